Context: an optimization exercise on an open-source flow, tuned for small area, a short achievable clock period and few clock cycles. The choices shown serve that exercise and are no tape-out recipe. RTL that was checked went through simulation tests only; none was proved equivalent to the original. The runs stand in the order in which they began. Some may have run side by side, so a run need not build on the results above it, and the first need not be the original design. The series may have gaps, and a smaller design here may also do less where the tests do not look. The RTL of runs 1, 3 and 4 was laid out without a check of its function. Power and IR drop assume default switching activity.

[design/flow/config.mk]
export PLATFORM = sky130hd
export DESIGN_NAME = fcodec
export DESIGN_NICKNAME = fcodec
export VERILOG_FILES = /design/flow/design.v
export SDC_FILE = /design/flow/constraint.sdc
export NUM_CORES = 4
export LEC_CHECK = 0
export CAP_MARGIN = 20
export CORE_MARGIN = 2
export CORE_UTILIZATION = 40
export PLACE_DENSITY = 0.6
export SLEW_MARGIN = 20
[design/flow/constraint.sdc]
create_clock -name core_clock -period 8.0 [get_ports {clk}]
set_input_delay 1.6000 -clock core_clock [delete_from_list [all_inputs] [get_ports {clk}]]
set_output_delay 1.6000 -clock core_clock [all_outputs]
set_load 0.01 [all_outputs]
[design/flow/design.v]
module fcodec (
    input  wire         clk,
    input  wire         rst,             
    input  wire         cfg_variant_b,   
    input  wire         cfg_deadline,    
    input  wire [3:0]   cfg_retry_limit, 
    input  wire         cfg_rx_verify,
    input  wire         cfg_rx_unstuff,
    input  wire         cfg_b_countbyte, 
    input  wire         cmd_valid,
    output wire         cmd_ready,
    input  wire [7:0]   cmd_op,
    input  wire [2:0]   cmd_name,
    input  wire [7:0]   cmd_dev,
    input  wire [3:0]   cmd_count,
    input  wire [95:0]  cmd_values,      
    output reg          busy,
    output reg          done,
    output reg          err,
    output reg  [3:0]   fault,
    output reg  [1:0]   finfo,
    output reg  [2:0]   rcount,
    output reg          rvalid,
    output wire [101:0] rv,              
    output wire         tx_valid,
    input  wire         tx_ready,
    output wire [7:0]   tx_data,
    output wire         tx_last,
    input  wire         tx_fail,         
    output wire         rx_req,          
    input  wire         rx_valid,
    input  wire [7:0]   rx_data,
    input  wire         rx_end,          
    input  wire [1:0]   rx_status        
);
    localparam [3:0] F_NONE = 4'd0, F_UNKNOWN = 4'd1, F_TIMEOUT = 4'd2,
                     F_TRANSPORT = 4'd3, F_MALFORMED = 4'd4, F_BADCOUNT = 4'd5,
                     F_CHECKSUM = 4'd6, F_ILLEGAL = 4'd7;
    localparam [7:0] OP_WRREG = 8'h01, OP_RDREG = 8'h02, OP_RESET = 8'h0F;
    localparam [2:0] S_IDLE = 3'd0, S_CHECK = 3'd1, S_BUILD = 3'd2, S_SEND = 3'd3,
                     S_RXREQ = 3'd4, S_RXWAIT = 3'd5, S_DECODE = 3'd6, S_COMMIT = 3'd7;
    reg [2:0]  seq;
    reg [7:0]  op_r;
    reg [2:0]  name_r;
    reg [7:0]  dev_r;
    reg [3:0]  count_r;
    reg [15:0] wv [0:5];
    reg        sb;
    reg        nsb2;         
    reg [3:0]  tries;
    reg [15:0] addr_r;
    reg        cls_r;        
    reg        sent_ok;      
    reg [7:0]  txbuf [0:37];
    reg [5:0]  txlen;
    reg [4:0]  bidx;         
    reg [5:0]  tpos;         
    reg        esc_pend;     
    reg [7:0]  acc;          
    reg [5:0]  sidx;         
    reg [7:0]  rxbuf [0:63];
    reg [6:0]  rxlen;
    reg [6:0]  didx;
    reg        found;
    reg [6:0]  kpos;
    reg        escp;
    reg [7:0]  dsum;
    reg [7:0]  kcks;
    reg [15:0] stg [0:5];
    reg [16:0] rvr [0:5];
    integer i;
    assign cmd_ready = ~busy;
    genvar g;
    generate
        for (g = 0; g < 6; g = g + 1) begin : g_rv
            assign rv[17*g +: 17] = rvr[g];
        end
    endgenerate
    reg        lk_hit;
    reg [15:0] lk_addr;
    reg        lk_cls;
    always @(*) begin
        lk_hit  = 1'b1;
        lk_cls  = 1'b0;
        lk_addr = 16'd0;
        case (name_r)
            3'd0: lk_addr = 16'd1486;                
            3'd1: lk_addr = 16'd1498;                
            3'd2: lk_addr = 16'd1522;                
            3'd3: lk_addr = 16'd1546;                
            3'd4: begin lk_addr = 16'd1582; lk_cls = 1'b1; end   
            default: lk_hit = 1'b0;
        endcase
    end
    wire        is_wr   = (op_r == OP_WRREG);
    wire [15:0] sb_addr = addr_r + (sb ? 16'd8 : 16'd0);
    wire [16:0] id_a    = {1'b0, sb_addr} + (is_wr ? 17'd4096 : 17'd0);
    wire [3:0]  nv_b    = sb ? (count_r - 4'd4) : ((count_r > 4'd4) ? 4'd4 : count_r);
    reg [4:0] ulen;
    reg [4:0] cks_idx;
    always @(*) begin
        if (cfg_variant_b) begin
            ulen    = 5'd21;
            cks_idx = 5'd18;
        end else if (is_wr) begin
            ulen    = 5'd8 + {count_r, 1'b0};
            cks_idx = 5'd7 + {count_r, 1'b0};
        end else begin
            ulen    = 5'd9;
            cks_idx = 5'd8;
        end
    end
    reg [7:0] ub;
    reg [4:0] vk;
    reg [15:0] vv;
    always @(*) begin
        ub = 8'h00;
        vk = 5'd0;
        vv = 16'd0;
        if (!cfg_variant_b) begin
            case (bidx)
                5'd0: ub = 8'hEB;
                5'd1: ub = 8'h90;
                5'd2: ub = dev_r;
                5'd3: ub = is_wr ? ({3'b000, count_r, 1'b0} + 8'd3) : 8'h03;
                5'd4: ub = is_wr ? 8'h12 : 8'h11;
                5'd5: ub = addr_r[7:0];
                5'd6: ub = addr_r[15:8];
                default: begin
                    if (bidx == cks_idx) begin
                        ub = acc;
                    end else if (!is_wr) begin
                        ub = 8'h0C;
                    end else begin
                        vk = (bidx - 5'd7) >> 1;
                        vv = wv[vk[2:0]];
                        ub = bidx[0] ? vv[7:0] : vv[15:8];
                    end
                end
            endcase
        end else begin
            case (bidx)
                5'd0, 5'd1:   ub = 8'hAA;
                5'd2:         ub = 8'hFF;
                5'd3:         ub = {id_a[1:0], 6'h3F};
                5'd4:         ub = id_a[9:2];
                5'd5:         ub = {1'b0, id_a[16:10]};
                5'd14:        ub = is_wr ? {3'b000, nv_b, 1'b0} : (cfg_b_countbyte ? 8'd1 : 8'd0);
                5'd15:        ub = 8'h00;
                5'd16:        ub = 8'h01;
                5'd17:        ub = 8'h00;
                5'd18:        ub = acc;
                5'd19, 5'd20: ub = 8'h55;
                default: begin
                    vk = (bidx - 5'd6) >> 1;
                    if (is_wr) begin
                        if (vk < {1'b0, nv_b}) begin
                            vv = wv[(sb ? 3'd4 : 3'd0) + vk[2:0]];
                            ub = bidx[0] ? vv[15:8] : vv[7:0];
                        end
                    end else if (cfg_b_countbyte && bidx == 5'd6) begin
                        ub = sb ? 8'd4 : 8'd8;
                    end
                end
            endcase
        end
    end
    wire ub_reserved = (ub == 8'hAA) || (ub == 8'h55) || (ub == 8'hA5);
    wire in_stuff    = cfg_variant_b && (bidx >= 5'd2) && (bidx <= 5'd18);
    wire in_cks      = (bidx >= 5'd2) && (bidx < cks_idx);
    wire [7:0] db = rxbuf[didx[5:0]];
    reg        d_emit;
    reg        d_found_n;
    reg        d_escp_n;
    always @(*) begin
        d_emit    = 1'b0;
        d_found_n = found;
        d_escp_n  = escp;
        if (!cfg_variant_b) begin
            d_emit = 1'b1;
        end else if (!found) begin
            if (db == 8'hAA) begin
                d_emit    = 1'b1;
                d_found_n = 1'b1;
            end
        end else if (cfg_rx_unstuff && (kpos >= 7'd2) && !escp && (db == 8'hA5)) begin
            d_escp_n = 1'b1;
        end else begin
            d_emit   = 1'b1;
            d_escp_n = 1'b0;
        end
    end
    wire [6:0] fld_lo   = cfg_variant_b ? 7'd6  : 7'd7;
    wire [6:0] fld_hi   = cfg_variant_b ? 7'd13 : 7'd18;
    wire [6:0] sum_hi   = cfg_variant_b ? 7'd17 : 7'd18;
    wire [6:0] kcks_pos = cfg_variant_b ? 7'd18 : 7'd19;
    wire [6:0] need     = cfg_variant_b ? (cfg_rx_verify ? 7'd19 : 7'd14)
                                        : (cfg_rx_verify ? 7'd20 : 7'd19);
    wire [6:0] frel     = kpos - fld_lo;
    wire [2:0] fidx     = frel[3:1];
    function [16:0] sanitize;
        input        cls;
        input [15:0] u;
        begin
            if (!cls)
                sanitize = (u > 16'd6000) ? 17'd0 : {1'b0, u};
            else
                sanitize = (u > 16'd32768) ? {1'b1, u} : {1'b0, u};
        end
    endfunction
    assign tx_valid = (seq == S_SEND);
    assign tx_data  = txbuf[sidx];
    assign tx_last  = (sidx == txlen - 6'd1);
    assign rx_req   = (seq == S_RXREQ);
    task finish_fault;
        input [3:0] code;
        begin
            fault <= code;
            finfo <= {sent_ok, sb};
            err   <= 1'b1;
            done  <= 1'b1;
            busy  <= 1'b0;
            seq   <= S_IDLE;
        end
    endtask
    task start_build;
        begin
            bidx     <= 5'd0;
            tpos     <= 6'd0;
            esc_pend <= 1'b0;
            acc      <= 8'd0;
            seq      <= S_BUILD;
        end
    endtask
    always @(posedge clk) begin
        if (rst || (cmd_valid && cmd_op == OP_RESET)) begin
            seq     <= S_IDLE;
            busy    <= 1'b0;
            done    <= 1'b0;
            err     <= 1'b0;
            fault   <= F_NONE;
            finfo   <= 2'd0;
            rcount  <= 3'd0;
            rvalid  <= 1'b0;
            op_r    <= 8'd0;
            name_r  <= 3'd0;
            dev_r   <= 8'd0;
            count_r <= 4'd0;
            sb      <= 1'b0;
            nsb2    <= 1'b0;
            tries   <= 4'd0;
            addr_r  <= 16'd0;
            cls_r   <= 1'b0;
            sent_ok <= 1'b0;
            txlen   <= 6'd0;
            rxlen   <= 7'd0;
            acc     <= 8'd0;
            escp    <= 1'b0;
            sidx    <= 6'd0;
        end else begin
            case (seq)
                S_IDLE: begin
                    if (cmd_valid) begin
                        op_r    <= cmd_op;
                        name_r  <= cmd_name;
                        dev_r   <= cmd_dev;
                        count_r <= cmd_count;
                        for (i = 0; i < 6; i = i + 1)
                            wv[i] <= cmd_values[16*i +: 16];
                        busy    <= 1'b1;
                        done    <= 1'b0;
                        err     <= 1'b0;
                        fault   <= F_NONE;
                        finfo   <= 2'd0;
                        rvalid  <= 1'b0;
                        rcount  <= 3'd0;
                        sb      <= 1'b0;
                        sent_ok <= 1'b0;
                        seq     <= S_CHECK;
                    end
                end
                S_CHECK: begin
                    if (op_r != OP_WRREG && op_r != OP_RDREG) begin
                        finish_fault(F_ILLEGAL);
                    end else if (count_r == 4'd0 || count_r > 4'd6) begin
                        finish_fault(F_BADCOUNT);
                    end else if (!lk_hit) begin
                        finish_fault(F_UNKNOWN);
                    end else begin
                        addr_r <= lk_addr;
                        cls_r  <= lk_cls;
                        nsb2   <= cfg_variant_b && (count_r > 4'd4);
                        start_build;
                    end
                end
                S_BUILD: begin
                    if (in_stuff && ub_reserved && !esc_pend) begin
                        txbuf[tpos] <= 8'hA5;
                        tpos        <= tpos + 6'd1;
                        esc_pend    <= 1'b1;
                    end else begin
                        txbuf[tpos] <= ub;
                        tpos        <= tpos + 6'd1;
                        esc_pend    <= 1'b0;
                        if (in_cks)
                            acc <= acc + ub;
                        if (bidx == ulen - 5'd1) begin
                            txlen <= tpos + 6'd1;
                            sidx  <= 6'd0;
                            seq   <= S_SEND;
                        end else begin
                            bidx <= bidx + 5'd1;
                        end
                    end
                end
                S_SEND: begin
                    if (tx_ready) begin
                        sidx <= sidx + 6'd1;
                        if (tx_last) begin
                            if (tx_fail) begin
                                finish_fault(F_TRANSPORT);
                            end else begin
                                sent_ok <= 1'b1;
                                tries   <= 4'd0;
                                seq     <= S_RXREQ;
                            end
                        end
                    end
                end
                S_RXREQ: begin
                    rxlen <= 7'd0;
                    seq   <= S_RXWAIT;
                end
                S_RXWAIT: begin
                    if (rx_valid) begin
                        if (rxlen < 7'd64) begin
                            rxbuf[rxlen[5:0]] <= rx_data;
                            rxlen <= rxlen + 7'd1;
                        end
                    end else if (rx_end) begin
                        if (rx_status[1]) begin
                            finish_fault(F_TRANSPORT);
                        end else if (rx_status[0] || rxlen == 7'd0) begin
                            if (cfg_deadline) begin
                                finish_fault(F_TIMEOUT);
                            end else if (cfg_retry_limit != 4'd0 &&
                                         ({1'b0, tries} + 5'd1) >= {1'b0, cfg_retry_limit}) begin
                                finish_fault(F_TIMEOUT);
                            end else begin
                                tries <= tries + 4'd1;
                                seq   <= S_RXREQ;
                            end
                        end else if (is_wr) begin
                            if (!sb && nsb2) begin
                                sb <= 1'b1;
                                start_build;
                            end else begin
                                done <= 1'b1;
                                busy <= 1'b0;
                                seq  <= S_IDLE;
                            end
                        end else begin
                            didx  <= 7'd0;
                            found <= 1'b0;
                            kpos  <= 7'd0;
                            escp  <= 1'b0;
                            dsum  <= 8'd0;
                            kcks  <= 8'd0;
                            seq   <= S_DECODE;
                        end
                    end
                end
                S_DECODE: begin
                    if (didx < rxlen) begin
                        didx  <= didx + 7'd1;
                        found <= d_found_n;
                        escp  <= d_escp_n;
                        if (d_emit) begin
                            kpos <= kpos + 7'd1;
                            if (kpos >= 7'd2 && kpos <= sum_hi)
                                dsum <= dsum + db;
                            if (kpos == kcks_pos)
                                kcks <= db;
                            if (kpos >= fld_lo && kpos <= fld_hi) begin
                                if (!cfg_variant_b) begin
                                    if (frel[0]) stg[fidx][15:8] <= db;
                                    else         stg[fidx][7:0]  <= db;
                                end else if (!sb) begin
                                    if (frel[0]) stg[fidx][15:8] <= db;
                                    else         stg[fidx][7:0]  <= db;
                                end else if (fidx < 3'd2) begin
                                    if (frel[0]) stg[fidx + 3'd4][15:8] <= db;
                                    else         stg[fidx + 3'd4][7:0]  <= db;
                                end
                            end
                        end
                    end else begin
                        if (cfg_variant_b && !found) begin
                            finish_fault(F_MALFORMED);
                        end else if (kpos < need) begin
                            finish_fault(F_MALFORMED);
                        end else if (cfg_rx_verify && dsum != kcks) begin
                            finish_fault(F_CHECKSUM);
                        end else if (!sb && nsb2) begin
                            sb <= 1'b1;
                            start_build;
                        end else begin
                            seq <= S_COMMIT;
                        end
                    end
                end
                S_COMMIT: begin
                    for (i = 0; i < 6; i = i + 1)
                        if (i < count_r)
                            rvr[i] <= sanitize(cls_r, stg[i]);
                    rcount <= count_r[2:0];
                    rvalid <= 1'b1;
                    done   <= 1'b1;
                    busy   <= 1'b0;
                    seq    <= S_IDLE;
                end
                default: seq <= S_IDLE;
            endcase
        end
    end
endmodule
[design/flow/run.sh]
#!/bin/bash
# synth_recipe.tcl (not shown) runs the flow's synth.tcl, then flattens the netlist and writes it again
# the make line also repeats each setting of config.mk as NAME=value (left out here)
make -C /OpenROAD-flow-scripts/flow DESIGN_CONFIG=/design/flow/config.mk WORK_HOME=/design/flow/orfs CLKGATE_MAP_FILE= SYNTH_SCRIPT=/design/flow/synth_recipe.tcl finish
==> out/metrics.yaml, run 1 <==
status:
  status: "no timing/DRC/antenna violations"
yosys:
  yosysUniqueCellTypes: 85
  synth.largest_area_cell: "edfxtp_1"
  yosysSeqAreaShare_pct: 69.3
  synth_top_cell_area_share_pct: 65.7
  ys_ff_latch: 1246
  ys.flop_type: "edfxtp_1"
  netlist_top_cells_count: "edfxtp_1, mux4_2, nor2_1"
  synth_area_um2: 52700
  synth_area_leaders: "edfxtp_1, mux4_2, dfxtp_1"
  avgSynthCellArea_um2: 16.3
  synth.net_count: 3453
  synthesis.instances: 3230
  ys_warn_count: 3
  yosysMostFrequentCell: "edfxtp_1"
  synth-async-reset-ratio_pct: 0
  synth_edf_count: 1153
drt:
  wirelength_um: 137000
  drc: 0
  drt-pass1-iter-count: 7
  drtIter0Drc: 3268
  antenna_left: 0
  wl_per_cell_um: 25.5
  via_count: 30200
  drt-vias-per-instance: 5.61
worst_setup_path:
  crit_path_end_kind: "register"
  cp.required_ns: 8.69
  crit_type: "register to register"
  start_kind: "register"
  reg2reg_depth: 21
  crit_arrival_ns: 6.90
  path_max_fanout: 30
clock_tree:
  cts-resized-gates: 0
  clk_latency_ns: 0.77
  cts_root_buffer: "clkbuf_16"
  cts.sinks: 1246
  cts_made_buffers: 131
  clk_pin_slew_ns: 0.06
  postCtsHoldBufs: 0
  htree_levels: 4
  postCtsSetupRepairBufs: 0
  cts_max_path_buffers: 3
  cts_tree: "built"
cells_and_area:
  nets: 3742
  area_delta_synth_final_pct: 16.9
  drive_gt1_share_pct: 15.8
  stdcell_count: 5378
sta:
  worst_slew_pin_slew_ns: 1.12
  setup_viol: 0
  fin_crit_ns: 6.22
  grt_setup_unrepaired: "false"
  final_hold_viol_count: 0
  max-slew-margin-rel_pct: 24.8
  slew_violations: 0
  setup_tns_ns: 0
  fin_skew_ns: 0.0333
  period_share_pct: 77.7
  fmax_mhz: 161
floorplanning:
  pin_count: 272
  coreArea_um2: 131000
  start_util_pct: 40.2
  die_w_um: 367
  dieArea_um2: 135000
  dieHeight_um: 367
  fp-row-count: 133
global_routing:
  grt_usage_pct: 20.2
  grt_pass1_vias: 30100
  grt_max_degree: 65
  antenna_found_initial: 12
  grt.overflow.total: 0
  grt_first_pass_wirelength_um: 202000
power_and_ir_drop:
  p_per_area_nw_per_um2: 256
  peakVddDrop_mv: 0.176
  total_power_mw: 15.8
  leakage_nw: 19.8
place:
  dp_cells: 5141
  port-buffer-count: 270
  routabilityCongestion: 0.909
  place_hpwl_um: 93500
job:
  cap_violations: 0
min_path:
  min_path_type: "register to register"
  holdPathStages: 2
## placed cells by master (no fill, tap or decap), types with 12 or more instances in the layout
cell type / Yosys / layout
and3_1: 15 / 15
inv_1: 67 / 67
nand2_1: 149 / 149
dfxtp_1: 93 / 88
a21o_1: 16 / 16
a221oi_1: 15 / 15
nand2b_1: 22 / 22
nand3b_1: 12 / 12
o211ai_1: 19 / 19
nand3_1: 80 / 80
a21oi_1: 118 / 115
a211oi_1: 24 / 22
a41oi_1: 14 / 13
ha_1: 76 / 76
mux2i_1: 36 / 36
nand4_1: 27 / 27
a22oi_1: 15 / 15
clkbuf_1: 133 / 44
nor2_1: 255 / 252
xnor2_1: 33 / 32
nor3_1: 35 / 34
mux2_2: 20 / 20
o21ai_0: 64 / 64
clkinv_1: 3 / 17
or3_1: 13 / 13
a31oi_1: 21 / 21
nor2b_1: 91 / 91
clkbuf_16: 0 / 136
or4_1: 12 / 12
clkdlybuf4s50_1: 0 / 261
edfxtp_1: 1153 / 1153
and2_1: 29 / 29
buf_4: 2 / 67
nor4_1: 35 / 34
mux4_2: 257 / 257
xor2_1: 39 / 39
## where the power goes
group	total (mW)	internal (mW)	leakage, nW	switching [mW]
Clock	5.86	3.33	1.99	2.52
Combinational	2.47	0.914	6.57	1.55
Sequential	7.46	7.27	11.2	0.189
## critical path, stage by stage (launching register included)
cell and delay (ns):
edfxtp_1 0.32, buf_4 0.31, ha_1 0.46, xor2_1 0.46, inv_1 0.27, ha_1 0.35, o211ai_1 0.09, o311a_1 0.36
nor4b_2 0.61, nor4b_1 0.65, nor2_1 0.24, inv_1 0.11, ha_1 0.22, a21o_1 0.18, a21oi_1 0.22, o21bai_1 0.09
a21oi_1 0.22, o21ai_0 0.17, xnor2_1 0.16, nand2b_1 0.08, or4_1 0.47, o211ai_1 0.10
## metrics by stage
stage	utilization (%)	instance area, um2	hold slack (ns)	setup slack (ns)
5_1_grt	47.0	61600	0.484	1.35
6_report	47.0	61600	0.458	1.78
2_1_floorplan	-	52700	0.436	0.799
3_5_place_dp	43.8	57400	0.450	1.66
3_3_place_gp	43.8	57400	0.442	1.62
4_1_cts	47.0	61600	0.460	1.79
## final timing paths
path,to,slack [ns],start
setup / recovery,acc[7],1.78,bidx[2]
hold / removal,op_r[7],0.46,op_r[7]
setup reg to reg,acc[7],1.78,bidx[2]
hold reg to reg,op_r[7],0.46,op_r[7]
## cell families after synthesis
family	Yosys count	share of synthesized area, %
fa+ha+maj	78	1.88
other cells	1	0.00712
compound gates	446	5.79
xor+xnor	73	1.24
buf+inv	251	1.89
flops	1246	69.3
mux	313	12.1
simple gates	822	7.84
## registers in the layout (all words and copies together), names as in the netlist, 8 cells and up, named ones only
| name | flops |
|---|---|
| op_r | 8 |
| kcks | 8 |
| dev_r | 8 |
| stg | 96 |
| acc | 8 |
| dsum | 8 |
| rxbuf | 512 |
| rvr | 102 |
| txbuf | 304 |
| wv | 96 |
## routing by layer
metal  global-route usage (%)  vias to the layer above  share of wire, %
li1                         -                    13400                 -
met1                     27.7                    15400                43
met2                     31.5                     1090                47
met3                     4.99                      235               7.1
met4                     7.21                       14               3.3
met5                        0                        -             0.070
## final cells by class
type	instances	area [um2]
well taps	1755	2200
inverters	70	263
fillers	11200	69500
flip-flops and latches	1246	36500
clock inverters	41	439
clock buffers	189	3690
diodes	7	17.5
multi-input cells	1733	15300
repair buffers	337	3210
==> run 2, diff against run 1 <==
==> design/flow/design.v (replaced) <==
module fcodec (
    input  wire         clk,
    input  wire         rst,             
    input  wire         cfg_variant_b,   
    input  wire         cfg_deadline,    
    input  wire [3:0]   cfg_retry_limit, 
    input  wire         cfg_rx_verify,
    input  wire         cfg_rx_unstuff,
    input  wire         cfg_b_countbyte, 
    input  wire         cmd_valid,
    output wire         cmd_ready,
    input  wire [7:0]   cmd_op,
    input  wire [2:0]   cmd_name,
    input  wire [7:0]   cmd_dev,
    input  wire [3:0]   cmd_count,
    input  wire [95:0]  cmd_values,      
    output reg          busy,
    output reg          done,
    output reg          err,
    output reg  [3:0]   fault,
    output reg  [1:0]   finfo,
    output reg  [2:0]   rcount,
    output reg          rvalid,
    output wire [101:0] rv,              
    output reg          tx_valid,
    input  wire         tx_ready,
    output reg  [7:0]   tx_data,
    output reg          tx_last,
    input  wire         tx_fail,         
    output reg          rx_req,          
    input  wire         rx_valid,
    input  wire [7:0]   rx_data,
    input  wire         rx_end,          
    input  wire [1:0]   rx_status        
);
    localparam [3:0] F_NONE = 4'd0, F_UNKNOWN = 4'd1, F_TIMEOUT = 4'd2,
                     F_TRANSPORT = 4'd3, F_MALFORMED = 4'd4, F_BADCOUNT = 4'd5,
                     F_CHECKSUM = 4'd6, F_ILLEGAL = 4'd7;
    localparam [7:0] OP_WRREG = 8'h01, OP_RDREG = 8'h02, OP_RESET = 8'h0F;
    reg        is_wr;
    reg [2:0]  name_r;
    reg [7:0]  dev_r;
    reg [2:0]  cnt;
    reg        vb, uns, cb, ver;
    reg        sb;           
    reg        waiting;      
    reg [3:0]  tries;
    reg [4:0]  gidx;         
    reg        gesc;         
    reg [7:0]  acc;          
    reg [7:0]  rxq;
    reg        rxvq;
    reg        rx_any;
    reg        found;
    reg        escp;
    reg [4:0]  kpos;         
    reg [7:0]  dsum;
    reg        cks_ok;
    reg [7:0]  lo_q;
    reg [16:0] rvr [0:5];
    integer i;
    assign cmd_ready = ~busy;
    genvar g;
    generate
        for (g = 0; g < 6; g = g + 1) begin : g_rv
            assign rv[17*g +: 17] = rvr[g];
        end
    endgenerate
    wire kill   = rst | (cmd_valid && cmd_op == OP_RESET);
    wire accept = cmd_valid && !busy;
    wire op_ok  = (cmd_op == OP_WRREG) || (cmd_op == OP_RDREG);
    wire cnt_ok = (cmd_count != 4'd0) && (cmd_count <= 4'd6);
    wire nm_ok  = (cmd_name <= 3'd4);
    wire [3:0] chk_fault = !op_ok ? F_ILLEGAL : !cnt_ok ? F_BADCOUNT :
                           !nm_ok ? F_UNKNOWN : F_NONE;
    reg [15:0] addr;
    always @(*) begin
        case (name_r)
            3'd0:    addr = 16'd1486;
            3'd1:    addr = 16'd1498;
            3'd2:    addr = 16'd1522;
            3'd3:    addr = 16'd1546;
            default: addr = 16'd1582;
        endcase
    end
    wire        cls     = (name_r == 3'd4);
    wire        nsb2    = vb && (cnt > 3'd4);
    wire [15:0] sb_addr = addr + (sb ? 16'd8 : 16'd0);
    wire [16:0] id_a    = {1'b0, sb_addr} + (is_wr ? 17'd4096 : 17'd0);
    wire [2:0]  nv_b    = sb ? (cnt - 3'd4) : ((cnt > 3'd4) ? 3'd4 : cnt);
    reg [4:0] ulen_m1;
    reg [4:0] cks_idx;
    always @(*) begin
        if (vb) begin
            ulen_m1 = 5'd20;
            cks_idx = 5'd18;
        end else if (is_wr) begin
            ulen_m1 = 5'd7 + {1'b0, cnt, 1'b0};
            cks_idx = 5'd7 + {1'b0, cnt, 1'b0};
        end else begin
            ulen_m1 = 5'd8;
            cks_idx = 5'd8;
        end
    end
    reg [7:0]  ub;
    reg [4:0]  vk;
    reg [15:0] vv;
    always @(*) begin
        ub = 8'h00;
        vk = 5'd0;
        vv = 16'd0;
        if (!vb) begin
            case (gidx)
                5'd0: ub = 8'hEB;
                5'd1: ub = 8'h90;
                5'd2: ub = dev_r;
                5'd3: ub = is_wr ? ({4'b0000, cnt, 1'b0} + 8'd3) : 8'h03;
                5'd4: ub = is_wr ? 8'h12 : 8'h11;
                5'd5: ub = addr[7:0];
                5'd6: ub = addr[15:8];
                default: begin
                    if (gidx == cks_idx) begin
                        ub = acc;
                    end else if (!is_wr) begin
                        ub = 8'h0C;
                    end else begin
                        vk = (gidx - 5'd7) >> 1;
                        vv = rvr[vk[2:0]][15:0];
                        ub = gidx[0] ? vv[7:0] : vv[15:8];
                    end
                end
            endcase
        end else begin
            case (gidx)
                5'd0, 5'd1:   ub = 8'hAA;
                5'd2:         ub = 8'hFF;
                5'd3:         ub = {id_a[1:0], 6'h3F};
                5'd4:         ub = id_a[9:2];
                5'd5:         ub = {1'b0, id_a[16:10]};
                5'd14:        ub = is_wr ? {4'b0000, nv_b, 1'b0} : (cb ? 8'd1 : 8'd0);
                5'd15:        ub = 8'h00;
                5'd16:        ub = 8'h01;
                5'd17:        ub = 8'h00;
                5'd18:        ub = acc;
                5'd19, 5'd20: ub = 8'h55;
                default: begin
                    vk = (gidx - 5'd6) >> 1;
                    if (is_wr) begin
                        if (vk < {2'b00, nv_b}) begin
                            vv = rvr[(sb ? 3'd4 : 3'd0) + vk[2:0]][15:0];
                            ub = gidx[0] ? vv[15:8] : vv[7:0];
                        end
                    end else if (cb && gidx == 5'd6) begin
                        ub = sb ? 8'd4 : 8'd8;
                    end
                end
            endcase
        end
    end
    wire ub_reserved = (ub == 8'hAA) || (ub == 8'h55) || (ub == 8'hA5);
    wire g_stuff     = vb && (gidx >= 5'd2) && (gidx <= 5'd18) && !gesc && ub_reserved;
    wire g_in_cks    = (gidx >= 5'd2) && (gidx < cks_idx);
    wire [7:0] g_byte = g_stuff ? 8'hA5 : ub;
    wire       g_last = !g_stuff && (gidx == ulen_m1);
    reg d_emit, d_found_n, d_escp_n;
    always @(*) begin
        d_emit    = 1'b0;
        d_found_n = found;
        d_escp_n  = escp;
        if (!vb) begin
            d_emit = 1'b1;
        end else if (!found) begin
            if (rxq == 8'hAA) begin
                d_emit    = 1'b1;
                d_found_n = 1'b1;
            end
        end else if (uns && (kpos >= 5'd2) && !escp && (rxq == 8'hA5)) begin
            d_escp_n = 1'b1;
        end else begin
            d_emit   = 1'b1;
            d_escp_n = 1'b0;
        end
    end
    wire [4:0] sum_hi   = vb ? 5'd17 : 5'd18;
    wire [4:0] kcks_pos = vb ? 5'd18 : 5'd19;
    wire [4:0] need     = vb ? (ver ? 5'd19 : 5'd14) : (ver ? 5'd20 : 5'd19);
    wire       d_take   = rxvq && d_emit;
    wire [4:0] kpos_n   = (d_take && kpos != 5'd31) ? kpos + 5'd1 : kpos;
    wire       found_n  = rxvq ? d_found_n : found;
    wire       any_n    = rx_any | rxvq;
    wire       cks_ok_n = (d_take && kpos == kcks_pos) ? (rxq == dsum) : cks_ok;
    wire       f_hi  = vb ? (kpos[0] && kpos >= 5'd7 && kpos <= 5'd13)
                          : (!kpos[0] && kpos >= 5'd8 && kpos <= 5'd18);
    wire [4:0] f_rel = vb ? (kpos - 5'd7) : (kpos - 5'd8);
    wire [2:0] f_k   = (vb && sb) ? (f_rel[3:1] + 3'd4) : f_rel[3:1];
    wire       f_wr  = d_take && f_hi && !is_wr && !(vb && sb && f_rel[3:1] >= 3'd2);
    wire [15:0] f_u  = {rxq, lo_q};
    wire [16:0] f_san = !cls ? ((f_u > 16'd6000) ? 17'd0 : {1'b0, f_u})
                             : ((f_u > 16'd32768) ? {1'b1, f_u} : {1'b0, f_u});
    wire rx_live = busy && waiting && !rx_req;
    task complete;
        input [3:0] code;
        input [1:0] info;
        begin
            fault <= code;
            finfo <= info;
            err   <= (code != F_NONE);
            done  <= 1'b1;
            busy  <= 1'b0;
        end
    endtask
    task start_frame;
        begin
            tx_valid <= 1'b1;
            tx_data  <= vb ? 8'hAA : 8'hEB;
            tx_last  <= 1'b0;
            gidx     <= 5'd1;
            gesc     <= 1'b0;
            acc      <= 8'd0;
            waiting  <= 1'b0;
        end
    endtask
    task start_attempt;
        begin
            rx_req <= 1'b1;
            rx_any <= 1'b0;
            found  <= 1'b0;
            escp   <= 1'b0;
            kpos   <= 5'd0;
            dsum   <= 8'd0;
            cks_ok <= 1'b0;
        end
    endtask
    always @(posedge clk) begin
        rxq  <= rx_data;
        rxvq <= rx_valid && rx_live;
        if (!busy) begin
            vb  <= cfg_variant_b;
            uns <= cfg_rx_unstuff;
            cb  <= cfg_b_countbyte;
            ver <= cfg_rx_verify;
        end
        if (kill) begin
            busy     <= 1'b0;
            done     <= 1'b0;
            err      <= 1'b0;
            fault    <= F_NONE;
            finfo    <= 2'd0;
            rcount   <= 3'd0;
            rvalid   <= 1'b0;
            tx_valid <= 1'b0;
            rx_req   <= 1'b0;
        end else if (!busy) begin
            if (cmd_valid) begin
                is_wr  <= (cmd_op == OP_WRREG);
                name_r <= cmd_name;
                dev_r  <= cmd_dev;
                cnt    <= cmd_count[2:0];
                for (i = 0; i < 6; i = i + 1)
                    rvr[i] <= {1'b0, cmd_values[16*i +: 16]};
                sb     <= 1'b0;
                rvalid <= 1'b0;
                rcount <= 3'd0;
                finfo  <= 2'd0;
                fault  <= chk_fault;
                err    <= (chk_fault != F_NONE);
                done   <= (chk_fault != F_NONE);
                busy   <= (chk_fault == F_NONE);
                if (chk_fault == F_NONE) begin
                    tx_valid <= 1'b1;
                    tx_data  <= cfg_variant_b ? 8'hAA : 8'hEB;
                    tx_last  <= 1'b0;
                    gidx     <= 5'd1;
                    gesc     <= 1'b0;
                    acc      <= 8'd0;
                    waiting  <= 1'b0;
                end
            end
        end else if (!waiting) begin
            if (tx_ready) begin
                if (tx_last) begin
                    tx_valid <= 1'b0;
                    if (tx_fail) begin
                        complete(F_TRANSPORT, {sb, sb});
                    end else begin
                        waiting <= 1'b1;
                        tries   <= 4'd0;
                        start_attempt;
                    end
                end else begin
                    tx_data <= g_byte;
                    tx_last <= g_last;
                    if (g_stuff) begin
                        gesc <= 1'b1;
                    end else begin
                        gesc <= 1'b0;
                        gidx <= gidx + 5'd1;
                        if (g_in_cks)
                            acc <= acc + ub;
                    end
                end
            end
        end else begin
            rx_req <= 1'b0;
            if (rxvq) begin
                rx_any <= 1'b1;
                found  <= d_found_n;
                escp   <= d_escp_n;
                if (d_emit) begin
                    kpos <= kpos_n;
                    lo_q <= rxq;
                    if (kpos >= 5'd2 && kpos <= sum_hi)
                        dsum <= dsum + rxq;
                    cks_ok <= cks_ok_n;
                end
            end
            if (f_wr)
                rvr[f_k] <= f_san;
            if (rx_end && !rx_req) begin
                if (rx_status[1]) begin
                    complete(F_TRANSPORT, {1'b1, sb});
                end else if (rx_status[0] || !any_n) begin
                    if (cfg_deadline) begin
                        complete(F_TIMEOUT, {1'b1, sb});
                    end else if (cfg_retry_limit != 4'd0 &&
                                 ({1'b0, tries} + 5'd1) >= {1'b0, cfg_retry_limit}) begin
                        complete(F_TIMEOUT, {1'b1, sb});
                    end else begin
                        tries <= tries + 4'd1;
                        start_attempt;
                    end
                end else if (!is_wr && vb && !found_n) begin
                    complete(F_MALFORMED, {1'b1, sb});
                end else if (!is_wr && kpos_n < need) begin
                    complete(F_MALFORMED, {1'b1, sb});
                end else if (!is_wr && ver && !cks_ok_n) begin
                    complete(F_CHECKSUM, {1'b1, sb});
                end else if (!sb && nsb2) begin
                    sb <= 1'b1;
                    start_frame;
                end else begin
                    complete(F_NONE, 2'b00);
                    if (!is_wr) begin
                        rvalid <= 1'b1;
                        rcount <= cnt;
                    end
                end
            end
        end
    end
endmodule
==> run 2 against run 1 <==
Effect of this change:
- still clean
- count of clock-buffer cells in the layout is 154 lower
- largest cell class is now multi-input combinational cells
- largest power group unchanged
- critical path depth is 2 lower
- clock skew is 0.022 ns higher
==> out/metrics.yaml, run 2 <==
sta:
  fin_crit_ns: 5.52  # -0.696 ns
  max-slew-margin-rel_pct: 29.8  # +5.0 points
  setup_viol: 0  # unchanged
  final_hold_viol_count: 0  # unchanged
  setup_tns_ns: 0  # unchanged
  period_share_pct: 69.0  # -8.7 points
  fmax_mhz: 181  # +13%
  slew_violations: 0  # unchanged
  setup_ws_ns: 2.48  # +0.696 ns
  fin_skew_ns: 0.0555  # +0.0222 ns
  whs_ns: 0.468  # +0.0102 ns
  grt_setup_unrepaired: "false"
  worst_slew_pin_slew_ns: 1.05  # -0.0710 ns
yosys:
  ys_warn_count: 1  # -2
  synthesis.instances: 1229  # -62%
  synth.net_count: 1426  # -59%
  synth-async-reset-ratio_pct: 0  # unchanged
  netlist_top_cells_count: "edfxtp_1, nand2_1, nor2_1"
  ys_ff_latch: 230  # -82%
  synth_edf_count: 207  # -82%
  synth_area_um2: 13900  # -74%
  yosysSeqAreaShare_pct: 48.0  # -21 points
  synth.largest_area_cell: "edfxtp_1"
  ys.flop_type: "edfxtp_1"
  avgSynthCellArea_um2: 11.3  # -31%
  yosysUniqueCellTypes: 99  # +16%
  synth_area_leaders: "edfxtp_1, mux4_2, ha_1"
  synth_top_cell_area_share_pct: 44.7  # -21 points
  yosysMostFrequentCell: "edfxtp_1"
global_routing:
  grt.overflow.total: 0  # unchanged
  grt_first_pass_wirelength_um: 71800  # -64%
  grt_usage_pct: 26.5  # +6.2 points
  grt_pass1_vias: 11600  # -62%
  antenna_found_initial: 0  # -12
  grt_max_degree: 35  # -46%
place:
  dpl_worst_slack_ns: 2.10  # +0.435 ns
  place_hpwl_um: 36300  # -61%
  dp_cells: 1908  # -63%
  port-buffer-count: 270  # unchanged
  routabilityCongestion: 0.927  # +2.0%
floorplanning:
  start_util_pct: 40.5  # +0.32 points
  coreArea_um2: 34400  # -74%
  dieHeight_um: 191  # -48%
  die_w_um: 191  # -48%
  dieArea_um2: 36300  # -73%
  pin_count: 272  # unchanged
  fp-row-count: 68  # -49%
cells_and_area:
  final_cell_mix: "clkdlybuf4s50_1, edfxtp_1, nand2_1"
  final_common_cell: "clkdlybuf4s50_1"
  num_antenna_cells: 0  # -7
  stdcell_count: 1960  # -64%
  drive_gt1_share_pct: 11.7  # -4.1 points
  fin_util_pct: 52.4  # +5.4 points
  area_delta_synth_final_pct: 29.4
  largest_register_ffs: 134  # -74%
  n_fill_cell: 3063  # -73%
  nets: 1680  # -55%
drt:
  drt-vias-per-instance: 5.88  # +4.8%
  wl_per_cell_um: 24.7  # -3.3%
  via_count: 11500  # -62%
  antenna_left: 0  # unchanged
  wirelength_um: 48300  # -65%
  drtIter0Drc: 1161  # -64%
  drt-pass1-iter-count: 5  # -2
  drc: 0  # unchanged
clock_tree:
  postCtsSetupRepairBufs: 0  # unchanged
  cts.sinks: 230  # -82%
  clk_latency_ns: 0.60  # -0.17 ns
  clk_pin_slew_ns: 0.06  # about the same
  cts-resized-gates: 0  # unchanged
  postCtsHoldBufs: 0  # unchanged
  cts_tree: "built"
  cts_max_path_buffers: 3  # unchanged
  htree_levels: 1  # -3
  cts_made_buffers: 28  # -79%
  cts_root_buffer: "clkbuf_16"
worst_setup_path:
  crit_type: "register to register"
  path_max_fanout: 19  # -37%
  crit_arrival_ns: 5.79  # -1.11 ns
  start_kind: "register"
  crit_path_end_kind: "register"
  cp.required_ns: 8.27  # -0.42 ns
power_and_ir_drop:
  peakVddDrop_mv: 0.141  # -20%
  p_per_area_nw_per_um2: 162  # -37%
  leakage_nw: 6.45  # -67%
job:
  cap_violations: 0  # unchanged
status:
  status: "no timing/DRC/antenna violations"
min_path:
  min_path_type: "register to register"
[run 2: critical path, cell delays in order (launching register included)]
cell and delay (ns):
edfxtp_1 0.69, buf_4 0.33, ha_1 0.49, xor2_4 0.34, buf_4 0.39, mux4_2 0.56, a22oi_1 0.36, o2111ai_1 0.22
nand2_1 0.22, inv_1 0.07, ha_1 0.27, a21o_1 0.17, a21oi_1 0.21, o21bai_1 0.09, a21oi_1 0.23, o21bai_1 0.09
a21oi_1 0.18, xnor2_1 0.15, xnor2_1 0.13, nor2_1 0.05
[run 2: cell families (layout without fill, tap and decap cells)]
kind of cell	after synthesis	after routing	share of synthesized area, %
other	1	1	0.0269
xor gates and xnor gates	37	37	2.62
DFF	230	230	48.0
AOI/OAI and AO/OA	280	280	13.1
muxes	91	91	12.6
and+or+nand+nor	406	406	14.8
adders and majority gates	52	52	4.78
buffers and inverters	132	408	4.12
[run 2: routing by layer]
metal  wire length [um]  global-route usage (%)  up-vias
met2              21800                    41.7      636
met3               4330                    5.19      100
met1              20400                    36.2     5616
met5                  0                       0        -
met4               1850                    9.96        0
li1                   -                       -     5171
[run 2: through the flow]
step | total power [mW] | area (um2)
floorplan | 1.50 | 13900
detailed placement | 1.68 | 17100
finish | 2.93 | 18000
global placement | 1.68 | 17100
CTS | 2.94 | 18000
global route | 3.00 | 18000
[run 2: path summary, 6_finish.rpt]
kind / start / endpoint / slack [ns] / cells past startpoint
worst max-delay path: gidx[1] / acc[7] / 2.48 / 19
worst min-delay path: finfo[0] / finfo[0] / 0.47 / 1
worst max register to register: gidx[1] / acc[7] / 2.48 / 19
worst min register to register: finfo[0] / finfo[0] / 0.47 / 1
[run 2: layout make-up]
type | count | area, um2 | area share, %
Multi-Input combinational cell | 867 | 6740 | 37.4
Sequential cell | 230 | 6680 | 37.1
Timing Repair Buffer | 292 | 2870 | 15.9
Clock buffer | 35 | 757 | 4.20
Tap cell | 455 | 569 | 3.16
Inverter | 64 | 240 | 1.33
Clock inverter | 17 | 169 | 0.938
[run 2: where the power goes]
part / internal, mW / switching [mW]
Clock: 0.738 / 0.530
Sequential: 1.34 / 0.0378
Combinational: 0.152 / 0.127
Testbench counts for the RTL of run 2, summed over its fixed seeds: cycles 99,641.
==> run 3, diff against run 2 <==
--- a/design/flow/design.v
+++ b/design/flow/design.v
@@ -102,66 +102,67 @@
             cks_idx = 5'd8;
         end
     end
-    reg [7:0]  ub;
-    reg [4:0]  vk;
-    reg [15:0] vv;
+    wire [15:0] v0 = rvr[0][15:0], v1 = rvr[1][15:0], v2 = rvr[2][15:0],
+                v3 = rvr[3][15:0], v4 = rvr[4][15:0], v5 = rvr[5][15:0];
+    wire [15:0] pb0 = sb ? v4 : v0;      
+    wire [15:0] pb1 = sb ? v5 : v1;
+    wire        bw1 = is_wr && (nv_b >= 3'd1);
+    wire        bw2 = is_wr && (nv_b >= 3'd2);
+    wire        bw3 = is_wr && (nv_b >= 3'd3);
+    wire        bw4 = is_wr && (nv_b >= 3'd4);
+    reg [7:0] nb;
     always @(*) begin
-        ub = 8'h00;
-        vk = 5'd0;
-        vv = 16'd0;
+        nb = 8'h00;
         if (!vb) begin
             case (gidx)
-                5'd0: ub = 8'hEB;
-                5'd1: ub = 8'h90;
-                5'd2: ub = dev_r;
-                5'd3: ub = is_wr ? ({4'b0000, cnt, 1'b0} + 8'd3) : 8'h03;
-                5'd4: ub = is_wr ? 8'h12 : 8'h11;
-                5'd5: ub = addr[7:0];
-                5'd6: ub = addr[15:8];
-                default: begin
-                    if (gidx == cks_idx) begin
-                        ub = acc;
-                    end else if (!is_wr) begin
-                        ub = 8'h0C;
-                    end else begin
-                        vk = (gidx - 5'd7) >> 1;
-                        vv = rvr[vk[2:0]][15:0];
-                        ub = gidx[0] ? vv[7:0] : vv[15:8];
-                    end
-                end
+                5'd0:  nb = 8'h90;
+                5'd1:  nb = dev_r;
+                5'd2:  nb = is_wr ? ({4'b0000, cnt, 1'b0} + 8'd3) : 8'h03;
+                5'd3:  nb = is_wr ? 8'h12 : 8'h11;
+                5'd4:  nb = addr[7:0];
+                5'd5:  nb = addr[15:8];
+                5'd6:  nb = is_wr ? v0[7:0] : 8'h0C;
+                5'd7:  nb = v0[15:8];
+                5'd8:  nb = v1[7:0];
+                5'd9:  nb = v1[15:8];
+                5'd10: nb = v2[7:0];
+                5'd11: nb = v2[15:8];
+                5'd12: nb = v3[7:0];
+                5'd13: nb = v3[15:8];
+                5'd14: nb = v4[7:0];
+                5'd15: nb = v4[15:8];
+                5'd16: nb = v5[7:0];
+                5'd17: nb = v5[15:8];
+                default: nb = 8'h00;
             endcase
         end else begin
             case (gidx)
-                5'd0, 5'd1:   ub = 8'hAA;
-                5'd2:         ub = 8'hFF;
-                5'd3:         ub = {id_a[1:0], 6'h3F};
-                5'd4:         ub = id_a[9:2];
-                5'd5:         ub = {1'b0, id_a[16:10]};
-                5'd14:        ub = is_wr ? {4'b0000, nv_b, 1'b0} : (cb ? 8'd1 : 8'd0);
-                5'd15:        ub = 8'h00;
-                5'd16:        ub = 8'h01;
-                5'd17:        ub = 8'h00;
-                5'd18:        ub = acc;
-                5'd19, 5'd20: ub = 8'h55;
-                default: begin
-                    vk = (gidx - 5'd6) >> 1;
-                    if (is_wr) begin
-                        if (vk < {2'b00, nv_b}) begin
-                            vv = rvr[(sb ? 3'd4 : 3'd0) + vk[2:0]][15:0];
-                            ub = gidx[0] ? vv[15:8] : vv[7:0];
-                        end
-                    end else if (cb && gidx == 5'd6) begin
-                        ub = sb ? 8'd4 : 8'd8;
-                    end
-                end
+                5'd0:  nb = 8'hAA;
+                5'd1:  nb = 8'hFF;
+                5'd2:  nb = {id_a[1:0], 6'h3F};
+                5'd3:  nb = id_a[9:2];
+                5'd4:  nb = {1'b0, id_a[16:10]};
+                5'd5:  nb = bw1 ? pb0[7:0] : (!is_wr && cb) ? (sb ? 8'd4 : 8'd8) : 8'h00;
+                5'd6:  nb = bw1 ? pb0[15:8] : 8'h00;
+                5'd7:  nb = bw2 ? pb1[7:0]  : 8'h00;
+                5'd8:  nb = bw2 ? pb1[15:8] : 8'h00;
+                5'd9:  nb = bw3 ? v2[7:0]   : 8'h00;
+                5'd10: nb = bw3 ? v2[15:8]  : 8'h00;
+                5'd11: nb = bw4 ? v3[7:0]   : 8'h00;
+                5'd12: nb = bw4 ? v3[15:8]  : 8'h00;
+                5'd13: nb = is_wr ? {4'b0000, nv_b, 1'b0} : (cb ? 8'd1 : 8'd0);
+                5'd15: nb = 8'h01;
+                5'd18, 5'd19: nb = 8'h55;
+                default: nb = 8'h00;
             endcase
         end
     end
-    wire ub_reserved = (ub == 8'hAA) || (ub == 8'h55) || (ub == 8'hA5);
+    wire n_cks = vb ? (gidx == 5'd17) : (gidx == cks_idx - 5'd1);
+    reg  [7:0] ub_q;     
+    wire ub_reserved = (ub_q == 8'hAA) || (ub_q == 8'h55) || (ub_q == 8'hA5);
     wire g_stuff     = vb && (gidx >= 5'd2) && (gidx <= 5'd18) && !gesc && ub_reserved;
     wire g_in_cks    = (gidx >= 5'd2) && (gidx < cks_idx);
-    wire [7:0] g_byte = g_stuff ? 8'hA5 : ub;
-    wire       g_last = !g_stuff && (gidx == ulen_m1);
+    wire [7:0] acc_n = acc + (g_in_cks ? ub_q : 8'h00);
     reg d_emit, d_found_n, d_escp_n;
     always @(*) begin
         d_emit    = 1'b0;
@@ -209,37 +210,67 @@
             busy  <= 1'b0;
         end
     endtask
-    task start_frame;
-        begin
-            tx_valid <= 1'b1;
-            tx_data  <= vb ? 8'hAA : 8'hEB;
-            tx_last  <= 1'b0;
-            gidx     <= 5'd1;
-            gesc     <= 1'b0;
-            acc      <= 8'd0;
-            waiting  <= 1'b0;
+    always @(posedge clk) begin
+        rxq  <= rx_data;
+        rxvq <= rx_valid && rx_live;
+        if (!busy) begin
+            vb     <= cfg_variant_b;
+            uns    <= cfg_rx_unstuff;
+            cb     <= cfg_b_countbyte;
+            ver    <= cfg_rx_verify;
+            is_wr  <= (cmd_op == OP_WRREG);
+            name_r <= cmd_name;
+            dev_r  <= cmd_dev;
+            cnt    <= cmd_count[2:0];
+            sb     <= 1'b0;
+            waiting <= 1'b0;
+        end
+        if (!busy || !waiting)
+            tries <= 4'd0;
+        if (accept)
+            for (i = 0; i < 6; i = i + 1)
+                rvr[i] <= {1'b0, cmd_values[16*i +: 16]};
+        if (!busy || waiting) begin
+            tx_data <= (busy ? vb : cfg_variant_b) ? 8'hAA : 8'hEB;
+            tx_last <= 1'b0;
+            gidx    <= 5'd1;
+            gesc    <= 1'b0;
+            acc     <= 8'd0;
+            ub_q    <= (busy ? vb : cfg_variant_b) ? 8'hAA : 8'h90;
+        end else if (tx_ready && !tx_last) begin
+            if (g_stuff) begin
+                tx_data <= 8'hA5;
+                gesc    <= 1'b1;
+            end else begin
+                tx_data <= ub_q;
+                tx_last <= (gidx == ulen_m1);
+                gesc    <= 1'b0;
+                gidx    <= gidx + 5'd1;
+                acc     <= acc_n;
+                ub_q    <= n_cks ? acc_n : nb;
+            end
         end
-    endtask
-    task start_attempt;
-        begin
-            rx_req <= 1'b1;
+        if (rx_req) begin
             rx_any <= 1'b0;
             found  <= 1'b0;
             escp   <= 1'b0;
             kpos   <= 5'd0;
             dsum   <= 8'd0;
             cks_ok <= 1'b0;
+        end else if (rxvq) begin
+            rx_any <= 1'b1;
+            found  <= d_found_n;
+            escp   <= d_escp_n;
+            if (d_emit) begin
+                kpos <= kpos_n;
+                lo_q <= rxq;
+                if (kpos >= 5'd2 && kpos <= sum_hi)
+                    dsum <= dsum + rxq;
+                cks_ok <= cks_ok_n;
+            end
         end
-    endtask
-    always @(posedge clk) begin
-        rxq  <= rx_data;
-        rxvq <= rx_valid && rx_live;
-        if (!busy) begin
-            vb  <= cfg_variant_b;
-            uns <= cfg_rx_unstuff;
-            cb  <= cfg_b_countbyte;
-            ver <= cfg_rx_verify;
-        end
+        if (f_wr)
+            rvr[f_k] <= f_san;
         if (kill) begin
             busy     <= 1'b0;
             done     <= 1'b0;
@@ -252,70 +283,27 @@
             rx_req   <= 1'b0;
         end else if (!busy) begin
             if (cmd_valid) begin
-                is_wr  <= (cmd_op == OP_WRREG);
-                name_r <= cmd_name;
-                dev_r  <= cmd_dev;
-                cnt    <= cmd_count[2:0];
-                for (i = 0; i < 6; i = i + 1)
-                    rvr[i] <= {1'b0, cmd_values[16*i +: 16]};
-                sb     <= 1'b0;
-                rvalid <= 1'b0;
-                rcount <= 3'd0;
-                finfo  <= 2'd0;
-                fault  <= chk_fault;
-                err    <= (chk_fault != F_NONE);
-                done   <= (chk_fault != F_NONE);
-                busy   <= (chk_fault == F_NONE);
-                if (chk_fault == F_NONE) begin
-                    tx_valid <= 1'b1;
-                    tx_data  <= cfg_variant_b ? 8'hAA : 8'hEB;
-                    tx_last  <= 1'b0;
-                    gidx     <= 5'd1;
-                    gesc     <= 1'b0;
-                    acc      <= 8'd0;
-                    waiting  <= 1'b0;
-                end
+                rvalid   <= 1'b0;
+                rcount   <= 3'd0;
+                finfo    <= 2'd0;
+                fault    <= chk_fault;
+                err      <= (chk_fault != F_NONE);
+                done     <= (chk_fault != F_NONE);
+                busy     <= (chk_fault == F_NONE);
+                tx_valid <= (chk_fault == F_NONE);
             end
         end else if (!waiting) begin
-            if (tx_ready) begin
-                if (tx_last) begin
-                    tx_valid <= 1'b0;
-                    if (tx_fail) begin
-                        complete(F_TRANSPORT, {sb, sb});
-                    end else begin
-                        waiting <= 1'b1;
-                        tries   <= 4'd0;
-                        start_attempt;
-                    end
+            if (tx_ready && tx_last) begin
+                tx_valid <= 1'b0;
+                if (tx_fail) begin
+                    complete(F_TRANSPORT, {sb, sb});
                 end else begin
-                    tx_data <= g_byte;
-                    tx_last <= g_last;
-                    if (g_stuff) begin
-                        gesc <= 1'b1;
-                    end else begin
-                        gesc <= 1'b0;
-                        gidx <= gidx + 5'd1;
-                        if (g_in_cks)
-                            acc <= acc + ub;
-                    end
+                    waiting <= 1'b1;
+                    rx_req  <= 1'b1;
                 end
             end
         end else begin
             rx_req <= 1'b0;
-            if (rxvq) begin
-                rx_any <= 1'b1;
-                found  <= d_found_n;
-                escp   <= d_escp_n;
-                if (d_emit) begin
-                    kpos <= kpos_n;
-                    lo_q <= rxq;
-                    if (kpos >= 5'd2 && kpos <= sum_hi)
-                        dsum <= dsum + rxq;
-                    cks_ok <= cks_ok_n;
-                end
-            end
-            if (f_wr)
-                rvr[f_k] <= f_san;
             if (rx_end && !rx_req) begin
                 if (rx_status[1]) begin
                     complete(F_TRANSPORT, {1'b1, sb});
@@ -326,8 +314,8 @@
                                  ({1'b0, tries} + 5'd1) >= {1'b0, cfg_retry_limit}) begin
                         complete(F_TIMEOUT, {1'b1, sb});
                     end else begin
-                        tries <= tries + 4'd1;
-                        start_attempt;
+                        tries  <= tries + 4'd1;
+                        rx_req <= 1'b1;
                     end
                 end else if (!is_wr && vb && !found_n) begin
                     complete(F_MALFORMED, {1'b1, sb});
@@ -336,8 +324,9 @@
                 end else if (!is_wr && ver && !cks_ok_n) begin
                     complete(F_CHECKSUM, {1'b1, sb});
                 end else if (!sb && nsb2) begin
-                    sb <= 1'b1;
-                    start_frame;
+                    sb       <= 1'b1;
+                    tx_valid <= 1'b1;
+                    waiting  <= 1'b0;
                 end else begin
                     complete(F_NONE, 2'b00);
                     if (!is_wr) begin
==> run 3 against run 2 <==
Effect of this change:
- clock power shrank 13%
- routed wire length shrank 1.1%
- combinational power grew 15%
- highest routed layer is now met5
- count of clock-buffer cells in the layout grew 4
- synthesized cell count shrank 5.9%
- still clean on timing, DRC and antenna
==> out/metrics.yaml, run 3 <==
worst_setup_path:
  cp_common_cell: "a21oi_1"
  crit_arrival_ns: 5.11  # -0.68 ns
  path_max_fanout: 28  # +9
  cp_slowest_stage_delay_ns: 1.09  # +0.40 ns
  cp.required_ns: 8.38  # +0.11 ns
  crit_path_end_kind: "register"
  start_kind: "register"
  crit_type: "register to register"
  crit_path_top_delay_cell: "edfxtp_1"
  cp_cell_sequence: "inv_1 > o21ai_0 > ha_1 > nand2_1 > a21oi_1 > a2111oi_1 > buf_4 > nand2_1 > inv_1 > ha_1 > a21o_1 > a21oi_1 > o21ai_0 > o211ai_1 > a21oi_1 > xor3_1 > a31oi_1"
yosys:
  synth_top_cell_area_share_pct: 34.9  # -9.8 points
  synth_area_um2: 12400  # -11%
  avgSynthCellArea_um2: 10.7  # -5.2%
  yosysUniqueCellTypes: 92  # -7.1%
  synth_area_leaders: "edfxtp_1, dfxtp_1, mux2_2"
  ys_ff_latch: 206  # -10%
  ys.flop_type: "edfxtp_1"
  ys_warn_count: 1  # unchanged
  yosysMostFrequentCell: "edfxtp_1"
  synth.net_count: 1350  # -5.3%
  yosysSeqAreaShare_pct: 44.9  # -3.1 points
  netlist_top_cells_count: "edfxtp_1, mux2_2, nand2_1"
  synthesis.instances: 1156  # -5.9%
  synth_edf_count: 144  # -30%
  synth-async-reset-ratio_pct: 0  # unchanged
  synth.largest_area_cell: "edfxtp_1"
job:
  cap_violations: 0  # unchanged
sta:
  setup_viol: 0  # unchanged
  setup_tns_ns: 0  # unchanged
  fin_crit_ns: 4.73  # -0.787 ns
  fmax_mhz: 211  # +17%
  grt_setup_unrepaired: "false"
  worst_slew_pin_slew_ns: 1.13  # +0.0736 ns
  slew_violations: 0  # unchanged
  fin_skew_ns: 0.0190  # -0.0365 ns
  period_share_pct: 59.2  # -9.8 points
  final_hold_viol_count: 0  # unchanged
  max-slew-margin-rel_pct: 24.9  # -4.9 points
drt:
  drt-vias-per-instance: 6.04  # +2.8%
  drtIter0Drc: 1067  # -8.1%
  drt-pass1-iter-count: 8  # +3
  antenna_left: 0  # unchanged
  wirelength_um: 47800  # -1.1%
  wl_per_cell_um: 26.2  # +6.1%
  via_count: 11000  # -4.2%
  drc: 0  # unchanged
floorplanning:
  pin_count: 272  # unchanged
  dieHeight_um: 180  # -5.5%
  dieArea_um2: 32400  # -11%
  coreArea_um2: 30600  # -11%
  start_util_pct: 40.6  # +0.060 points
  fp-row-count: 64  # -5.9%
  die_w_um: 180  # -5.5%
place:
  place_hpwl_um: 36400  # +0.23%
  placed_area_um2: 15500  # -9.1%
  routabilityCongestion: 0.978  # +5.5%
  port-buffer-count: 270  # unchanged
power_and_ir_drop:
  p_per_area_nw_per_um2: 165  # +1.4%
  peakVddDrop_mv: 0.136  # -3.6%
  total_power_mw: 2.69  # -8.1%
  leakage_nw: 5.93  # -8.2%
clock_tree:
  cts_max_path_buffers: 3  # unchanged
  cts-resized-gates: 0  # unchanged
  cts.sinks: 206  # -10%
  postCtsHoldBufs: 0  # unchanged
  cts_tree: "built"
  clk_latency_ns: 0.55  # -0.05 ns
  clk_pin_slew_ns: 0.06  # about the same
  cts_made_buffers: 25  # -11%
  cts_root_buffer: "clkbuf_16"
  htree_levels: 1  # unchanged
  postCtsSetupRepairBufs: 0  # unchanged
cells_and_area:
  n_fill_cell: 2709  # -12%
  area_delta_synth_final_pct: 31.6
  seqCellArea_um2: 5570  # -17%
  multiInputGateArea_um2: 6420  # -4.7%
  largest_register_ffs: 102  # -24%
  drive_gt1_share_pct: 13.8  # +2.1 points
  final_common_cell: "clkdlybuf4s50_1"
  nets: 1605  # -4.5%
  final_area_um2: 16300  # -9.4%
  final_cell_mix: "clkdlybuf4s50_1, edfxtp_1, mux2_2"
global_routing:
  grt_pass1_vias: 11000  # -4.6%
  busiest_layer: "met2"
  met1_usage_pct: 36.4  # +0.20 points
  grt_first_pass_wirelength_um: 70400  # -1.9%
  grt_util_met3_pct: 7.42  # +2.2 points
  antenna_found_initial: 3  # +3
  grt_max_degree: 41  # +17%
  grtUsageMet2_pct: 45.7  # +4.0 points
  grt_usage_pct: 28.5  # +2.1 points
  grt.overflow.total: 0  # unchanged
min_path:
  min_path_type: "register to register"
status:
  status: "no timing/DRC/antenna violations"
-- run 3: cell types whose count changed in the layout (fill, tap and decap cells not counted), moves of 19 or more --
cell / delta
mux4_2: -67
inv_1: -20
dfxtp_1: +38
o21ai_1: -41
a21oi_1: -26
nand2_1: -51
edfxtp_1: -63
mux2_2: +97
nor2_1: -34
mux2i_1: +19
-- run 3: kinds of logic (layout without fill, tap and decap cells) --
family	after synthesis	in the layout	share of synthesized area [%]
AND/OR/NAND/NOR	345	345	15.6
other	1	2	0.0302
AO/OA/AOI/OAI	271	271	16.0
XOR/XNOR	34	34	2.52
adder cells (fa/ha/maj)	49	49	5.06
multiplexers	140	140	12.3
flip-flops	206	206	44.9
buffers and inverters	110	384	3.65
-- run 3: cell type report --
class | instances | share of cell area, %
inverters | 42 | 0.966
diodes | 1 | 0.0153
repair buffers | 296 | 17.7
clock buffers | 39 | 4.59
flip-flops and latches | 206 | 34.1
clock inverters | 7 | 0.238
well taps | 396 | 3.03
multi-input cells | 840 | 39.3
-- run 3: routing by layer --
layer | wire [um] | part of all wire, % | up-vias
li1 | - | - | 4972
met1 | 19500 | 41 | 5345
met2 | 21800 | 46 | 589
met3 | 4170 | 8.7 | 136
met4 | 2340 | 4.9 | 2
met5 | 13 | 0.027 | -
-- run 3: per-stage QoR --
step	instances	utilization, %	hold slack, ns	setup slack (ns)
final	1827	53.4	0.460	3.27
after global routing	1826	53.4	0.489	2.93
after CTS	1825	53.3	0.459	3.33
after detailed placement	1779	50.8	0.446	3.35
after global placement	1779	50.7	0.432	3.47
after floorplan	1156	-	0.423	3.46
-- run 3: power by group --
part / leakage [nW] / switching, mW / internal [mW]
sequential: 1.94 / 0.0744 / 1.20
combinational: 3.59 / 0.138 / 0.182
clock: 0.394 / 0.456 / 0.642
total: 5.93 / 0.668 / 2.02
-- run 3: critical path, delay by kind of cell, from the launching register on --
family / cells / cell delay [ns]
compound gates: 9 / 1.66
flops: 1 / 1.09
buf+inv: 3 / 0.77
fa+ha+maj: 2 / 0.51
xor+xnor: 1 / 0.37
simple gates: 2 / 0.16
-- run 3: final timing paths --
path	startpoint	to	slack, ns	cells after the start
max	is_wr	ub_q[7]	3.27	17
min	acc[6]	acc[6]	0.46	2
max reg2reg	is_wr	ub_q[7]	3.27	17
min reg2reg	acc[6]	acc[6]	0.46	2
==> run 4, diff against run 3 <==
--- a/design/flow/design.v
+++ b/design/flow/design.v
@@ -44,22 +44,23 @@
     reg        vb, uns, cb, ver;
     reg        sb;           
     reg        waiting;      
-    reg [3:0]  tries;
+    reg [3:0]  rem;          
     reg [4:0]  gidx;         
+    reg [7:0]  ub_q;         
     reg        gesc;         
-    reg [7:0]  acc;          
+    reg [7:0]  sum;
     reg [7:0]  rxq;
     reg        rxvq;
     reg        rx_any;
     reg        found;
     reg        escp;
     reg [4:0]  kpos;         
-    reg [7:0]  dsum;
     reg        cks_ok;
-    reg [7:0]  lo_q;
+    reg [7:0]  lo_q;         
     reg [16:0] rvr [0:5];
     integer i;
-    assign cmd_ready = ~busy;
+    reg ready_r;             
+    assign cmd_ready = ready_r;
     genvar g;
     generate
         for (g = 0; g < 6; g = g + 1) begin : g_rv
@@ -73,34 +74,29 @@
     wire nm_ok  = (cmd_name <= 3'd4);
     wire [3:0] chk_fault = !op_ok ? F_ILLEGAL : !cnt_ok ? F_BADCOUNT :
                            !nm_ok ? F_UNKNOWN : F_NONE;
-    reg [15:0] addr;
+    reg [11:0] sb_addr;
     always @(*) begin
-        case (name_r)
-            3'd0:    addr = 16'd1486;
-            3'd1:    addr = 16'd1498;
-            3'd2:    addr = 16'd1522;
-            3'd3:    addr = 16'd1546;
-            default: addr = 16'd1582;
+        case ({name_r, sb})
+            4'b000_0: sb_addr = 12'd1486;
+            4'b000_1: sb_addr = 12'd1494;
+            4'b001_0: sb_addr = 12'd1498;
+            4'b001_1: sb_addr = 12'd1506;
+            4'b010_0: sb_addr = 12'd1522;
+            4'b010_1: sb_addr = 12'd1530;
+            4'b011_0: sb_addr = 12'd1546;
+            4'b011_1: sb_addr = 12'd1554;
+            4'b100_1: sb_addr = 12'd1590;
+            default:  sb_addr = 12'd1582;
         endcase
     end
-    wire        cls     = (name_r == 3'd4);
-    wire        nsb2    = vb && (cnt > 3'd4);
-    wire [15:0] sb_addr = addr + (sb ? 16'd8 : 16'd0);
-    wire [16:0] id_a    = {1'b0, sb_addr} + (is_wr ? 17'd4096 : 17'd0);
-    wire [2:0]  nv_b    = sb ? (cnt - 3'd4) : ((cnt > 3'd4) ? 3'd4 : cnt);
-    reg [4:0] ulen_m1;
-    reg [4:0] cks_idx;
+    wire cls  = (name_r == 3'd4);
+    wire nsb2 = vb && (cnt > 3'd4);
+    reg [2:0] nv_b;
     always @(*) begin
-        if (vb) begin
-            ulen_m1 = 5'd20;
-            cks_idx = 5'd18;
-        end else if (is_wr) begin
-            ulen_m1 = 5'd7 + {1'b0, cnt, 1'b0};
-            cks_idx = 5'd7 + {1'b0, cnt, 1'b0};
-        end else begin
-            ulen_m1 = 5'd8;
-            cks_idx = 5'd8;
-        end
+        if (sb)
+            nv_b = {1'b0, cnt[1:0]};             
+        else
+            nv_b = (cnt > 3'd4) ? 3'd4 : cnt;
     end
     wire [15:0] v0 = rvr[0][15:0], v1 = rvr[1][15:0], v2 = rvr[2][15:0],
                 v3 = rvr[3][15:0], v4 = rvr[4][15:0], v5 = rvr[5][15:0];
@@ -117,10 +113,10 @@
             case (gidx)
                 5'd0:  nb = 8'h90;
                 5'd1:  nb = dev_r;
-                5'd2:  nb = is_wr ? ({4'b0000, cnt, 1'b0} + 8'd3) : 8'h03;
+                5'd2:  nb = is_wr ? {4'b0000, cnt + 3'd1, 1'b1} : 8'h03;
                 5'd3:  nb = is_wr ? 8'h12 : 8'h11;
-                5'd4:  nb = addr[7:0];
-                5'd5:  nb = addr[15:8];
+                5'd4:  nb = sb_addr[7:0];
+                5'd5:  nb = {4'b0000, sb_addr[11:8]};
                 5'd6:  nb = is_wr ? v0[7:0] : 8'h0C;
                 5'd7:  nb = v0[15:8];
                 5'd8:  nb = v1[7:0];
@@ -139,9 +135,9 @@
             case (gidx)
                 5'd0:  nb = 8'hAA;
                 5'd1:  nb = 8'hFF;
-                5'd2:  nb = {id_a[1:0], 6'h3F};
-                5'd3:  nb = id_a[9:2];
-                5'd4:  nb = {1'b0, id_a[16:10]};
+                5'd2:  nb = {sb_addr[1:0], 6'h3F};
+                5'd3:  nb = sb_addr[9:2];
+                5'd4:  nb = {5'b00000, is_wr, sb_addr[11:10]};
                 5'd5:  nb = bw1 ? pb0[7:0] : (!is_wr && cb) ? (sb ? 8'd4 : 8'd8) : 8'h00;
                 5'd6:  nb = bw1 ? pb0[15:8] : 8'h00;
                 5'd7:  nb = bw2 ? pb1[7:0]  : 8'h00;
@@ -150,19 +146,20 @@
                 5'd10: nb = bw3 ? v2[15:8]  : 8'h00;
                 5'd11: nb = bw4 ? v3[7:0]   : 8'h00;
                 5'd12: nb = bw4 ? v3[15:8]  : 8'h00;
-                5'd13: nb = is_wr ? {4'b0000, nv_b, 1'b0} : (cb ? 8'd1 : 8'd0);
+                5'd13: nb = is_wr ? {4'b0000, nv_b, 1'b0} : {7'd0, cb};
                 5'd15: nb = 8'h01;
                 5'd18, 5'd19: nb = 8'h55;
                 default: nb = 8'h00;
             endcase
         end
     end
-    wire n_cks = vb ? (gidx == 5'd17) : (gidx == cks_idx - 5'd1);
-    reg  [7:0] ub_q;     
+    wire [3:0] c3    = {1'b0, cnt} + 4'd3;
+    wire       w_hit = (gidx[4:1] == c3);
+    wire       n_cks = vb ? (gidx == 5'd17) : is_wr ? (w_hit && !gidx[0]) : (gidx == 5'd7);
+    wire       g_end = vb ? (gidx == 5'd20) : is_wr ? (w_hit &&  gidx[0]) : (gidx == 5'd8);
     wire ub_reserved = (ub_q == 8'hAA) || (ub_q == 8'h55) || (ub_q == 8'hA5);
     wire g_stuff     = vb && (gidx >= 5'd2) && (gidx <= 5'd18) && !gesc && ub_reserved;
-    wire g_in_cks    = (gidx >= 5'd2) && (gidx < cks_idx);
-    wire [7:0] acc_n = acc + (g_in_cks ? ub_q : 8'h00);
+    wire [7:0] sum_n = sum + (waiting ? rxq : ub_q);
     reg d_emit, d_found_n, d_escp_n;
     always @(*) begin
         d_emit    = 1'b0;
@@ -182,20 +179,30 @@
             d_escp_n = 1'b0;
         end
     end
-    wire [4:0] sum_hi   = vb ? 5'd17 : 5'd18;
     wire [4:0] kcks_pos = vb ? 5'd18 : 5'd19;
     wire [4:0] need     = vb ? (ver ? 5'd19 : 5'd14) : (ver ? 5'd20 : 5'd19);
     wire       d_take   = rxvq && d_emit;
     wire [4:0] kpos_n   = (d_take && kpos != 5'd31) ? kpos + 5'd1 : kpos;
+    wire       short_n  = d_take ? (kpos < need - 5'd1) : (kpos < need);    
     wire       found_n  = rxvq ? d_found_n : found;
     wire       any_n    = rx_any | rxvq;
-    wire       cks_ok_n = (d_take && kpos == kcks_pos) ? (rxq == dsum) : cks_ok;
-    wire       f_hi  = vb ? (kpos[0] && kpos >= 5'd7 && kpos <= 5'd13)
-                          : (!kpos[0] && kpos >= 5'd8 && kpos <= 5'd18);
-    wire [4:0] f_rel = vb ? (kpos - 5'd7) : (kpos - 5'd8);
-    wire [2:0] f_k   = (vb && sb) ? (f_rel[3:1] + 3'd4) : f_rel[3:1];
-    wire       f_wr  = d_take && f_hi && !is_wr && !(vb && sb && f_rel[3:1] >= 3'd2);
-    wire [15:0] f_u  = {rxq, lo_q};
+    wire       cks_ok_n = (d_take && kpos == kcks_pos) ? (rxq == sum) : cks_ok;
+    reg [5:0] f_en;
+    always @(*) begin
+        f_en = 6'd0;
+        if (!vb) begin
+            for (i = 0; i < 6; i = i + 1)
+                f_en[i] = (kpos == 5'd8 + 2*i);
+        end else if (!sb) begin
+            for (i = 0; i < 4; i = i + 1)
+                f_en[i] = (kpos == 5'd7 + 2*i);
+        end else begin
+            f_en[4] = (kpos == 5'd7);
+            f_en[5] = (kpos == 5'd9);
+        end
+    end
+    wire        f_wr  = d_take && !is_wr;
+    wire [15:0] f_u   = {rxq, lo_q};
     wire [16:0] f_san = !cls ? ((f_u > 16'd6000) ? 17'd0 : {1'b0, f_u})
                              : ((f_u > 16'd32768) ? {1'b1, f_u} : {1'b0, f_u});
     wire rx_live = busy && waiting && !rx_req;
@@ -208,25 +215,26 @@
             err   <= (code != F_NONE);
             done  <= 1'b1;
             busy  <= 1'b0;
+            ready_r <= 1'b1;
         end
     endtask
     always @(posedge clk) begin
         rxq  <= rx_data;
         rxvq <= rx_valid && rx_live;
         if (!busy) begin
-            vb     <= cfg_variant_b;
-            uns    <= cfg_rx_unstuff;
-            cb     <= cfg_b_countbyte;
-            ver    <= cfg_rx_verify;
-            is_wr  <= (cmd_op == OP_WRREG);
-            name_r <= cmd_name;
-            dev_r  <= cmd_dev;
-            cnt    <= cmd_count[2:0];
-            sb     <= 1'b0;
+            vb      <= cfg_variant_b;
+            uns     <= cfg_rx_unstuff;
+            cb      <= cfg_b_countbyte;
+            ver     <= cfg_rx_verify;
+            is_wr   <= (cmd_op == OP_WRREG);
+            name_r  <= cmd_name;
+            dev_r   <= cmd_dev;
+            cnt     <= cmd_count[2:0];
+            sb      <= 1'b0;
             waiting <= 1'b0;
         end
         if (!busy || !waiting)
-            tries <= 4'd0;
+            rem <= cfg_deadline ? 4'd1 : cfg_retry_limit;
         if (accept)
             for (i = 0; i < 6; i = i + 1)
                 rvr[i] <= {1'b0, cmd_values[16*i +: 16]};
@@ -235,7 +243,6 @@
             tx_last <= 1'b0;
             gidx    <= 5'd1;
             gesc    <= 1'b0;
-            acc     <= 8'd0;
             ub_q    <= (busy ? vb : cfg_variant_b) ? 8'hAA : 8'h90;
         end else if (tx_ready && !tx_last) begin
             if (g_stuff) begin
@@ -243,11 +250,11 @@
                 gesc    <= 1'b1;
             end else begin
                 tx_data <= ub_q;
-                tx_last <= (gidx == ulen_m1);
+                tx_last <= g_end;
                 gesc    <= 1'b0;
                 gidx    <= gidx + 5'd1;
-                acc     <= acc_n;
-                ub_q    <= n_cks ? acc_n : nb;
+                sum     <= (gidx == 5'd1) ? 8'd0 : sum_n;
+                ub_q    <= n_cks ? sum_n : nb;
             end
         end
         if (rx_req) begin
@@ -255,24 +262,26 @@
             found  <= 1'b0;
             escp   <= 1'b0;
             kpos   <= 5'd0;
-            dsum   <= 8'd0;
+            sum    <= 8'd0;
             cks_ok <= 1'b0;
         end else if (rxvq) begin
             rx_any <= 1'b1;
             found  <= d_found_n;
             escp   <= d_escp_n;
             if (d_emit) begin
-                kpos <= kpos_n;
-                lo_q <= rxq;
-                if (kpos >= 5'd2 && kpos <= sum_hi)
-                    dsum <= dsum + rxq;
+                kpos   <= kpos_n;
+                lo_q   <= rxq;
+                if (kpos >= 5'd2)
+                    sum <= sum_n;
                 cks_ok <= cks_ok_n;
             end
         end
-        if (f_wr)
-            rvr[f_k] <= f_san;
+        for (i = 0; i < 6; i = i + 1)
+            if (f_wr && f_en[i])
+                rvr[i] <= f_san;
         if (kill) begin
             busy     <= 1'b0;
+            ready_r  <= 1'b1;
             done     <= 1'b0;
             err      <= 1'b0;
             fault    <= F_NONE;
@@ -290,6 +299,7 @@
                 err      <= (chk_fault != F_NONE);
                 done     <= (chk_fault != F_NONE);
                 busy     <= (chk_fault == F_NONE);
+                ready_r  <= (chk_fault != F_NONE);
                 tx_valid <= (chk_fault == F_NONE);
             end
         end else if (!waiting) begin
@@ -308,18 +318,16 @@
                 if (rx_status[1]) begin
                     complete(F_TRANSPORT, {1'b1, sb});
                 end else if (rx_status[0] || !any_n) begin
-                    if (cfg_deadline) begin
-                        complete(F_TIMEOUT, {1'b1, sb});
-                    end else if (cfg_retry_limit != 4'd0 &&
-                                 ({1'b0, tries} + 5'd1) >= {1'b0, cfg_retry_limit}) begin
+                    if (rem == 4'd1) begin
                         complete(F_TIMEOUT, {1'b1, sb});
                     end else begin
-                        tries  <= tries + 4'd1;
+                        if (rem != 4'd0)
+                            rem <= rem - 4'd1;
                         rx_req <= 1'b1;
                     end
                 end else if (!is_wr && vb && !found_n) begin
                     complete(F_MALFORMED, {1'b1, sb});
-                end else if (!is_wr && kpos_n < need) begin
+                end else if (!is_wr && short_n) begin
                     complete(F_MALFORMED, {1'b1, sb});
                 end else if (!is_wr && ver && !cks_ok_n) begin
                     complete(F_CHECKSUM, {1'b1, sb});
==> run 4 against run 3 <==
Effect of this change:
- clock power fell by 13%
- highest routed layer is now met4
- power shrank 8.3%
- synthesized cell count is 6.7% lower
- setup slack improved by 0.76 ns
- cell count down 5.9%
- design area down 6.7%
- critical path depth decreased by 9
- combinational power is 8.8% lower
- count of clock-buffer cells in the layout decreased by 22
- die area is 7.0% lower
- sequential share of layout area is 1.5 points higher
==> out/metrics.yaml, run 4 <==
clock_tree:
  cts.sinks: 199  # -3.4%
  clk_latency_ns: 0.46  # -0.09 ns
  cts-resized-gates: 0  # unchanged
  cts_max_path_buffers: 2  # -1
  postCtsSetupRepairBufs: 0  # unchanged
  htree_levels: 4  # +3
  cts_root_buffer: "clkbuf_16"
  clk_pin_slew_ns: 0.09  # +0.03 ns
  cts_made_buffers: 17  # -32%
  postCtsHoldBufs: 0  # unchanged
  cts_tree: "built"
yosys:
  yosysSeqAreaShare_pct: 47.1  # +2.2 points
  yosysMostFrequentCell: "edfxtp_1"
  synth.largest_area_cell: "edfxtp_1"
  synth_top_cell_area_share_pct: 37.5  # +2.7 points
  synth_area_um2: 11500  # -7.1%
  ys_ff_latch: 199  # -3.4%
  ys.flop_type: "edfxtp_1"
  yosysUniqueCellTypes: 80  # -13%
  synth.net_count: 1260  # -6.7%
  synth_edf_count: 144  # unchanged
  synth_area_leaders: "edfxtp_1, mux2_2, dfxtp_1"
  ys_warn_count: 2  # +1
  netlist_top_cells_count: "edfxtp_1, mux2_2, nor2_1"
  synthesis.instances: 1079  # -6.7%
  avgSynthCellArea_um2: 10.7  # -0.49%
  synth-async-reset-ratio_pct: 0  # unchanged
drt:
  antenna_left: 0  # unchanged
  drtIter0Drc: 1376  # +29%
  drt-pass1-iter-count: 8  # unchanged
  drc: 0  # unchanged
  wirelength_um: 47600  # -0.43%
  wl_per_cell_um: 27.7  # +5.8%
  drt-vias-per-instance: 6.15  # +1.7%
  via_count: 10600  # -4.3%
cells_and_area:
  n_fill_cell: 2586  # -4.5%
  area_delta_synth_final_pct: 32.2
  final_cell_mix: "clkdlybuf4s50_1, edfxtp_1, mux2_2"
  largest_register_ffs: 102  # unchanged
  num_antenna_cells: 0  # -1
  final_common_cell: "clkdlybuf4s50_1"
  final_area_um2: 15200  # -6.7%
  nets: 1503  # -6.4%
  drive_gt1_share_pct: 13.6  # -0.14 points
  fin_util_pct: 53.4  # about the same
floorplanning:
  pin_count: 272  # unchanged
  fp-row-count: 62  # -3.1%
  dieHeight_um: 174  # -3.5%
  dieArea_um2: 30200  # -7.0%
  die_w_um: 174  # -3.5%
  start_util_pct: 40.4  # -0.19 points
  coreArea_um2: 28500  # -6.7%
sta:
  period_share_pct: 49.7  # -9.4 points
  final_hold_viol_count: 0  # unchanged
  fin_crit_ns: 3.98  # -0.756 ns
  slew_violations: 0  # unchanged
  fin_skew_ns: 0.0223  # +0.00332 ns
  grt_setup_unrepaired: "false"
  max-slew-margin-rel_pct: 27.1  # +2.2 points
  worst_slew_pin_slew_ns: 1.09  # -0.0336 ns
  fmax_mhz: 251  # +19%
  setup_viol: 0  # unchanged
  setup_tns_ns: 0  # unchanged
global_routing:
  grt_pass1_vias: 10400  # -5.3%
  grtUsageMet2_pct: 47.5  # +1.8 points
  grt.overflow.total: 0  # unchanged
  met1_usage_pct: 43.2  # +6.7 points
  busiest_layer: "met2"
  antenna_found_initial: 0  # -3
  grt_max_degree: 43  # +4.9%
  grt_util_met3_pct: 7.94  # +0.52 points
  grt_first_pass_wirelength_um: 69900  # -0.73%
  grt_usage_pct: 31.1  # +2.6 points
job:
  cap_violations: 0  # unchanged
worst_setup_path:
  cp.required_ns: 8.07  # -0.31 ns
  crit_type: "register to register"
  crit_arrival_ns: 4.05  # -1.06 ns
  start_kind: "register"
  path_max_fanout: 18  # -36%
  crit_path_end_kind: "register"
status:
  status: "no timing/DRC/antenna violations"
place:
  port-buffer-count: 270  # unchanged
  routabilityCongestion: 0.970  # -0.79%
  place_hpwl_um: 35400  # -2.8%
  placed_area_um2: 14600  # -6.1%
power_and_ir_drop:
  peakVddDrop_mv: 0.144  # +6.3%
  p_per_area_nw_per_um2: 162  # -1.7%
  leakage_nw: 5.44  # -8.1%
min_path:
  min_path_type: "register to register"
==> run 4: cell types whose count changed after synthesis, moves of 11 or more <==
cell / previous run / this run
nor2_1: 63 / 82
inv_1: 42 / 24
a21oi_1: 32 / 46
and3_1: 15 / 31
mux2i_1: 40 / 20
mux2_2: 98 / 109
ha_1: 47 / 35
==> run 4: where the power goes <==
part           leakage (nW)  switching (mW)  internal, mW  total [mW]
combinational          3.25           0.124         0.168       0.292
sequential             1.89          0.0679          1.15        1.22
clock                 0.310           0.489         0.463       0.952
==> run 4: path summary, 6_finish.rpt <==
path | start | end | slack [ns] | depth (start not counted)
max | kpos[0] | rvr[2][0] | 4.02 | 8
min reg2reg | escp | escp | 0.45 | 2
min | escp | escp | 0.45 | 2
max reg2reg | kpos[0] | rvr[2][0] | 4.02 | 8
==> run 4: stage by stage <==
| stage | total power, mW | hold slack, ns | worst slack, ns | instances |
|---|---|---|---|---|
| 2_1_floorplan | 1.32 | 0.406 | 4.59 | 1079 |
| 3_3_place_gp | 1.53 | 0.436 | 4.12 | 1687 |
| 3_5_place_dp | 1.53 | 0.441 | 4.07 | 1687 |
| 4_1_cts | 2.47 | 0.454 | 4.06 | 1719 |
| 5_1_grt | 2.53 | 0.473 | 3.80 | 1719 |
| 6_report | 2.47 | 0.451 | 4.02 | 1719 |
==> run 4: kinds of logic after synthesis <==
| family | Yosys count | synth area share, % |
|---|---|---|
| AO/OA/AOI/OAI | 260 | 16.0 |
| XOR/XNOR | 28 | 2.13 |
| adder cells (fa/ha/maj) | 36 | 3.97 |
| buffers and inverters | 90 | 3.14 |
| flip-flops | 199 | 47.1 |
| multiplexers | 129 | 12.4 |
| other | 1 | 0.0325 |
| AND/OR/NAND/NOR | 336 | 15.2 |
==> run 4: worst max-delay path, stage by stage (launching register included) <==
cell	delay (ns)
dfxtp_1	0.50
inv_1	0.11
ha_1	0.22
or4_4	0.42
o21ai_2	0.13
o211ai_2	0.29
nor2_1	0.22
and3_1	0.88
nand2b_1	0.81
==> run 4: cell type report <==
| type | count | area, um2 | area share (%) |
|---|---|---|---|
| clock buffers | 17 | 425 | 2.79 |
| clock inverters | 15 | 215 | 1.41 |
| inverters | 26 | 97.6 | 0.641 |
| multi-input cells | 790 | 5750 | 37.7 |
| flip-flops and latches | 199 | 5430 | 35.6 |
| well taps | 384 | 480 | 3.15 |
| repair buffers | 288 | 2840 | 18.6 |
==> run 4: routing by layer <==
metal | vias to the layer above | routed length [um]
met5 | - | 0
met4 | 0 | 1750
met3 | 106 | 4770
met2 | 709 | 20900
met1 | 5121 | 20100
li1 | 4632 | -
==> run 5, diff against run 4 <==
--- a/design/flow/design.v
+++ b/design/flow/design.v
@@ -57,6 +57,8 @@
     reg [4:0]  kpos;         
     reg        cks_ok;
     reg [7:0]  lo_q;         
+    reg        lo_gt70;      
+    reg        lo_nz;        
     reg [16:0] rvr [0:5];
     integer i;
     reg ready_r;             
@@ -201,10 +203,12 @@
             f_en[5] = (kpos == 5'd9);
         end
     end
-    wire        f_wr  = d_take && !is_wr;
+    wire        f_wr  = rxvq && !is_wr;
     wire [15:0] f_u   = {rxq, lo_q};
-    wire [16:0] f_san = !cls ? ((f_u > 16'd6000) ? 17'd0 : {1'b0, f_u})
-                             : ((f_u > 16'd32768) ? {1'b1, f_u} : {1'b0, f_u});
+    wire        f_big = (rxq > 8'h17) || (rxq == 8'h17 && lo_gt70);
+    wire        f_neg = (rxq > 8'h80) || (rxq == 8'h80 && lo_nz);
+    wire [16:0] f_san = !cls ? (f_big ? 17'd0 : {1'b0, f_u})
+                             : {f_neg, f_u};
     wire rx_live = busy && waiting && !rx_req;
     task complete;
         input [3:0] code;
@@ -270,7 +274,9 @@
             escp   <= d_escp_n;
             if (d_emit) begin
                 kpos   <= kpos_n;
-                lo_q   <= rxq;
+                lo_q    <= rxq;
+                lo_gt70 <= (rxq > 8'h70);
+                lo_nz   <= (rxq != 8'h00);
                 if (kpos >= 5'd2)
                     sum <= sum_n;
                 cks_ok <= cks_ok_n;
==> design/flow/flow/run.sh (new file) <==
#!/bin/bash
# Standard ORFS layout (standard.sh, unchanged synthesis), with the
# port buffers inserted by global placement taken from the plain buffer
# sky130_fd_sc_hd__buf_1 instead of the default choice.
set -euo pipefail
export BUFFER_PORTS_ARGS="-buffer_cell sky130_fd_sc_hd__buf_1"
bash standard.sh finish > standard.log 2>&1
==> design/flow/standard.sh (new file) <==
#!/bin/bash
# synth_recipe.tcl (not shown) runs the flow's synth.tcl, then flattens the netlist and writes it again
# the make line also repeats each setting of config.mk as NAME=value (left out here)
make -C /OpenROAD-flow-scripts/flow DESIGN_CONFIG=/design/flow/config.mk WORK_HOME=/design/flow/orfs CLKGATE_MAP_FILE= SYNTH_SCRIPT=/design/flow/synth_recipe.tcl "${@:-finish}"
--- a/design/flow/config.mk
+++ b/design/flow/config.mk
@@ -9,4 +9,5 @@
 export CORE_MARGIN = 2
 export CORE_UTILIZATION = 40
 export PLACE_DENSITY = 0.6
+export SETUP_SLACK_MARGIN = 5
 export SLEW_MARGIN = 20
removed: design/flow/run.sh
==> run 5 against run 4 <==
Effect of this change:
- critical path depth is 1 lower
- core utilization fell by 3.5 points
- via count increased by 4.4%
- first-iteration DRC count fell by 15%
- worst hold slack gained 0.0066 ns
- power rose by 1.8%
- still clean
==> out/metrics.yaml, run 5 <==
worst_setup_path:
  setup.worst_path.start: "cmd_op[6]"
  start_kind: "primary input"
  crit_arrival_ns: 3.55  # -0.50 ns
  path_max_fanout: 3  # -15
  crit_path_end_kind: "register"
  crit_type: "primary input to register"
  cp.required_ns: 8.42  # +0.35 ns
  timing.rr.start: "gidx[0]"
cells_and_area:
  nets: 1606  # +6.9%
  area_delta_synth_final_pct: 22.6
  n_fill_cell: 2698  # +4.3%
  final_common_cell: "buf_1"
  final_cell_mix: "buf_1, nand2_1, edfxtp_1"
  num_antenna_cells: 0  # unchanged
  drive_gt1_share_pct: 11.4  # -2.3 points
  largest_register_ffs: 102  # unchanged
yosys:
  synth_edf_count: 146  # +1.4%
  ys_ff_latch: 201  # +1.0%
  avgSynthCellArea_um2: 9.60  # -10%
  ys.flop_type: "edfxtp_1"
  ys_warn_count: 2  # unchanged
  synthesis.instances: 1177  # +9.1%
  netlist_top_cells_count: "nand2_1, edfxtp_1, o21ai_0"
  synth.net_count: 1358  # +7.8%
  synth_area_um2: 11300  # -2.0%
  synth.largest_area_cell: "edfxtp_1"
  yosysSeqAreaShare_pct: 48.6  # +1.5 points
  synth-async-reset-ratio_pct: 0  # unchanged
  yosysMostFrequentCell: "nand2_1"
  synth_area_leaders: "edfxtp_1, dfxtp_1, o21ai_0"
  synth_top_cell_area_share_pct: 38.8  # +1.3 points
  yosysUniqueCellTypes: 81  # +1.3%
clock_tree:
  clk_latency_ns: 0.53  # +0.07 ns
  cts_made_buffers: 23  # +6
  cts_max_path_buffers: 3  # +1
  cts.sinks: 201  # +1.0%
  cts_tree: "built"
  clk_pin_slew_ns: 0.06  # -0.03 ns
  cts_root_buffer: "clkbuf_16"
  postCtsHoldBufs: 0  # unchanged
  htree_levels: 1  # -3
floorplanning:
  start_util_pct: 40.7  # +0.29 points
  die_w_um: 172  # -0.98%
  fp-row-count: 61  # -1.6%
  coreArea_um2: 27800  # -2.7%
  dieHeight_um: 172  # -0.98%
  dieArea_um2: 29600  # -1.9%
  pin_count: 272  # unchanged
place:
  port-buffer-count: 270  # unchanged
  dpl_worst_slack_ns: 4.16  # +0.0887 ns
  routabilityCongestion: 0.979  # +0.91%
  place_hpwl_um: 34200  # -3.3%
sta:
  slew_violations: 0  # unchanged
  max-slew-margin-rel_pct: 34.3  # +7.2 points
  setup_viol: 0  # unchanged
  worst_slew_pin_slew_ns: 0.982  # -0.112 ns
  period_share_pct: 39.1  # -11 points
  setup_ws_ns: 4.87  # +0.849 ns
  fmax_mhz: 320  # +27%
  fin_crit_ns: 3.13  # -0.849 ns
  setup_tns_ns: 0  # unchanged
  grt_setup_unrepaired: "true"
  fin_skew_ns: 0.0210  # -0.00131 ns
  final_hold_viol_count: 0  # unchanged
power_and_ir_drop:
  p_per_area_nw_per_um2: 181  # +12%
  peakVddDrop_mv: 0.128  # -11%
  leakage_nw: 4.97  # -8.7%
global_routing:
  antenna_found_initial: 0  # unchanged
  grt_max_degree: 39  # -9.3%
  grt_first_pass_wirelength_um: 65900  # -5.7%
  grt_usage_pct: 30.3  # -0.81 points
  grt.overflow.total: 0  # unchanged
  grt_pass1_vias: 10300  # -1.1%
min_path:
  min_path_type: "register to register"
  min_from: "err"
drt:
  antenna_left: 0  # unchanged
  wirelength_um: 45900  # -3.5%
  via_count: 11000  # +4.4%
  drt-pass1-iter-count: 6  # -2
  drtIter0Drc: 1175  # -15%
  drc: 0  # unchanged
  drt-vias-per-instance: 6.06  # -1.4%
  wl_per_cell_um: 25.2  # -8.8%
job:
  cap_violations: 0  # unchanged
status:
  status: "no timing/DRC/antenna violations"
[run 5: cell count changes after synthesis, sizes merged, moves of 7 or more]
cell    change
nand2     +113
o21ai     +104
mux2       -98
clkbuf     +19
and3       -16
nor2b      -13
a221oi     -10
mux2i      +10
nand2b      -9
a211oi      +8
nor2        -7
or2         +7
[run 5: stage by stage]
step / instance area, um2 / instances / hold WS [ns] / power [mW] / utilization (%)
floorplan: 11400 / 1177 / 0.403 / 1.29 / -
global placement: 12600 / 1760 / 0.443 / 1.39 / 45.5
CTS: 13700 / 1813 / 0.461 / 2.52 / 49.2
finish: 13900 / 1820 / 0.458 / 2.51 / 49.9
detailed placement: 12600 / 1760 / 0.451 / 1.39 / 45.5
global route: 13900 / 1820 / 0.493 / 2.59 / 49.9
[run 5: area by class of cell]
class	instances	area (um2)	share of cell area, %
Clock buffer	29	619	4.47
Clock inverter	13	185	1.34
Inverter	25	98.8	0.714
Multi-Input combinational cell	874	5720	41.3
Sequential cell	201	5510	39.8
Tap cell	378	473	3.41
Timing Repair Buffer	299	1240	8.98
Timing Repair inverter	1	5.00	0.0361
[run 5: cells by family (layout without fill, tap and decap cells)]
family                     count (synthesis)  in the layout  synth area share [%]
AOI/OAI and AO/OA                        352            353                  20.2
buffers and inverters                    103            367                  3.62
xor gates and xnor gates                  27             27                  2.09
DFF                                      201            201                  48.6
other                                      1              1                0.0332
muxes                                     41             41                  3.76
adders and majority gates                 36             36                  4.05
and+or+nand+nor                          416            416                  17.7
[run 5: worst paths after layout]
check             end  slack, ns  cells past startpoint
max          fault[2]       4.87                      7
min               err       0.46                      2
max reg2reg   ub_q[7]       5.08                      9
min reg2reg       err       0.46                      2
[run 5: critical path, stage by stage]
cell     delay, ns
buf_6         0.09
or4_4         0.53
or4_4         0.46
nor4_4        0.29
a21oi_1       0.11
or2_4         0.26
o221a_4       0.21
[run 5: where the power goes]
part / total (mW) / leakage (nW) / switching [mW] / internal [mW]
clock network: 1.13 / 0.397 / 0.445 / 0.682
registers: 1.19 / 1.90 / 0.0425 / 1.15
logic: 0.191 / 2.67 / 0.119 / 0.0718
[run 5: repair_timing]
action,in CTS,in global routing
gates cloned,2,0
pin swaps,8,9
setup buffers,9,7
gates resized for setup,38,31
hold endpoints to repair,0,0
setup endpoints to repair,151,42
[run 5: routing by layer]
layer  vias to the layer above  GRT usage, %  part of all wire, %
li1                       4929             -                    -
met1                      5357          43.9                   43
met2                       678          44.9                   43
met3                        71          7.53                   11
met4                         0          9.02                  2.9
met5                         -             0                    0
Testbench counts for the RTL of run 5, summed over its fixed seeds: cycles 99,641.
==> run 6, diff against run 5 <==
==> design/flow/run.sh (new file) <==
#!/bin/bash
# synth_recipe.tcl (not shown) runs the flow's synth.tcl, then flattens the netlist and writes it again
# the make line also repeats each setting of config.mk as NAME=value (left out here)
make -C /OpenROAD-flow-scripts/flow DESIGN_CONFIG=/design/flow/config.mk WORK_HOME=/design/flow/orfs CLKGATE_MAP_FILE= SYNTH_SCRIPT=/design/flow/synth_recipe.tcl finish
removed: design/flow/flow/run.sh
removed: design/flow/standard.sh
==> run 6 against run 5 <==
Effect of this change:
- still clean
- synthesized cell count is the same
- worst hold slack is essentially flat
- synthesized area is the same
- cell count grew 4.1%
- design area grew 15%
- die area is the same
- count of clock-buffer cells in the layout grew 1
- first-iteration DRC count grew 25%
- core utilization grew 7.4 points
- via count grew 2.2%
- sequential cell count is the same
- sequential power is essentially flat
- critical endpoint unchanged
==> out/metrics.yaml, run 6 <==
status:
  status: "no timing/DRC/antenna violations"
yosys:
  synth_xor_area_share_pct: 2.09  # unchanged
  synth_compound_area_share_pct: 20.2  # unchanged
  avgSynthCellArea_um2: 9.60  # unchanged
  netlist_top_cells_count: "nand2_1, edfxtp_1, o21ai_0"
  synth_comb_area_leader: "compound AO/OA/AOI/OAI gates"
  ys_ff_latch: 201  # unchanged
  synthesis.instances: 1177  # unchanged
  synth.net_count: 1358  # unchanged
  yosysMostFrequentCell: "nand2_1"
  synth_area_um2: 11300  # unchanged
  yosysSeqAreaShare_pct: 48.6  # unchanged
  ys_warn_count: 2  # unchanged
  ys.flop_type: "edfxtp_1"
  synth.largest_area_cell: "edfxtp_1"
  synth_edf_count: 146  # unchanged
  synthSimpleGateAreaFrac_pct: 17.7  # unchanged
  synth_top_cell_area_share_pct: 38.8  # unchanged
  synth_mux_area_share_pct: 3.76  # unchanged
  synth_area_leaders: "edfxtp_1, dfxtp_1, o21ai_0"
  yosysUniqueCellTypes: 81  # unchanged
  synth_fa_ha_area_share_pct: 4.05  # unchanged
  synth-async-reset-ratio_pct: 0  # unchanged
cells_and_area:
  seqCellArea_um2: 5510  # +0.14%
  nets: 1682  # +4.7%
  final_common_cell: "nand2_1"
  largest_register_ffs: 102  # unchanged
  final_area_um2: 15900  # +15%
  area_delta_synth_final_pct: 40.9
  multiInputGateArea_um2: 5810  # +1.6%
  n_fill_cell: 2508  # -7.0%
  drive_gt1_share_pct: 16.1  # +4.7 points
  final_cell_mix: "nand2_1, edfxtp_1, o21ai_0"
sta:
  fin_skew_ns: 0.00935  # -0.0116 ns
  setup_tns_ns: 0  # unchanged
  worst_slew_pin_slew_ns: 0.966  # -0.0159 ns
  slew_violations: 0  # unchanged
  period_share_pct: 40.2  # +1.0 points
  max-slew-margin-rel_pct: 35.3  # +1.1 points
  final_hold_viol_count: 0  # unchanged
  grt_setup_unrepaired: "true"
  setup_viol: 0  # unchanged
  fin_crit_ns: 3.21  # +0.0836 ns
  fmax_mhz: 311  # -2.6%
clock_tree:
  cts_max_path_buffers: 3  # unchanged
  cts_made_buffers: 21  # -8.7%
  htree_levels: 1  # unchanged
  cts.sinks: 201  # unchanged
  clk_pin_slew_ns: 0.06  # about the same
  postCtsHoldBufs: 0  # unchanged
  cts_root_buffer: "clkbuf_16"
  clk_latency_ns: 0.51  # -0.02 ns
  cts_tree: "built"
worst_setup_path:
  crit_path_end_kind: "register"
  crit_arrival_ns: 3.62  # +0.07 ns
  path_max_fanout: 3  # unchanged
  start_kind: "primary input"
  crit_type: "primary input to register"
  cp.required_ns: 8.40  # -0.02 ns
global_routing:
  grt_first_pass_wirelength_um: 66600  # +0.95%
  grt_max_degree: 35  # -10%
  grt.overflow.total: 0  # unchanged
  antenna_found_initial: 1  # +1
  grt_pass1_vias: 10500  # +2.2%
  grt_usage_pct: 30.5  # +0.16 points
floorplanning:
  fp-row-count: 61  # unchanged
  dieHeight_um: 172  # unchanged
  die_w_um: 172  # unchanged
  dieArea_um2: 29600  # unchanged
  coreArea_um2: 27800  # unchanged
  start_util_pct: 40.7  # unchanged
  pin_count: 272  # unchanged
drt:
  drc: 0  # unchanged
  drtIter0Drc: 1464  # +25%
  wl_per_cell_um: 24.6  # -2.5%
  drt-pass1-iter-count: 6  # unchanged
  drt-vias-per-instance: 5.95  # -1.9%
  wirelength_um: 46600  # +1.5%
  antenna_left: 0  # unchanged
  via_count: 11300  # +2.2%
power_and_ir_drop:
  share_comb_of_total_power_pct: 11.3  # +3.7 points
  p_sw_share_pct: 23.8  # -0.39 points
  power_switching_uw: 563  # -7.2%
  total_power_mw: 2.37  # -5.7%
  leakage_nw: 6.34  # +27%
  p_per_area_nw_per_um2: 149  # -18%
  peakVddDrop_mv: 0.132  # +3.4%
  p_seq_share_pct: 50.0  # +2.5 points
  power.internal_mw: 1.81  # -5.2%
  pwr-share-clk_pct: 38.7  # -6.2 points
place:
  routabilityCongestion: 1.07  # +9.8%
  port-buffer-count: 270  # unchanged
  place_hpwl_um: 35000  # +2.3%
  placed_area_um2: 14300  # +13%
job:
  cap_violations: 0  # unchanged
min_path:
  min_path_type: "register to register"
run 6: routing by layer:
| layer | vias up | part of all wire [%] | GRT usage, % | wire length (um) |
|---|---|---|---|---|
| met5 | - | 0 | 0 | 0 |
| met4 | 0 | 3.0 | 8.62 | 1380 |
| met3 | 81 | 11 | 6.13 | 5070 |
| met2 | 673 | 43 | 47.0 | 20200 |
| met1 | 5450 | 43 | 43.6 | 19900 |
| li1 | 5072 | - | - | - |
run 6: area by class of cell:
| class | instances | area share (%) |
|---|---|---|
| multi-input combinational | 874 | 36.5 |
| clock inverter | 8 | 0.409 |
| clock buffer | 30 | 3.51 |
| timing repair buffer | 378 | 21.3 |
| antenna | 1 | 0.0157 |
| sequential | 201 | 34.6 |
| tap | 378 | 2.97 |
| inverter | 25 | 0.621 |
run 6: metrics by stage:
step	instances	hold WS [ns]	util, %	setup WS, ns
after floorplan	1177	0.403	-	4.38
after global placement	1757	0.442	51.5	3.84
after detailed placement	1757	0.451	51.5	3.81
after CTS	1872	0.457	56.1	4.84
after global routing	1895	0.479	57.3	4.76
final	1895	0.458	57.3	4.79
run 6: path summary, 6_finish.rpt:
| kind | cells after the start | startpoint | to | slack [ns] |
|---|---|---|---|---|
| hold reg to reg | 2 | rvalid | rvalid | 0.46 |
| setup reg to reg | 8 | gidx[0] | ub_q[3] | 4.99 |
| setup / recovery | 7 | cmd_op[6] | fault[2] | 4.79 |
| hold / removal | 2 | rvalid | rvalid | 0.46 |
run 6: cells by family (layout without fill, tap and decap cells):
family                   count (synthesis)  after routing
AND/OR/NAND/NOR                        416            416
buffers and inverters                  103            441
flip-flops                             201            201
multiplexers                            41             41
other                                    1              2
adder cells (fa/ha/maj)                 36             36
XOR/XNOR                                27             27
AO/OA/AOI/OAI                          352            353
run 6: repair_timing:
| item | 4_1_cts | 5_1_grt |
|---|---|---|
| gates resized for setup | 196 | 45 |
| pin swaps | 12 | 15 |
| setup endpoints to repair | 300 | 122 |
| cloned | 0 | 1 |
| setup buffers | 77 | 21 |
run 6: worst max-delay path, stage by stage:
cell,delay [ns]
buf_6,0.09
or4_4,0.53
or4_4,0.46
nor4_4,0.34
a21oi_1,0.12
or2_4,0.26
o221a_4,0.21
run 6: power groups by stage:
stage / clock network [mW] / logic (mW) / registers [mW]
after global routing: 0.961 / 0.287 / 1.19
after global placement: 0 / 0.240 / 1.22
after floorplan: 0 / 0.0933 / 1.20
final: 0.916 / 0.269 / 1.18
after detailed placement: 0 / 0.241 / 1.21
after CTS: 0.925 / 0.258 / 1.18
==> run 7, diff against run 6 <==
--- a/design/flow/design.v
+++ b/design/flow/design.v
@@ -100,61 +100,42 @@
         else
             nv_b = (cnt > 3'd4) ? 3'd4 : cnt;
     end
-    wire [15:0] v0 = rvr[0][15:0], v1 = rvr[1][15:0], v2 = rvr[2][15:0],
-                v3 = rvr[3][15:0], v4 = rvr[4][15:0], v5 = rvr[5][15:0];
-    wire [15:0] pb0 = sb ? v4 : v0;      
-    wire [15:0] pb1 = sb ? v5 : v1;
-    wire        bw1 = is_wr && (nv_b >= 3'd1);
-    wire        bw2 = is_wr && (nv_b >= 3'd2);
-    wire        bw3 = is_wr && (nv_b >= 3'd3);
-    wire        bw4 = is_wr && (nv_b >= 3'd4);
-    reg [7:0] nb;
-    always @(*) begin
-        nb = 8'h00;
-        if (!vb) begin
-            case (gidx)
-                5'd0:  nb = 8'h90;
-                5'd1:  nb = dev_r;
-                5'd2:  nb = is_wr ? {4'b0000, cnt + 3'd1, 1'b1} : 8'h03;
-                5'd3:  nb = is_wr ? 8'h12 : 8'h11;
-                5'd4:  nb = sb_addr[7:0];
-                5'd5:  nb = {4'b0000, sb_addr[11:8]};
-                5'd6:  nb = is_wr ? v0[7:0] : 8'h0C;
-                5'd7:  nb = v0[15:8];
-                5'd8:  nb = v1[7:0];
-                5'd9:  nb = v1[15:8];
-                5'd10: nb = v2[7:0];
-                5'd11: nb = v2[15:8];
-                5'd12: nb = v3[7:0];
-                5'd13: nb = v3[15:8];
-                5'd14: nb = v4[7:0];
-                5'd15: nb = v4[15:8];
-                5'd16: nb = v5[7:0];
-                5'd17: nb = v5[15:8];
-                default: nb = 8'h00;
-            endcase
-        end else begin
-            case (gidx)
-                5'd0:  nb = 8'hAA;
-                5'd1:  nb = 8'hFF;
-                5'd2:  nb = {sb_addr[1:0], 6'h3F};
-                5'd3:  nb = sb_addr[9:2];
-                5'd4:  nb = {5'b00000, is_wr, sb_addr[11:10]};
-                5'd5:  nb = bw1 ? pb0[7:0] : (!is_wr && cb) ? (sb ? 8'd4 : 8'd8) : 8'h00;
-                5'd6:  nb = bw1 ? pb0[15:8] : 8'h00;
-                5'd7:  nb = bw2 ? pb1[7:0]  : 8'h00;
-                5'd8:  nb = bw2 ? pb1[15:8] : 8'h00;
-                5'd9:  nb = bw3 ? v2[7:0]   : 8'h00;
-                5'd10: nb = bw3 ? v2[15:8]  : 8'h00;
-                5'd11: nb = bw4 ? v3[7:0]   : 8'h00;
-                5'd12: nb = bw4 ? v3[15:8]  : 8'h00;
-                5'd13: nb = is_wr ? {4'b0000, nv_b, 1'b0} : {7'd0, cb};
-                5'd15: nb = 8'h01;
-                5'd18, 5'd19: nb = 8'h55;
-                default: nb = 8'h00;
-            endcase
+    wire [95:0] vals = {rvr[5][15:0], rvr[4][15:0], rvr[3][15:0],
+                        rvr[2][15:0], rvr[1][15:0], rvr[0][15:0]};
+    wire [3:0]  k2    = gidx[3:0] - 4'd5;                  
+    wire [3:0]  vi    = vb ? {k2[3] ^ sb, k2[2:0]} : (gidx[3:0] - 4'd6);
+    wire [7:0]  vbyte = vals[{vi, 3'b000} +: 8];
+    wire        bval  = is_wr && (k2[2:0] < {nv_b[1:0], 1'b0} || nv_b[2]);
+    wire pa = !vb;
+    wire [20:0] at;      
+    genvar gp;
+    generate
+        for (gp = 0; gp < 21; gp = gp + 1) begin : g_at
+            assign at[gp] = (gidx == gp);
         end
-    end
+    endgenerate
+    wire a_val = pa && (gidx >= 5'd6);                       
+    wire b_pay = vb && (gidx >= 5'd5) && (gidx <= 5'd12);    
+    wire [7:0] a_len = is_wr ? {4'b0000, cnt + 3'd1, 1'b1} : 8'h03;
+    wire [7:0] nb =
+          ({8{pa && at[0]}} & 8'h90)
+        | ({8{pa && at[1]}} & dev_r)
+        | ({8{pa && at[2]}} & a_len)
+        | ({8{pa && at[3]}} & {7'b0001000, !is_wr} | {8{pa && at[3] && is_wr}} & 8'h02)
+        | ({8{pa && at[4]}} & sb_addr[7:0])
+        | ({8{pa && at[5]}} & {4'b0000, sb_addr[11:8]})
+        | ({8{a_val && is_wr}} & vbyte)
+        | ({8{a_val && !is_wr}} & 8'h0C)
+        | ({8{vb && at[0]}} & 8'hAA)
+        | ({8{vb && at[1]}} & 8'hFF)
+        | ({8{vb && at[2]}} & {sb_addr[1:0], 6'h3F})
+        | ({8{vb && at[3]}} & sb_addr[9:2])
+        | ({8{vb && at[4]}} & {5'b00000, is_wr, sb_addr[11:10]})
+        | ({8{b_pay && bval}} & vbyte)
+        | ({8{vb && at[5] && !is_wr && cb}} & (sb ? 8'd4 : 8'd8))
+        | ({8{vb && at[13]}} & (is_wr ? {4'b0000, nv_b, 1'b0} : {7'd0, cb}))
+        | ({8{vb && at[15]}} & 8'h01)
+        | ({8{vb && (at[18] || at[19])}} & 8'h55);
     wire [3:0] c3    = {1'b0, cnt} + 4'd3;
     wire       w_hit = (gidx[4:1] == c3);
     wire       n_cks = vb ? (gidx == 5'd17) : is_wr ? (w_hit && !gidx[0]) : (gidx == 5'd7);
==> design/flow/flow/run.sh (new file) <==
#!/bin/bash
# Standard ORFS layout (standard.sh, unchanged synthesis), with the
# port buffers inserted by global placement taken from the plain buffer
# sky130_fd_sc_hd__buf_1 instead of the default choice.
set -euo pipefail
export BUFFER_PORTS_ARGS="-buffer_cell sky130_fd_sc_hd__buf_1"
bash standard.sh finish > standard.log 2>&1
==> design/flow/standard.sh (new file) <==
#!/bin/bash
# synth_recipe.tcl (not shown) runs the flow's synth.tcl, then flattens the netlist and writes it again
# the make line also repeats each setting of config.mk as NAME=value (left out here)
make -C /OpenROAD-flow-scripts/flow DESIGN_CONFIG=/design/flow/config.mk WORK_HOME=/design/flow/orfs CLKGATE_MAP_FILE= SYNTH_SCRIPT=/design/flow/synth_recipe.tcl "${@:-finish}"
--- a/design/flow/config.mk
+++ b/design/flow/config.mk
@@ -5,9 +5,12 @@
 export SDC_FILE = /design/flow/constraint.sdc
 export NUM_CORES = 4
 export LEC_CHECK = 0
+export ABC_AREA = 1
 export CAP_MARGIN = 20
 export CORE_MARGIN = 2
 export CORE_UTILIZATION = 40
+export CTS_CLUSTER_DIAMETER = 80
+export CTS_CLUSTER_SIZE = 25
 export PLACE_DENSITY = 0.6
 export SETUP_SLACK_MARGIN = 5
 export SLEW_MARGIN = 20
removed: design/flow/run.sh
==> run 7 against run 6 <==
Effect of this change:
- register-to-register slack gained 0.17 ns
- largest cell class is now flip-flops and latches
- sequential cell count is the same
- critical path depth shrank 4
- sequential share of layout area grew 6.6 points
- core utilization shrank 9.6 points
- die area grew 0.83%
- still clean
- critical path type unchanged
- cell count grew 5.8%
- sequential power is essentially flat
- routed wire length shrank 16%
- clock skew grew 0.027 ns
- non-clock buffer count shrank 92
- critical endpoint is now rvr[3][7]
==> out/metrics.yaml, run 7 <==
power_and_ir_drop:
  pwr-share-clk_pct: 34.4  # -4.3 points
  leakage_nw: 5.37  # -15%
  power_switching_uw: 579  # +2.9%
  peakVddDrop_mv: 0.136  # +2.8%
  p_sw_share_pct: 26.8  # +3.0 points
  p_per_area_nw_per_um2: 162  # +9.0%
  power.internal_mw: 1.58  # -12%
  share_comb_of_total_power_pct: 11.2  # about the same
  p_seq_share_pct: 54.3  # +4.3 points
cells_and_area:
  num_antenna_cells: 0  # -1
  final_cell_mix: "nand2_1, buf_1, o21ai_0"
  n_fill_cell: 2822  # +13%
  drive_gt1_share_pct: 8.42  # -7.7 points
  largest_register_ffs: 102  # unchanged
  final_common_cell: "nand2_1"
  nets: 1806  # +7.4%
  area_delta_synth_final_pct: 17.0
drt:
  antenna_left: 0  # unchanged
  via_count: 11000  # -2.9%
  drt-pass1-iter-count: 8  # +2
  drc: 0  # unchanged
  wirelength_um: 39100  # -16%
  drt-vias-per-instance: 5.46  # -8.2%
  drtIter0Drc: 1234  # -16%
  wl_per_cell_um: 19.5  # -21%
yosys:
  synth_area_leaders: "edfxtp_1, nand2_1, dfxtp_1"
  synth.largest_area_cell: "edfxtp_1"
  synth_top_cell_area_share_pct: 38.5  # -0.33 points
  synth_edf_count: 146  # unchanged
  ys_ff_latch: 201  # unchanged
  avgSynthCellArea_um2: 8.32  # -13%
  synth.net_count: 1556  # +15%
  yosysMostFrequentCell: "nand2_1"
  synthesis.instances: 1369  # +16%
  netlist_top_cells_count: "nand2_1, o21ai_0, edfxtp_1"
  synth_area_um2: 11400  # +0.85%
  yosysSeqAreaShare_pct: 48.2  # -0.41 points
  synth-async-reset-ratio_pct: 0  # unchanged
  ys.flop_type: "edfxtp_1"
  ys_warn_count: 2  # unchanged
  yosysUniqueCellTypes: 58  # -28%
global_routing:
  grt_pass1_vias: 10400  # -1.7%
  grt_max_degree: 50  # +43%
  antenna_found_initial: 0  # -1
  grt.overflow.total: 0  # unchanged
  grt_first_pass_wirelength_um: 59300  # -11%
  grt_usage_pct: 25.3  # -5.2 points
sta:
  fmax_mhz: 345  # +11%
  slew_violations: 0  # unchanged
  setup_tns_ns: 0  # unchanged
  setup_viol: 0  # unchanged
  fin_skew_ns: 0.0363  # +0.0270 ns
  worst_slew_pin_slew_ns: 0.997  # +0.0311 ns
  final_hold_viol_count: 0  # unchanged
  grt_setup_unrepaired: "false"
  setup_ws_ns: 5.10  # +0.317 ns
  fin_crit_ns: 2.90  # -0.317 ns
  period_share_pct: 36.2  # -4.0 points
  max-slew-margin-rel_pct: 33.5  # -1.9 points
min_path:
  min_path_type: "register to register"
floorplanning:
  dieArea_um2: 29800  # +0.83%
  pin_count: 272  # unchanged
  dieHeight_um: 173  # +0.42%
  fp-row-count: 61  # unchanged
  die_w_um: 173  # +0.42%
  start_util_pct: 40.8  # +0.12 points
  coreArea_um2: 27900  # +0.55%
place:
  place_hpwl_um: 29400  # -16%
  port-buffer-count: 270  # unchanged
  dpl_worst_slack_ns: 4.37  # +0.556 ns
  routabilityCongestion: 0.917  # -15%
worst_setup_path:
  path_max_fanout: 17  # +14
  start_kind: "primary input"
  crit_arrival_ns: 3.03  # -0.59 ns
  crit_path_end_kind: "register"
  cp.required_ns: 8.13  # -0.27 ns
  crit_type: "primary input to register"
clock_tree:
  cts_max_path_buffers: 3  # unchanged
  cts_made_buffers: 14  # -33%
  postCtsHoldBufs: 0  # unchanged
  clk_pin_slew_ns: 0.10  # +0.04 ns
  htree_levels: 1  # unchanged
  clk_latency_ns: 0.50  # about the same
  cts_tree: "built"
  cts.sinks: 201  # unchanged
  cts_root_buffer: "clkbuf_16"
job:
  cap_violations: 0  # unchanged
status:
  status: "no timing/DRC/antenna violations"
## run 7: changes by cell type after synthesis, sizes merged, moves of 24 or more
cell | before | now
nand2 | 188 | 313
inv | 24 | 136
nor2 | 75 | 143
nand3 | 24 | 76
o21ai | 147 | 183
clkbuf | 67 | 33
a22oi | 32 | 1
mux2i | 30 | 0
a21oi | 41 | 65
o211ai | 8 | 32
## run 7: cells by family after synthesis
logic type      synth area share, %
other cells                  0.0329
compound gates                 16.4
buf+inv                        6.63
xor+xnor                       1.46
fa+ha+maj                      4.68
flops                          48.2
simple gates                   22.7
## run 7: critical path: stages
cell,delay [ns]
buf_1,0.17
nand2_1,0.43
nand2_1,0.81
## run 7: path summary, 6_finish.rpt
| kind | startpoint | end | slack (ns) | cells after the start |
|---|---|---|---|---|
| max | cmd_valid | rvr[3][7] | 5.10 | 3 |
| max reg2reg | gidx[0] | ub_q[7] | 5.16 | 16 |
| min | tx_valid | tx_valid | 0.45 | 2 |
| min reg2reg | tx_valid | tx_valid | 0.45 | 2 |
## run 7: routing by layer
metal | vias to the layer above | GRT usage [%] | share of wire (%)
met4 | 0 | 9.32 | 4.1
met5 | - | 0 | 0
li1 | 5175 | - | -
met2 | 608 | 41.2 | 46
met1 | 5095 | 33.7 | 41
met3 | 76 | 4.62 | 9.6
## run 7: final cells by class
| cell class | count | area (um2) | share of cell area [%] |
|---|---|---|---|
| clock buffer | 18 | 387 | 2.90 |
| clock inverter | 6 | 46.3 | 0.347 |
| inverter | 137 | 531 | 3.98 |
| multi-input combinational | 977 | 5200 | 39.1 |
| sequential | 201 | 5500 | 41.2 |
| tap | 378 | 473 | 3.55 |
| timing repair buffer | 286 | 1180 | 8.84 |
| timing repair inverter | 2 | 12.5 | 0.0939 |
## run 7: metrics by stage
stage | instance area [um2] | power [mW] | std cells | hold WS (ns) | util (%)
3_3_place_gp | 12700 | 1.43 | 1969 | 0.437 | 45.4
5_1_grt | 13300 | 2.23 | 2005 | 0.476 | 47.7
4_1_cts | 13200 | 2.16 | 2000 | 0.455 | 47.4
6_report | 13300 | 2.16 | 2005 | 0.448 | 47.7
2_1_floorplan | 11400 | 1.33 | 1369 | 0.435 | -
3_5_place_dp | 12700 | 1.43 | 1969 | 0.443 | 45.4
## run 7: power groups by stage
stage | Clock, mW | Sequential, mW | Combinational [mW]
final | 0.745 | 1.18 | 0.243
after global routing | 0.779 | 1.18 | 0.269
after detailed placement | 0 | 1.20 | 0.229
after CTS | 0.754 | 1.17 | 0.236
after global placement | 0 | 1.20 | 0.227
after floorplan | 0 | 1.20 | 0.131
## run 7: timing repair
item,CTS,global route
pin swaps,0,1
gates resized for setup,18,19
endpoints found under the setup margin,158,61
gates cloned,2,0
setup buffers,5,5
Testbench counts for the RTL of run 7, summed over its fixed seeds: cycles 99,641.
==> run 8, diff against run 7 <==
--- a/design/flow/design.v
+++ b/design/flow/design.v
@@ -39,7 +39,6 @@
     localparam [7:0] OP_WRREG = 8'h01, OP_RDREG = 8'h02, OP_RESET = 8'h0F;
     reg        is_wr;
     reg [2:0]  name_r;
-    reg [7:0]  dev_r;
     reg [2:0]  cnt;
     reg        vb, uns, cb, ver;
     reg        sb;           
@@ -57,8 +56,8 @@
     reg [4:0]  kpos;         
     reg        cks_ok;
     reg [7:0]  lo_q;         
-    reg        lo_gt70;      
-    reg        lo_nz;        
+    wire       lo_gt70 = (lo_q > 8'h70);
+    wire       lo_nz   = (lo_q != 8'h00);
     reg [16:0] rvr [0:5];
     integer i;
     reg ready_r;             
@@ -100,11 +99,9 @@
         else
             nv_b = (cnt > 3'd4) ? 3'd4 : cnt;
     end
-    wire [95:0] vals = {rvr[5][15:0], rvr[4][15:0], rvr[3][15:0],
-                        rvr[2][15:0], rvr[1][15:0], rvr[0][15:0]};
-    wire [3:0]  k2    = gidx[3:0] - 4'd5;                  
-    wire [3:0]  vi    = vb ? {k2[3] ^ sb, k2[2:0]} : (gidx[3:0] - 4'd6);
-    wire [7:0]  vbyte = vals[{vi, 3'b000} +: 8];
+    wire [3:0]  k2     = gidx[3:0] - 4'd5;                 
+    wire        hi_sel = gidx[0] ^ vb;                     
+    wire [7:0]  vbyte  = hi_sel ? rvr[0][15:8] : rvr[0][7:0];
     wire        bval  = is_wr && (k2[2:0] < {nv_b[1:0], 1'b0} || nv_b[2]);
     wire pa = !vb;
     wire [20:0] at;      
@@ -119,7 +116,7 @@
     wire [7:0] a_len = is_wr ? {4'b0000, cnt + 3'd1, 1'b1} : 8'h03;
     wire [7:0] nb =
           ({8{pa && at[0]}} & 8'h90)
-        | ({8{pa && at[1]}} & dev_r)
+        | ({8{pa && at[1]}} & lo_q)
         | ({8{pa && at[2]}} & a_len)
         | ({8{pa && at[3]}} & {7'b0001000, !is_wr} | {8{pa && at[3] && is_wr}} & 8'h02)
         | ({8{pa && at[4]}} & sb_addr[7:0])
@@ -170,26 +167,22 @@
     wire       found_n  = rxvq ? d_found_n : found;
     wire       any_n    = rx_any | rxvq;
     wire       cks_ok_n = (d_take && kpos == kcks_pos) ? (rxq == sum) : cks_ok;
-    reg [5:0] f_en;
-    always @(*) begin
-        f_en = 6'd0;
-        if (!vb) begin
-            for (i = 0; i < 6; i = i + 1)
-                f_en[i] = (kpos == 5'd8 + 2*i);
-        end else if (!sb) begin
-            for (i = 0; i < 4; i = i + 1)
-                f_en[i] = (kpos == 5'd7 + 2*i);
-        end else begin
-            f_en[4] = (kpos == 5'd7);
-            f_en[5] = (kpos == 5'd9);
-        end
-    end
-    wire        f_wr  = rxvq && !is_wr;
+    wire        f_hi  = vb ? (kpos[0] && kpos >= 5'd7 && kpos <= (sb ? 5'd9 : 5'd13))
+                           : (!kpos[0] && kpos >= 5'd8 && kpos <= 5'd18);
+    wire        rx_shift = d_take && !is_wr && f_hi;
     wire [15:0] f_u   = {rxq, lo_q};
     wire        f_big = (rxq > 8'h17) || (rxq == 8'h17 && lo_gt70);
     wire        f_neg = (rxq > 8'h80) || (rxq == 8'h80 && lo_nz);
     wire [16:0] f_san = !cls ? (f_big ? 17'd0 : {1'b0, f_u})
                              : {f_neg, f_u};
+    wire g_adv    = busy && !waiting && tx_ready && !tx_last && !g_stuff;
+    wire nb_val   = vb ? (b_pay && bval) : (a_val && is_wr);
+    wire tx_shift = g_adv && nb_val && hi_sel;
+    wire b_rx     = vb && !is_wr;
+    wire shift    = tx_shift || rx_shift;
+    wire sh_lo    = shift && !(b_rx && sb);
+    wire sh_hi    = shift && !(b_rx && !sb);
+    wire ins3     = b_rx && !sb;
     wire rx_live = busy && waiting && !rx_req;
     task complete;
         input [3:0] code;
@@ -213,7 +206,7 @@
             ver     <= cfg_rx_verify;
             is_wr   <= (cmd_op == OP_WRREG);
             name_r  <= cmd_name;
-            dev_r   <= cmd_dev;
+            lo_q    <= cmd_dev;
             cnt     <= cmd_count[2:0];
             sb      <= 1'b0;
             waiting <= 1'b0;
@@ -256,16 +249,21 @@
             if (d_emit) begin
                 kpos   <= kpos_n;
                 lo_q    <= rxq;
-                lo_gt70 <= (rxq > 8'h70);
-                lo_nz   <= (rxq != 8'h00);
                 if (kpos >= 5'd2)
                     sum <= sum_n;
                 cks_ok <= cks_ok_n;
             end
         end
-        for (i = 0; i < 6; i = i + 1)
-            if (f_wr && f_en[i])
-                rvr[i] <= f_san;
+        if (sh_lo) begin
+            rvr[0] <= rvr[1];
+            rvr[1] <= rvr[2];
+            rvr[2] <= rvr[3];
+            rvr[3] <= ins3 ? f_san : rvr[4];
+        end
+        if (sh_hi) begin
+            rvr[4] <= rvr[5];
+            rvr[5] <= f_san;
+        end
         if (kill) begin
             busy     <= 1'b0;
             ready_r  <= 1'b1;
==> run 8 against run 7 <==
Effect of this change:
- still clean
- combinational power up 38%
- setup slack better by 0.033 ns
- cell count down 1.9%
- largest cell class is now multi-input combinational cells
==> out/metrics.yaml, run 8 <==
cells_and_area:
  stdcell_count: 1967  # -1.9%
  num_antenna_cells: 0  # unchanged
  n_fill_cell: 2659  # -5.8%
  drive_gt1_share_pct: 10.2  # +1.8 points
  largest_register_ffs: 102  # unchanged
  fin_util_pct: 49.2  # +1.5 points
  area_delta_synth_final_pct: 20.6
  nets: 1796  # -0.55%
  final_common_cell: "nand2_1"
  final_cell_mix: "nand2_1, buf_1, inv_1, edfxtp_1, nor2_1"
worst_setup_path:
  crit_path_end_kind: "register"
  crit_arrival_ns: 3.01  # -0.02 ns
  crit_type: "primary input to register"
  cp.required_ns: 8.15  # +0.02 ns
  path_max_fanout: 20  # +3
  start_kind: "primary input"
sta:
  setup_ws_ns: 5.14  # +0.0325 ns
  worst_slew_pin_slew_ns: 0.955  # -0.0417 ns
  period_share_pct: 35.8  # -0.41 points
  fmax_mhz: 349  # +1.1%
  grt_setup_unrepaired: "true"
  setup_viol: 0  # unchanged
  fin_skew_ns: 0.0147  # -0.0216 ns
  fin_crit_ns: 2.86  # -0.0325 ns
  slew_violations: 0  # unchanged
  final_hold_viol_count: 0  # unchanged
  setup_tns_ns: 0  # unchanged
  max-slew-margin-rel_pct: 36.3  # +2.9 points
power_and_ir_drop:
  peakVddDrop_mv: 0.144  # +6.1%
  leakage_nw: 5.50  # +2.5%
  p_per_area_nw_per_um2: 182  # +12%
yosys:
  yosysUniqueCellTypes: 56  # -3.4%
  avgSynthCellArea_um2: 8.13  # -2.3%
  ys.flop_type: "edfxtp_1"
  synthesis.instances: 1352  # -1.2%
  synth_edf_count: 128  # -12%
  yosysMostFrequentCell: "nand2_1"
  synth.net_count: 1535  # -1.3%
  synth_top_cell_area_share_pct: 35.0  # -3.5 points
  yosysSeqAreaShare_pct: 46.4  # -1.7 points
  ys_warn_count: 2  # unchanged
  synth_area_um2: 11000  # -3.5%
  netlist_top_cells_count: "nand2_1, inv_1, edfxtp_1"
  ys_ff_latch: 191  # -5.0%
  synth-async-reset-ratio_pct: 0  # unchanged
  synth.largest_area_cell: "edfxtp_1"
  synth_area_leaders: "edfxtp_1, nand2_1, dfxtp_1"
global_routing:
  grt_first_pass_wirelength_um: 55700  # -6.1%
  grt_usage_pct: 25.2  # -0.15 points
  grt_max_degree: 64  # +28%
  grt.overflow.total: 0  # unchanged
  antenna_found_initial: 0  # unchanged
  grt_pass1_vias: 9867  # -4.8%
place:
  dpl_worst_slack_ns: 3.73  # -0.640 ns
  port-buffer-count: 270  # unchanged
  place_hpwl_um: 26400  # -10%
  dp_cells: 1910  # -3.0%
  routabilityCongestion: 0.922  # +0.57%
clock_tree:
  cts_max_path_buffers: 2  # -1
  cts_root_buffer: "clkbuf_16"
  cts_made_buffers: 17  # +3
  htree_levels: 4  # +3
  clk_pin_slew_ns: 0.08  # -0.02 ns
  cts_tree: "built"
  cts.sinks: 191  # -5.0%
  clk_latency_ns: 0.44  # -0.06 ns
  postCtsHoldBufs: 0  # unchanged
drt:
  drtIter0Drc: 845  # -32%
  via_count: 10400  # -5.0%
  wl_per_cell_um: 18.5  # -5.2%
  drt-vias-per-instance: 5.29  # -3.2%
  antenna_left: 0  # unchanged
  drc: 0  # unchanged
  drt-pass1-iter-count: 5  # -3
  wirelength_um: 36300  # -7.0%
floorplanning:
  pin_count: 272  # unchanged
  dieArea_um2: 28800  # -3.4%
  start_util_pct: 40.8  # about the same
  dieHeight_um: 170  # -1.7%
  fp-row-count: 60  # -1.6%
  coreArea_um2: 27000  # -3.5%
  die_w_um: 170  # -1.7%
status:
  status: "no timing/DRC/antenna violations"
min_path:
  min_path_type: "register to register"
job:
  cap_violations: 0  # unchanged
==> run 8: power breakdown <==
| part | internal [mW] | total (mW) | switching (mW) |
|---|---|---|---|
| Clock | 0.486 | 0.928 | 0.442 |
| Sequential | 1.11 | 1.15 | 0.0481 |
| Combinational | 0.117 | 0.336 | 0.218 |
| Total | 1.71 | 2.42 | 0.708 |
==> run 8: cells by family (layout without fill, tap and decap cells) <==
family	after synthesis	count (layout)	share of synthesized area [%]
buffers and inverters	204	467	8.14
adders and majority gates	38	38	4.39
other	1	1	0.0341
AOI/OAI and AO/OA	211	211	10.6
xor gates and xnor gates	16	16	1.27
DFF	191	191	46.4
muxes	5	5	0.478
and+or+nand+nor	686	697	28.6
==> run 8: cell type report <==
cell class	count	area [um2]	area share [%]
Clock buffer	17	425	3.21
Multi-Input combinational cell	968	5330	40.2
Sequential cell	191	5120	38.6
Timing Repair Buffer	288	1190	8.97
Clock inverter	15	216	1.63
Tap cell	341	427	3.22
Inverter	147	558	4.21
==> run 8: worst paths after layout <==
| path | startpoint | end | slack (ns) | depth (start not counted) |
|---|---|---|---|---|
| worst max-delay path | tx_ready | rvr[1][5] | 5.14 | 9 |
| worst min-delay path | rx_any | rx_any | 0.46 | 2 |
| worst max register to register | gidx[0] | rvr[1][5] | 5.23 | 13 |
| worst min register to register | rx_any | rx_any | 0.46 | 2 |
==> run 8: timing repair <==
item,4_1_cts,5_1_grt
setup buffers,7,7
gates cloned,11,0
endpoints found under the setup margin,210,221
endpoints found under the hold margin,0,0
gates resized for setup,22,17
pin swaps,5,3
==> run 8: worst max-delay path, cell delays in order <==
cell	delay [ns]
buf_1	0.17
nand2_4	0.07
inv_2	0.07
nand2_4	0.06
nor2_4	0.17
nand3_4	0.15
nand2_8	0.21
nand2_8	0.20
nand2_8	0.27
==> run 8: layer usage <==
| layer | share of wire (%) | track usage (%) |
|---|---|---|
| met2 | 47 | 40.3 |
| met4 | 2.5 | 7.54 |
| met1 | 44 | 35.0 |
| met3 | 6.4 | 4.29 |
| met5 | 0 | 0 |
==> run 8: through the flow <==
| step | power, mW | cell area [um2] | hold slack (ns) |
|---|---|---|---|
| global route | 2.51 | 13300 | 0.482 |
| floorplan | 1.36 | 11000 | 0.432 |
| CTS | 2.42 | 13100 | 0.460 |
| detailed placement | 1.49 | 12200 | 0.448 |
| global placement | 1.49 | 12200 | 0.443 |
| finish | 2.42 | 13300 | 0.456 |
Testbench counts for the RTL of run 8, summed over its fixed seeds: cycles 99,641.
==> run 9, diff against run 8 <==
--- a/design/flow/design.v
+++ b/design/flow/design.v
@@ -99,9 +99,11 @@
         else
             nv_b = (cnt > 3'd4) ? 3'd4 : cnt;
     end
-    wire [3:0]  k2     = gidx[3:0] - 4'd5;                 
-    wire        hi_sel = gidx[0] ^ vb;                     
-    wire [7:0]  vbyte  = hi_sel ? rvr[0][15:8] : rvr[0][7:0];
+    wire [95:0] vals = {rvr[5][15:0], rvr[4][15:0], rvr[3][15:0],
+                        rvr[2][15:0], rvr[1][15:0], rvr[0][15:0]};
+    wire [3:0]  k2    = gidx[3:0] - 4'd5;                  
+    wire [3:0]  vi    = vb ? {k2[3] ^ sb, k2[2:0]} : (gidx[3:0] - 4'd6);
+    wire [7:0]  vbyte = vals[{vi, 3'b000} +: 8];
     wire        bval  = is_wr && (k2[2:0] < {nv_b[1:0], 1'b0} || nv_b[2]);
     wire pa = !vb;
     wire [20:0] at;      
@@ -167,22 +169,26 @@
     wire       found_n  = rxvq ? d_found_n : found;
     wire       any_n    = rx_any | rxvq;
     wire       cks_ok_n = (d_take && kpos == kcks_pos) ? (rxq == sum) : cks_ok;
-    wire        f_hi  = vb ? (kpos[0] && kpos >= 5'd7 && kpos <= (sb ? 5'd9 : 5'd13))
-                           : (!kpos[0] && kpos >= 5'd8 && kpos <= 5'd18);
-    wire        rx_shift = d_take && !is_wr && f_hi;
+    reg [5:0] f_en;
+    always @(*) begin
+        f_en = 6'd0;
+        if (!vb) begin
+            for (i = 0; i < 6; i = i + 1)
+                f_en[i] = (kpos == 5'd8 + 2*i);
+        end else if (!sb) begin
+            for (i = 0; i < 4; i = i + 1)
+                f_en[i] = (kpos == 5'd7 + 2*i);
+        end else begin
+            f_en[4] = (kpos == 5'd7);
+            f_en[5] = (kpos == 5'd9);
+        end
+    end
+    wire        f_wr  = rxvq && !is_wr;
     wire [15:0] f_u   = {rxq, lo_q};
     wire        f_big = (rxq > 8'h17) || (rxq == 8'h17 && lo_gt70);
     wire        f_neg = (rxq > 8'h80) || (rxq == 8'h80 && lo_nz);
     wire [16:0] f_san = !cls ? (f_big ? 17'd0 : {1'b0, f_u})
                              : {f_neg, f_u};
-    wire g_adv    = busy && !waiting && tx_ready && !tx_last && !g_stuff;
-    wire nb_val   = vb ? (b_pay && bval) : (a_val && is_wr);
-    wire tx_shift = g_adv && nb_val && hi_sel;
-    wire b_rx     = vb && !is_wr;
-    wire shift    = tx_shift || rx_shift;
-    wire sh_lo    = shift && !(b_rx && sb);
-    wire sh_hi    = shift && !(b_rx && !sb);
-    wire ins3     = b_rx && !sb;
     wire rx_live = busy && waiting && !rx_req;
     task complete;
         input [3:0] code;
@@ -254,16 +260,9 @@
                 cks_ok <= cks_ok_n;
             end
         end
-        if (sh_lo) begin
-            rvr[0] <= rvr[1];
-            rvr[1] <= rvr[2];
-            rvr[2] <= rvr[3];
-            rvr[3] <= ins3 ? f_san : rvr[4];
-        end
-        if (sh_hi) begin
-            rvr[4] <= rvr[5];
-            rvr[5] <= f_san;
-        end
+        for (i = 0; i < 6; i = i + 1)
+            if (f_wr && f_en[i])
+                rvr[i] <= f_san;
         if (kill) begin
             busy     <= 1'b0;
             ready_r  <= 1'b1;
==> run 9 against run 8 <==
Effect of this change:
- synthesized area increased by 0.69%
- power increased by 1.0%
- first-iteration DRC count is 47% higher
- largest power group unchanged
- via count rose by 5.3%
- sequential power about the same
- non-clock buffer count decreased by 2
- highest routed layer is now met5
- register-to-register slack got worse by 0.08 ns
- critical path depth is 4 lower
- sequential cell count is the same
==> out/metrics.yaml, run 9 <==
status:
  status: "no timing/DRC/antenna violations"
floorplanning:
  coreArea_um2: 27000  # +0.28%
  fp-row-count: 60  # unchanged
  dieHeight_um: 170  # +0.34%
  pin_count: 272  # unchanged
  die_w_um: 170  # +0.34%
  dieArea_um2: 29000  # +0.68%
  start_util_pct: 41.0  # +0.17 points
cells_and_area:
  seqCellArea_um2: 5110  # about the same
  multiInputGateArea_um2: 5230  # -1.8%
  drive_gt1_share_pct: 7.19  # -3.0 points
  final_common_cell: "nand2_1"
  largest_register_ffs: 102  # unchanged
  final_area_um2: 13100  # -1.3%
  n_fill_cell: 2785  # +4.7%
  final_cell_mix: "nand2_1, buf_1, o21ai_0"
  area_delta_synth_final_pct: 18.2
  nets: 1816  # +1.1%
min_path:
  min_path_type: "register to register"
yosys:
  synthesis.instances: 1382  # +2.2%
  ys_warn_count: 2  # unchanged
  synth.largest_area_cell: "edfxtp_1"
  avgSynthCellArea_um2: 8.01  # -1.5%
  synth_edf_count: 128  # unchanged
  synth_area_um2: 11100  # +0.69%
  ys_ff_latch: 191  # unchanged
  yosysMostFrequentCell: "nand2_1"
  netlist_top_cells_count: "nand2_1, o21ai_0, inv_1"
  ys.flop_type: "edfxtp_1"
  synth_top_cell_area_share_pct: 34.7  # -0.24 points
  synth.net_count: 1569  # +2.2%
  yosysSeqAreaShare_pct: 46.1  # -0.32 points
  yosysUniqueCellTypes: 55  # -1.8%
  synth-async-reset-ratio_pct: 0  # unchanged
  synth_area_leaders: "edfxtp_1, dfxtp_1, nand2_1"
sta:
  fin_skew_ns: 0.0184  # +0.00365 ns
  setup_ws_ns: 4.90  # -0.236 ns
  grt_setup_unrepaired: "true"
  max-slew-margin-rel_pct: 41.6  # +5.3 points
  period_share_pct: 38.7  # +3.0 points
  setup_viol: 0  # unchanged
  worst_slew_pin_slew_ns: 0.864  # -0.0908 ns
  setup_tns_ns: 0  # unchanged
  fmax_mhz: 323  # -7.6%
  final_hold_viol_count: 0  # unchanged
  whs_ns: 0.460  # +0.00377 ns
  slew_violations: 0  # unchanged
  fin_crit_ns: 3.10  # +0.236 ns
place:
  dpl_worst_slack_ns: 4.34  # +0.617 ns
  routabilityCongestion: 0.962  # +4.3%
  placed_area_um2: 12300  # +1.2%
  port-buffer-count: 270  # unchanged
  place_hpwl_um: 30100  # +14%
worst_setup_path:
  timing.rr.start: "is_wr"
  setup.worst_path.start: "cmd_valid"
  reg2reg_depth: 5  # -8
  crit_arrival_ns: 3.17  # +0.16 ns
  crit_path_end: "rvr[5][1]"
  path_max_fanout: 17  # -15%
  rr_endpoint: "rvr[3][14]"
  crit_type: "primary input to register"
  start_kind: "primary input"
  crit_path_end_kind: "register"
  r2r_setup_slack_ns: 5.15  # -0.08 ns
  cp.required_ns: 8.07  # -0.08 ns
clock_tree:
  cts.sinks: 191  # unchanged
  clk_latency_ns: 0.46  # +0.02 ns
  htree_levels: 4  # unchanged
  cts_tree: "built"
  cts_made_buffers: 17  # unchanged
  cts_root_buffer: "clkbuf_16"
  cts_max_path_buffers: 2  # unchanged
  clk_pin_slew_ns: 0.08  # about the same
global_routing:
  grt.overflow.total: 0  # unchanged
  grt_pass1_vias: 10300  # +4.5%
  grt_usage_pct: 26.7  # +1.6 points
  grt_first_pass_wirelength_um: 58500  # +5.0%
  grt_max_degree: 50  # -22%
  antenna_found_initial: 5  # +5
drt:
  antenna_left: 0  # unchanged
  drt-pass1-iter-count: 6  # +1
  drc: 0  # unchanged
  drt-vias-per-instance: 5.52  # +4.3%
  drtIter0Drc: 1238  # +47%
  wl_per_cell_um: 20.0  # +8.1%
  wirelength_um: 39600  # +9.1%
  via_count: 11000  # +5.3%
power_and_ir_drop:
  peakVddDrop_mv: 0.118  # -18%
  leakage_nw: 5.21  # -5.3%
  p_per_area_nw_per_um2: 187  # +2.4%
job:
  cap_violations: 0  # unchanged
[run 9: how the worst min path moves through the flow]
stage,from,endpoint,slack (ns),cells after the start
detailed placement,tx_valid,tx_valid,0.44,2
global route,tx_valid,tx_valid,0.49,2
global placement,tx_valid,tx_valid,0.44,2
CTS,tx_valid,tx_valid,0.46,2
floorplan,escp,escp,0.43,2
finish,tx_valid,tx_valid,0.46,2
[run 9: area by class of cell]
class | count | share of cell area [%]
inverter | 140 | 4.07
tap | 341 | 3.26
clock inverter | 15 | 1.38
multi-input combinational | 992 | 40.0
timing repair inverter | 1 | 0.0574
clock buffer | 17 | 3.25
antenna | 2 | 0.0383
sequential | 191 | 39.1
timing repair buffer | 286 | 8.87
[run 9: cell families (layout without fill, tap and decap cells)]
group / count (synthesis) / after routing / share of synthesized area [%]
AND/OR/NAND/NOR: 586 / 586 / 22.9
AO/OA/AOI/OAI: 344 / 344 / 17.5
adder cells (fa/ha/maj): 42 / 42 / 4.82
XOR/XNOR: 18 / 18 / 1.42
flip-flops: 191 / 191 / 46.1
buffers and inverters: 199 / 459 / 7.15
multiplexers: 1 / 1 / 0.0904
other: 1 / 3 / 0.0339
[run 9: worst max-delay path: stages]
cell and delay, ns:
buf_1 0.10, inv_1 0.07, nor2_1 0.14, clkinv_1 0.45, nand2_1 0.80
[run 9: power by group]
group	internal (mW)	leakage (nW)	total (mW)	switching, mW
registers	1.10	1.80	1.15	0.0461
logic	0.137	3.12	0.401	0.264
clock network	0.427	0.292	0.891	0.463
[run 9: through the flow]
| step | power, mW | utilization, % | std cells |
|---|---|---|---|
| floorplan | 1.40 | - | 1382 |
| global placement | 1.55 | 45.6 | 1943 |
| detailed placement | 1.55 | 45.6 | 1943 |
| CTS | 2.44 | 48.2 | 1983 |
| global route | 2.54 | 48.4 | 1984 |
| finish | 2.44 | 48.4 | 1985 |
[run 9: layer usage]
layer | up-vias | wire (um) | global-route usage [%]
met2 | 559 | 18500 | 44.7
met1 | 5083 | 16300 | 34.2
met4 | 4 | 1260 | 9.88
met5 | - | 27 | 0
met3 | 71 | 3560 | 5.51
li1 | 5238 | - | -
[run 9: repair_timing]
action	4_1_cts	5_1_grt
gates resized for setup	16	18
cloned	1	0
setup buffers	7	0
endpoints found under the setup margin	46	109
hold buffers	0	0
pin swaps	0	1
Testbench counts for the RTL of run 9, summed over its fixed seeds: cycles 99,641.
==> run 10, diff against run 9 <==
==> design/flow/design.v: back to that of run 8 <==
==> design/flow/flow/run.sh (replaced) <==
#!/bin/bash
# Standard ORFS layout (standard.sh, unchanged synthesis), with two
# changes to how the layout is optimised:
#  - the port buffers inserted at global placement are the plain buffer
#    sky130_fd_sc_hd__buf_1 instead of the default choice;
set -euo pipefail
export BUFFER_PORTS_ARGS="-buffer_cell sky130_fd_sc_hd__buf_1"
bash standard.sh SETUP_SLACK_MARGIN=5.3 finish > standard.log 2>&1
--- a/design/flow/config.mk
+++ b/design/flow/config.mk
@@ -6,11 +6,11 @@
 export NUM_CORES = 4
 export LEC_CHECK = 0
 export ABC_AREA = 1
-export CAP_MARGIN = 20
+export CAP_MARGIN = 50
 export CORE_MARGIN = 2
 export CORE_UTILIZATION = 40
 export CTS_CLUSTER_DIAMETER = 80
 export CTS_CLUSTER_SIZE = 25
 export PLACE_DENSITY = 0.6
 export SETUP_SLACK_MARGIN = 5
-export SLEW_MARGIN = 20
+export SLEW_MARGIN = 50
==> run 10 against run 9 <==
Effect of this change:
- sequential power about the same
- register-to-register slack improved by 0.19 ns
- clock power is 2% higher
- highest routed layer is now met4
- critical path type is now register to output port
- synthesized cell count fell by 2.2%
- global-route usage shrank 1.2 points
- non-clock buffer count increased by 35
- clock skew decreased by 0.0028 ns
- critical path depth shrank 4
- combinational power is about 10% lower
- sequential share of layout area down 2.5 points
- sequential cell count unchanged
- setup slack improved by 0.40 ns
==> out/metrics.yaml, run 10 <==
clock_tree:
  clk_latency_ns: 0.45  # about the same
  cts_max_path_buffers: 2  # unchanged
  cts.sinks: 191  # unchanged
  clk_pin_slew_ns: 0.09  # about the same
  cts_tree: "built"
  cts_made_buffers: 17  # unchanged
  htree_levels: 4  # unchanged
  cts_root_buffer: "clkbuf_16"
cells_and_area:
  nets: 1842  # +1.4%
  largest_register_ffs: 102  # unchanged
  multiInputGateArea_um2: 5710  # +9.1%
  fin_util_pct: 52.1  # +3.7 points
  final_cell_mix: "nand2_1, buf_1, edfxtp_1"
  drive_gt1_share_pct: 16.0  # +8.8 points
  n_fill_cell: 2564  # -7.9%
  num_antenna_cells: 0  # -2
  final_area_um2: 14000  # +7.3%
  stdcell_count: 2013  # +1.4%
  final_common_cell: "nand2_1"
  seqCellArea_um2: 5130  # +0.44%
  area_delta_synth_final_pct: 27.8
yosys:
  synth_area_leaders: "edfxtp_1, nand2_1, dfxtp_1"
  synth_top_cell_area_share_pct: 35.0  # +0.24 points
  yosysSeqAreaShare_pct: 46.4  # +0.32 points
  synth-async-reset-ratio_pct: 0  # unchanged
  ys_ff_latch: 191  # unchanged
  synth.net_count: 1535  # -2.2%
  netlist_top_cells_count: "nand2_1, inv_1, edfxtp_1"
  synth.largest_area_cell: "edfxtp_1"
  yosysMostFrequentCell: "nand2_1"
  ys.flop_type: "edfxtp_1"
  yosysUniqueCellTypes: 56  # +1.8%
  synthesis.instances: 1352  # -2.2%
  synth_edf_count: 128  # unchanged
  synth_area_um2: 11000  # -0.69%
  avgSynthCellArea_um2: 8.13  # +1.5%
  ys_warn_count: 2  # unchanged
power_and_ir_drop:
  power_switching_uw: 750  # -3.0%
  p_per_area_nw_per_um2: 172  # -7.8%
  p_seq_share_pct: 47.7  # +0.6 points
  peakVddDrop_mv: 0.119  # +1.2%
  power.internal_mw: 1.67  # about the same
  leakage_nw: 5.79  # +11%
  pwr-share-clk_pct: 37.4  # +0.9 points
  p_sw_share_pct: 31.0  # -0.63 points
  total_power_mw: 2.42  # -1.0%
  share_comb_of_total_power_pct: 14.8  # -1.6 points
floorplanning:
  coreArea_um2: 27000  # -0.28%
  fp-row-count: 60  # unchanged
  pin_count: 272  # unchanged
  dieHeight_um: 170  # -0.34%
  dieArea_um2: 28800  # -0.67%
  die_w_um: 170  # -0.34%
  start_util_pct: 40.8  # -0.17 points
global_routing:
  met1_usage_pct: 35.6  # +1.5 points
  grt_util_met3_pct: 4.69  # -0.82 points
  antenna_found_initial: 0  # -5
  grt_max_degree: 64  # +28%
  busiest_layer: "met2"
  grt_pass1_vias: 9758  # -5.3%
  grt_first_pass_wirelength_um: 56100  # -4.2%
  grtUsageMet2_pct: 39.7  # -5.0 points
  grt_usage_pct: 25.5  # -1.2 points
  grt.overflow.total: 0  # unchanged
sta:
  period_share_pct: 33.7  # -5.0 points
  grt_setup_unrepaired: "true"
  setup_viol: 0  # unchanged
  setup_tns_ns: 0  # unchanged
  final_hold_viol_count: 0  # unchanged
  fmax_mhz: 371  # +15%
  slew_violations: 0  # unchanged
  fin_skew_ns: 0.0156  # -0.00282 ns
  max-slew-margin-rel_pct: 47.1  # +5.4 points
  fin_crit_ns: 2.70  # -0.401 ns
  setup_ws_ns: 5.30  # +0.401 ns
  whs_ns: 0.469  # +0.00946 ns
  worst_slew_pin_slew_ns: 0.794  # -0.0706 ns
job:
  cap_violations: 0  # unchanged
place:
  dp_cells: 1912  # -1.6%
  place_hpwl_um: 26700  # -11%
  port-buffer-count: 270  # unchanged
  routabilityCongestion: 0.917  # -4.7%
  dpl_worst_slack_ns: 4.06  # -0.285 ns
  placed_area_um2: 12300  # -0.35%
status:
  status: "no timing/DRC/antenna violations"
drt:
  drtIter0Drc: 1042  # -16%
  drt-pass1-iter-count: 6  # unchanged
  wirelength_um: 38700  # -2.3%
  antenna_left: 0  # unchanged
  via_count: 10800  # -1.0%
  wl_per_cell_um: 19.2  # -3.6%
  drt-vias-per-instance: 5.39  # -2.4%
  drc: 0  # unchanged
worst_setup_path:
  crit_path_end_kind: "output port"
  cp_num_buf_inv: 1  # -2
  path_max_fanout: 2  # -15
  crit_arrival_ns: 1.10  # -2.07 ns
  cp.required_ns: 6.40  # -1.67 ns
  cp_cell_sequence: "clkbuf_2"
  cp_slowest_stage_delay_ns: 0.47  # -0.33 ns
  crit_path_top_delay_cell: "edfxtp_1"
  cp_top_family: "flip-flops"
  start_kind: "register"
  crit_type: "register to output port"
min_path:
  min_path_type: "register to register"
-- run 10: cell families after synthesis --
kind of cell             Yosys count  share of synthesized area (%)
AO/OA/AOI/OAI                    211                           10.6
XOR/XNOR                          16                           1.27
adder cells (fa/ha/maj)           38                           4.39
buffers and inverters            204                           8.14
flip-flops                       191                           46.4
multiplexers                       5                          0.478
other                              1                         0.0341
AND/OR/NAND/NOR                  686                           28.6
-- run 10: final cells by class --
type,count,share of cell area (%)
clock buffer,17,3.03
clock inverter,15,1.43
inverter,147,4.08
multi-input combinational,981,40.7
sequential,191,36.6
tap,341,3.04
timing repair buffer,321,11.2
-- run 10: path summary, 6_finish.rpt --
kind	from	endpoint	slack, ns	cells past startpoint
max	rvr[4][16]	rv[84]	5.30	1
max reg2reg	cnt[1]	rvr[4][0]	5.34	16
min	fault[0]	fault[0]	0.47	2
min reg2reg	fault[0]	fault[0]	0.47	2
-- run 10: timing repair --
action | 4_1_cts | 5_1_grt
gates cloned | 13 | 14
setup buffers | 19 | 23
gates resized for setup | 35 | 79
pin swaps | 11 | 29
endpoints found under the setup margin | 221 | 227
hold buffers | 0 | 0
-- run 10: layer usage --
layer / routed length [um] / up-vias
met5: 0 / -
met4: 1320 / 0
met3: 3000 / 77
met2: 17800 / 504
met1: 16600 / 5079
li1: - / 5182
-- run 10: tightest hold or removal path, cell delays in order (launching register included) --
cell and delay (ns):
dfxtp_1 0.31, nand2_1 0.06, a21oi_1 0.05
-- run 10: power groups by stage --
| stage | combinational (mW) | clock [mW] | sequential (mW) |
|---|---|---|---|
| 2_1_floorplan | 0.189 | 0 | 1.17 |
| 3_3_place_gp | 0.315 | 0 | 1.18 |
| 3_5_place_dp | 0.317 | 0 | 1.18 |
| 4_1_cts | 0.337 | 0.910 | 1.15 |
| 5_1_grt | 0.397 | 0.956 | 1.16 |
| 6_report | 0.359 | 0.905 | 1.15 |
Testbench counts for the RTL of run 10, summed over its fixed seeds: cycles 99,641.
==> run 11, diff against run 10 <==
--- a/design/flow/flow/run.sh
+++ b/design/flow/flow/run.sh
@@ -5,4 +5,4 @@
 #    sky130_fd_sc_hd__buf_1 instead of the default choice;
 set -euo pipefail
 export BUFFER_PORTS_ARGS="-buffer_cell sky130_fd_sc_hd__buf_1"
-bash standard.sh SETUP_SLACK_MARGIN=5.3 finish > standard.log 2>&1
+bash standard.sh SETUP_SLACK_MARGIN=5.2 finish > standard.log 2>&1
==> run 11 against run 10 <==
Effect of this change:
- highest routed layer unchanged
- fmax fell by 1.1%
- clock skew up 0.0041 ns
- core utilization shrank 0.91 points
- global-route usage down 0.075 points
- register-to-register slack got worse by 0.05 ns
- largest power group unchanged
- design area down 1.7%
- combinational power is essentially flat
- routed wire length up 0.22%
==> out/metrics.yaml, run 11 <==
status:
  status: "no timing/DRC/antenna violations"
worst_setup_path:
  cp_top_family: "flip-flops"
  path_max_fanout: 2  # unchanged
  crit_type: "register to output port"
  cp_cell_sequence: "buf_1"
  crit_arrival_ns: 1.13  # +0.03 ns
  start_kind: "register"
  crit_path_end_kind: "output port"
  cp_slowest_stage_delay_ns: 0.50  # +0.03 ns
  cp_num_buf_inv: 1  # unchanged
  crit_path_top_delay_cell: "edfxtp_1"
  cp.required_ns: 6.40  # about the same
yosys:
  yosysUniqueCellTypes: 56  # unchanged
  yosysSeqAreaShare_pct: 46.4  # unchanged
  synthesis.instances: 1352  # unchanged
  synth_top_cell_area_share_pct: 35.0  # unchanged
  synth_area_leaders: "edfxtp_1, nand2_1, dfxtp_1"
  netlist_top_cells_count: "nand2_1, inv_1, edfxtp_1"
  avgSynthCellArea_um2: 8.13  # unchanged
  synth.net_count: 1535  # unchanged
  synth_edf_count: 128  # unchanged
  yosysMostFrequentCell: "nand2_1"
  synth.largest_area_cell: "edfxtp_1"
  ys.flop_type: "edfxtp_1"
  ys_ff_latch: 191  # unchanged
  synth-async-reset-ratio_pct: 0  # unchanged
  synth_area_um2: 11000  # unchanged
  ys_warn_count: 2  # unchanged
global_routing:
  grt_max_degree: 64  # unchanged
  antenna_found_initial: 0  # unchanged
  grt_first_pass_wirelength_um: 56000  # -0.20%
  grt_usage_pct: 25.5  # -0.075 points
  grt.overflow.total: 0  # unchanged
  grt_pass1_vias: 9797  # +0.40%
cells_and_area:
  final_common_cell: "nand2_1"
  n_fill_cell: 2638  # +2.9%
  area_delta_synth_final_pct: 25.5
  final_cell_mix: "nand2_1, buf_1, edfxtp_1"
  num_antenna_cells: 0  # unchanged
  largest_register_ffs: 102  # unchanged
  drive_gt1_share_pct: 14.5  # -1.5 points
  nets: 1827  # -0.81%
  seqCellArea_um2: 5120  # -0.29%
  multiInputGateArea_um2: 5680  # -0.57%
  fin_util_pct: 51.2  # -0.91 points
clock_tree:
  cts.sinks: 191  # unchanged
  clk_pin_slew_ns: 0.09  # about the same
  cts_max_path_buffers: 2  # unchanged
  clk_latency_ns: 0.45  # about the same
  cts_root_buffer: "clkbuf_16"
  cts_made_buffers: 17  # unchanged
  cts_tree: "built"
  htree_levels: 4  # unchanged
  postCtsHoldBufs: 0  # unchanged
sta:
  max-slew-margin-rel_pct: 40.2  # -6.9 points
  setup_ws_ns: 5.27  # -0.0314 ns
  setup_viol: 0  # unchanged
  fin_crit_ns: 2.73  # +0.0314 ns
  worst_slew_pin_slew_ns: 0.897  # +0.103 ns
  fmax_mhz: 366  # -1.1%
  grt_setup_unrepaired: "true"
  slew_violations: 0  # unchanged
  setup_tns_ns: 0  # unchanged
  final_hold_viol_count: 0  # unchanged
  period_share_pct: 34.1  # +0.39 points
  fin_skew_ns: 0.0197  # +0.00412 ns
place:
  dpl_worst_slack_ns: 4.05  # -0.00323 ns
  port-buffer-count: 270  # unchanged
  routabilityCongestion: 0.894  # -2.5%
  place_hpwl_um: 26600  # -0.41%
drt:
  drt-pass1-iter-count: 5  # -1
  routed-wl-met2_um: 18100  # +1.8%
  top_layer: "met4"
  wl_per_cell_um: 19.4  # +0.98%
  drt-met1-wl_um: 16700  # +0.89%
  dr_wl_met3_um: 2900  # -3.6%
  drtIter0Drc: 931  # -11%
  drt-vias-per-instance: 5.37  # -0.38%
  wirelength_um: 38800  # +0.22%
  via_count: 10700  # -1.1%
  antenna_left: 0  # unchanged
  drc: 0  # unchanged
power_and_ir_drop:
  leakage_nw: 5.63  # -2.9%
  p_per_area_nw_per_um2: 173  # +0.33%
  peakVddDrop_mv: 0.109  # -8.7%
floorplanning:
  dieHeight_um: 170  # unchanged
  start_util_pct: 40.8  # unchanged
  coreArea_um2: 27000  # unchanged
  die_w_um: 170  # unchanged
  pin_count: 272  # unchanged
  dieArea_um2: 28800  # unchanged
  fp-row-count: 60  # unchanged
job:
  cap_violations: 0  # unchanged
min_path:
  min_path_type: "register to register"
## run 11: changes by cell type in the layout (fill, tap and decap cells not counted), moves of 4 or more
cell,previous run,this run
ha_1,32,36
inv_2,21,16
nand2_2,30,41
dfxtp_1,51,57
inv_1,120,125
buf_4,39,23
nand2_1,365,354
## run 11: routing by layer
metal  vias up  global-route usage, %
met2       475                   41.1
li1       5144                      -
met3        64                   4.87
met4         0                   8.14
met5         -                      0
met1      5037                   34.6
## run 11: what timing repair did
action / CTS / global route
pin swaps: 7 / 10
cloned: 10 / 17
resized for setup: 23 / 68
setup endpoints to repair: 219 / 216
setup buffers: 13 / 15
## run 11: final cells by class
cell class / count / area share [%]
Timing Repair Buffer: 305 / 10.3
Multi-Input combinational cell: 982 / 41.1
Clock inverter: 15 / 1.17
Tap cell: 341 / 3.09
Clock buffer: 17 / 3.08
Sequential cell: 191 / 37.1
Inverter: 147 / 4.14
## run 11: metrics by stage
step	std cells	hold slack [ns]	area, um2	power, mW
6_report	1998	0.462	13800	2.38
5_1_grt	1998	0.484	13800	2.47
3_3_place_gp	1911	0.441	12200	1.49
2_1_floorplan	1352	0.432	11100	1.36
3_5_place_dp	1911	0.449	12200	1.49
4_1_cts	1966	0.460	13200	2.37
## run 11: path summary, 6_finish.rpt
kind / cells past startpoint / from / endpoint / slack [ns]
worst max register to register: 7 / vb / rvr[3][0] / 5.29
worst min register to register: 2 / done / done / 0.46
worst min-delay path: 2 / done / done / 0.46
worst max-delay path: 1 / rvr[1][5] / rv[22] / 5.27
## run 11: kinds of logic after synthesis
logic type | after synthesis | share of synthesized area (%)
AO/OA/AOI/OAI | 211 | 10.6
XOR/XNOR | 16 | 1.27
adder cells (fa/ha/maj) | 38 | 4.39
buffers and inverters | 204 | 8.14
flip-flops | 191 | 46.4
multiplexers | 5 | 0.478
other | 1 | 0.0341
AND/OR/NAND/NOR | 686 | 28.6
## run 11: power by group
| part | switching (mW) | total [mW] | internal [mW] | leakage, nW |
|---|---|---|---|---|
| Combinational | 0.228 | 0.357 | 0.130 | 3.55 |
| Clock | 0.450 | 0.872 | 0.422 | 0.287 |
| Sequential | 0.0482 | 1.15 | 1.11 | 1.80 |
| Total | 0.726 | 2.38 | 1.66 | 5.63 |
==> run 12, diff against run 11 <==
--- a/design/flow/design.v
+++ b/design/flow/design.v
@@ -40,6 +40,7 @@
     reg        is_wr;
     reg [2:0]  name_r;
     reg [2:0]  cnt;
+    reg [2:0]  vrem;         
     reg        vb, uns, cb, ver;
     reg        sb;           
     reg        waiting;      
@@ -99,10 +100,9 @@
         else
             nv_b = (cnt > 3'd4) ? 3'd4 : cnt;
     end
-    wire [3:0]  k2     = gidx[3:0] - 4'd5;                 
     wire        hi_sel = gidx[0] ^ vb;                     
     wire [7:0]  vbyte  = hi_sel ? rvr[0][15:8] : rvr[0][7:0];
-    wire        bval  = is_wr && (k2[2:0] < {nv_b[1:0], 1'b0} || nv_b[2]);
+    wire        bval  = is_wr && (vrem != 3'd0);
     wire pa = !vb;
     wire [20:0] at;      
     genvar gp;
@@ -133,8 +133,7 @@
         | ({8{vb && at[13]}} & (is_wr ? {4'b0000, nv_b, 1'b0} : {7'd0, cb}))
         | ({8{vb && at[15]}} & 8'h01)
         | ({8{vb && (at[18] || at[19])}} & 8'h55);
-    wire [3:0] c3    = {1'b0, cnt} + 4'd3;
-    wire       w_hit = (gidx[4:1] == c3);
+    wire       w_hit = (vrem == 3'd0);
     wire       n_cks = vb ? (gidx == 5'd17) : is_wr ? (w_hit && !gidx[0]) : (gidx == 5'd7);
     wire       g_end = vb ? (gidx == 5'd20) : is_wr ? (w_hit &&  gidx[0]) : (gidx == 5'd8);
     wire ub_reserved = (ub_q == 8'hAA) || (ub_q == 8'h55) || (ub_q == 8'hA5);
@@ -176,7 +175,7 @@
     wire [16:0] f_san = !cls ? (f_big ? 17'd0 : {1'b0, f_u})
                              : {f_neg, f_u};
     wire g_adv    = busy && !waiting && tx_ready && !tx_last && !g_stuff;
-    wire nb_val   = vb ? (b_pay && bval) : (a_val && is_wr);
+    wire nb_val   = vb ? (b_pay && bval) : (a_val && bval);
     wire tx_shift = g_adv && nb_val && hi_sel;
     wire b_rx     = vb && !is_wr;
     wire shift    = tx_shift || rx_shift;
@@ -208,6 +207,7 @@
             name_r  <= cmd_name;
             lo_q    <= cmd_dev;
             cnt     <= cmd_count[2:0];
+            vrem    <= cmd_count[2:0];
             sb      <= 1'b0;
             waiting <= 1'b0;
         end
@@ -254,6 +254,8 @@
                 cks_ok <= cks_ok_n;
             end
         end
+        if (tx_shift)
+            vrem <= vrem - 3'd1;
         if (sh_lo) begin
             rvr[0] <= rvr[1];
             rvr[1] <= rvr[2];
--- a/design/flow/flow/run.sh
+++ b/design/flow/flow/run.sh
@@ -5,4 +5,4 @@
 #    sky130_fd_sc_hd__buf_1 instead of the default choice;
 set -euo pipefail
 export BUFFER_PORTS_ARGS="-buffer_cell sky130_fd_sc_hd__buf_1"
-bash standard.sh SETUP_SLACK_MARGIN=5.2 finish > standard.log 2>&1
+bash standard.sh SETUP_SLACK_MARGIN=5.3 finish > standard.log 2>&1
--- a/design/flow/config.mk
+++ b/design/flow/config.mk
@@ -8,7 +8,7 @@
 export ABC_AREA = 1
 export CAP_MARGIN = 50
 export CORE_MARGIN = 2
-export CORE_UTILIZATION = 40
+export CORE_UTILIZATION = 45
 export CTS_CLUSTER_DIAMETER = 80
 export CTS_CLUSTER_SIZE = 25
 export PLACE_DENSITY = 0.6
==> run 12 against run 11 <==
Effect of this change:
- fmax rose by 2.0%
- synthesized cell count fell by 1.5%
- still clean on timing, DRC and antenna
- die area fell by 13%
- routed wire length fell by 7.0%
- critical path depth did not move
- worst hold slack barely moved
==> out/metrics.yaml, run 12 <==
status:
  status: "no timing/DRC/antenna violations"
min_path:
  holdPathStages: 2  # unchanged
  min_from: "ready_r"
  holdPathEnd: "ready_r"
  min_path_type: "register to register"
yosys:
  synth_area_leaders: "edfxtp_1, nand2_1, dfxtp_1"
  avgSynthCellArea_um2: 8.01  # -1.5%
  yosysMostFrequentCell: "nand2_1"
  ys.flop_type: "edfxtp_1"
  netlist_top_cells_count: "nand2_1, inv_1, edfxtp_1"
  synth.net_count: 1514  # -1.4%
  ys_ff_latch: 194  # +1.6%
  synth.largest_area_cell: "edfxtp_1"
  yosysSeqAreaShare_pct: 48.7  # +2.3 points
  synth-async-reset-ratio_pct: 0  # unchanged
  synth_top_cell_area_share_pct: 36.9  # +1.9 points
  synth_area_um2: 10700  # -3.0%
  synthesis.instances: 1332  # -1.5%
  yosysUniqueCellTypes: 50  # -11%
  ys_warn_count: 2  # unchanged
  synth_edf_count: 131  # +2.3%
power_and_ir_drop:
  leakage_nw: 5.50  # -2.4%
  p_per_area_nw_per_um2: 176  # +2.0%
  peakVddDrop_mv: 0.122  # +12%
drt:
  drt-pass1-iter-count: 5  # unchanged
  wirelength_um: 36100  # -7.0%
  drtIter0Drc: 1284  # +38%
  drt-vias-per-instance: 5.39  # +0.39%
  antenna_left: 0  # unchanged
  drc: 0  # unchanged
  via_count: 10500  # -2.2%
  wl_per_cell_um: 18.5  # -4.6%
cells_and_area:
  final_common_cell: "nand2_1"
  final_cell_mix: "nand2_1, buf_1, inv_1"
  n_fill_cell: 2300  # -13%
  drive_gt1_share_pct: 8.42  # -6.1 points
  num_antenna_cells: 0  # unchanged
  largest_register_ffs: 102  # unchanged
  area_delta_synth_final_pct: 23.8
  nets: 1797  # -1.6%
floorplanning:
  coreArea_um2: 23400  # -13%
  dieArea_um2: 24900  # -13%
  dieHeight_um: 158  # -7.0%
  pin_count: 272  # unchanged
  fp-row-count: 56  # -6.7%
  die_w_um: 158  # -7.0%
  start_util_pct: 45.6  # +4.8 points
sta:
  fin_skew_ns: 0.0102  # -0.00953 ns
  setup_ws_ns: 5.32  # +0.0540 ns
  fmax_mhz: 374  # +2.0%
  worst_slew_pin_slew_ns: 0.670  # -0.227 ns
  setup_viol: 0  # unchanged
  slew_violations: 0  # unchanged
  fin_crit_ns: 2.68  # -0.0540 ns
  max-slew-margin-rel_pct: 55.4  # +15 points
  grt_setup_unrepaired: "false"
  final_hold_viol_count: 0  # unchanged
  period_share_pct: 33.4  # -0.68 points
  setup_tns_ns: 0  # unchanged
clock_tree:
  cts.sinks: 194  # +1.6%
  cts_tree: "built"
  cts_max_path_buffers: 2  # unchanged
  clk_pin_slew_ns: 0.08  # about the same
  cts_made_buffers: 17  # unchanged
  postCtsHoldBufs: 0  # unchanged
  clk_latency_ns: 0.45  # about the same
  htree_levels: 4  # unchanged
  cts_root_buffer: "clkbuf_16"
global_routing:
  grt.overflow.total: 0  # unchanged
  antenna_found_initial: 0  # unchanged
  grt_usage_pct: 28.3  # +2.9 points
  grt_pass1_vias: 9729  # -0.69%
  grt_max_degree: 65  # +1.6%
  grt_first_pass_wirelength_um: 53300  # -4.7%
worst_setup_path:
  crit_path_end_kind: "output port"
  crit_path_top_delay_cell: "edfxtp_1"
  cp_num_buf_inv: 1  # unchanged
  crit_arrival_ns: 1.08  # -0.05 ns
  start_kind: "register"
  cp.required_ns: 6.40  # about the same
  cp_cell_sequence: "buf_1"
  path_max_fanout: 2  # unchanged
  reg2reg_depth: 9  # +2
  crit_type: "register to output port"
  r2r_setup_slack_ns: 5.41  # +0.12 ns
  cp_top_family: "flip-flops"
  setup.worst_path.start: "rvr[3][8]"
  cp_slowest_stage_delay_ns: 0.40  # -0.10 ns
  timing.rr.start: "is_wr"
  rr_endpoint: "rvr[1][3]"
place:
  port-buffer-count: 270  # unchanged
  place_hpwl_um: 25000  # -5.8%
  dpl_worst_slack_ns: 3.77  # -0.286 ns
  routabilityCongestion: 0.895  # +0.15%
job:
  cap_violations: 0  # unchanged
run 12: worst max path at each step:
stage | end | slack [ns] | cells after the start
2_1_floorplan | rvr[0][0] | 4.99 | 9
3_3_place_gp | rvr[0][10] | 3.20 | 9
3_5_place_dp | rvr[0][2] | 3.77 | 9
4_1_cts | finfo[1] | 5.30 | 14
5_1_grt | rvr[1][6] | 5.28 | 9
6_report | rv[59] | 5.32 | 1
run 12: final cells by class:
type,instances,area (um2),area share [%]
clock buffer,21,493,3.73
clock inverter,11,110,0.834
inverter,148,571,4.32
multi-input combinational,960,5190,39.3
sequential,194,5220,39.5
tap,319,399,3.02
timing repair buffer,294,1230,9.30
run 12: kinds of logic after synthesis:
logic type | after synthesis | share of synthesized area, %
mux | 1 | 0.106
fa+ha+maj | 37 | 4.41
buf+inv | 199 | 7.74
simple gates | 678 | 27.2
xor+xnor | 10 | 0.821
other cells | 1 | 0.0352
compound gates | 212 | 11.0
flops | 194 | 48.7
run 12: routing by layer:
metal  vias to the layer above  global-route usage (%)  routed length, um
met5                         -                       0                  0
met4                         0                    7.72                739
met3                        55                    6.73               2990
met2                       461                    43.4              16500
met1                      4893                    40.3              15900
li1                       5078                       -                  -
run 12: worst min-delay path, cell delays in order, from the launching register on:
cell,delay [ns]
dfxtp_1,0.33
nand2_1,0.05
nand3_1,0.05
run 12: repair_timing:
action,4_1_cts,5_1_grt
gates cloned,18,3
endpoints found under the setup margin,232,234
setup buffers,10,10
pin swaps,9,3
resized for setup,27,34
run 12: report_power, final:
| group | switching (mW) | total, mW | internal (mW) |
|---|---|---|---|
| clock | 0.422 | 0.880 | 0.458 |
| sequential | 0.0419 | 1.16 | 1.12 |
| combinational | 0.187 | 0.282 | 0.0958 |
run 12: per-stage QoR:
step,utilization [%],instances,hold slack (ns),area [um2],total power [mW]
final,56.4,1947,0.463,13200,2.33
after global routing,56.4,1947,0.488,13200,2.41
after CTS,55.5,1934,0.460,13000,2.33
after detailed placement,51.0,1874,0.448,11900,1.45
after global placement,50.9,1874,0.439,11900,1.44
after floorplan,-,1332,0.432,10800,1.33
Testbench counts for the RTL of run 12, summed over its fixed seeds: cycles 99,641.
==> run 13, diff against run 12 <==
--- a/design/flow/design.v
+++ b/design/flow/design.v
@@ -50,6 +50,8 @@
     reg        gesc;         
     reg [7:0]  sum;
     reg [7:0]  rxq;
+    reg        rxq_aa, rxq_a5;   
+    reg        f_hi;             
     reg        rxvq;
     reg        rx_any;
     reg        found;
@@ -147,11 +149,11 @@
         if (!vb) begin
             d_emit = 1'b1;
         end else if (!found) begin
-            if (rxq == 8'hAA) begin
+            if (rxq_aa) begin
                 d_emit    = 1'b1;
                 d_found_n = 1'b1;
             end
-        end else if (uns && (kpos >= 5'd2) && !escp && (rxq == 8'hA5)) begin
+        end else if (uns && (kpos >= 5'd2) && !escp && rxq_a5) begin
             d_escp_n = 1'b1;
         end else begin
             d_emit   = 1'b1;
@@ -166,8 +168,8 @@
     wire       found_n  = rxvq ? d_found_n : found;
     wire       any_n    = rx_any | rxvq;
     wire       cks_ok_n = (d_take && kpos == kcks_pos) ? (rxq == sum) : cks_ok;
-    wire        f_hi  = vb ? (kpos[0] && kpos >= 5'd7 && kpos <= (sb ? 5'd9 : 5'd13))
-                           : (!kpos[0] && kpos >= 5'd8 && kpos <= 5'd18);
+    wire        f_hi_n = vb ? (kpos_n[0] && kpos_n >= 5'd7 && kpos_n <= (sb ? 5'd9 : 5'd13))
+                            : (!kpos_n[0] && kpos_n >= 5'd8 && kpos_n <= 5'd18);
     wire        rx_shift = d_take && !is_wr && f_hi;
     wire [15:0] f_u   = {rxq, lo_q};
     wire        f_big = (rxq > 8'h17) || (rxq == 8'h17 && lo_gt70);
@@ -196,7 +198,9 @@
         end
     endtask
     always @(posedge clk) begin
-        rxq  <= rx_data;
+        rxq    <= rx_data;
+        rxq_aa <= (rx_data == 8'hAA);
+        rxq_a5 <= (rx_data == 8'hA5);
         rxvq <= rx_valid && rx_live;
         if (!busy) begin
             vb      <= cfg_variant_b;
@@ -240,6 +244,7 @@
             found  <= 1'b0;
             escp   <= 1'b0;
             kpos   <= 5'd0;
+            f_hi   <= 1'b0;
             sum    <= 8'd0;
             cks_ok <= 1'b0;
         end else if (rxvq) begin
@@ -248,6 +253,7 @@
             escp   <= d_escp_n;
             if (d_emit) begin
                 kpos   <= kpos_n;
+                f_hi   <= f_hi_n;
                 lo_q    <= rxq;
                 if (kpos >= 5'd2)
                     sum <= sum_n;
==> run 13 against run 12 <==
Effect of this change:
- clock power is 2% higher
- sequential cell count is 3 higher
- cell count is 4.1% higher
- still clean
- critical endpoint is now rv[62]
- register-to-register slack worse by 0.04 ns
- fmax hardly changed
- power is 2.0% higher
- critical path type unchanged
- synthesized area is 2.3% higher
- core utilization is 2.5 points higher
==> out/metrics.yaml, run 13 <==
min_path:
  min_from: "done"
  min_path_type: "register to register"
  holdPathEnd: "done"
  holdPathStages: 2  # unchanged
floorplanning:
  coreArea_um2: 23600  # +0.90%
  dieArea_um2: 25500  # +2.3%
  die_w_um: 160  # +1.1%
  fp-row-count: 56  # unchanged
  dieHeight_um: 160  # +1.1%
  pin_count: 272  # unchanged
  start_util_pct: 46.2  # +0.65 points
worst_setup_path:
  cp.required_ns: 6.40  # about the same
  rr_endpoint: "rvr[2][13]"
  crit_type: "register to output port"
  crit_arrival_ns: 1.07  # about the same
  timing.rr.start: "gidx[1]"
  cp_top_family: "flip-flops"
  cp_slowest_stage_delay_ns: 0.46  # +0.06 ns
  cp_cell_sequence: "buf_1"
  reg2reg_depth: 16  # +7
  cp_num_buf_inv: 1  # unchanged
  path_max_fanout: 2  # unchanged
  crit_path_top_delay_cell: "edfxtp_1"
  crit_path_end_kind: "output port"
  cp.depth: 1  # unchanged
  start_kind: "register"
  r2r_setup_slack_ns: 5.37  # -0.04 ns
yosys:
  synth.net_count: 1571  # +3.8%
  ys.flop_type: "edfxtp_1"
  synth_edf_count: 131  # unchanged
  synth_comb_area_leader: "simple AND/OR/NAND/NOR gates"
  synth_xor_area_share_pct: 0.963  # +0.14 points
  avgSynthCellArea_um2: 7.85  # -1.9%
  ys_ff_latch: 197  # +1.5%
  netlist_top_cells_count: "nand2_1, inv_1, nand3_1"
  synth_fa_ha_area_share_pct: 4.20  # -0.22 points
  synth-async-reset-ratio_pct: 0  # unchanged
  synth_mux_area_share_pct: 0.378  # +0.27 points
  synthSimpleGateAreaFrac_pct: 29.0  # +1.8 points
  synth_area_um2: 10900  # +2.3%
  yosysUniqueCellTypes: 51  # +2.0%
  synth_compound_area_share_pct: 9.09  # -1.9 points
  ys_warn_count: 2  # unchanged
  synthesis.instances: 1390  # +4.4%
  synth_area_leaders: "edfxtp_1, nand2_1, dfxtp_1"
  synth.largest_area_cell: "edfxtp_1"
  yosysSeqAreaShare_pct: 48.2  # -0.56 points
  synth_top_cell_area_share_pct: 36.0  # -0.84 points
  yosysMostFrequentCell: "nand2_1"
place:
  routabilityCongestion: 0.933  # +4.2%
  port-buffer-count: 270  # unchanged
  dp_cells: 1932  # +3.1%
  placed_area_um2: 12200  # +2.0%
  place_hpwl_um: 25900  # +3.5%
  dpl_worst_slack_ns: 3.86  # +0.0887 ns
drt:
  via_count: 10900  # +3.6%
  wirelength_um: 37800  # +4.9%
  wl_per_cell_um: 18.7  # +0.76%
  antenna_left: 0  # unchanged
  drc: 0  # unchanged
  drt-pass1-iter-count: 5  # unchanged
  drtIter0Drc: 1124  # -12%
  drt-vias-per-instance: 5.36  # -0.51%
global_routing:
  grt_first_pass_wirelength_um: 56400  # +5.8%
  grt_max_degree: 71  # +9.2%
  grt_pass1_vias: 10100  # +3.8%
  antenna_found_initial: 0  # unchanged
  grt.overflow.total: 0  # unchanged
  grt_usage_pct: 28.5  # +0.15 points
clock_tree:
  cts_max_path_buffers: 2  # unchanged
  cts_root_buffer: "clkbuf_16"
  clk_latency_ns: 0.45  # about the same
  cts_made_buffers: 17  # unchanged
  postCtsHoldBufs: 0  # unchanged
  cts.sinks: 197  # +1.5%
  cts_tree: "built"
  clk_pin_slew_ns: 0.09  # about the same
  htree_levels: 4  # unchanged
sta:
  worst_slew_pin_slew_ns: 0.819  # +0.150 ns
  whs_ns: 0.465  # +0.00200 ns
  period_share_pct: 33.4  # about the same
  setup_viol: 0  # unchanged
  setup_tns_ns: 0  # unchanged
  fin_crit_ns: 2.67  # -0.00188 ns
  grt_setup_unrepaired: "true"
  slew_violations: 0  # unchanged
  fin_skew_ns: 0.0180  # +0.00781 ns
  setup_ws_ns: 5.33  # +0.00188 ns
  max-slew-margin-rel_pct: 45.4  # -10 points
  fmax_mhz: 374  # about the same
  final_hold_viol_count: 0  # unchanged
cells_and_area:
  final_common_cell: "nand2_1"
  area_delta_synth_final_pct: 27.5
  fin_util_pct: 58.9  # +2.5 points
  nets: 1875  # +4.3%
  final_cell_mix: "nand2_1, buf_1, inv_1"
  stdcell_count: 2027  # +4.1%
  final_area_um2: 13900  # +5.4%
  drive_gt1_share_pct: 11.5  # +3.1 points
  n_fill_cell: 2264  # -1.6%
  largest_register_ffs: 102  # unchanged
status:
  status: "no timing/DRC/antenna violations"
power_and_ir_drop:
  leakage_nw: 5.99  # +9.0%
  total_power_mw: 2.37  # +2.0%
  peakVddDrop_mv: 0.109  # -10%
  p_per_area_nw_per_um2: 170  # -3.2%
job:
  cap_violations: 0  # unchanged
run 13: final cells by class:
class / instances / area [um2] / share of cell area [%]
diodes: 1 / 2.50 / 0.0180
clock buffers: 19 / 464 / 3.34
clock inverters: 13 / 153 / 1.10
inverters: 162 / 624 / 4.49
multi-input cells: 1003 / 5550 / 39.9
flip-flops and latches: 197 / 5290 / 38.0
well taps: 319 / 399 / 2.87
repair buffers: 313 / 1440 / 10.3
run 13: kinds of logic after synthesis:
group	after synthesis
simple gates	747
xor+xnor	12
buf+inv	216
compound gates	177
fa+ha+maj	36
mux	4
flops	197
other cells	1
run 13: repair_timing:
item,4_1_cts,5_1_grt
gates resized for setup,43,73
setup buffers,17,18
gates cloned,20,7
setup endpoints to repair,230,228
pin swaps,9,22
run 13: per-layer routing:
layer	vias up	routed length (um)	global-route usage, %	part of all wire [%]
li1	5262	-	-	-
met1	5002	16600	39.9	44
met2	526	17000	44.2	45
met3	72	3120	5.09	8.2
met4	0	1060	10.5	2.8
met5	-	0	0	0
run 13: where the power goes:
group / switching (mW) / total (mW) / internal, mW
sequential: 0.0411 / 1.18 / 1.14
combinational: 0.191 / 0.298 / 0.106
clock: 0.437 / 0.896 / 0.459
run 13: worst max-delay path by stage:
| stage | startpoint | endpoint | slack (ns) |
|---|---|---|---|
| finish | rvr[3][11] | rv[62] | 5.33 |
| global route | kpos[0] | f_hi | 5.17 |
| CTS | gidx[1] | rvr[3][13] | 5.30 |
| detailed placement | tx_ready | rvr[0][6] | 3.86 |
| global placement | tx_ready | rvr[0][1] | 3.91 |
| floorplan | tx_ready | rvr[0][0] | 5.19 |
Testbench counts for the RTL of run 13, summed over its fixed seeds: cycles 99,641.
==> run 14, diff against run 13 <==
--- a/design/flow/design.v
+++ b/design/flow/design.v
@@ -50,8 +50,6 @@
     reg        gesc;         
     reg [7:0]  sum;
     reg [7:0]  rxq;
-    reg        rxq_aa, rxq_a5;   
-    reg        f_hi;             
     reg        rxvq;
     reg        rx_any;
     reg        found;
@@ -149,11 +147,11 @@
         if (!vb) begin
             d_emit = 1'b1;
         end else if (!found) begin
-            if (rxq_aa) begin
+            if (rxq == 8'hAA) begin
                 d_emit    = 1'b1;
                 d_found_n = 1'b1;
             end
-        end else if (uns && (kpos >= 5'd2) && !escp && rxq_a5) begin
+        end else if (uns && (kpos >= 5'd2) && !escp && (rxq == 8'hA5)) begin
             d_escp_n = 1'b1;
         end else begin
             d_emit   = 1'b1;
@@ -168,8 +166,8 @@
     wire       found_n  = rxvq ? d_found_n : found;
     wire       any_n    = rx_any | rxvq;
     wire       cks_ok_n = (d_take && kpos == kcks_pos) ? (rxq == sum) : cks_ok;
-    wire        f_hi_n = vb ? (kpos_n[0] && kpos_n >= 5'd7 && kpos_n <= (sb ? 5'd9 : 5'd13))
-                            : (!kpos_n[0] && kpos_n >= 5'd8 && kpos_n <= 5'd18);
+    wire        f_hi  = vb ? (kpos[0] && kpos >= 5'd7 && kpos <= (sb ? 5'd9 : 5'd13))
+                           : (!kpos[0] && kpos >= 5'd8 && kpos <= 5'd18);
     wire        rx_shift = d_take && !is_wr && f_hi;
     wire [15:0] f_u   = {rxq, lo_q};
     wire        f_big = (rxq > 8'h17) || (rxq == 8'h17 && lo_gt70);
@@ -198,9 +196,7 @@
         end
     endtask
     always @(posedge clk) begin
-        rxq    <= rx_data;
-        rxq_aa <= (rx_data == 8'hAA);
-        rxq_a5 <= (rx_data == 8'hA5);
+        rxq  <= rx_data;
         rxvq <= rx_valid && rx_live;
         if (!busy) begin
             vb      <= cfg_variant_b;
@@ -217,9 +213,6 @@
         end
         if (!busy || !waiting)
             rem <= cfg_deadline ? 4'd1 : cfg_retry_limit;
-        if (accept)
-            for (i = 0; i < 6; i = i + 1)
-                rvr[i] <= {1'b0, cmd_values[16*i +: 16]};
         if (!busy || waiting) begin
             tx_data <= (busy ? vb : cfg_variant_b) ? 8'hAA : 8'hEB;
             tx_last <= 1'b0;
@@ -244,7 +237,6 @@
             found  <= 1'b0;
             escp   <= 1'b0;
             kpos   <= 5'd0;
-            f_hi   <= 1'b0;
             sum    <= 8'd0;
             cks_ok <= 1'b0;
         end else if (rxvq) begin
@@ -253,7 +245,6 @@
             escp   <= d_escp_n;
             if (d_emit) begin
                 kpos   <= kpos_n;
-                f_hi   <= f_hi_n;
                 lo_q    <= rxq;
                 if (kpos >= 5'd2)
                     sum <= sum_n;
@@ -262,15 +253,16 @@
         end
         if (tx_shift)
             vrem <= vrem - 3'd1;
-        if (sh_lo) begin
-            rvr[0] <= rvr[1];
-            rvr[1] <= rvr[2];
-            rvr[2] <= rvr[3];
-            rvr[3] <= ins3 ? f_san : rvr[4];
-        end
-        if (sh_hi) begin
-            rvr[4] <= rvr[5];
-            rvr[5] <= f_san;
+        if (busy ? sh_lo : cmd_valid) begin
+            rvr[0] <= {rvr[1][16], busy ? rvr[1][15:0] : cmd_values[15:0]};
+            rvr[1] <= {rvr[2][16], busy ? rvr[2][15:0] : cmd_values[31:16]};
+            rvr[2] <= {rvr[3][16], busy ? rvr[3][15:0] : cmd_values[47:32]};
+            rvr[3] <= ins3 ? {f_san[16], busy ? f_san[15:0] : cmd_values[63:48]}
+                           : {rvr[4][16], busy ? rvr[4][15:0] : cmd_values[63:48]};
+        end
+        if (busy ? sh_hi : cmd_valid) begin
+            rvr[4] <= {rvr[5][16], busy ? rvr[5][15:0] : cmd_values[79:64]};
+            rvr[5] <= {f_san[16],  busy ? f_san[15:0]  : cmd_values[95:80]};
         end
         if (kill) begin
             busy     <= 1'b0;
==> run 14 against run 13 <==
Effect of this change:
- combinational power is 6% lower
- clock skew is 0.0077 ns higher
- sequential share of layout area is 2.9 points higher
- critical path type unchanged
- global-route usage is 1.4 points lower
- synthesized cell count is 6.9% lower
- largest cell class is now flip-flops and latches
- highest routed layer is now met5
- still clean on timing, DRC and antenna
- setup slack better by 0.0085 ns
- synthesized area is 4.4% lower
- cell count is 7.9% lower
- worst hold slack worse by 0.018 ns
- fmax is 0.32% higher
==> out/metrics.yaml, run 14 <==
drt:
  wirelength_um: 34300  # -9.3%
  drt-vias-per-instance: 5.40  # +0.82%
  wl_per_cell_um: 18.4  # -1.5%
  drt-pass1-iter-count: 6  # +1
  via_count: 10100  # -7.1%
  antenna_left: 0  # unchanged
  drtIter0Drc: 1049  # -6.7%
  drc: 0  # unchanged
power_and_ir_drop:
  leakage_nw: 5.45  # -9.0%
  p_seq_share_pct: 49.7  # about the same
  power_switching_uw: 673  # +0.50%
  p_sw_share_pct: 28.7  # +0.43 points
  peakVddDrop_mv: 0.119  # +8.8%
  total_power_mw: 2.35  # -1.0%
  p_per_area_nw_per_um2: 184  # +8.0%
  pwr-share-clk_pct: 38.3  # +0.5 points
  power.internal_mw: 1.67  # -1.6%
  share_comb_of_total_power_pct: 11.9  # -0.7 points
place:
  dp_cells: 1809  # -6.4%
  port-buffer-count: 270  # unchanged
  routabilityCongestion: 0.924  # -0.96%
  placed_area_um2: 11800  # -3.3%
  place_hpwl_um: 25200  # -2.8%
yosys:
  synth_area_leaders: "edfxtp_1, nand2_1, dfxtp_1"
  yosysMostFrequentCell: "nand2_1"
  ys_warn_count: 2  # unchanged
  avgSynthCellArea_um2: 8.06  # +2.7%
  ys_ff_latch: 194  # -1.5%
  ys.flop_type: "edfxtp_1"
  synth_area_um2: 10400  # -4.4%
  synth_top_cell_area_share_pct: 37.7  # +1.7 points
  synth.net_count: 1475  # -6.1%
  yosysUniqueCellTypes: 54  # +5.9%
  synth.largest_area_cell: "edfxtp_1"
  synth_edf_count: 131  # unchanged
  netlist_top_cells_count: "nand2_1, edfxtp_1, inv_1"
  synthesis.instances: 1294  # -6.9%
  synth-async-reset-ratio_pct: 0  # unchanged
  yosysSeqAreaShare_pct: 49.8  # +1.6 points
sta:
  fin_skew_ns: 0.0256  # +0.00768 ns
  max-slew-margin-rel_pct: 56.0  # +11 points
  slew_violations: 0  # unchanged
  final_hold_viol_count: 0  # unchanged
  fmax_mhz: 375  # +0.32%
  worst_slew_pin_slew_ns: 0.660  # -0.160 ns
  period_share_pct: 33.3  # -0.11 points
  setup_tns_ns: 0  # unchanged
  fin_crit_ns: 2.66  # -0.00850 ns
  grt_setup_unrepaired: "true"
  setup_viol: 0  # unchanged
cells_and_area:
  nets: 1750  # -6.7%
  final_common_cell: "nand2_1"
  largest_register_ffs: 102  # unchanged
  drive_gt1_share_pct: 7.84  # -3.6 points
  final_cell_mix: "nand2_1, buf_1, edfxtp_1"
  num_antenna_cells: 0  # -1
  stdcell_count: 1867  # -7.9%
  area_delta_synth_final_pct: 22.3
  final_area_um2: 12800  # -8.3%
clock_tree:
  cts_tree: "built"
  clk_pin_slew_ns: 0.09  # about the same
  htree_levels: 4  # unchanged
  cts_made_buffers: 17  # unchanged
  cts.sinks: 194  # -1.5%
  clk_latency_ns: 0.46  # about the same
  cts_max_path_buffers: 2  # unchanged
  cts_root_buffer: "clkbuf_16"
min_path:
  min_path_type: "register to register"
floorplanning:
  dieArea_um2: 24400  # -4.3%
  dieHeight_um: 156  # -2.2%
  fp-row-count: 55  # -1.8%
  die_w_um: 156  # -2.2%
  pin_count: 272  # unchanged
  coreArea_um2: 22700  # -3.8%
  start_util_pct: 45.9  # -0.27 points
worst_setup_path:
  crit_arrival_ns: 1.06  # about the same
  cp_slowest_stage_delay_ns: 0.45  # about the same
  start_kind: "register"
  path_max_fanout: 2  # unchanged
  crit_type: "register to output port"
  crit_path_top_delay_cell: "edfxtp_1"
  cp_cell_sequence: "buf_1"
  cp.required_ns: 6.40  # about the same
  cp_top_family: "flip-flops"
  cp_num_buf_inv: 1  # unchanged
  crit_path_end_kind: "output port"
global_routing:
  grt.overflow.total: 0  # unchanged
  antenna_found_initial: 1  # +1
  grt_max_degree: 103  # +45%
  grt_usage_pct: 27.1  # -1.4 points
  grt_first_pass_wirelength_um: 50600  # -10%
  grt_pass1_vias: 9197  # -8.9%
job:
  cap_violations: 0  # unchanged
status:
  status: "no timing/DRC/antenna violations"
[run 14: per-stage QoR]
| step | util, % | worst slack, ns | hold slack, ns |
|---|---|---|---|
| final | 56.2 | 5.34 | 0.447 |
| after global placement | 51.8 | 4.69 | 0.431 |
| after CTS | 54.7 | 5.24 | 0.451 |
| after global routing | 56.2 | 5.23 | 0.462 |
| after detailed placement | 51.9 | 4.67 | 0.444 |
| after floorplan | - | 5.21 | 0.432 |
[run 14: power groups by stage]
| stage | clock network (mW) | registers (mW) | logic (mW) |
|---|---|---|---|
| 3_3_place_gp | 0 | 1.19 | 0.256 |
| 2_1_floorplan | 0 | 1.19 | 0.144 |
| 4_1_cts | 0.906 | 1.17 | 0.262 |
| 6_report | 0.900 | 1.17 | 0.280 |
| 3_5_place_dp | 0 | 1.19 | 0.259 |
| 5_1_grt | 0.944 | 1.17 | 0.312 |
[run 14: final cells by class]
type                       count  area, um2
inverter                     138        527
multi-input combinational    928       4820
sequential                   194       5210
fill                        2256       9950
timing repair buffer         290       1230
tap                          285        357
clock inverter                15        191
clock buffer                  17        425
[run 14: routing by layer]
metal / global-route usage (%) / up-vias / wire length [um]
met5: 0 / - / 12
met4: 8.21 / 2 / 748
met3: 5.62 / 58 / 2930
met2: 40.9 / 456 / 15300
met1: 39.2 / 4672 / 15300
li1: - / 4899 / -
[run 14: worst paths after layout]
check             from  cells past startpoint  slack, ns    endpoint
max          rvr[4][9]                      1       5.34      rv[77]
min             rx_req                      1       0.45      rx_any
max reg2reg    gidx[0]                     11       5.48  rvr[1][15]
min reg2reg     rx_req                      1       0.45      rx_any
[run 14: timing repair]
action | in CTS | in global routing
setup buffers | 0 | 17
setup endpoints to repair | 123 | 129
cloned | 1 | 8
pin swaps | 2 | 7
hold buffers | 0 | 0
gates resized for setup | 6 | 20
[run 14: cells by family after synthesis]
family | after synthesis | synth area share, %
compound gates | 181 | 9.62
xor+xnor | 10 | 0.839
fa+ha+maj | 36 | 4.39
buf+inv | 181 | 6.73
flops | 194 | 49.8
mux | 3 | 0.288
other cells | 1 | 0.0359
simple gates | 688 | 28.3
Testbench counts for the RTL of run 14, summed over its fixed seeds: cycles 99,641.
==> run 15, diff against run 14 <==
--- a/design/flow/design.v
+++ b/design/flow/design.v
@@ -101,7 +101,8 @@
             nv_b = (cnt > 3'd4) ? 3'd4 : cnt;
     end
     wire        hi_sel = gidx[0] ^ vb;                     
-    wire [7:0]  vbyte  = hi_sel ? rvr[0][15:8] : rvr[0][7:0];
+    reg         tx_pend;
+    wire [7:0]  vbyte  = tx_pend ? rvr[1][7:0] : hi_sel ? rvr[0][15:8] : rvr[0][7:0];
     wire        bval  = is_wr && (vrem != 3'd0);
     wire pa = !vb;
     wire [20:0] at;      
@@ -178,7 +179,7 @@
     wire nb_val   = vb ? (b_pay && bval) : (a_val && bval);
     wire tx_shift = g_adv && nb_val && hi_sel;
     wire b_rx     = vb && !is_wr;
-    wire shift    = tx_shift || rx_shift;
+    wire shift    = tx_pend || rx_shift;
     wire sh_lo    = shift && !(b_rx && sb);
     wire sh_hi    = shift && !(b_rx && !sb);
     wire ins3     = b_rx && !sb;
@@ -251,6 +252,7 @@
                 cks_ok <= cks_ok_n;
             end
         end
+        tx_pend <= tx_shift;
         if (tx_shift)
             vrem <= vrem - 3'd1;
         if (busy ? sh_lo : cmd_valid) begin
==> run 15 against run 14 <==
Effect of this change:
- clock skew decreased by 0.0090 ns
- largest cell class unchanged
- die area increased by 0.83%
- critical path type unchanged
- synthesized area increased by 0.85%
==> out/metrics.yaml, run 15 <==
yosys:
  yosysUniqueCellTypes: 54  # unchanged
  yosysSeqAreaShare_pct: 49.6  # -0.23 points
  ys.flop_type: "edfxtp_1"
  ys_ff_latch: 195  # +0.52%
  synth_area_leaders: "edfxtp_1, nand2_1, dfxtp_1"
  synth_edf_count: 131  # unchanged
  ys_warn_count: 2  # unchanged
  synth_top_cell_area_share_pct: 37.4  # -0.32 points
  synth-async-reset-ratio_pct: 0  # unchanged
  avgSynthCellArea_um2: 8.09  # +0.39%
  yosysMostFrequentCell: "nand2_1"
  synth.largest_area_cell: "edfxtp_1"
  synth_area_um2: 10500  # +0.85%
  netlist_top_cells_count: "nand2_1, edfxtp_1, inv_1"
  synth.net_count: 1482  # +0.47%
  synthesis.instances: 1300  # +0.46%
drt:
  drt-met1-wl_um: 14400  # -6.0%
  drtIter0Drc: 973  # -7.2%
  wl_per_cell_um: 17.8  # -3.0%
  drt-vias-per-instance: 5.25  # -2.8%
  routed-wl-met2_um: 15900  # +3.5%
  via_count: 9925  # -1.6%
  wirelength_um: 33700  # -1.9%
  drt-pass1-iter-count: 5  # -1
  top_layer: "met4"
  dr_wl_met3_um: 2600  # -11%
  drc: 0  # unchanged
  antenna_left: 0  # unchanged
clock_tree:
  clk_latency_ns: 0.44  # -0.02 ns
  cts_max_path_buffers: 2  # unchanged
  clk_pin_slew_ns: 0.08  # about the same
  cts_made_buffers: 17  # unchanged
  cts.sinks: 195  # +0.52%
  htree_levels: 4  # unchanged
  cts_root_buffer: "clkbuf_16"
  cts_tree: "built"
worst_setup_path:
  setup.worst_path.start: "rvr[4][2]"
  crit_path_top_delay_cell: "edfxtp_1"
  cp_top_family: "flip-flops"
  crit_type: "register to output port"
  cp.depth: 1  # unchanged
  cp_slowest_stage_delay_ns: 0.46  # about the same
  reg2reg_depth: 12  # +1
  start_kind: "register"
  cp_cell_sequence: "buf_1"
  crit_path_end_kind: "output port"
  crit_arrival_ns: 1.07  # about the same
  timing.rr.start: "gidx[1]"
  cp.required_ns: 6.40  # about the same
  path_max_fanout: 2  # unchanged
  cp_num_buf_inv: 1  # unchanged
power_and_ir_drop:
  p_sw_share_pct: 28.1  # -0.52 points
  power.internal_mw: 1.67  # about the same
  share_comb_of_total_power_pct: 11.6  # -0.3 points
  p_seq_share_pct: 50.3  # +0.6 points
  p_per_area_nw_per_um2: 183  # -0.33%
  peakVddDrop_mv: 0.123  # +3.6%
  pwr-share-clk_pct: 38.2  # about the same
  leakage_nw: 5.31  # -2.5%
  power_switching_uw: 655  # -2.6%
global_routing:
  grt_usage_pct: 27.2  # +0.11 points
  grt_max_degree: 74  # -28%
  grt_pass1_vias: 9391  # +2.1%
  grt.overflow.total: 0  # unchanged
  grt_first_pass_wirelength_um: 51000  # +0.72%
  antenna_found_initial: 0  # -1
floorplanning:
  dieHeight_um: 157  # +0.41%
  dieArea_um2: 24600  # +0.83%
  coreArea_um2: 22800  # +0.30%
  fp-row-count: 55  # unchanged
  start_util_pct: 46.2  # +0.25 points
  pin_count: 272  # unchanged
  die_w_um: 157  # +0.41%
sta:
  slew_violations: 0  # unchanged
  final_hold_viol_count: 0  # unchanged
  grt_setup_unrepaired: "true"
  fin_crit_ns: 2.67  # +0.00901 ns
  worst_slew_pin_slew_ns: 0.644  # -0.0161 ns
  period_share_pct: 33.4  # +0.11 points
  setup_viol: 0  # unchanged
  setup_tns_ns: 0  # unchanged
  max-slew-margin-rel_pct: 56.0  # about the same
  fmax_mhz: 374  # -0.34%
  fin_skew_ns: 0.0167  # -0.00896 ns
place:
  port-buffer-count: 270  # unchanged
  place_hpwl_um: 25700  # +1.9%
  dp_cells: 1847  # +2.1%
  routabilityCongestion: 0.942  # +1.9%
cells_and_area:
  final_common_cell: "nand2_1"
  final_cell_mix: "nand2_1, buf_1, edfxtp_1"
  drive_gt1_share_pct: 7.87  # +0.030 points
  n_fill_cell: 2182  # -3.3%
  area_delta_synth_final_pct: 20.7
  num_antenna_cells: 0  # unchanged
  nets: 1745  # -0.29%
  largest_register_ffs: 102  # unchanged
  stdcell_count: 1889  # +1.2%
min_path:
  min_path_type: "register to register"
  holdPathStages: 2  # +1
  min_from: "rx_any"
job:
  cap_violations: 0  # unchanged
status:
  status: "no timing/DRC/antenna violations"
-- run 15: final timing paths --
kind         endpoint  slack [ns]
max reg2reg   ub_q[4]        5.44
max            rv[70]        5.33
min            rx_any        0.45
min reg2reg    rx_any        0.45
-- run 15: worst min-delay path, cell delays in order, from the launching register on --
cell and delay [ns]:
dfxtp_1 0.30, inv_1 0.06, a21oi_1 0.05
-- run 15: cells by family after synthesis --
logic type / synth area share, %
and+or+nand+nor: 28.1
DFF: 49.6
AOI/OAI and AO/OA: 10.4
buffers and inverters: 6.47
adders and majority gates: 4.47
xor gates and xnor gates: 0.832
other: 0.0356
muxes: 0.0951
-- run 15: final cells by class --
cell class / count / area, um2 / share of cell area, %
multi-input combinational: 930 / 4750 / 37.4
clock inverter: 14 / 185 / 1.46
sequential: 195 / 5240 / 41.2
timing repair buffer: 285 / 1190 / 9.39
clock buffer: 18 / 429 / 3.38
tap: 313 / 392 / 3.08
inverter: 134 / 517 / 4.07
-- run 15: through the flow --
step                      cell area (um2)  hold slack, ns  power (mW)  setup WS [ns]  utilization [%]
after floorplan                     10600           0.432        1.34           5.16                -
after global placement              11800           0.433        1.45           4.63             51.9
after detailed placement            11900           0.436        1.45           4.57             52.3
after CTS                           12600           0.459        2.34           5.30             55.2
after global routing                12700           0.480        2.42           5.29             55.7
final                               12700           0.455        2.33           5.33             55.7
-- run 15: routing by layer --
layer  global-route usage (%)  vias to the layer above
li1                         -                     4864
met4                     9.48                        0
met3                     4.90                       51
met2                     44.3                      425
met1                     36.6                     4585
met5                        0                        -
-- run 15: power groups by stage --
stage	clock (mW)	combinational (mW)	sequential, mW
2_1_floorplan	0	0.143	1.20
3_3_place_gp	0	0.258	1.19
3_5_place_dp	0	0.260	1.19
4_1_cts	0.901	0.264	1.17
5_1_grt	0.936	0.303	1.18
6_report	0.889	0.269	1.17
-- run 15: timing repair --
item / in CTS / in global routing
pin swaps: 1 / 1
setup buffers: 3 / 6
endpoints found under the setup margin: 156 / 157
resized for setup: 9 / 14
hold buffers: 0 / 0
Testbench counts for the RTL of run 15, summed over its fixed seeds: cycles 99,641.
==> run 16, diff against run 15 <==
--- a/design/flow/design.v
+++ b/design/flow/design.v
@@ -180,6 +180,7 @@
     wire tx_shift = g_adv && nb_val && hi_sel;
     wire b_rx     = vb && !is_wr;
     wire shift    = tx_pend || rx_shift;
+    wire act      = tx_valid || waiting;
     wire sh_lo    = shift && !(b_rx && sb);
     wire sh_hi    = shift && !(b_rx && !sb);
     wire ins3     = b_rx && !sb;
@@ -194,6 +195,7 @@
             done  <= 1'b1;
             busy  <= 1'b0;
             ready_r <= 1'b1;
+            waiting <= 1'b0;
         end
     endtask
     always @(posedge clk) begin
@@ -255,16 +257,16 @@
         tx_pend <= tx_shift;
         if (tx_shift)
             vrem <= vrem - 3'd1;
-        if (busy ? sh_lo : cmd_valid) begin
-            rvr[0] <= {rvr[1][16], busy ? rvr[1][15:0] : cmd_values[15:0]};
-            rvr[1] <= {rvr[2][16], busy ? rvr[2][15:0] : cmd_values[31:16]};
-            rvr[2] <= {rvr[3][16], busy ? rvr[3][15:0] : cmd_values[47:32]};
-            rvr[3] <= ins3 ? {f_san[16], busy ? f_san[15:0] : cmd_values[63:48]}
-                           : {rvr[4][16], busy ? rvr[4][15:0] : cmd_values[63:48]};
-        end
-        if (busy ? sh_hi : cmd_valid) begin
-            rvr[4] <= {rvr[5][16], busy ? rvr[5][15:0] : cmd_values[79:64]};
-            rvr[5] <= {f_san[16],  busy ? f_san[15:0]  : cmd_values[95:80]};
+        if (act ? sh_lo : cmd_valid) begin
+            rvr[0] <= {rvr[1][16], act ? rvr[1][15:0] : cmd_values[15:0]};
+            rvr[1] <= {rvr[2][16], act ? rvr[2][15:0] : cmd_values[31:16]};
+            rvr[2] <= {rvr[3][16], act ? rvr[3][15:0] : cmd_values[47:32]};
+            rvr[3] <= ins3 ? {f_san[16], act ? f_san[15:0] : cmd_values[63:48]}
+                           : {rvr[4][16], act ? rvr[4][15:0] : cmd_values[63:48]};
+        end
+        if (act ? sh_hi : cmd_valid) begin
+            rvr[4] <= {rvr[5][16], act ? rvr[5][15:0] : cmd_values[79:64]};
+            rvr[5] <= {f_san[16],  act ? f_san[15:0]  : cmd_values[95:80]};
         end
         if (kill) begin
             busy     <= 1'b0;
@@ -277,6 +279,7 @@
             rvalid   <= 1'b0;
             tx_valid <= 1'b0;
             rx_req   <= 1'b0;
+            waiting  <= 1'b0;
         end else if (!busy) begin
             if (cmd_valid) begin
                 rvalid   <= 1'b0;
==> run 16 against run 15 <==
Effect of this change:
- still clean on timing, DRC and antenna
- die area grew 0.24%
- count of clock-buffer cells in the layout unchanged
- register-to-register slack hardly changed
- worst hold slack got worse by 0.0072 ns
- largest power group unchanged
==> out/metrics.yaml, run 16 <==
floorplanning:
  dieArea_um2: 24700  # +0.24%
  fp-row-count: 56  # +1.8%
  start_util_pct: 45.3  # -0.85 points
  pin_count: 272  # unchanged
  die_w_um: 157  # +0.12%
  coreArea_um2: 23300  # +2.1%
  dieHeight_um: 157  # +0.12%
worst_setup_path:
  crit_arrival_ns: 1.07  # about the same
  start_kind: "register"
  cp_num_buf_inv: 1  # unchanged
  cp_cell_sequence: "buf_1"
  cp_slowest_stage_delay_ns: 0.45  # about the same
  path_max_fanout: 3  # +1
  cp.required_ns: 6.40  # about the same
  crit_path_end_kind: "output port"
  cp_top_family: "flip-flops"
  r2r_setup_slack_ns: 5.44  # about the same
  crit_type: "register to output port"
  crit_path_top_delay_cell: "edfxtp_1"
job:
  cap_violations: 0  # unchanged
sta:
  fin_crit_ns: 2.67  # -0.0000500 ns
  fmax_mhz: 374  # about the same
  worst_slew_pin_slew_ns: 0.686  # +0.0429 ns
  setup_tns_ns: 0  # unchanged
  grt_setup_unrepaired: "true"
  period_share_pct: 33.4  # about the same
  setup_viol: 0  # unchanged
  fin_skew_ns: 0.0170  # +0.000311 ns
  slew_violations: 0  # unchanged
  final_hold_viol_count: 0  # unchanged
  max-slew-margin-rel_pct: 54.2  # -1.8 points
yosys:
  synth_area_leaders: "edfxtp_1, nand2_1, dfxtp_1"
  ys_ff_latch: 195  # unchanged
  synth_top_cell_area_share_pct: 37.3  # -0.093 points
  ys.flop_type: "edfxtp_1"
  yosysSeqAreaShare_pct: 49.4  # -0.12 points
  synth_area_um2: 10500  # +0.25%
  synth_edf_count: 131  # unchanged
  ys_warn_count: 2  # unchanged
  synth.net_count: 1491  # +0.61%
  synth.largest_area_cell: "edfxtp_1"
  avgSynthCellArea_um2: 8.06  # -0.44%
  yosysUniqueCellTypes: 57  # +5.6%
  synth-async-reset-ratio_pct: 0  # unchanged
  synthesis.instances: 1309  # +0.69%
  yosysMostFrequentCell: "nand2_1"
  netlist_top_cells_count: "nand2_1, edfxtp_1, inv_1"
drt:
  via_count: 9947  # +0.22%
  wl_per_cell_um: 17.5  # -2.1%
  drc: 0  # unchanged
  drtIter0Drc: 810  # -17%
  antenna_left: 0  # unchanged
  wirelength_um: 33300  # -1.1%
  drt-vias-per-instance: 5.21  # -0.83%
  drt-pass1-iter-count: 5  # unchanged
cells_and_area:
  stdcell_count: 1909  # +1.1%
  final_cell_mix: "nand2_1, buf_1, edfxtp_1"
  largest_register_ffs: 102  # unchanged
  nets: 1758  # +0.74%
  drive_gt1_share_pct: 7.68  # -0.19 points
  final_common_cell: "nand2_1"
  area_delta_synth_final_pct: 20.5
clock_tree:
  clk_latency_ns: 0.46  # +0.02 ns
  cts_made_buffers: 17  # unchanged
  cts_root_buffer: "clkbuf_16"
  cts_max_path_buffers: 2  # unchanged
  cts_tree: "built"
  postCtsHoldBufs: 0  # unchanged
  clk_pin_slew_ns: 0.08  # about the same
  cts.sinks: 195  # unchanged
  htree_levels: 4  # unchanged
min_path:
  min_path_type: "register to register"
global_routing:
  grt_usage_pct: 26.3  # -0.87 points
  grt_pass1_vias: 8954  # -4.7%
  antenna_found_initial: 2  # +2
  grt_max_degree: 114  # +54%
  grt.overflow.total: 0  # unchanged
  grt_first_pass_wirelength_um: 49400  # -3.2%
power_and_ir_drop:
  peakVddDrop_mv: 0.106  # -14%
  p_seq_share_pct: 50.7  # +0.4 points
  p_per_area_nw_per_um2: 184  # +0.44%
  pwr-share-clk_pct: 36.2  # -2.0 points
  power_switching_uw: 682  # +4.0%
  power.internal_mw: 1.66  # -0.80%
  leakage_nw: 5.33  # +0.34%
  share_comb_of_total_power_pct: 13.1  # +1.5 points
  p_sw_share_pct: 29.1  # +0.97 points
status:
  status: "no timing/DRC/antenna violations"
place:
  routabilityCongestion: 0.910  # -3.4%
  dp_cells: 1860  # +0.70%
  port-buffer-count: 270  # unchanged
  place_hpwl_um: 25200  # -1.8%
run 16: power groups by stage:
stage	Sequential, mW	Clock, mW	Combinational, mW
6_report	1.19	0.847	0.308
5_1_grt	1.19	0.897	0.342
4_1_cts	1.19	0.857	0.300
3_5_place_dp	1.21	0	0.298
3_3_place_gp	1.21	0	0.292
2_1_floorplan	1.22	0	0.162
run 16: layer usage:
layer,wire length (um),GRT usage (%),vias up
met3,2370,5.62,56
met5,17,0,-
li1,-,-,4914
met4,956,9.65,2
met2,15000,39.9,372
met1,15000,37.2,4603
run 16: kinds of logic (layout without fill, tap and decap cells):
logic type                 Yosys count  count (layout)  share of synthesized area [%]
and+or+nand+nor                    699             699                           27.9
DFF                                195             195                           49.4
AOI/OAI and AO/OA                  191             191                           10.7
buffers and inverters              172             452                           6.24
adders and majority gates           37              37                           4.46
xor gates and xnor gates            13              13                           1.08
other                                1               2                         0.0355
muxes                                1               1                         0.0949
run 16: cell type report:
class                   count  area [um2]
fillers                  2280       10500
clock inverters            14         138
flip-flops and latches    195        5230
diodes                      1        2.50
inverters                 128         497
well taps                 319         399
clock buffers              18         429
repair buffers            292        1240
multi-input cells         942        4780
run 16: timing repair:
| item | in CTS | in global routing |
|---|---|---|
| pin swaps | 0 | 8 |
| gates resized for setup | 7 | 27 |
| endpoints found under the hold margin | 0 | 0 |
| setup buffers | 1 | 15 |
| endpoints found under the setup margin | 100 | 111 |
run 16: through the flow:
step                hold slack [ns]  area (um2)  power, mW  setup slack, ns  util (%)
floorplan                     0.432       10600       1.38             5.22         -
global placement              0.433       11900       1.50             4.72      51.0
detailed placement            0.432       11900       1.51             4.86      51.3
CTS                           0.449       12500       2.34             5.20      53.8
global route                  0.452       12700       2.43             5.26      54.6
finish                        0.447       12700       2.34             5.33      54.7
run 16: worst paths after layout:
| path | end | from | cells past startpoint |
|---|---|---|---|
| worst max-delay path | rv[20] | rvr[1][3] | 1 |
| worst min-delay path | rvr[4][16] | rvr[5][16] | 0 |
| worst max register to register | fault[0] | vb | 14 |
| worst min register to register | rvr[4][16] | rvr[5][16] | 0 |
Testbench counts for the RTL of run 16, summed over its fixed seeds: cycles 99,641.
==> run 17, diff against run 16 <==
--- a/design/flow/design.v
+++ b/design/flow/design.v
@@ -69,8 +69,8 @@
             assign rv[17*g +: 17] = rvr[g];
         end
     endgenerate
+    wire act    = tx_valid || waiting;
     wire kill   = rst | (cmd_valid && cmd_op == OP_RESET);
-    wire accept = cmd_valid && !busy;
     wire op_ok  = (cmd_op == OP_WRREG) || (cmd_op == OP_RDREG);
     wire cnt_ok = (cmd_count != 4'd0) && (cmd_count <= 4'd6);
     wire nm_ok  = (cmd_name <= 3'd4);
@@ -175,16 +175,15 @@
     wire        f_neg = (rxq > 8'h80) || (rxq == 8'h80 && lo_nz);
     wire [16:0] f_san = !cls ? (f_big ? 17'd0 : {1'b0, f_u})
                              : {f_neg, f_u};
-    wire g_adv    = busy && !waiting && tx_ready && !tx_last && !g_stuff;
+    wire g_adv    = tx_valid && tx_ready && !tx_last && !g_stuff;
     wire nb_val   = vb ? (b_pay && bval) : (a_val && bval);
     wire tx_shift = g_adv && nb_val && hi_sel;
     wire b_rx     = vb && !is_wr;
     wire shift    = tx_pend || rx_shift;
-    wire act      = tx_valid || waiting;
     wire sh_lo    = shift && !(b_rx && sb);
     wire sh_hi    = shift && !(b_rx && !sb);
     wire ins3     = b_rx && !sb;
-    wire rx_live = busy && waiting && !rx_req;
+    wire rx_live = waiting && !rx_req;
     task complete;
         input [3:0] code;
         input [1:0] info;
@@ -201,7 +200,7 @@
     always @(posedge clk) begin
         rxq  <= rx_data;
         rxvq <= rx_valid && rx_live;
-        if (!busy) begin
+        if (!act) begin
             vb      <= cfg_variant_b;
             uns     <= cfg_rx_unstuff;
             cb      <= cfg_b_countbyte;
@@ -214,14 +213,14 @@
             sb      <= 1'b0;
             waiting <= 1'b0;
         end
-        if (!busy || !waiting)
+        if (!waiting)
             rem <= cfg_deadline ? 4'd1 : cfg_retry_limit;
-        if (!busy || waiting) begin
-            tx_data <= (busy ? vb : cfg_variant_b) ? 8'hAA : 8'hEB;
+        if (!tx_valid) begin
+            tx_data <= (act ? vb : cfg_variant_b) ? 8'hAA : 8'hEB;
             tx_last <= 1'b0;
             gidx    <= 5'd1;
             gesc    <= 1'b0;
-            ub_q    <= (busy ? vb : cfg_variant_b) ? 8'hAA : 8'h90;
+            ub_q    <= (act ? vb : cfg_variant_b) ? 8'hAA : 8'h90;
         end else if (tx_ready && !tx_last) begin
             if (g_stuff) begin
                 tx_data <= 8'hA5;
@@ -280,7 +279,7 @@
             tx_valid <= 1'b0;
             rx_req   <= 1'b0;
             waiting  <= 1'b0;
-        end else if (!busy) begin
+        end else if (!act) begin
             if (cmd_valid) begin
                 rvalid   <= 1'b0;
                 rcount   <= 3'd0;
==> run 17 against run 16 <==
Effect of this change:
- combinational power increased by 120%
- sequential power increased by 9%
- still clean
- die area decreased by 0.25%
- synthesized cell count decreased by 0.38%
- setup slack got worse by 0.027 ns
- cell count decreased by 0.68%
- worst hold slack improved by 0.012 ns
- sequential share of layout area about the same
- sequential cell count unchanged
- synthesized area decreased by 0.26%
- highest routed layer unchanged
==> out/metrics.yaml, run 17 <==
status:
  status: "no timing/DRC/antenna violations"
sta:
  grt_setup_unrepaired: "true"
  setup_tns_ns: 0  # unchanged
  worst_slew_pin_slew_ns: 0.614  # -0.0726 ns
  max-slew-margin-rel_pct: 58.8  # +4.5 points
  fin_crit_ns: 2.70  # +0.0272 ns
  period_share_pct: 33.8  # +0.34 points
  fmax_mhz: 370  # -1.0%
  slew_violations: 0  # unchanged
  final_hold_viol_count: 0  # unchanged
  fin_skew_ns: 0.0137  # -0.00328 ns
  setup_viol: 0  # unchanged
yosys:
  synth_mux_area_share_pct: 0  # -0.095 points
  synthSimpleGateAreaFrac_pct: 26.8  # -1.1 points
  yosysMostFrequentCell: "nand2_1"
  ys_ff_latch: 195  # unchanged
  yosysSeqAreaShare_pct: 49.6  # +0.13 points
  avgSynthCellArea_um2: 8.07  # +0.12%
  synth_area_leaders: "edfxtp_1, nand2_1, dfxtp_1"
  netlist_top_cells_count: "nand2_1, edfxtp_1, inv_1"
  synth.largest_area_cell: "edfxtp_1"
  synth_edf_count: 131  # unchanged
  synth.net_count: 1486  # -0.34%
  synth_area_um2: 10500  # -0.26%
  synth-async-reset-ratio_pct: 0  # unchanged
  yosysUniqueCellTypes: 53  # -7.0%
  ys_warn_count: 2  # unchanged
  synth_fa_ha_area_share_pct: 4.47  # +0.012 points
  synthesis.instances: 1304  # -0.38%
  synth_compound_area_share_pct: 11.5  # +0.74 points
  synth_xor_area_share_pct: 0.832  # -0.25 points
  synth_top_cell_area_share_pct: 37.4  # +0.098 points
  ys.flop_type: "edfxtp_1"
  synth_comb_area_leader: "simple AND/OR/NAND/NOR gates"
floorplanning:
  start_util_pct: 46.2  # +0.84 points
  dieHeight_um: 157  # -0.13%
  fp-row-count: 55  # -1.8%
  coreArea_um2: 22800  # -2.1%
  dieArea_um2: 24600  # -0.25%
  pin_count: 272  # unchanged
  die_w_um: 157  # -0.13%
cells_and_area:
  largest_register_ffs: 102  # unchanged
  drive_gt1_share_pct: 8.40  # +0.72 points
  fin_util_pct: 55.9  # +1.2 points
  seqCellArea_um2: 5240  # +0.19%
  area_delta_synth_final_pct: 21.0
  final_area_um2: 12700  # about the same
  n_fill_cell: 2305  # +1.1%
  nets: 1752  # -0.34%
  multiInputGateArea_um2: 4720  # -1.2%
  final_common_cell: "nand2_1"
  num_antenna_cells: 0  # -1
  final_cell_mix: "nand2_1, buf_1, edfxtp_1"
worst_setup_path:
  cp.required_ns: 8.25  # +1.85 ns
  cp_slowest_stage_delay_ns: 0.42  # -0.03 ns
  cp_common_cell: "nand2_1"
  timing.rr.start: "waiting"
  rr_endpoint: "ub_q[6]"
  path_max_fanout: 18  # +15
  crit_path_end_kind: "register"
  crit_arrival_ns: 2.96  # +1.89 ns
  crit_path_top_delay_cell: "dfxtp_4"
  start_kind: "register"
  crit_type: "register to register"
  setup.worst_path.start: "waiting"
  reg2reg_depth: 12  # -2
  cp_cell_sequence: "buf_6 > o21ai_0 > ha_1 > fa_1 > a21oi_1 > o21bai_1 > nand2_1 > nand2_1 > a21oi_2 > xnor2_2 > o21ai_2 > a41oi_2"
  r2r_setup_slack_ns: 5.30  # -0.14 ns
global_routing:
  grt_max_degree: 78  # -32%
  grt_usage_pct: 27.4  # +1.1 points
  grt_first_pass_wirelength_um: 51100  # +3.6%
  grt_pass1_vias: 9111  # +1.8%
  grt.overflow.total: 0  # unchanged
  antenna_found_initial: 1  # -1
place:
  port-buffer-count: 270  # unchanged
  place_hpwl_um: 26000  # +3.3%
  routabilityCongestion: 0.920  # +1.2%
  placed_area_um2: 11900  # -0.18%
clock_tree:
  cts_root_buffer: "clkbuf_16"
  clk_latency_ns: 0.44  # -0.02 ns
  cts.sinks: 195  # unchanged
  cts_made_buffers: 17  # unchanged
  clk_pin_slew_ns: 0.08  # about the same
  cts_tree: "built"
  htree_levels: 4  # unchanged
  cts_max_path_buffers: 2  # unchanged
min_path:
  holdPathEnd: "rvr[4][16]"
  holdPathStages: 0  # unchanged
  min_from: "rvr[5][16]"
  min_path_type: "register to register"
drt:
  wirelength_um: 34200  # +2.7%
  via_count: 9875  # -0.72%
  antenna_left: 0  # unchanged
  drtIter0Drc: 814  # +0.49%
  drt-vias-per-instance: 5.21  # about the same
  wl_per_cell_um: 18.0  # +3.4%
  drt-pass1-iter-count: 5  # unchanged
  drc: 0  # unchanged
power_and_ir_drop:
  p_per_area_nw_per_um2: 225  # +22%
  leakage_nw: 5.42  # +1.6%
  peakVddDrop_mv: 0.121  # +14%
job:
  cap_violations: 0  # unchanged
run 17: cell types whose count changed in the layout (fill, tap and decap cells not counted), moves of 11 or more:
cell,previous run,this run
a21oi_1,52,75
nor2_1,89,100
inv_2,12,24
a22o_1,0,14
o21ai_0,71,56
nand2_1,446,407
run 17: logic make-up (layout without fill, tap and decap cells):
family                     count (synthesis)  after routing
and+or+nand+nor                          669            669
AOI/OAI and AO/OA                        207            207
buffers and inverters                    185            464
xor gates and xnor gates                  10             10
adders and majority gates                 37             37
other                                      1              1
DFF                                      195            195
run 17: repair_timing:
action,4_1_cts,5_1_grt
cloned,0,1
endpoints found under the setup margin,131,81
pin swaps,1,1
setup buffers,3,6
hold buffers,0,0
gates resized for setup,18,16
run 17: layout make-up:
type,count,area share [%]
Sequential cell,195,41.2
Multi-Input combinational cell,924,37.1
Timing Repair Buffer,290,9.59
Inverter,142,4.21
Clock buffer,17,3.34
Tap cell,313,3.08
Clock inverter,15,1.49
run 17: worst max path at each step:
stage	to	slack [ns]
2_1_floorplan	rvr[0][0]	5.26
3_3_place_gp	rem[1]	4.68
3_5_place_dp	rem[1]	4.55
4_1_cts	ub_q[6]	5.23
5_1_grt	ub_q[6]	5.16
6_report	ub_q[6]	5.30
run 17: worst max-delay path: cells and delay by family, from the launching register on:
family / cells / cell delay [ns]
adders and majority gates: 2 / 0.62
AOI/OAI and AO/OA: 6 / 0.96
DFF: 1 / 0.42
xor gates and xnor gates: 1 / 0.16
and+or+nand+nor: 2 / 0.14
buffers and inverters: 1 / 0.20
run 17: stage by stage:
step                      std cells  hold WS [ns]  power [mW]  setup slack, ns
after floorplan                1304         0.432        1.73             5.26
after global placement         1851         0.431        1.97             4.68
after detailed placement       1853         0.439        1.97             4.55
after CTS                      1888         0.456        2.86             5.23
after global routing           1896         0.465        3.01             5.16
final                          1896         0.460        2.86             5.30
run 17: power by group:
group | switching, mW | internal (mW)
combinational | 0.452 | 0.233
clock | 0.433 | 0.450
sequential | 0.0925 | 1.20
run 17: routing by layer:
| metal | up-vias | routed length (um) | track usage (%) |
|---|---|---|---|
| li1 | 4898 | - | - |
| met1 | 4564 | 14900 | 37.8 |
| met2 | 373 | 16200 | 44.4 |
| met3 | 38 | 2340 | 4.63 |
| met4 | 2 | 675 | 8.04 |
| met5 | - | 8 | 0 |
Testbench counts for the RTL of run 17, summed over its fixed seeds: cycles 99,641.
==> run 18, diff against run 17 <==
==> design/flow/design.v: back to that of run 16 <==
--- a/design/flow/config.mk
+++ b/design/flow/config.mk
@@ -14,3 +14,4 @@
 export PLACE_DENSITY = 0.6
 export SETUP_SLACK_MARGIN = 5
 export SLEW_MARGIN = 50
+export TNS_END_PERCENT = 20
==> run 18 against run 17 <==
Effect of this change:
- setup slack gained 0.0098 ns
- clock skew grew 0.0046 ns
- via count grew 0.54%
- critical path depth shrank 11
- non-clock buffer count shrank 5
- largest power group unchanged
- sequential power shrank 8%
==> out/metrics.yaml, run 18 <==
global_routing:
  busiest_layer: "met2"
  grt_max_degree: 115  # +47%
  met1_usage_pct: 37.4  # -0.45 points
  grtUsageMet2_pct: 41.9  # -2.5 points
  grt.overflow.total: 0  # unchanged
  antenna_found_initial: 1  # unchanged
  grt_usage_pct: 26.5  # -0.94 points
  grt_first_pass_wirelength_um: 49800  # -2.7%
  grt_pass1_vias: 9002  # -1.2%
  grt_util_met3_pct: 5.04  # +0.41 points
worst_setup_path:
  r2r_setup_slack_ns: 5.40  # +0.10 ns
  cp.required_ns: 6.40  # -1.85 ns
  start_kind: "register"
  cp.depth: 1  # -11
  crit_type: "register to output port"
  crit_path_top_delay_cell: "edfxtp_1"
  crit_path_end_kind: "output port"
  cp_num_buf_inv: 1  # unchanged
  reg2reg_depth: 8  # -4
  cp_cell_sequence: "buf_1"
  timing.rr.start: "sb"
  path_max_fanout: 2  # -16
  setup.worst_path.start: "rvr[3][12]"
  cp_top_family: "flip-flops"
  rr_endpoint: "rvr[4][11]"
  crit_arrival_ns: 1.09  # -1.87 ns
  cp_slowest_stage_delay_ns: 0.48  # +0.06 ns
  crit_path_end: "rv[63]"
cells_and_area:
  largest_register_ffs: 102  # unchanged
  fin_util_pct: 54.6  # -1.3 points
  final_cell_mix: "nand2_1, buf_1, edfxtp_1"
  final_common_cell: "nand2_1"
  drive_gt1_share_pct: 7.33  # -1.1 points
  num_antenna_cells: 0  # unchanged
  nets: 1751  # -0.057%
  area_delta_synth_final_pct: 20.3
clock_tree:
  cts_max_path_buffers: 2  # unchanged
  clk_latency_ns: 0.45  # about the same
  clk_pin_slew_ns: 0.07  # about the same
  cts_tree: "built"
  cts.sinks: 195  # unchanged
  postCtsHoldBufs: 0  # unchanged
  cts_made_buffers: 17  # unchanged
  htree_levels: 4  # unchanged
  cts_root_buffer: "clkbuf_16"
sta:
  slew_violations: 0  # unchanged
  fmax_mhz: 372  # +0.36%
  setup_tns_ns: 0  # unchanged
  final_hold_viol_count: 0  # unchanged
  grt_setup_unrepaired: "true"
  max-slew-margin-rel_pct: 52.0  # -6.7 points
  setup_viol: 0  # unchanged
  worst_slew_pin_slew_ns: 0.716  # +0.102 ns
  whs_ns: 0.461  # +0.00135 ns
  fin_crit_ns: 2.69  # -0.00978 ns
  period_share_pct: 33.6  # -0.12 points
  fin_skew_ns: 0.0183  # +0.00463 ns
  setup_ws_ns: 5.31  # +0.00978 ns
power_and_ir_drop:
  leakage_nw: 5.30  # -2.1%
  peakVddDrop_mv: 0.105  # -13%
  p_per_area_nw_per_um2: 187  # -17%
yosys:
  synth_edf_count: 131  # unchanged
  ys_ff_latch: 195  # unchanged
  ys.flop_type: "edfxtp_1"
  netlist_top_cells_count: "nand2_1, edfxtp_1, inv_1"
  synth_area_um2: 10500  # +0.26%
  yosysMostFrequentCell: "nand2_1"
  synth_top_cell_area_share_pct: 37.3  # -0.098 points
  synth-async-reset-ratio_pct: 0  # unchanged
  avgSynthCellArea_um2: 8.06  # -0.12%
  synthesis.instances: 1309  # +0.38%
  synth.net_count: 1491  # +0.34%
  synth_area_leaders: "edfxtp_1, nand2_1, dfxtp_1"
  yosysSeqAreaShare_pct: 49.4  # -0.13 points
  yosysUniqueCellTypes: 57  # +7.5%
  synth.largest_area_cell: "edfxtp_1"
  ys_warn_count: 2  # unchanged
drt:
  drt-vias-per-instance: 5.22  # +0.27%
  wirelength_um: 33000  # -3.5%
  antenna_left: 0  # unchanged
  wl_per_cell_um: 17.4  # -3.7%
  drt-pass1-iter-count: 5  # unchanged
  drc: 0  # unchanged
  via_count: 9928  # +0.54%
  drtIter0Drc: 853  # +4.8%
place:
  routabilityCongestion: 0.910  # -1.2%
  dpl_worst_slack_ns: 4.80  # +0.252 ns
  port-buffer-count: 270  # unchanged
  place_hpwl_um: 25200  # -3.0%
job:
  cap_violations: 0  # unchanged
floorplanning:
  fp-row-count: 56  # +1.8%
  coreArea_um2: 23300  # +2.1%
  die_w_um: 157  # +0.13%
  start_util_pct: 45.3  # -0.84 points
  pin_count: 272  # unchanged
  dieArea_um2: 24700  # +0.26%
  dieHeight_um: 157  # +0.13%
min_path:
  min_path_type: "register to register"
status:
  status: "no timing/DRC/antenna violations"
## run 18: cell types whose count changed in the layout (fill, tap and decap cells not counted), sizes merged, moves of 4 or more
cell / before / now
a21oi: 79 / 58
a22o: 14 / 0
a31oi: 4 / 14
buf: 289 / 282
clkinv: 9 / 5
inv: 147 / 133
nand2: 422 / 457
nor2: 108 / 96
o21ai: 72 / 78
## run 18: cells by family (layout without fill, tap and decap cells)
logic type / after synthesis / in the layout / share of synthesized area [%]
and+or+nand+nor: 699 / 699 / 27.9
DFF: 195 / 195 / 49.4
AOI/OAI and AO/OA: 191 / 191 / 10.7
buffers and inverters: 172 / 445 / 6.24
adders and majority gates: 37 / 37 / 4.46
xor gates and xnor gates: 13 / 13 / 1.08
other: 1 / 1 / 0.0355
muxes: 1 / 1 / 0.0949
## run 18: worst min path at each step
stage	from	cells after the start	end
after global routing	rvr[5][16]	0	rvr[4][16]
after detailed placement	rvr[1][16]	0	rvr[0][16]
after global placement	rvr[1][16]	0	rvr[0][16]
after CTS	gesc	2	gesc
final	rvr[5][16]	0	rvr[4][16]
after floorplan	gesc	2	gesc
## run 18: repair_timing
| item | CTS | global route |
|---|---|---|
| gates cloned | 0 | 1 |
| gates resized for setup | 8 | 35 |
| pin swaps | 1 | 10 |
| setup buffers | 2 | 5 |
| setup endpoints to repair | 140 | 116 |
## run 18: per-layer routing
layer / part of all wire, % / routed length (um) / vias to the layer above
li1: - / - / 4896
met1: 45 / 14900 / 4611
met2: 46 / 15200 / 382
met3: 6.7 / 2220 / 37
met4: 1.9 / 637 / 2
met5: 0.036 / 12 / -
## run 18: layout make-up
cell class                      count  area [um2]
Clock inverter                     14         158
Tap cell                          319         399
Multi-Input combinational cell    942        4790
Inverter                          128         489
Fill cell                        2339       10600
Clock buffer                       18         429
Sequential cell                   195        5230
Timing Repair Buffer              285        1200
## run 18: metrics by stage
| stage | std cells | total power, mW | cell area [um2] |
|---|---|---|---|
| finish | 1901 | 2.37 | 12700 |
| global placement | 1859 | 1.50 | 11900 |
| global route | 1901 | 2.46 | 12700 |
| detailed placement | 1861 | 1.51 | 11900 |
| floorplan | 1309 | 1.38 | 10600 |
| CTS | 1895 | 2.37 | 12500 |
## run 18: report_power, final
part / total [mW] / internal, mW / leakage [nW] / switching, mW
clock network: 0.874 / 0.446 / 0.285 / 0.428
registers: 1.19 / 1.14 / 1.83 / 0.0461
logic: 0.308 / 0.105 / 3.19 / 0.204
total: 2.37 / 1.69 / 5.30 / 0.677
Testbench counts for the RTL of run 18, summed over its fixed seeds: cycles 99,641.
==> run 19, diff against run 18 <==
--- a/design/flow/design.v
+++ b/design/flow/design.v
@@ -180,7 +180,6 @@
     wire tx_shift = g_adv && nb_val && hi_sel;
     wire b_rx     = vb && !is_wr;
     wire shift    = tx_pend || rx_shift;
-    wire act      = tx_valid || waiting;
     wire sh_lo    = shift && !(b_rx && sb);
     wire sh_hi    = shift && !(b_rx && !sb);
     wire ins3     = b_rx && !sb;
@@ -195,7 +194,6 @@
             done  <= 1'b1;
             busy  <= 1'b0;
             ready_r <= 1'b1;
-            waiting <= 1'b0;
         end
     endtask
     always @(posedge clk) begin
@@ -257,16 +255,16 @@
         tx_pend <= tx_shift;
         if (tx_shift)
             vrem <= vrem - 3'd1;
-        if (act ? sh_lo : cmd_valid) begin
-            rvr[0] <= {rvr[1][16], act ? rvr[1][15:0] : cmd_values[15:0]};
-            rvr[1] <= {rvr[2][16], act ? rvr[2][15:0] : cmd_values[31:16]};
-            rvr[2] <= {rvr[3][16], act ? rvr[3][15:0] : cmd_values[47:32]};
-            rvr[3] <= ins3 ? {f_san[16], act ? f_san[15:0] : cmd_values[63:48]}
-                           : {rvr[4][16], act ? rvr[4][15:0] : cmd_values[63:48]};
-        end
-        if (act ? sh_hi : cmd_valid) begin
-            rvr[4] <= {rvr[5][16], act ? rvr[5][15:0] : cmd_values[79:64]};
-            rvr[5] <= {f_san[16],  act ? f_san[15:0]  : cmd_values[95:80]};
+        if (busy ? sh_lo : cmd_valid) begin
+            rvr[0] <= {rvr[1][16], busy ? rvr[1][15:0] : cmd_values[15:0]};
+            rvr[1] <= {rvr[2][16], busy ? rvr[2][15:0] : cmd_values[31:16]};
+            rvr[2] <= {rvr[3][16], busy ? rvr[3][15:0] : cmd_values[47:32]};
+            rvr[3] <= ins3 ? {f_san[16], busy ? f_san[15:0] : cmd_values[63:48]}
+                           : {rvr[4][16], busy ? rvr[4][15:0] : cmd_values[63:48]};
+        end
+        if (busy ? sh_hi : cmd_valid) begin
+            rvr[4] <= {rvr[5][16], busy ? rvr[5][15:0] : cmd_values[79:64]};
+            rvr[5] <= {f_san[16],  busy ? f_san[15:0]  : cmd_values[95:80]};
         end
         if (kill) begin
             busy     <= 1'b0;
@@ -279,7 +277,6 @@
             rvalid   <= 1'b0;
             tx_valid <= 1'b0;
             rx_req   <= 1'b0;
-            waiting  <= 1'b0;
         end else if (!busy) begin
             if (cmd_valid) begin
                 rvalid   <= 1'b0;
==> run 19 against run 18 <==
Effect of this change:
- still clean on timing, DRC and antenna
- clock skew is 0.0062 ns lower
- sequential share of layout area up 0.13 points
- critical path depth is 7 higher
- die area is 0.24% lower
- via count rose by 0.59%
- critical path type is now register to register
- critical endpoint is now rvr[1][7]
- largest cell class unchanged
- largest power group unchanged
- highest routed layer is now met4
==> out/metrics.yaml, run 19 <==
status:
  status: "no timing/DRC/antenna violations"
job:
  cap_violations: 0  # unchanged
floorplanning:
  dieHeight_um: 157  # -0.12%
  die_w_um: 157  # -0.12%
  start_util_pct: 46.2  # +0.85 points
  pin_count: 272  # unchanged
  coreArea_um2: 22800  # -2.1%
  fp-row-count: 55  # -1.8%
  dieArea_um2: 24600  # -0.24%
global_routing:
  grt_first_pass_wirelength_um: 52000  # +4.4%
  grt_max_degree: 78  # -32%
  grt_pass1_vias: 9224  # +2.5%
  grt.overflow.total: 0  # unchanged
  grt_usage_pct: 27.8  # +1.3 points
  antenna_found_initial: 0  # -1
drt:
  drc: 0  # unchanged
  wirelength_um: 34300  # +4.0%
  antenna_left: 0  # unchanged
  wl_per_cell_um: 18.2  # +4.7%
  drtIter0Drc: 1124  # +32%
  drt-pass1-iter-count: 6  # +1
  via_count: 9987  # +0.59%
  drt-vias-per-instance: 5.29  # +1.3%
power_and_ir_drop:
  power_switching_uw: 658  # -2.9%
  p_seq_share_pct: 49.6  # -0.5 points
  share_comb_of_total_power_pct: 11.5  # -1.5 points
  p_sw_share_pct: 27.9  # -0.72 points
  peakVddDrop_mv: 0.104  # -1.3%
  power.internal_mw: 1.70  # +0.59%
  total_power_mw: 2.36  # -0.41%
  p_per_area_nw_per_um2: 186  # -0.27%
  leakage_nw: 5.31  # +0.17%
  pwr-share-clk_pct: 38.9  # +2.0 points
worst_setup_path:
  cp_top_family: "compound AO/OA/AOI/OAI gates"
  crit_type: "register to register"
  crit_path_end_kind: "register"
  cp_num_buf_inv: 2  # +1
  cp_slowest_stage_delay_ns: 0.61  # +0.13 ns
  crit_path_top_delay_cell: "edfxtp_1"
  cp_cell_sequence: "inv_1 > nand2_1 > a21oi_1 > o211ai_1 > o21ai_1 > o21ai_1 > o21ai_4 > buf_12"
  crit_arrival_ns: 2.83  # +1.74 ns
  setup.worst_path.start: "is_wr"
  path_max_fanout: 68  # +66
  start_kind: "register"
  timing.rr.start: "is_wr"
  cp_common_cell: "o21ai_1"
  cp.required_ns: 8.10  # +1.70 ns
sta:
  setup_viol: 0  # unchanged
  setup_tns_ns: 0  # unchanged
  fin_skew_ns: 0.0122  # -0.00617 ns
  fmax_mhz: 366  # -1.6%
  max-slew-margin-rel_pct: 50.2  # -1.9 points
  final_hold_viol_count: 0  # unchanged
  fin_crit_ns: 2.74  # +0.0445 ns
  worst_slew_pin_slew_ns: 0.729  # +0.0125 ns
  grt_setup_unrepaired: "true"
  slew_violations: 0  # unchanged
  period_share_pct: 34.2  # +0.56 points
yosys:
  synth_edf_count: 131  # unchanged
  yosysUniqueCellTypes: 54  # -5.3%
  ys.flop_type: "edfxtp_1"
  netlist_top_cells_count: "nand2_1, edfxtp_1, inv_1"
  synth.net_count: 1482  # -0.60%
  synth_top_cell_area_share_pct: 37.4  # +0.093 points
  synth.largest_area_cell: "edfxtp_1"
  synthesis.instances: 1300  # -0.69%
  synth_area_um2: 10500  # -0.25%
  yosysMostFrequentCell: "nand2_1"
  synth_area_leaders: "edfxtp_1, nand2_1, dfxtp_1"
  ys_ff_latch: 195  # unchanged
  yosysSeqAreaShare_pct: 49.6  # +0.12 points
  synth-async-reset-ratio_pct: 0  # unchanged
  avgSynthCellArea_um2: 8.09  # +0.44%
  ys_warn_count: 2  # unchanged
clock_tree:
  clk_pin_slew_ns: 0.08  # about the same
  clk_latency_ns: 0.44  # about the same
  cts_max_path_buffers: 2  # unchanged
  cts_root_buffer: "clkbuf_16"
  htree_levels: 4  # unchanged
  cts_tree: "built"
  cts_made_buffers: 17  # unchanged
  postCtsHoldBufs: 0  # unchanged
  cts.sinks: 195  # unchanged
cells_and_area:
  stdcell_count: 1887  # -0.74%
  area_delta_synth_final_pct: 20.5
  final_area_um2: 12700  # -0.14%
  final_common_cell: "nand2_1"
  num_antenna_cells: 0  # unchanged
  nets: 1743  # -0.46%
  largest_register_ffs: 102  # unchanged
  drive_gt1_share_pct: 7.50  # +0.16 points
  final_cell_mix: "nand2_1, buf_1, edfxtp_1"
place:
  place_hpwl_um: 25900  # +2.5%
  dp_cells: 1845  # -0.86%
  port-buffer-count: 270  # unchanged
  placed_area_um2: 11800  # -0.45%
  routabilityCongestion: 0.923  # +1.4%
min_path:
  min_from: "rx_any"
  min_path_type: "register to register"
run 19: through the flow:
| stage | utilization, % | setup WS (ns) | hold slack (ns) |
|---|---|---|---|
| finish | 55.7 | 5.26 | 0.456 |
| detailed placement | 52.0 | 4.40 | 0.445 |
| floorplan | - | 5.16 | 0.432 |
| CTS | 55.4 | 5.26 | 0.459 |
| global route | 55.7 | 5.18 | 0.481 |
| global placement | 51.8 | 4.52 | 0.441 |
run 19: path summary, 6_finish.rpt:
path / depth (start not counted) / slack (ns) / end
setup / recovery: 8 / 5.26 / rvr[1][7]
hold / removal: 2 / 0.46 / rx_any
setup reg to reg: 8 / 5.26 / rvr[1][7]
hold reg to reg: 2 / 0.46 / rx_any
run 19: logic make-up after synthesis:
kind of cell / count (synthesis) / synth area share [%]
and+or+nand+nor: 693 / 28.1
AOI/OAI and AO/OA: 188 / 10.4
buffers and inverters: 175 / 6.47
adders and majority gates: 37 / 4.47
muxes: 1 / 0.0951
xor gates and xnor gates: 10 / 0.832
other: 1 / 0.0356
DFF: 195 / 49.6
run 19: layer usage:
metal  part of all wire [%]  GRT usage (%)
met1                     45           40.4
met2                     46           43.4
met3                    7.2           3.72
met4                    1.9           8.08
met5                      0              0
run 19: final cells by class:
type / count / area [um2]
fillers: 2214 / 10100
clock buffers: 17 / 425
clock inverters: 15 / 204
multi-input cells: 930 / 4710
flip-flops and latches: 195 / 5240
inverters: 134 / 513
repair buffers: 283 / 1190
well taps: 313 / 392
run 19: power groups by stage:
stage / clock network, mW / logic, mW / registers [mW]
2_1_floorplan: 0 / 0.143 / 1.20
3_3_place_gp: 0 / 0.259 / 1.19
3_5_place_dp: 0 / 0.261 / 1.19
4_1_cts: 0.927 / 0.265 / 1.17
5_1_grt: 0.960 / 0.302 / 1.18
6_report: 0.919 / 0.271 / 1.17
run 19: timing repair:
| item | CTS | global route |
|---|---|---|
| resized for setup | 14 | 9 |
| setup endpoints to repair | 160 | 137 |
| pin swaps | 2 | 4 |
| gates cloned | 2 | 0 |
| setup buffers | 4 | 4 |
run 19: worst reg2reg max path, delay by kind of cell, from the launching register on:
kind	cells	cell delay [ns]
AO/OA/AOI/OAI	5	0.96
AND/OR/NAND/NOR	1	0.09
flip-flops	1	0.61
buffers and inverters	2	0.67
Testbench counts for the RTL of run 19, summed over its fixed seeds: cycles 99,641.
==> run 20, diff against run 19 <==
--- a/design/flow/design.v
+++ b/design/flow/design.v
@@ -180,6 +180,7 @@
     wire tx_shift = g_adv && nb_val && hi_sel;
     wire b_rx     = vb && !is_wr;
     wire shift    = tx_pend || rx_shift;
+    wire act      = tx_valid || waiting;
     wire sh_lo    = shift && !(b_rx && sb);
     wire sh_hi    = shift && !(b_rx && !sb);
     wire ins3     = b_rx && !sb;
@@ -194,6 +195,7 @@
             done  <= 1'b1;
             busy  <= 1'b0;
             ready_r <= 1'b1;
+            waiting <= 1'b0;
         end
     endtask
     always @(posedge clk) begin
@@ -255,16 +257,16 @@
         tx_pend <= tx_shift;
         if (tx_shift)
             vrem <= vrem - 3'd1;
-        if (busy ? sh_lo : cmd_valid) begin
-            rvr[0] <= {rvr[1][16], busy ? rvr[1][15:0] : cmd_values[15:0]};
-            rvr[1] <= {rvr[2][16], busy ? rvr[2][15:0] : cmd_values[31:16]};
-            rvr[2] <= {rvr[3][16], busy ? rvr[3][15:0] : cmd_values[47:32]};
-            rvr[3] <= ins3 ? {f_san[16], busy ? f_san[15:0] : cmd_values[63:48]}
-                           : {rvr[4][16], busy ? rvr[4][15:0] : cmd_values[63:48]};
-        end
-        if (busy ? sh_hi : cmd_valid) begin
-            rvr[4] <= {rvr[5][16], busy ? rvr[5][15:0] : cmd_values[79:64]};
-            rvr[5] <= {f_san[16],  busy ? f_san[15:0]  : cmd_values[95:80]};
+        if (act ? sh_lo : cmd_valid) begin
+            rvr[0] <= {rvr[1][16], act ? rvr[1][15:0] : cmd_values[15:0]};
+            rvr[1] <= {rvr[2][16], act ? rvr[2][15:0] : cmd_values[31:16]};
+            rvr[2] <= {rvr[3][16], act ? rvr[3][15:0] : cmd_values[47:32]};
+            rvr[3] <= ins3 ? {f_san[16], act ? f_san[15:0] : cmd_values[63:48]}
+                           : {rvr[4][16], act ? rvr[4][15:0] : cmd_values[63:48]};
+        end
+        if (act ? sh_hi : cmd_valid) begin
+            rvr[4] <= {rvr[5][16], act ? rvr[5][15:0] : cmd_values[79:64]};
+            rvr[5] <= {f_san[16],  act ? f_san[15:0]  : cmd_values[95:80]};
         end
         if (kill) begin
             busy     <= 1'b0;
@@ -277,6 +279,7 @@
             rvalid   <= 1'b0;
             tx_valid <= 1'b0;
             rx_req   <= 1'b0;
+            waiting  <= 1'b0;
         end else if (!busy) begin
             if (cmd_valid) begin
                 rvalid   <= 1'b0;
--- a/design/flow/config.mk
+++ b/design/flow/config.mk
@@ -8,10 +8,9 @@
 export ABC_AREA = 1
 export CAP_MARGIN = 50
 export CORE_MARGIN = 2
-export CORE_UTILIZATION = 45
+export CORE_UTILIZATION = 50
 export CTS_CLUSTER_DIAMETER = 80
 export CTS_CLUSTER_SIZE = 25
 export PLACE_DENSITY = 0.6
 export SETUP_SLACK_MARGIN = 5
 export SLEW_MARGIN = 50
-export TNS_END_PERCENT = 20
==> run 20 against run 19 <==
Effect of this change:
- count of clock-buffer cells in the layout stayed put
- synthesized cell count is 0.69% higher
- non-clock buffer count grew 14
- global-route usage rose by 1.3 points
- sequential share of layout area is 0.34 points lower
- via count rose by 0.57%
- routed wire length fell by 4.1%
- synthesized area grew 0.25%
- design area up 0.62%
- largest cell class unchanged
==> out/metrics.yaml, run 20 <==
status:
  status: "no timing/DRC/antenna violations"
cells_and_area:
  stdcell_count: 1871  # -0.85%
  n_fill_cell: 2001  # -9.6%
  drive_gt1_share_pct: 7.97  # +0.47 points
  final_common_cell: "nand2_1"
  final_cell_mix: "nand2_1, buf_1, edfxtp_1"
  area_delta_synth_final_pct: 20.9
  largest_register_ffs: 102  # unchanged
  final_area_um2: 12800  # +0.62%
  nets: 1763  # +1.1%
power_and_ir_drop:
  leakage_nw: 5.39  # +1.4%
  p_per_area_nw_per_um2: 188  # +0.73%
  peakVddDrop_mv: 0.118  # +14%
place:
  port-buffer-count: 270  # unchanged
  routabilityCongestion: 0.913  # -1.0%
  placed_area_um2: 11900  # +0.25%
  place_hpwl_um: 24900  # -3.6%
  dp_cells: 1817  # -1.5%
yosys:
  yosysUniqueCellTypes: 57  # +5.6%
  synth.largest_area_cell: "edfxtp_1"
  ys_warn_count: 2  # unchanged
  synth_edf_count: 131  # unchanged
  yosysSeqAreaShare_pct: 49.4  # -0.12 points
  ys_ff_latch: 195  # unchanged
  synthesis.instances: 1309  # +0.69%
  synth.net_count: 1491  # +0.61%
  yosysMostFrequentCell: "nand2_1"
  avgSynthCellArea_um2: 8.06  # -0.44%
  netlist_top_cells_count: "nand2_1, edfxtp_1, inv_1"
  ys.flop_type: "edfxtp_1"
  synth_top_cell_area_share_pct: 37.3  # -0.093 points
  synth_area_um2: 10500  # +0.25%
  synth_area_leaders: "edfxtp_1, nand2_1, dfxtp_1"
  synth-async-reset-ratio_pct: 0  # unchanged
clock_tree:
  clk_pin_slew_ns: 0.08  # about the same
  cts_made_buffers: 17  # unchanged
  cts_root_buffer: "clkbuf_16"
  cts_tree: "built"
  cts.sinks: 195  # unchanged
  cts_max_path_buffers: 2  # unchanged
  clk_latency_ns: 0.44  # about the same
  htree_levels: 4  # unchanged
worst_setup_path:
  crit_path_top_delay_cell: "edfxtp_1"
  cp_cell_sequence: "buf_1"
  path_max_fanout: 2  # -97%
  crit_path_end_kind: "output port"
  start_kind: "register"
  cp.required_ns: 6.40  # -1.70 ns
  crit_type: "register to output port"
  crit_arrival_ns: 1.07  # -1.76 ns
  cp_slowest_stage_delay_ns: 0.47  # -0.14 ns
  cp_num_buf_inv: 1  # -1
  cp_top_family: "flip-flops"
sta:
  fin_crit_ns: 2.67  # -0.0702 ns
  setup_tns_ns: 0  # unchanged
  fin_skew_ns: 0.0161  # +0.00390 ns
  grt_setup_unrepaired: "true"
  slew_violations: 0  # unchanged
  final_hold_viol_count: 0  # unchanged
  period_share_pct: 33.3  # -0.88 points
  setup_viol: 0  # unchanged
  worst_slew_pin_slew_ns: 0.650  # -0.0783 ns
  fmax_mhz: 375  # +2.6%
  max-slew-margin-rel_pct: 56.5  # +6.3 points
drt:
  via_count: 10000  # +0.57%
  drtIter0Drc: 825  # -27%
  drt-vias-per-instance: 5.37  # +1.4%
  drt-pass1-iter-count: 6  # unchanged
  drc: 0  # unchanged
  antenna_left: 0  # unchanged
  wirelength_um: 32900  # -4.1%
  wl_per_cell_um: 17.6  # -3.3%
floorplanning:
  coreArea_um2: 20900  # -8.3%
  dieArea_um2: 22300  # -9.5%
  pin_count: 272  # unchanged
  dieHeight_um: 149  # -4.9%
  start_util_pct: 50.5  # +4.3 points
  die_w_um: 149  # -4.9%
  fp-row-count: 53  # -3.6%
global_routing:
  grtUsageMet2_pct: 46.0  # +2.6 points
  grt_util_met3_pct: 5.50  # +1.8 points
  busiest_layer: "met2"
  grt_pass1_vias: 9259  # +0.38%
  antenna_found_initial: 0  # unchanged
  grt_usage_pct: 29.1  # +1.3 points
  grt_first_pass_wirelength_um: 49600  # -4.5%
  met1_usage_pct: 40.9  # +0.54 points
  grt.overflow.total: 0  # unchanged
  grt_max_degree: 115  # +47%
job:
  cap_violations: 0  # unchanged
min_path:
  min_path_type: "register to register"
-- run 20: changes by cell type after synthesis, moves of 4 or more --
cell / previous run / this run
nor2_1: 79 / 92
nor2_2: 11 / 2
o21ai_0: 86 / 73
nand3_1: 86 / 81
nor3_1: 17 / 24
a31oi_1: 3 / 13
clkbuf_1: 24 / 33
nand2_2: 11 / 7
inv_1: 119 / 114
xor2_1: 4 / 10
-- run 20: what timing repair did --
item                       in CTS  in global routing
pin swaps                       2                  6
resized for setup              13                 23
setup endpoints to repair     141                 50
setup buffers                   1                 19
hold buffers                    0                  0
-- run 20: where the power goes --
| part | internal, mW | switching, mW |
|---|---|---|
| Sequential | 1.14 | 0.0453 |
| Combinational | 0.106 | 0.203 |
| Clock | 0.477 | 0.419 |
-- run 20: kinds of logic (layout without fill, tap and decap cells) --
| logic type | count (synthesis) | in the layout | synth area share [%] |
|---|---|---|---|
| muxes | 1 | 1 | 0.0949 |
| other | 1 | 3 | 0.0355 |
| and+or+nand+nor | 699 | 699 | 27.9 |
| AOI/OAI and AO/OA | 191 | 191 | 10.7 |
| xor gates and xnor gates | 13 | 13 | 1.08 |
| DFF | 195 | 195 | 49.4 |
| adders and majority gates | 37 | 37 | 4.46 |
| buffers and inverters | 172 | 457 | 6.24 |
-- run 20: path summary, 6_finish.rpt --
kind	from	endpoint	slack [ns]	cells after the start
max	rvr[3][15]	rv[66]	5.33	1
max reg2reg	gidx[0]	ub_q[1]	5.42	10
min	rx_req	found	0.46	1
min reg2reg	rx_req	found	0.46	1
-- run 20: metrics by stage --
stage	power [mW]	hold WS (ns)	utilization, %	setup WS, ns
after global placement	1.50	0.432	56.6	4.50
after CTS	2.40	0.472	60.0	5.26
after global routing	2.49	0.467	61.0	5.22
final	2.39	0.461	61.1	5.33
after detailed placement	1.51	0.455	56.8	4.76
after floorplan	1.38	0.432	-	5.22
-- run 20: area by class of cell --
cell class,instances,area [um2],area share [%]
diodes,2,5.00,0.0392
clock buffers,17,425,3.33
clock inverters,15,194,1.52
inverters,128,488,3.83
multi-input cells,942,4810,37.7
flip-flops and latches,195,5230,41.0
well taps,275,344,2.70
repair buffers,297,1260,9.91
-- run 20: routing by layer --
layer  wire length, um  part of all wire (%)  up-vias
li1                  -                     -     4926
met1             14400                    44     4630
met2             15200                    46      446
met3              2550                   7.7       42
met4               734                   2.2        0
met5                 0                     0        -
Testbench counts for the RTL of run 20, summed over its fixed seeds: cycles 99,641.
==> run 21, diff against run 20 <==
--- a/design/flow/flow/run.sh
+++ b/design/flow/flow/run.sh
@@ -5,4 +5,4 @@
 #    sky130_fd_sc_hd__buf_1 instead of the default choice;
 set -euo pipefail
 export BUFFER_PORTS_ARGS="-buffer_cell sky130_fd_sc_hd__buf_1"
-bash standard.sh SETUP_SLACK_MARGIN=5.3 finish > standard.log 2>&1
+bash standard.sh SETUP_SLACK_MARGIN=5.25 finish > standard.log 2>&1
--- a/design/flow/config.mk
+++ b/design/flow/config.mk
@@ -8,7 +8,7 @@
 export ABC_AREA = 1
 export CAP_MARGIN = 50
 export CORE_MARGIN = 2
-export CORE_UTILIZATION = 50
+export CORE_UTILIZATION = 45
 export CTS_CLUSTER_DIAMETER = 80
 export CTS_CLUSTER_SIZE = 25
 export PLACE_DENSITY = 0.6
==> run 21 against run 20 <==
Effect of this change:
- highest routed layer unchanged
- die area is 11% higher
- cell count grew 1.4%
- design area is 0.95% lower
- critical path depth up 6
==> out/metrics.yaml, run 21 <==
yosys:
  avgSynthCellArea_um2: 8.06  # unchanged
  netlist_top_cells_count: "nand2_1, edfxtp_1, inv_1"
  yosysMostFrequentCell: "nand2_1"
  synth_area_leaders: "edfxtp_1, nand2_1, dfxtp_1"
  ys_warn_count: 2  # unchanged
  ys_ff_latch: 195  # unchanged
  ys.flop_type: "edfxtp_1"
  yosysSeqAreaShare_pct: 49.4  # unchanged
  synthesis.instances: 1309  # unchanged
  synth_edf_count: 131  # unchanged
  yosysUniqueCellTypes: 57  # unchanged
  synth.largest_area_cell: "edfxtp_1"
  synth-async-reset-ratio_pct: 0  # unchanged
  synth.net_count: 1491  # unchanged
  synth_area_um2: 10500  # unchanged
  synth_top_cell_area_share_pct: 37.3  # unchanged
floorplanning:
  dieArea_um2: 24700  # +11%
  dieHeight_um: 157  # +5.3%
  coreArea_um2: 23300  # +11%
  pin_count: 272  # unchanged
  fp-row-count: 56  # +5.7%
  die_w_um: 157  # +5.3%
  start_util_pct: 45.3  # -5.2 points
clock_tree:
  cts_tree: "built"
  cts_max_path_buffers: 2  # unchanged
  cts_root_buffer: "clkbuf_16"
  htree_levels: 4  # unchanged
  postCtsHoldBufs: 0  # unchanged
  cts.sinks: 195  # unchanged
  clk_latency_ns: 0.44  # about the same
  clk_pin_slew_ns: 0.08  # about the same
  cts_made_buffers: 17  # unchanged
cells_and_area:
  largest_register_ffs: 102  # unchanged
  final_common_cell: "nand2_1"
  stdcell_count: 1898  # +1.4%
  final_area_um2: 12600  # -0.95%
  drive_gt1_share_pct: 6.59  # -1.4 points
  nets: 1748  # -0.85%
  area_delta_synth_final_pct: 19.8
  final_cell_mix: "nand2_1, buf_1, edfxtp_1"
  num_antenna_cells: 0  # -2
worst_setup_path:
  crit_path_end_kind: "register"
  crit_arrival_ns: 3.09  # +2.02 ns
  crit_type: "primary input to register"
  path_max_fanout: 5  # +3
  reg2reg_depth: 12  # +2
  start_kind: "primary input"
  cp.required_ns: 8.37  # +1.97 ns
power_and_ir_drop:
  leakage_nw: 5.28  # -2.0%
  total_power_mw: 2.39  # about the same
  p_per_area_nw_per_um2: 189  # +0.94%
  peakVddDrop_mv: 0.0964  # -18%
job:
  cap_violations: 0  # unchanged
drt:
  drtIter0Drc: 854  # +3.5%
  antenna_left: 0  # unchanged
  drt-vias-per-instance: 5.18  # -3.5%
  wirelength_um: 32700  # -0.71%
  drc: 0  # unchanged
  wl_per_cell_um: 17.2  # -2.1%
  drt-pass1-iter-count: 5  # -1
  via_count: 9830  # -2.1%
min_path:
  holdPathStages: 0  # -1
  min_path_type: "register to register"
sta:
  worst_slew_pin_slew_ns: 0.671  # +0.0208 ns
  setup_tns_ns: 0  # unchanged
  final_hold_viol_count: 0  # unchanged
  grt_setup_unrepaired: "true"
  setup_viol: 0  # unchanged
  max-slew-margin-rel_pct: 55.3  # -1.2 points
  fin_skew_ns: 0.0185  # +0.00244 ns
  setup_ws_ns: 5.29  # -0.0491 ns
  fmax_mhz: 368  # -1.8%
  slew_violations: 0  # unchanged
  period_share_pct: 33.9  # +0.61 points
  fin_crit_ns: 2.71  # +0.0491 ns
global_routing:
  antenna_found_initial: 0  # unchanged
  grt_pass1_vias: 8870  # -4.2%
  grt.overflow.total: 0  # unchanged
  grt_max_degree: 115  # unchanged
  grt_usage_pct: 26.1  # -3.0 points
  grt_first_pass_wirelength_um: 49000  # -1.3%
place:
  routabilityCongestion: 0.947  # +3.7%
  placed_area_um2: 11900  # +0.30%
  dp_cells: 1860  # +2.4%
  dpl_worst_slack_ns: 4.76  # -0.000430 ns
  place_hpwl_um: 24900  # about the same
  port-buffer-count: 270  # unchanged
status:
  status: "no timing/DRC/antenna violations"
-- run 21: cell counts after synthesis --
No cell type changed its count.
-- run 21: stage by stage --
step,utilization [%],hold slack (ns)
2_1_floorplan,-,0.432
3_3_place_gp,51.0,0.439
3_5_place_dp,51.2,0.447
4_1_cts,54.0,0.468
5_1_grt,54.3,0.473
6_report,54.3,0.467
-- run 21: area by class of cell --
cell class / count / area, um2
Sequential cell: 195 / 5230
Clock buffer: 18 / 429
Timing Repair Buffer: 282 / 1140
Clock inverter: 14 / 188
Tap cell: 319 / 399
Inverter: 128 / 487
Multi-Input combinational cell: 942 / 4760
Fill cell: 2355 / 10600
-- run 21: metal layers --
layer / track usage, % / vias to the layer above / share of wire [%]
met4: 7.75 / 0 / 2.1
li1: - / 4895 / -
met5: 0 / - / 0
met3: 4.76 / 40 / 6.6
met1: 36.6 / 4524 / 45
met2: 41.3 / 371 / 46
-- run 21: power breakdown --
group	internal (mW)	switching (mW)	total (mW)
logic	0.101	0.198	0.299
clock network	0.479	0.424	0.903
registers	1.14	0.0479	1.19
total	1.72	0.670	2.39
-- run 21: cell families after synthesis --
family / share of synthesized area [%]
and+or+nand+nor: 27.9
DFF: 49.4
AOI/OAI and AO/OA: 10.7
buffers and inverters: 6.24
adders and majority gates: 4.46
xor gates and xnor gates: 1.08
other: 0.0355
muxes: 0.0949
-- run 21: timing repair --
item                                   4_1_cts  5_1_grt
setup buffers                                2        4
setup endpoints to repair                  145       90
gates resized for setup                     11       14
endpoints found under the hold margin        0        0
pin swaps                                    1        6
-- run 21: critical path: stages --
cell and delay, ns:
buf_1 0.18, nand3_1 0.13, nor3_1 0.05, a21oi_1 0.43
nand4_1 0.22, a21oi_2 0.27, mux2i_1 0.21
-- run 21: worst paths after layout --
path               from    endpoint  slack (ns)
max           cmd_valid      rem[1]        5.29
min reg2reg  rvr[5][16]  rvr[4][16]        0.47
min          rvr[5][16]  rvr[4][16]        0.47
max reg2reg      rxq[2]   rvr[0][0]        5.42
==> run 22, diff against run 21 <==
--- a/design/flow/flow/run.sh
+++ b/design/flow/flow/run.sh
@@ -5,4 +5,4 @@
 #    sky130_fd_sc_hd__buf_1 instead of the default choice;
 set -euo pipefail
 export BUFFER_PORTS_ARGS="-buffer_cell sky130_fd_sc_hd__buf_1"
-bash standard.sh SETUP_SLACK_MARGIN=5.25 finish > standard.log 2>&1
+bash standard.sh SETUP_SLACK_MARGIN=5.3 finish > standard.log 2>&1
--- a/design/flow/config.mk
+++ b/design/flow/config.mk
@@ -11,6 +11,6 @@
 export CORE_UTILIZATION = 45
 export CTS_CLUSTER_DIAMETER = 80
 export CTS_CLUSTER_SIZE = 25
-export PLACE_DENSITY = 0.6
+export PLACE_DENSITY = 0.65
 export SETUP_SLACK_MARGIN = 5
 export SLEW_MARGIN = 50
==> run 22 against run 21 <==
Effect of this change:
- still clean
- core utilization rose by 0.58 points
- global-route usage rose by 0.42 points
- synthesized area did not move
- non-clock buffer count rose by 10
- register-to-register slack got worse by 0.04 ns
- die area did not move
- sequential cell count did not move
- combinational power rose by 4%
- setup slack improved by 0.017 ns
- critical path type is now register to output port
- highest routed layer unchanged
==> out/metrics.yaml, run 22 <==
cells_and_area:
  final_area_um2: 12800  # +1.1%
  drive_gt1_share_pct: 8.18  # +1.6 points
  nets: 1758  # +0.57%
  final_cell_mix: "nand2_1, buf_1, edfxtp_1"
  n_fill_cell: 2314  # -1.7%
  multiInputGateArea_um2: 4800  # +0.84%
  largest_register_ffs: 102  # unchanged
  area_delta_synth_final_pct: 21.0
  final_common_cell: "nand2_1"
  seqCellArea_um2: 5230  # about the same
drt:
  via_count: 10000  # +2.2%
  drt-vias-per-instance: 5.26  # +1.6%
  wirelength_um: 33700  # +3.0%
  wl_per_cell_um: 17.6  # +2.5%
  antenna_left: 0  # unchanged
  drt-pass1-iter-count: 6  # +1
  drtIter0Drc: 923  # +8.1%
  drc: 0  # unchanged
place:
  routabilityCongestion: 0.942  # -0.50%
  port-buffer-count: 270  # unchanged
  placed_area_um2: 11900  # +0.13%
  place_hpwl_um: 25400  # +1.7%
yosys:
  synth_area_leaders: "edfxtp_1, nand2_1, dfxtp_1"
  synth_mux_area_share_pct: 0.0949  # unchanged
  synth_comb_area_leader: "simple AND/OR/NAND/NOR gates"
  synth_compound_area_share_pct: 10.7  # unchanged
  netlist_top_cells_count: "nand2_1, edfxtp_1, inv_1"
  yosysUniqueCellTypes: 57  # unchanged
  avgSynthCellArea_um2: 8.06  # unchanged
  yosysMostFrequentCell: "nand2_1"
  synth_area_um2: 10500  # unchanged
  synth_top_cell_area_share_pct: 37.3  # unchanged
  synth_edf_count: 131  # unchanged
  synth-async-reset-ratio_pct: 0  # unchanged
  ys.flop_type: "edfxtp_1"
  ys_warn_count: 2  # unchanged
  yosysSeqAreaShare_pct: 49.4  # unchanged
  synthesis.instances: 1309  # unchanged
  synth.largest_area_cell: "edfxtp_1"
  synthSimpleGateAreaFrac_pct: 27.9  # unchanged
  synth_xor_area_share_pct: 1.08  # unchanged
  synth_fa_ha_area_share_pct: 4.46  # unchanged
  ys_ff_latch: 195  # unchanged
  synth.net_count: 1491  # unchanged
clock_tree:
  cts_max_path_buffers: 2  # unchanged
  cts_tree: "built"
  cts_root_buffer: "clkbuf_16"
  clk_latency_ns: 0.45  # about the same
  postCtsHoldBufs: 0  # unchanged
  cts_made_buffers: 17  # unchanged
  cts.sinks: 195  # unchanged
  htree_levels: 4  # unchanged
  clk_pin_slew_ns: 0.08  # about the same
worst_setup_path:
  path_max_fanout: 2  # -3
  cp.depth: 1  # -6
  crit_path_top_delay_cell: "edfxtp_1"
  cp_slowest_stage_delay_ns: 0.48  # +0.05 ns
  timing.rr.start: "gidx[1]"
  rr_endpoint: "ub_q[1]"
  crit_type: "register to output port"
  cp_cell_sequence: "buf_1"
  cp_num_buf_inv: 1  # unchanged
  reg2reg_depth: 10  # -2
  crit_arrival_ns: 1.10  # -1.99 ns
  cp.required_ns: 6.40  # -1.97 ns
  r2r_setup_slack_ns: 5.38  # -0.04 ns
  crit_path_end_kind: "output port"
  setup.worst_path.start: "rvr[3][13]"
  start_kind: "register"
  cp_top_family: "flip-flops"
global_routing:
  antenna_found_initial: 1  # +1
  grt.overflow.total: 0  # unchanged
  grt_first_pass_wirelength_um: 50000  # +2.0%
  grt_usage_pct: 26.5  # +0.42 points
  grt_pass1_vias: 8991  # +1.4%
  grt_max_degree: 115  # unchanged
sta:
  final_hold_viol_count: 0  # unchanged
  max-slew-margin-rel_pct: 54.4  # -0.90 points
  fmax_mhz: 371  # +0.64%
  period_share_pct: 33.7  # -0.22 points
  slew_violations: 0  # unchanged
  setup_tns_ns: 0  # unchanged
  grt_setup_unrepaired: "true"
  whs_ns: 0.460  # -0.00751 ns
  fin_crit_ns: 2.70  # -0.0172 ns
  worst_slew_pin_slew_ns: 0.685  # +0.0135 ns
  fin_skew_ns: 0.0169  # -0.00162 ns
  setup_viol: 0  # unchanged
floorplanning:
  dieHeight_um: 157  # unchanged
  fp-row-count: 56  # unchanged
  die_w_um: 157  # unchanged
  dieArea_um2: 24700  # unchanged
  coreArea_um2: 23300  # unchanged
  start_util_pct: 45.3  # unchanged
  pin_count: 272  # unchanged
power_and_ir_drop:
  peakVddDrop_mv: 0.114  # +18%
  leakage_nw: 5.34  # +1.0%
  p_per_area_nw_per_um2: 185  # -2.4%
status:
  status: "no timing/DRC/antenna violations"
min_path:
  holdPathEnd: "gesc"
  holdPathStages: 2  # +2
  min_path_type: "register to register"
  min_from: "gesc"
job:
  cap_violations: 0  # unchanged
run 22: cell counts after synthesis:
Identical to the previous run, type by type.
run 22: power breakdown:
group          leakage, nW  switching (mW)  internal [mW]  total [mW]
registers             1.83          0.0481           1.14        1.19
clock network        0.284           0.440          0.419       0.859
logic                 3.22           0.204          0.106       0.310
total                 5.34           0.693           1.67        2.36
run 22: metrics by stage:
step | setup WS (ns) | util [%] | power, mW | cells
6_report | 5.30 | 54.9 | 2.36 | 1909
3_5_place_dp | 4.84 | 51.3 | 1.51 | 1860
2_1_floorplan | 5.22 | - | 1.38 | 1309
4_1_cts | 5.30 | 54.0 | 2.35 | 1894
5_1_grt | 5.23 | 54.9 | 2.44 | 1908
3_3_place_gp | 4.14 | 51.0 | 1.50 | 1858
run 22: what timing repair did:
| item | 4_1_cts | 5_1_grt |
|---|---|---|
| gates resized for setup | 12 | 31 |
| gates cloned | 0 | 1 |
| setup endpoints to repair | 138 | 111 |
| pin swaps | 0 | 12 |
| setup buffers | 2 | 13 |
run 22: cells by family (layout without fill, tap and decap cells):
family,count (synthesis),count (layout)
other cells,1,2
compound gates,191,191
flops,195,195
mux,1,1
buf+inv,172,452
xor+xnor,13,13
simple gates,699,699
fa+ha+maj,37,37
run 22: cell type report:
| cell class | count | area share, % |
|---|---|---|
| Sequential cell | 195 | 41.0 |
| Multi-Input combinational cell | 942 | 37.6 |
| Timing Repair Buffer | 292 | 9.74 |
| Inverter | 128 | 3.86 |
| Clock buffer | 17 | 3.33 |
| Tap cell | 319 | 3.13 |
| Clock inverter | 15 | 1.33 |
| Antenna cell | 1 | 0.0196 |
run 22: per-layer routing:
layer	GRT usage [%]	share of wire [%]	up-vias
met5	0	0	-
met4	7.53	1.9	0
met3	4.43	7.6	48
met2	42.0	46	424
met1	37.5	44	4664
li1	-	-	4907
run 22: worst max-delay path by stage:
| stage | to | slack [ns] |
|---|---|---|
| 2_1_floorplan | tx_valid | 5.22 |
| 3_3_place_gp | rvr[5][3] | 4.14 |
| 3_5_place_dp | rem[1] | 4.84 |
| 4_1_cts | rx_req | 5.30 |
| 5_1_grt | ub_q[1] | 5.23 |
| 6_report | rv[64] | 5.30 |
==> run 23, diff against run 22 <==
--- a/design/flow/design.v
+++ b/design/flow/design.v
@@ -180,7 +180,6 @@
     wire tx_shift = g_adv && nb_val && hi_sel;
     wire b_rx     = vb && !is_wr;
     wire shift    = tx_pend || rx_shift;
-    wire act      = tx_valid || waiting;
     wire sh_lo    = shift && !(b_rx && sb);
     wire sh_hi    = shift && !(b_rx && !sb);
     wire ins3     = b_rx && !sb;
@@ -195,7 +194,6 @@
             done  <= 1'b1;
             busy  <= 1'b0;
             ready_r <= 1'b1;
-            waiting <= 1'b0;
         end
     endtask
     always @(posedge clk) begin
@@ -257,16 +255,16 @@
         tx_pend <= tx_shift;
         if (tx_shift)
             vrem <= vrem - 3'd1;
-        if (act ? sh_lo : cmd_valid) begin
-            rvr[0] <= {rvr[1][16], act ? rvr[1][15:0] : cmd_values[15:0]};
-            rvr[1] <= {rvr[2][16], act ? rvr[2][15:0] : cmd_values[31:16]};
-            rvr[2] <= {rvr[3][16], act ? rvr[3][15:0] : cmd_values[47:32]};
-            rvr[3] <= ins3 ? {f_san[16], act ? f_san[15:0] : cmd_values[63:48]}
-                           : {rvr[4][16], act ? rvr[4][15:0] : cmd_values[63:48]};
-        end
-        if (act ? sh_hi : cmd_valid) begin
-            rvr[4] <= {rvr[5][16], act ? rvr[5][15:0] : cmd_values[79:64]};
-            rvr[5] <= {f_san[16],  act ? f_san[15:0]  : cmd_values[95:80]};
+        if (busy ? sh_lo : cmd_valid) begin
+            rvr[0] <= {rvr[1][16], busy ? rvr[1][15:0] : cmd_values[15:0]};
+            rvr[1] <= {rvr[2][16], busy ? rvr[2][15:0] : cmd_values[31:16]};
+            rvr[2] <= {rvr[3][16], busy ? rvr[3][15:0] : cmd_values[47:32]};
+            rvr[3] <= ins3 ? {f_san[16], busy ? f_san[15:0] : cmd_values[63:48]}
+                           : {rvr[4][16], busy ? rvr[4][15:0] : cmd_values[63:48]};
+        end
+        if (busy ? sh_hi : cmd_valid) begin
+            rvr[4] <= {rvr[5][16], busy ? rvr[5][15:0] : cmd_values[79:64]};
+            rvr[5] <= {f_san[16],  busy ? f_san[15:0]  : cmd_values[95:80]};
         end
         if (kill) begin
             busy     <= 1'b0;
@@ -279,7 +277,6 @@
             rvalid   <= 1'b0;
             tx_valid <= 1'b0;
             rx_req   <= 1'b0;
-            waiting  <= 1'b0;
         end else if (!busy) begin
             if (cmd_valid) begin
                 rvalid   <= 1'b0;
==> run 23 against run 22 <==
Effect of this change:
- sequential cell count is the same
- sequential power is essentially flat
- count of clock-buffer cells in the layout grew 2
- power shrank 1.7%
- setup slack gained 0.021 ns
- non-clock buffer count shrank 5
- still clean
- highest routed layer unchanged
==> out/metrics.yaml, run 23 <==
cells_and_area:
  num_antenna_cells: 0  # -1
  n_fill_cell: 2188  # -5.4%
  final_area_um2: 12700  # -0.47%
  area_delta_synth_final_pct: 20.8
  largest_register_ffs: 102  # unchanged
  seqCellArea_um2: 5240  # +0.14%
  nets: 1747  # -0.63%
  multiInputGateArea_um2: 4730  # -1.5%
  final_cell_mix: "nand2_1, buf_1, edfxtp_1"
  final_common_cell: "nand2_1"
  drive_gt1_share_pct: 7.98  # -0.20 points
sta:
  slew_violations: 0  # unchanged
  fmax_mhz: 374  # +0.78%
  period_share_pct: 33.5  # -0.26 points
  final_hold_viol_count: 0  # unchanged
  worst_slew_pin_slew_ns: 0.645  # -0.0394 ns
  setup_tns_ns: 0  # unchanged
  fin_crit_ns: 2.68  # -0.0209 ns
  setup_viol: 0  # unchanged
  fin_skew_ns: 0.0111  # -0.00579 ns
  setup_ws_ns: 5.32  # +0.0209 ns
  max-slew-margin-rel_pct: 55.9  # +1.5 points
  grt_setup_unrepaired: "true"
yosys:
  synth.net_count: 1482  # -0.60%
  synth_edf_count: 131  # unchanged
  ys_ff_latch: 195  # unchanged
  synth_top_cell_area_share_pct: 37.4  # +0.093 points
  avgSynthCellArea_um2: 8.09  # +0.44%
  ys_warn_count: 2  # unchanged
  yosysSeqAreaShare_pct: 49.6  # +0.12 points
  yosysUniqueCellTypes: 54  # -5.3%
  netlist_top_cells_count: "nand2_1, edfxtp_1, inv_1"
  synthesis.instances: 1300  # -0.69%
  synth_area_um2: 10500  # -0.25%
  yosysMostFrequentCell: "nand2_1"
  synth-async-reset-ratio_pct: 0  # unchanged
  ys.flop_type: "edfxtp_1"
  synth.largest_area_cell: "edfxtp_1"
  synth_area_leaders: "edfxtp_1, nand2_1, dfxtp_1"
worst_setup_path:
  cp_top_family: "flip-flops"
  reg2reg_depth: 10  # unchanged
  cp.required_ns: 6.40  # about the same
  path_max_fanout: 2  # unchanged
  cp_slowest_stage_delay_ns: 0.47  # about the same
  cp_cell_sequence: "buf_1"
  crit_path_top_delay_cell: "edfxtp_1"
  crit_path_end_kind: "output port"
  timing.rr.start: "vb"
  start_kind: "register"
  r2r_setup_slack_ns: 5.45  # +0.07 ns
  crit_type: "register to output port"
  rr_endpoint: "ub_q[1]"
  cp_num_buf_inv: 1  # unchanged
  crit_arrival_ns: 1.08  # -0.02 ns
drt:
  dr_wl_met3_um: 2730  # +7.0%
  drc: 0  # unchanged
  drt-pass1-iter-count: 5  # -1
  top_layer: "met4"
  wirelength_um: 34600  # +2.8%
  antenna_left: 0  # unchanged
  via_count: 10100  # +0.54%
  drt-met1-wl_um: 14700  # -0.75%
  routed-wl-met2_um: 16200  # +3.6%
  drtIter0Drc: 963  # +4.3%
  drt-vias-per-instance: 5.34  # +1.5%
  wl_per_cell_um: 18.3  # +3.8%
status:
  status: "no timing/DRC/antenna violations"
min_path:
  holdPathStages: 2  # unchanged
  min_path_type: "register to register"
  holdPathEnd: "ready_r"
  min_from: "ready_r"
clock_tree:
  postCtsHoldBufs: 0  # unchanged
  cts_made_buffers: 17  # unchanged
  clk_pin_slew_ns: 0.08  # about the same
  cts.sinks: 195  # unchanged
  cts_max_path_buffers: 2  # unchanged
  cts_tree: "built"
  cts_root_buffer: "clkbuf_16"
  htree_levels: 4  # unchanged
  clk_latency_ns: 0.44  # about the same
global_routing:
  antenna_found_initial: 0  # -1
  grt_usage_pct: 27.6  # +1.1 points
  grt_first_pass_wirelength_um: 51200  # +2.4%
  grt_max_degree: 84  # -27%
  grt_pass1_vias: 9244  # +2.8%
  grt.overflow.total: 0  # unchanged
place:
  dpl_worst_slack_ns: 4.58  # -0.265 ns
  port-buffer-count: 270  # unchanged
  placed_area_um2: 11900  # -0.57%
  routabilityCongestion: 0.926  # -1.7%
  place_hpwl_um: 25800  # +1.6%
power_and_ir_drop:
  p_per_area_nw_per_um2: 183  # -1.2%
  leakage_nw: 5.33  # -0.11%
  peakVddDrop_mv: 0.127  # +11%
floorplanning:
  pin_count: 272  # unchanged
  dieHeight_um: 157  # -0.12%
  coreArea_um2: 22800  # -2.1%
  start_util_pct: 46.2  # +0.85 points
  die_w_um: 157  # -0.12%
  dieArea_um2: 24600  # -0.24%
  fp-row-count: 55  # -1.8%
job:
  cap_violations: 0  # unchanged
[run 23: changes by cell type in the layout (fill, tap and decap cells not counted), sizes merged, moves of 4 or more]
| cell | change |
|---|---|
| clkinv | -6 |
| nand2 | +4 |
| inv | +8 |
| nand3 | +6 |
| o21ai | +9 |
| buf | -4 |
| or2 | -4 |
| nor3 | -8 |
| a31oi | -10 |
| nor2 | -4 |
| xor2 | -6 |
[run 23: how the worst max path moves through the flow]
stage | startpoint | end | slack (ns) | depth (start not counted)
floorplan | sb | rvr[0][0] | 5.16 | 8
global placement | cmd_valid | rem[3] | 4.68 | 9
detailed placement | cmd_valid | rem[1] | 4.58 | 10
CTS | rvr[1][6] | rv[23] | 5.30 | 1
global route | gidx[1] | ub_q[4] | 5.28 | 12
finish | rvr[4][0] | rv[68] | 5.32 | 1
[run 23: layout make-up]
| type | count | share of cell area (%) |
|---|---|---|
| Sequential cell | 195 | 41.2 |
| Multi-Input combinational cell | 930 | 37.2 |
| Timing Repair Buffer | 287 | 9.68 |
| Inverter | 134 | 4.07 |
| Clock buffer | 19 | 3.41 |
| Tap cell | 313 | 3.08 |
| Clock inverter | 13 | 1.30 |
[run 23: cell families (layout without fill, tap and decap cells)]
family          Yosys count  after routing  synth area share [%]
simple gates            693            693                  28.1
flops                   195            195                  49.6
compound gates          188            188                  10.4
buf+inv                 175            453                  6.47
fa+ha+maj                37             37                  4.47
xor+xnor                 10             10                 0.832
other cells               1              1                0.0356
mux                       1              1                0.0951
[run 23: metrics by stage]
step                      util, %  hold WS, ns  total power [mW]  instances
after floorplan                 -        0.432              1.34       1300
after global placement       51.9        0.431              1.45       1845
after detailed placement     52.0        0.438              1.46       1845
after CTS                    55.3        0.460              2.32       1885
after global routing         55.8        0.478              2.39       1891
final                        55.8        0.460              2.32       1891
[run 23: where the power goes]
group	switching, mW	internal (mW)
sequential	0.0456	1.13
clock	0.426	0.450
combinational	0.178	0.0923
total	0.650	1.67
[run 23: per-layer routing]
| metal | vias up | track usage [%] |
|---|---|---|
| li1 | 4872 | - |
| met1 | 4735 | 36.7 |
| met2 | 428 | 45.4 |
| met3 | 62 | 4.71 |
| met4 | 0 | 9.96 |
| met5 | - | 0 |
[run 23: what timing repair did]
item | in CTS | in global routing
setup endpoints to repair | 159 | 144
hold endpoints to repair | 0 | 0
resized for setup | 13 | 16
gates cloned | 2 | 0
pin swaps | 2 | 2
setup buffers | 6 | 6
Testbench counts for the RTL of run 23, summed over its fixed seeds: cycles 99,641.

static timing again, ports no longer ideal:
No port has a modelled driver above. Below, the same layouts with a new extraction and two added sets of constraints. Step 1: set_driving_cell puts a clkbuf_16 on clk and a buf_2 on each other input, an assumption about the parent block. Step 2 adds t to the input delays and takes it off the output delays; t is the mean of the earliest and latest rising clock arrival at the registers after step 1. Input paths then give back, and output paths get back, about the clock's delay inside the block. a / b / c = ideal ports / drivers / drivers and shift; a / b = the first two.
| run | t, ns | setup slack, ns | worst setup path at the end | slew at the worst register clock pin (ns) | worst data-port slew with drivers (ns) |
|---|---|---|---|---|---|
| run 1 | 0.834 | 1.784 / 1.784 / 1.486 | input to register | 0.06 / 0.06 | 0.17 |
| run 2 | 0.618 | 2.480 / 2.480 / 2.111 | input to register | 0.06 / 0.06 | 0.06 |
| run 3 | 0.589 | 3.266 / 3.266 / 3.266 | register to register | 0.06 / 0.06 | 0.10 |
| run 4 | 0.498 | 4.022 / 4.022 / 4.022 | register to register | 0.10 / 0.10 | 0.07 |
| run 5 | 0.573 | 4.871 / 4.885 / 4.311 | input to register | 0.07 / 0.07 | 0.05 |
| run 6 | 0.556 | 4.788 / 4.803 / 4.247 | input to register | 0.06 / 0.06 | 0.08 |
| run 7 | 0.530 | 5.104 / 5.061 / 4.599 | input to register | 0.11 / 0.11 | 0.06 |
| run 8 | 0.487 | 5.137 / 5.141 / 4.673 | input to register | 0.08 / 0.08 | 0.07 |
| run 9 | 0.495 | 4.901 / 4.928 / 4.432 | input to register | 0.09 / 0.09 | 0.09 |
| run 10 | 0.489 | 5.302 / 5.252 / 4.846 | input to register | 0.09 / 0.09 | 0.07 |
| run 11 | 0.492 | 5.271 / 5.218 / 4.809 | input to register | 0.09 / 0.09 | 0.07 |
| run 12 | 0.487 | 5.325 / 5.277 / 4.866 | input to register | 0.08 / 0.08 | 0.07 |
| run 13 | 0.495 | 5.327 / 5.275 / 4.869 | input to register | 0.09 / 0.09 | 0.07 |
| run 14 | 0.494 | 5.335 / 5.284 / 4.918 | input to register | 0.09 / 0.09 | 0.06 |
| run 15 | 0.485 | 5.326 / 5.276 / 4.948 | input to register | 0.09 / 0.09 | 0.06 |
| run 16 | 0.495 | 5.326 / 5.278 / 4.897 | input to register | 0.09 / 0.09 | 0.07 |
| run 17 | 0.481 | 5.299 / 5.277 / 4.913 | input to register | 0.08 / 0.08 | 0.07 |
| run 18 | 0.487 | 5.309 / 5.260 / 4.852 | input to register | 0.08 / 0.08 | 0.07 |
| run 19 | 0.486 | 5.264 / 5.222 / 4.896 | input to register | 0.08 / 0.08 | 0.06 |
| run 20 | 0.477 | 5.334 / 5.288 / 4.896 | input to register | 0.08 / 0.08 | 0.07 |
| run 21 | 0.487 | 5.285 / 5.249 / 4.829 | input to register | 0.08 / 0.08 | 0.05 |
| run 22 | 0.488 | 5.303 / 5.252 / 4.929 | input to register | 0.09 / 0.09 | 0.08 |
| run 23 | 0.484 | 5.323 / 5.276 / 4.989 | input to register | 0.08 / 0.08 | 0.06 |
After both steps every run listed still meets setup and hold. The setup slack of run 5, which loses most, moves by +0.014 ns with the drivers and by -0.560 ns with both steps.
